Context: an optimization exercise on an open-source flow, tuned for small area, a short achievable clock period and few clock cycles per item. The choices shown serve that exercise and are no tape-out recipe. Only simulation tests tie the RTL to the original design; equivalence was not proved. Runs are listed by start time; runs that overlapped did not see each other's results, and the first one shown may already differ from the original design. Not every run is shown, and edits may drop behaviour that the tests do not exercise.

[flow/design.v]
module hpf_fmul (
    input  wire [31:0] a,
    input  wire [31:0] b,
    output reg  [31:0] y
);
    wire       sa = a[31];
    wire       sb = b[31];
    wire [7:0] ea = a[30:23];
    wire [7:0] eb = b[30:23];
    wire [22:0] fa = a[22:0];
    wire [22:0] fb = b[22:0];
    wire a_nan  = (ea == 8'hff) && (fa != 0);
    wire b_nan  = (eb == 8'hff) && (fb != 0);
    wire a_inf  = (ea == 8'hff) && (fa == 0);
    wire b_inf  = (eb == 8'hff) && (fb == 0);
    wire a_zero = (ea == 8'h00) && (fa == 0);
    wire b_zero = (eb == 8'h00) && (fb == 0);
    wire s      = sa ^ sb;
    wire [23:0] ma = {(ea != 0), fa};
    wire [23:0] mb = {(eb != 0), fb};
    wire [9:0]  xa = (ea == 0) ? 10'd1 : {2'b00, ea};
    wire [9:0]  xb = (eb == 0) ? 10'd1 : {2'b00, eb};
    wire [47:0] prod = ma * mb;
    reg [5:0] lz;
    integer i;
    always @* begin
        lz = 6'd48;
        for (i = 0; i < 48; i = i + 1)
            if (prod[i]) lz = 6'd47 - i[5:0];
    end
    reg signed [11:0] e;        
    reg [47:0] pn;
    reg [6:0]  rsh;
    reg [95:0] sh;
    reg [23:0] m;
    reg        g, st, inc;
    reg [31:0] bits;
    always @* begin
        pn = prod << lz;
        e  = $signed({2'b00, xa}) + $signed({2'b00, xb}) - 12'sd126 - $signed({6'b0, lz});
        if (e < 12'sd1) begin
            rsh = (e < -12'sd60) ? 7'd62 : 7'd1 - e[6:0];
            e   = 12'sd1;
        end else begin
            rsh = 7'd0;
        end
        sh   = {pn, 48'b0} >> rsh;
        m    = sh[95:72];
        g    = sh[71];
        st   = |sh[70:0];
        inc  = g & (st | m[0]);
        bits = {1'b0, e[7:0] - 8'd1, 23'b0} + {8'b0, m} + {31'b0, inc};
        if (a_nan || b_nan || (a_inf && b_zero) || (b_inf && a_zero))
            y = 32'h7fc00000;
        else if (a_inf || b_inf)
            y = {s, 8'hff, 23'b0};
        else if (a_zero || b_zero)
            y = {s, 31'b0};
        else if (e > 12'sd254 || bits[30:23] == 8'hff)
            y = {s, 8'hff, 23'b0};
        else
            y = {s, bits[30:0]};
    end
endmodule
module hpf_fadd (
    input  wire [31:0] a,
    input  wire [31:0] b,
    input  wire        sub,
    output reg  [31:0] y
);
    wire [31:0] bb = {b[31] ^ sub, b[30:0]};
    wire a_nan = (a[30:23] == 8'hff) && (a[22:0] != 0);
    wire b_nan = (bb[30:23] == 8'hff) && (bb[22:0] != 0);
    wire a_inf = (a[30:23] == 8'hff) && (a[22:0] == 0);
    wire b_inf = (bb[30:23] == 8'hff) && (bb[22:0] == 0);
    wire        swap = bb[30:0] > a[30:0];
    wire [31:0] p = swap ? bb : a;
    wire [31:0] q = swap ? a : bb;
    wire [7:0]  ep = (p[30:23] == 0) ? 8'd1 : p[30:23];
    wire [7:0]  eq = (q[30:23] == 0) ? 8'd1 : q[30:23];
    wire [23:0] mp = {(p[30:23] != 0), p[22:0]};
    wire [23:0] mq = {(q[30:23] != 0), q[22:0]};
    wire [7:0]  d  = ep - eq;
    wire        eff_sub = p[31] ^ q[31];
    reg  [26:0] mq_al;
    reg  [49:0] qsh;
    always @* begin
        qsh   = {mq, 26'b0} >> ((d > 8'd26) ? 8'd26 : d);
        mq_al = {qsh[49:24], |qsh[23:0]};
    end
    wire [27:0] sum = eff_sub ? ({1'b0, mp, 3'b0} - {1'b0, mq_al})
                              : ({1'b0, mp, 3'b0} + {1'b0, mq_al});
    wire [7:0] epm1 = ep - 8'd1;
    reg [4:0]  lz;
    reg [8:0]  e;
    reg [26:0] n;
    reg [4:0]  lsh;
    reg        g, st, inc;
    reg [23:0] m;
    reg [31:0] bits;
    integer i;
    always @* begin
        lz  = 5'd27;
        lsh = 5'd0;
        for (i = 0; i < 27; i = i + 1)
            if (sum[i]) lz = 5'd26 - i[4:0];
        if (sum[27]) begin
            n = {sum[27:2], sum[1] | sum[0]};
            e = {1'b0, ep} + 9'd1;
        end else begin
            lsh = ({3'b0, lz} < ep) ? lz : epm1[4:0];
            n   = sum[26:0] << lsh;
            e   = {1'b0, ep} - {4'b0, lsh};
        end
        m    = n[26:3];
        g    = n[2];
        st   = n[1] | n[0];
        inc  = g & (st | m[0]);
        bits = {1'b0, e[7:0] - 8'd1, 23'b0} + {8'b0, m} + {31'b0, inc};
        if (a_nan || b_nan || (a_inf && b_inf && eff_sub))
            y = 32'h7fc00000;
        else if (a_inf || b_inf)
            y = p;
        else if (sum == 0)
            y = {eff_sub ? 1'b0 : p[31], 31'b0};
        else if (e > 9'd254 || bits[30:23] == 8'hff)
            y = {p[31], 8'hff, 23'b0};
        else
            y = {p[31], bits[30:0]};
    end
endmodule
module hpf_core (
    input  wire        clk,
    input  wire        rst,
    input  wire        cfg_we,
    input  wire [3:0]  cfg_addr,
    input  wire [31:0] cfg_data,
    input  wire        in_valid,
    output wire        in_ready,
    input  wire [31:0] in_v1,
    input  wire [31:0] in_v2,
    input  wire        in_clr,
    output reg         out_valid,
    output reg  [31:0] out_p,
    output reg  [31:0] out_y
);
    reg [31:0] coef [0:15];
    always @(posedge clk)
        if (cfg_we)
            coef[cfg_addr] <= cfg_data;
    reg        busy;
    reg [1:0]  sec;
    reg [3:0]  step;
    reg [31:0] w1 [0:2];
    reg [31:0] w2 [0:2];
    reg [31:0] v2_r;
    reg [31:0] x_r;      
    reg [31:0] y_r;      
    reg [31:0] t1_r;
    reg [31:0] t2_r;
    assign in_ready = !busy;
    wire [3:0] cbase = {2'b00, sec} * 4'd5;
    wire [31:0] c_b0 = coef[cbase + 4'd0];
    wire [31:0] c_b1 = coef[cbase + 4'd1];
    wire [31:0] c_b2 = coef[cbase + 4'd2];
    wire [31:0] c_a1 = coef[cbase + 4'd3];
    wire [31:0] c_a2 = coef[cbase + 4'd4];
    reg  [31:0] mul_a, mul_b;
    reg  [31:0] add_a, add_b;
    reg         add_sub;
    wire [31:0] mul_y, add_y;
    hpf_fmul u_mul (.a(mul_a), .b(mul_b), .y(mul_y));
    hpf_fadd u_add (.a(add_a), .b(add_b), .sub(add_sub), .y(add_y));
    localparam [3:0] S_PWR0 = 4'd0,    
                     S_PWR1 = 4'd1,    
                     S_B0X  = 4'd2,    
                     S_Y    = 4'd3,    
                     S_B1X  = 4'd4,    
                     S_A1Y  = 4'd5,    
                     S_D1   = 4'd6,    
                     S_W1   = 4'd7,    
                     S_B2X  = 4'd8,    
                     S_A2Y  = 4'd9,    
                     S_W2   = 4'd10;   
    always @* begin
        mul_a   = x_r;
        mul_b   = v2_r;
        add_a   = t1_r;
        add_b   = w1[sec];
        add_sub = 1'b0;
        case (step)
            S_PWR0: begin mul_a = t1_r; mul_b = v2_r;     end
            S_PWR1: begin mul_a = t1_r; mul_b = coef[15]; end
            S_B0X:  begin mul_a = c_b0; mul_b = x_r;      end
            S_Y:    begin add_a = t1_r; add_b = w1[sec];  end
            S_B1X:  begin mul_a = c_b1; mul_b = x_r;      end
            S_A1Y:  begin mul_a = c_a1; mul_b = y_r;      end
            S_D1:   begin add_a = t1_r; add_b = t2_r; add_sub = 1'b1; end
            S_W1:   begin add_a = t1_r; add_b = w2[sec];  end
            S_B2X:  begin mul_a = c_b2; mul_b = x_r;      end
            S_A2Y:  begin mul_a = c_a2; mul_b = y_r;      end
            S_W2:   begin add_a = t1_r; add_b = t2_r; add_sub = 1'b1; end
            default: ;
        endcase
    end
    integer k;
    always @(posedge clk) begin
        out_valid <= 1'b0;
        if (rst) begin
            busy <= 1'b0;
            sec  <= 2'd0;
            step <= S_PWR0;
            for (k = 0; k < 3; k = k + 1) begin
                w1[k] <= 32'h0;
                w2[k] <= 32'h0;
            end
        end else if (!busy) begin
            if (in_valid) begin
                busy <= 1'b1;
                sec  <= 2'd0;
                step <= S_PWR0;
                t1_r <= in_v1;
                v2_r <= in_v2;
                if (in_clr)
                    for (k = 0; k < 3; k = k + 1) begin
                        w1[k] <= 32'h0;
                        w2[k] <= 32'h0;
                    end
            end
        end else begin
            step <= step + 4'd1;
            case (step)
                S_PWR0: t1_r <= mul_y;
                S_PWR1: begin
                    x_r   <= {1'b0, mul_y[30:0]};
                    out_p <= {1'b0, mul_y[30:0]};
                end
                S_B0X:  t1_r <= mul_y;
                S_Y:    y_r  <= add_y;
                S_B1X:  t1_r <= mul_y;
                S_A1Y:  t2_r <= mul_y;
                S_D1:   t1_r <= add_y;
                S_W1:   w1[sec] <= add_y;
                S_B2X:  t1_r <= mul_y;
                S_A2Y:  t2_r <= mul_y;
                S_W2: begin
                    w2[sec] <= add_y;
                    x_r     <= y_r;
                    step    <= S_B0X;
                    sec     <= sec + 2'd1;
                    if (sec == 2'd2) begin
                        busy      <= 1'b0;
                        out_valid <= 1'b1;
                        out_y     <= y_r;
                    end
                end
                default: ;
            endcase
        end
    end
endmodule
[flow/run.sh]
#!/bin/bash
# synth_recipe.tcl (not shown) runs the flow's synth.tcl, then flattens the netlist and writes it again
# the make line also repeats each setting of config.mk as NAME=value (left out here)
make -C /OpenROAD-flow-scripts/flow DESIGN_CONFIG=/design/flow/config.mk WORK_HOME=/design/flow/orfs CLKGATE_MAP_FILE= SYNTH_SCRIPT=/design/flow/synth_recipe.tcl finish
[flow/config.mk]
export PLATFORM = sky130hd
export DESIGN_NAME = hpf_core
export DESIGN_NICKNAME = hpf_core
export VERILOG_FILES = /design/flow/design.v
export SDC_FILE = /design/flow/constraint.sdc
export NUM_CORES = 4
export LEC_CHECK = 0
export ABC_CLOCK_PERIOD_IN_PS = 18000
export CAP_MARGIN = 20
export CORE_MARGIN = 2
export CORE_UTILIZATION = 30
export SLEW_MARGIN = 20
[flow/constraint.sdc]
create_clock -name core_clock -period 24.0 [get_ports {clk}]
set_input_delay 4.8000 -clock core_clock [delete_from_list [all_inputs] [get_ports {clk}]]
set_output_delay 4.8000 -clock core_clock [all_outputs]
set_load 0.01 [all_outputs]
==> summary.md, run 1 <==
| Metric | Value |
|---|---|
| Drt total wl | roughly 400 mm |
| Clk Tree Root Cell | clkbuf_16 |
| Required time of the critical path | ~24000 ps |
| Distinct cell type count of the synthesized netlist | 124 |
| Number of routed nets with antenna violations | 0 |
| Via count of the routed design | between 70000 and 80000 |
| Synth Cell Area | 91300 sq um |
| Post-Route Skew | around 100 ps |
| Area share of the leading cell type in the synthesized netlist | 0.326 |
| Final-report setup violation count | 0 |
| Timing-limited maximum frequency | roughly 0.044 GHz |
| Number of buffers created by CTS | 95 |
| Clk pin slew, worst setup/hold paths | roughly 70 ps |
| Met3 Use GR | 0.0540 |
| Largest area contributor in the synthesized netlist | edfxtp_1 |
| Most common cell after layout, fill and taps aside | nand2_1 |
| PortBufs | approximately 170 |
| Largest family of logic cells by synthesized area | multiplexers |
| RSZ-0062 raised after global routing | no |
| Outcome | finished clean |
| Max stage delay on crit path | roughly 640 ps |
| Flop and latch count out of synthesis | 1001 |
| Relative slew slack | 0.100 |
| Initial core utilization | 0.301 |
| Synthesis-to-finish area growth | 12.0% |
| Final critical-path required period | ~23000 ps |
| FFs w/ async S/R, synth | 0 |
| Maximum buffer depth of the clock tree | 3 |
| Final standard cell count with taps included and fillers excluded | 12773 |
| Startpoint Class | register |
| Largest fanout on the critical path | 23 |
| GR Util met1 | 0.318 |
| DR DRC count | 0 |
| Sink Count | between 1000 and 1500 |
| Met2 track demand over resource | 0.385 |
| Grt total ovfl | 0 |
| Number of rows created at floorplan | between 200 and 250 |
| Wire per inst | between 30 and 40 microns |
| Post-Syn Nets | 9600 |
| Worst setup EP type | register |
| Sequential fraction of the synthesis area | 0.328 |
| Area of the core region | a little over 300000 sq um |
| Syn Area/Cell | approximately 11 sq um |
| Pin count of the biggest net entering global routing | between 100 and 150 |
| Cell types with the largest area share after synthesis | edfxtp_1 33%, mux4_2 14%, fa_1 11% |
| Total placed cells including tap cells | ~13000 |
| Horiz. Die Dim | roughly 560 microns |
| Hold WC Path Type | reg -> reg |
| Cells after Synth | 8689 |
| Number of slew-limit violations in the final report | 0 |
| Total half-perimeter wirelength after legalization and detailed placement | 293 mm |
| Final Hold Vio Count | 0 |
| Simple-Gate Fraction of Synth Area | 0.144 |
| Clock network latency to the later pin of the worst-skew pair | approximately 760 ps |
| Share of synthesized cell area in full adder, half adder and majority cells | 0.151 |
| TritonCTS clock tree | done |
| Busiest layer in global routing | met2 |
| Slew at the pin closest to its max-slew limit | ~1300 ps |
| Most frequent cells in the layout | 1051 x nand2_1, 991 x edfxtp_1, 685 x nor2_1 |
| Die ar. | 309000 sq um |
| Post-synthesis xor/xnor area fraction | 0.0165 |
| Number of nets in the layout | between 9000 and 10000 |
| EDFF count, synth | between 900 and 1000 |
| Crit path max-delay cell type | o221ai_1 |
| Deepest level of the CTS H-tree | 3 |
| Area fraction in compound gates after synthesis | 0.149 |
| Global-route wire length before repair | between 500 and 600 mm |
| Number of antenna violations at the first check in global routing | 36 |
| Via count of the first global-routing pass | 77365 |
| Final clock period utilization by the worst path | 0.954 |
| Max_cap viols | 0 |
| Flip-flop cell with the highest count after synthesis | edfxtp_1 |
| Multiplexer share of the synthesized area | 0.161 |
| Number of detailed-route iterations in the first pass | 9 |
| Cts hold-fix bufs | 0 |
| CP Class | reg -> reg |
| DRC marker count from the first detailed-route iteration | 10841 |
| Final RePlAce weighted congestion | 1.00 |
| Number of warnings printed during yosys synthesis | 3 |
| Global-route usage over all layers | 0.249 |
| Critical path data arrival time | 23280 ps |
| I/O Pins | ~170 |
| Floorplan die height | between 500 and 600 microns |
| Fraction of layout cells with a size suffix above 1 | 0.153 |
| DR vias/cell | about 6.2 |
routing by layer:
layer	up-vias	part of all wire	routed length, microns
met5	-	0.00042	168
met4	26	0.072	28600
met3	1055	0.11	42100
met2	5298	0.44	176000
met1	40176	0.38	149000
li1	32731	-	-
cell families after synthesis:
family                     count (synthesis)
DFF                                     1001
AOI/OAI and AO/OA                       1923
and+or+nand+nor                         2834
muxes                                    767
xor gates and xnor gates                 171
other                                      1
buffers and inverters                   1186
adders and majority gates                806
through the flow:
step / hold WS [ps] / setup TNS (ps) / utilization / setup WS (ps) / instance area [sq um]
final: 561 / 0 / 0.338 / 1110 / 102000
after CTS: 547 / 0 / 0.337 / 6.68 / 102000
after global routing: 575 / 0 / 0.337 / 110 / 102000
after floorplan: 442 / 0 / - / 2630 / 91300
after detailed placement: 505 / 0 / 0.326 / 18.7 / 98600
after global placement: 511 / -4110 / 0.326 / -198 / 98600
flip-flops by register name, summed over array words and instances, names as in the netlist, named ones only:
| register | flops |
|---|---|
| v2_r | 32 |
| coef | 512 |
| t2_r | 32 |
| step | 4 |
| out_valid | 1 |
| y_r | 32 |
| busy | 1 |
| out_p | 31 |
| w1 | 128 |
| x_r | 32 |
| out_y | 32 |
| sec | 2 |
| t1_r | 32 |
| w2 | 128 |
worst max-delay path, delay by kind of cell, from the launching register on:
family,cells,cell delay [ps]
xor+xnor,3,1010
compound gates,32,8960
buf+inv,6,1450
simple gates,28,7860
flops,1,360
mux,1,350
fa+ha+maj,7,2500
Yosys cell counts, types with 82 or more instances:
library cell and n:
a211oi_1 93, a21oi_1 376, a31oi_1 101, and2_1 157, clkbuf_1 451, edfxtp_1 991
fa_1 487, ha_1 319, inv_1 577, mux2i_1 159, mux4_2 558, nand2_1 1052
nand3_1 203, nand4_1 82, nor2_1 704, nor3_1 186, o211ai_1 110, o21ai_0 309
xnor2_1 112
final timing paths:
| check | startpoint | slack [ps] | depth (start not counted) | endpoint |
|---|---|---|---|---|
| hold reg to reg | y_r[25] | 560 | 0 | out_y[25] |
| setup / recovery | step[0] | 1110 | 77 | w1[3][5] |
| hold / removal | y_r[25] | 560 | 0 | out_y[25] |
| setup reg to reg | step[0] | 1110 | 77 | w1[3][5] |
what timing repair did:
item / in CTS / in global routing
endpoints found under the hold margin: 0 / 0
setup buffers: 0 / 0
gates resized for setup: 1 / 27
endpoints found under the setup margin: 4 / 295
cell type report:
cell class / instances / area [sq um]
clock buffers: 106 / 2430
repair buffers: 505 / 4310
well taps: 3978 / 4980
flip-flops and latches: 1001 / 30000
multi-input cells: 6502 / 57300
fillers: 30163 / 201000
diodes: 22 / 55.1
inverters: 587 / 2200
clock inverters: 72 / 923
Testbench counts, summed over its fixed seeds: cycles 48,004, items 1,600.
Power of run 1 is not shown: default switching activity piles up to over one toggle a cycle in this logic, so the estimate is an artifact.
==> run 2, diff against run 1 <==
==> flow/design.v (replaced) <==
module hpf_fmul (
    input  wire        clk,
    input  wire [31:0] a,
    input  wire [31:0] b,
    input  wire        absy,
    output reg  [31:0] y
);
    wire [7:0]  ea = a[30:23];
    wire [7:0]  eb = b[30:23];
    wire        a_ez = (ea == 8'h00);
    wire        b_ez = (eb == 8'h00);
    wire        a_fz = (a[22:0] == 23'h0);
    wire        b_fz = (b[22:0] == 23'h0);
    wire        a_e1 = (ea == 8'hff);
    wire        b_e1 = (eb == 8'hff);
    wire        a_nan = a_e1 & ~a_fz;
    wire        b_nan = b_e1 & ~b_fz;
    wire        a_inf = a_e1 & a_fz;
    wire        b_inf = b_e1 & b_fz;
    wire        a_zero = a_ez & a_fz;
    wire        b_zero = b_ez & b_fz;
    wire        nan1  = a_nan | b_nan | (a_inf & b_zero) | (b_inf & a_zero);
    wire        inf1  = a_inf | b_inf;
    wire        zero1 = a_zero | b_zero | (a_ez & b_ez);
    wire [22:0] fsub = a_ez ? a[22:0] : b[22:0];
    reg  [4:0]  lz;
    integer i;
    always @* begin
        lz = 5'd0;
        for (i = 0; i < 23; i = i + 1)
            if (fsub[i]) lz = 5'd23 - i[4:0];
    end
    wire [23:0] nsub = {1'b0, fsub} << lz;
    wire [23:0] ma1  = a_ez ? nsub : {1'b1, a[22:0]};
    wire [23:0] mb1  = (b_ez & ~a_ez) ? nsub : {1'b1, b[22:0]};
    wire [4:0]  lze  = (a_ez | b_ez) ? lz : 5'd0;
    wire [9:0]  E1 = {2'b00, ea} + {2'b00, eb} + {9'b0, a_ez} + {9'b0, b_ez}
                   - {5'b0, lze} - 10'd127;
    reg [23:0] ma2, mb2;
    reg [9:0]  E2;
    reg        s2, nan2, inf2, zero2;
    always @(posedge clk) begin
        ma2   <= ma1;
        mb2   <= mb1;
        E2    <= E1;
        s2    <= a[31] ^ b[31];
        nan2  <= nan1;
        inf2  <= inf1;
        zero2 <= zero1;
    end
    wire [47:0] ps, pc;
    hpf_mul24 u_tree (.a(ma2), .b(mb2), .s(ps), .c(pc));
    wire        Esg  = E2[9];                     
    wire        Ege1 = ~Esg & (E2 != 10'd0);      
    wire        uf   = Esg & (E2 <= 10'h3e7);      
    wire [9:0]  k0   = 10'd3 - E2;                
    wire [4:0]  ksub = (uf | k0 > 10'd27) ? 5'd27 : k0[4:0];
    wire        ov0  = ~Esg & (E2 >= 10'd255);
    wire        ov1  = ~Esg & (E2 >= 10'd254);
    reg [47:0] ps3, pc3;
    reg [7:0]  eb3;
    reg [4:0]  ks3;
    reg        s3, nan3, inf3, zero3, ege3, ov03, ov13;
    always @(posedge clk) begin
        ps3   <= ps;
        pc3   <= pc;
        eb3   <= E2[7:0];
        ks3   <= ksub;
        s3    <= s2;
        nan3  <= nan2;
        inf3  <= inf2;
        zero3 <= zero2 | uf;
        ege3  <= Ege1;
        ov03  <= ov0;
        ov13  <= ov1;
    end
    wire [47:0] P  = ps3 + pc3;
    wire        n  = P[47];
    wire        st0 = |P[21:0];
    wire [26:0] T  = {P[47:22], st0};
    wire [23:0] mN = n ? T[26:3] : T[25:2];
    wire        gN = n ? T[2] : T[1];
    wire        sN = n ? (T[1] | T[0]) : T[0];
    wire [53:0] sh = {T, 27'b0} >> ks3;
    wire [23:0] mS = sh[50:27];
    wire        gS = sh[26];
    wire        sS = |sh[25:0];
    wire [23:0] m  = ege3 ? mN : mS;
    wire        g  = ege3 ? gN : gS;
    wire        st = ege3 ? sN : sS;
    wire        inc = g & (st | m[0]);
    wire [7:0]  base = ege3 ? (n ? eb3 : eb3 - 8'd1) : 8'd0;
    wire [30:0] bits = {base, 23'b0} + {7'b0, m} + {30'b0, inc};
    wire        ovf = ege3 & (n ? ov13 : ov03);
    wire        so  = s3 & ~absy;
    always @(posedge clk) begin
        if (nan3)
            y <= 32'h7fc00000;
        else if (inf3)
            y <= {so, 8'hff, 23'b0};
        else if (zero3)
            y <= {so, 31'b0};
        else if (ovf || bits[30:23] == 8'hff)
            y <= {so, 8'hff, 23'b0};
        else
            y <= {so, bits};
    end
endmodule
module hpf_mul24 (input wire [23:0] a, input wire [23:0] b, output wire [47:0] s, output wire [47:0] c);
  wire n1 = (a[0]&b[19])^(a[1]&b[18]);
  wire n2 = (a[0]&b[19])&(a[1]&b[18]);
  wire n3 = (a[0]&b[20])^(a[1]&b[19])^(a[2]&b[18]);
  wire n4 = ((a[0]&b[20])&(a[1]&b[19]))|((a[0]&b[20])&(a[2]&b[18]))|((a[1]&b[19])&(a[2]&b[18]));
  wire n5 = (a[3]&b[17])^(a[4]&b[16]);
  wire n6 = (a[3]&b[17])&(a[4]&b[16]);
  wire n7 = (a[0]&b[21])^(a[1]&b[20])^(a[2]&b[19]);
  wire n8 = ((a[0]&b[21])&(a[1]&b[20]))|((a[0]&b[21])&(a[2]&b[19]))|((a[1]&b[20])&(a[2]&b[19]));
  wire n9 = (a[3]&b[18])^(a[4]&b[17])^(a[5]&b[16]);
  wire n10 = ((a[3]&b[18])&(a[4]&b[17]))|((a[3]&b[18])&(a[5]&b[16]))|((a[4]&b[17])&(a[5]&b[16]));
  wire n11 = (a[6]&b[15])^(a[7]&b[14]);
  wire n12 = (a[6]&b[15])&(a[7]&b[14]);
  wire n13 = (a[0]&b[22])^(a[1]&b[21])^(a[2]&b[20]);
  wire n14 = ((a[0]&b[22])&(a[1]&b[21]))|((a[0]&b[22])&(a[2]&b[20]))|((a[1]&b[21])&(a[2]&b[20]));
  wire n15 = (a[3]&b[19])^(a[4]&b[18])^(a[5]&b[17]);
  wire n16 = ((a[3]&b[19])&(a[4]&b[18]))|((a[3]&b[19])&(a[5]&b[17]))|((a[4]&b[18])&(a[5]&b[17]));
  wire n17 = (a[6]&b[16])^(a[7]&b[15])^(a[8]&b[14]);
  wire n18 = ((a[6]&b[16])&(a[7]&b[15]))|((a[6]&b[16])&(a[8]&b[14]))|((a[7]&b[15])&(a[8]&b[14]));
  wire n19 = (a[9]&b[13])^(a[10]&b[12]);
  wire n20 = (a[9]&b[13])&(a[10]&b[12]);
  wire n21 = (a[0]&b[23])^(a[1]&b[22])^(a[2]&b[21]);
  wire n22 = ((a[0]&b[23])&(a[1]&b[22]))|((a[0]&b[23])&(a[2]&b[21]))|((a[1]&b[22])&(a[2]&b[21]));
  wire n23 = (a[3]&b[20])^(a[4]&b[19])^(a[5]&b[18]);
  wire n24 = ((a[3]&b[20])&(a[4]&b[19]))|((a[3]&b[20])&(a[5]&b[18]))|((a[4]&b[19])&(a[5]&b[18]));
  wire n25 = (a[6]&b[17])^(a[7]&b[16])^(a[8]&b[15]);
  wire n26 = ((a[6]&b[17])&(a[7]&b[16]))|((a[6]&b[17])&(a[8]&b[15]))|((a[7]&b[16])&(a[8]&b[15]));
  wire n27 = (a[9]&b[14])^(a[10]&b[13])^(a[11]&b[12]);
  wire n28 = ((a[9]&b[14])&(a[10]&b[13]))|((a[9]&b[14])&(a[11]&b[12]))|((a[10]&b[13])&(a[11]&b[12]));
  wire n29 = (a[12]&b[11])^(a[13]&b[10]);
  wire n30 = (a[12]&b[11])&(a[13]&b[10]);
  wire n31 = (a[1]&b[23])^(a[2]&b[22])^(a[3]&b[21]);
  wire n32 = ((a[1]&b[23])&(a[2]&b[22]))|((a[1]&b[23])&(a[3]&b[21]))|((a[2]&b[22])&(a[3]&b[21]));
  wire n33 = (a[4]&b[20])^(a[5]&b[19])^(a[6]&b[18]);
  wire n34 = ((a[4]&b[20])&(a[5]&b[19]))|((a[4]&b[20])&(a[6]&b[18]))|((a[5]&b[19])&(a[6]&b[18]));
  wire n35 = (a[7]&b[17])^(a[8]&b[16])^(a[9]&b[15]);
  wire n36 = ((a[7]&b[17])&(a[8]&b[16]))|((a[7]&b[17])&(a[9]&b[15]))|((a[8]&b[16])&(a[9]&b[15]));
  wire n37 = (a[10]&b[14])^(a[11]&b[13])^(a[12]&b[12]);
  wire n38 = ((a[10]&b[14])&(a[11]&b[13]))|((a[10]&b[14])&(a[12]&b[12]))|((a[11]&b[13])&(a[12]&b[12]));
  wire n39 = (a[13]&b[11])^(a[14]&b[10]);
  wire n40 = (a[13]&b[11])&(a[14]&b[10]);
  wire n41 = (a[2]&b[23])^(a[3]&b[22])^(a[4]&b[21]);
  wire n42 = ((a[2]&b[23])&(a[3]&b[22]))|((a[2]&b[23])&(a[4]&b[21]))|((a[3]&b[22])&(a[4]&b[21]));
  wire n43 = (a[5]&b[20])^(a[6]&b[19])^(a[7]&b[18]);
  wire n44 = ((a[5]&b[20])&(a[6]&b[19]))|((a[5]&b[20])&(a[7]&b[18]))|((a[6]&b[19])&(a[7]&b[18]));
  wire n45 = (a[8]&b[17])^(a[9]&b[16])^(a[10]&b[15]);
  wire n46 = ((a[8]&b[17])&(a[9]&b[16]))|((a[8]&b[17])&(a[10]&b[15]))|((a[9]&b[16])&(a[10]&b[15]));
  wire n47 = (a[11]&b[14])^(a[12]&b[13])^(a[13]&b[12]);
  wire n48 = ((a[11]&b[14])&(a[12]&b[13]))|((a[11]&b[14])&(a[13]&b[12]))|((a[12]&b[13])&(a[13]&b[12]));
  wire n49 = (a[3]&b[23])^(a[4]&b[22])^(a[5]&b[21]);
  wire n50 = ((a[3]&b[23])&(a[4]&b[22]))|((a[3]&b[23])&(a[5]&b[21]))|((a[4]&b[22])&(a[5]&b[21]));
  wire n51 = (a[6]&b[20])^(a[7]&b[19])^(a[8]&b[18]);
  wire n52 = ((a[6]&b[20])&(a[7]&b[19]))|((a[6]&b[20])&(a[8]&b[18]))|((a[7]&b[19])&(a[8]&b[18]));
  wire n53 = (a[9]&b[17])^(a[10]&b[16])^(a[11]&b[15]);
  wire n54 = ((a[9]&b[17])&(a[10]&b[16]))|((a[9]&b[17])&(a[11]&b[15]))|((a[10]&b[16])&(a[11]&b[15]));
  wire n55 = (a[4]&b[23])^(a[5]&b[22])^(a[6]&b[21]);
  wire n56 = ((a[4]&b[23])&(a[5]&b[22]))|((a[4]&b[23])&(a[6]&b[21]))|((a[5]&b[22])&(a[6]&b[21]));
  wire n57 = (a[7]&b[20])^(a[8]&b[19])^(a[9]&b[18]);
  wire n58 = ((a[7]&b[20])&(a[8]&b[19]))|((a[7]&b[20])&(a[9]&b[18]))|((a[8]&b[19])&(a[9]&b[18]));
  wire n59 = (a[5]&b[23])^(a[6]&b[22])^(a[7]&b[21]);
  wire n60 = ((a[5]&b[23])&(a[6]&b[22]))|((a[5]&b[23])&(a[7]&b[21]))|((a[6]&b[22])&(a[7]&b[21]));
  wire n61 = (a[0]&b[13])^(a[1]&b[12]);
  wire n62 = (a[0]&b[13])&(a[1]&b[12]);
  wire n63 = (a[0]&b[14])^(a[1]&b[13])^(a[2]&b[12]);
  wire n64 = ((a[0]&b[14])&(a[1]&b[13]))|((a[0]&b[14])&(a[2]&b[12]))|((a[1]&b[13])&(a[2]&b[12]));
  wire n65 = (a[3]&b[11])^(a[4]&b[10]);
  wire n66 = (a[3]&b[11])&(a[4]&b[10]);
  wire n67 = (a[0]&b[15])^(a[1]&b[14])^(a[2]&b[13]);
  wire n68 = ((a[0]&b[15])&(a[1]&b[14]))|((a[0]&b[15])&(a[2]&b[13]))|((a[1]&b[14])&(a[2]&b[13]));
  wire n69 = (a[3]&b[12])^(a[4]&b[11])^(a[5]&b[10]);
  wire n70 = ((a[3]&b[12])&(a[4]&b[11]))|((a[3]&b[12])&(a[5]&b[10]))|((a[4]&b[11])&(a[5]&b[10]));
  wire n71 = (a[6]&b[9])^(a[7]&b[8]);
  wire n72 = (a[6]&b[9])&(a[7]&b[8]);
  wire n73 = (a[0]&b[16])^(a[1]&b[15])^(a[2]&b[14]);
  wire n74 = ((a[0]&b[16])&(a[1]&b[15]))|((a[0]&b[16])&(a[2]&b[14]))|((a[1]&b[15])&(a[2]&b[14]));
  wire n75 = (a[3]&b[13])^(a[4]&b[12])^(a[5]&b[11]);
  wire n76 = ((a[3]&b[13])&(a[4]&b[12]))|((a[3]&b[13])&(a[5]&b[11]))|((a[4]&b[12])&(a[5]&b[11]));
  wire n77 = (a[6]&b[10])^(a[7]&b[9])^(a[8]&b[8]);
  wire n78 = ((a[6]&b[10])&(a[7]&b[9]))|((a[6]&b[10])&(a[8]&b[8]))|((a[7]&b[9])&(a[8]&b[8]));
  wire n79 = (a[9]&b[7])^(a[10]&b[6]);
  wire n80 = (a[9]&b[7])&(a[10]&b[6]);
  wire n81 = (a[0]&b[17])^(a[1]&b[16])^(a[2]&b[15]);
  wire n82 = ((a[0]&b[17])&(a[1]&b[16]))|((a[0]&b[17])&(a[2]&b[15]))|((a[1]&b[16])&(a[2]&b[15]));
  wire n83 = (a[3]&b[14])^(a[4]&b[13])^(a[5]&b[12]);
  wire n84 = ((a[3]&b[14])&(a[4]&b[13]))|((a[3]&b[14])&(a[5]&b[12]))|((a[4]&b[13])&(a[5]&b[12]));
  wire n85 = (a[6]&b[11])^(a[7]&b[10])^(a[8]&b[9]);
  wire n86 = ((a[6]&b[11])&(a[7]&b[10]))|((a[6]&b[11])&(a[8]&b[9]))|((a[7]&b[10])&(a[8]&b[9]));
  wire n87 = (a[9]&b[8])^(a[10]&b[7])^(a[11]&b[6]);
  wire n88 = ((a[9]&b[8])&(a[10]&b[7]))|((a[9]&b[8])&(a[11]&b[6]))|((a[10]&b[7])&(a[11]&b[6]));
  wire n89 = (a[12]&b[5])^(a[13]&b[4]);
  wire n90 = (a[12]&b[5])&(a[13]&b[4]);
  wire n91 = (a[0]&b[18])^(a[1]&b[17])^(a[2]&b[16]);
  wire n92 = ((a[0]&b[18])&(a[1]&b[17]))|((a[0]&b[18])&(a[2]&b[16]))|((a[1]&b[17])&(a[2]&b[16]));
  wire n93 = (a[3]&b[15])^(a[4]&b[14])^(a[5]&b[13]);
  wire n94 = ((a[3]&b[15])&(a[4]&b[14]))|((a[3]&b[15])&(a[5]&b[13]))|((a[4]&b[14])&(a[5]&b[13]));
  wire n95 = (a[6]&b[12])^(a[7]&b[11])^(a[8]&b[10]);
  wire n96 = ((a[6]&b[12])&(a[7]&b[11]))|((a[6]&b[12])&(a[8]&b[10]))|((a[7]&b[11])&(a[8]&b[10]));
  wire n97 = (a[9]&b[9])^(a[10]&b[8])^(a[11]&b[7]);
  wire n98 = ((a[9]&b[9])&(a[10]&b[8]))|((a[9]&b[9])&(a[11]&b[7]))|((a[10]&b[8])&(a[11]&b[7]));
  wire n99 = (a[12]&b[6])^(a[13]&b[5])^(a[14]&b[4]);
  wire n100 = ((a[12]&b[6])&(a[13]&b[5]))|((a[12]&b[6])&(a[14]&b[4]))|((a[13]&b[5])&(a[14]&b[4]));
  wire n101 = (a[15]&b[3])^(a[16]&b[2]);
  wire n102 = (a[15]&b[3])&(a[16]&b[2]);
  wire n103 = n1^(a[2]&b[17])^(a[3]&b[16]);
  wire n104 = (n1&(a[2]&b[17]))|(n1&(a[3]&b[16]))|((a[2]&b[17])&(a[3]&b[16]));
  wire n105 = (a[4]&b[15])^(a[5]&b[14])^(a[6]&b[13]);
  wire n106 = ((a[4]&b[15])&(a[5]&b[14]))|((a[4]&b[15])&(a[6]&b[13]))|((a[5]&b[14])&(a[6]&b[13]));
  wire n107 = (a[7]&b[12])^(a[8]&b[11])^(a[9]&b[10]);
  wire n108 = ((a[7]&b[12])&(a[8]&b[11]))|((a[7]&b[12])&(a[9]&b[10]))|((a[8]&b[11])&(a[9]&b[10]));
  wire n109 = (a[10]&b[9])^(a[11]&b[8])^(a[12]&b[7]);
  wire n110 = ((a[10]&b[9])&(a[11]&b[8]))|((a[10]&b[9])&(a[12]&b[7]))|((a[11]&b[8])&(a[12]&b[7]));
  wire n111 = (a[13]&b[6])^(a[14]&b[5])^(a[15]&b[4]);
  wire n112 = ((a[13]&b[6])&(a[14]&b[5]))|((a[13]&b[6])&(a[15]&b[4]))|((a[14]&b[5])&(a[15]&b[4]));
  wire n113 = (a[16]&b[3])^(a[17]&b[2])^(a[18]&b[1]);
  wire n114 = ((a[16]&b[3])&(a[17]&b[2]))|((a[16]&b[3])&(a[18]&b[1]))|((a[17]&b[2])&(a[18]&b[1]));
  wire n115 = n2^n3^n5;
  wire n116 = (n2&n3)|(n2&n5)|(n3&n5);
  wire n117 = (a[5]&b[15])^(a[6]&b[14])^(a[7]&b[13]);
  wire n118 = ((a[5]&b[15])&(a[6]&b[14]))|((a[5]&b[15])&(a[7]&b[13]))|((a[6]&b[14])&(a[7]&b[13]));
  wire n119 = (a[8]&b[12])^(a[9]&b[11])^(a[10]&b[10]);
  wire n120 = ((a[8]&b[12])&(a[9]&b[11]))|((a[8]&b[12])&(a[10]&b[10]))|((a[9]&b[11])&(a[10]&b[10]));
  wire n121 = (a[11]&b[9])^(a[12]&b[8])^(a[13]&b[7]);
  wire n122 = ((a[11]&b[9])&(a[12]&b[8]))|((a[11]&b[9])&(a[13]&b[7]))|((a[12]&b[8])&(a[13]&b[7]));
  wire n123 = (a[14]&b[6])^(a[15]&b[5])^(a[16]&b[4]);
  wire n124 = ((a[14]&b[6])&(a[15]&b[5]))|((a[14]&b[6])&(a[16]&b[4]))|((a[15]&b[5])&(a[16]&b[4]));
  wire n125 = (a[17]&b[3])^(a[18]&b[2])^(a[19]&b[1]);
  wire n126 = ((a[17]&b[3])&(a[18]&b[2]))|((a[17]&b[3])&(a[19]&b[1]))|((a[18]&b[2])&(a[19]&b[1]));
  wire n127 = n4^n6^n7;
  wire n128 = (n4&n6)|(n4&n7)|(n6&n7);
  wire n129 = n9^n11^(a[8]&b[13]);
  wire n130 = (n9&n11)|(n9&(a[8]&b[13]))|(n11&(a[8]&b[13]));
  wire n131 = (a[9]&b[12])^(a[10]&b[11])^(a[11]&b[10]);
  wire n132 = ((a[9]&b[12])&(a[10]&b[11]))|((a[9]&b[12])&(a[11]&b[10]))|((a[10]&b[11])&(a[11]&b[10]));
  wire n133 = (a[12]&b[9])^(a[13]&b[8])^(a[14]&b[7]);
  wire n134 = ((a[12]&b[9])&(a[13]&b[8]))|((a[12]&b[9])&(a[14]&b[7]))|((a[13]&b[8])&(a[14]&b[7]));
  wire n135 = (a[15]&b[6])^(a[16]&b[5])^(a[17]&b[4]);
  wire n136 = ((a[15]&b[6])&(a[16]&b[5]))|((a[15]&b[6])&(a[17]&b[4]))|((a[16]&b[5])&(a[17]&b[4]));
  wire n137 = (a[18]&b[3])^(a[19]&b[2])^(a[20]&b[1]);
  wire n138 = ((a[18]&b[3])&(a[19]&b[2]))|((a[18]&b[3])&(a[20]&b[1]))|((a[19]&b[2])&(a[20]&b[1]));
  wire n139 = n8^n10^n12;
  wire n140 = (n8&n10)|(n8&n12)|(n10&n12);
  wire n141 = n13^n15^n17;
  wire n142 = (n13&n15)|(n13&n17)|(n15&n17);
  wire n143 = n19^(a[11]&b[11])^(a[12]&b[10]);
  wire n144 = (n19&(a[11]&b[11]))|(n19&(a[12]&b[10]))|((a[11]&b[11])&(a[12]&b[10]));
  wire n145 = (a[13]&b[9])^(a[14]&b[8])^(a[15]&b[7]);
  wire n146 = ((a[13]&b[9])&(a[14]&b[8]))|((a[13]&b[9])&(a[15]&b[7]))|((a[14]&b[8])&(a[15]&b[7]));
  wire n147 = (a[16]&b[6])^(a[17]&b[5])^(a[18]&b[4]);
  wire n148 = ((a[16]&b[6])&(a[17]&b[5]))|((a[16]&b[6])&(a[18]&b[4]))|((a[17]&b[5])&(a[18]&b[4]));
  wire n149 = (a[19]&b[3])^(a[20]&b[2])^(a[21]&b[1]);
  wire n150 = ((a[19]&b[3])&(a[20]&b[2]))|((a[19]&b[3])&(a[21]&b[1]))|((a[20]&b[2])&(a[21]&b[1]));
  wire n151 = n14^n16^n18;
  wire n152 = (n14&n16)|(n14&n18)|(n16&n18);
  wire n153 = n20^n21^n23;
  wire n154 = (n20&n21)|(n20&n23)|(n21&n23);
  wire n155 = n25^n27^n29;
  wire n156 = (n25&n27)|(n25&n29)|(n27&n29);
  wire n157 = (a[14]&b[9])^(a[15]&b[8])^(a[16]&b[7]);
  wire n158 = ((a[14]&b[9])&(a[15]&b[8]))|((a[14]&b[9])&(a[16]&b[7]))|((a[15]&b[8])&(a[16]&b[7]));
  wire n159 = (a[17]&b[6])^(a[18]&b[5])^(a[19]&b[4]);
  wire n160 = ((a[17]&b[6])&(a[18]&b[5]))|((a[17]&b[6])&(a[19]&b[4]))|((a[18]&b[5])&(a[19]&b[4]));
  wire n161 = (a[20]&b[3])^(a[21]&b[2])^(a[22]&b[1]);
  wire n162 = ((a[20]&b[3])&(a[21]&b[2]))|((a[20]&b[3])&(a[22]&b[1]))|((a[21]&b[2])&(a[22]&b[1]));
  wire n163 = n22^n24^n26;
  wire n164 = (n22&n24)|(n22&n26)|(n24&n26);
  wire n165 = n28^n30^n31;
  wire n166 = (n28&n30)|(n28&n31)|(n30&n31);
  wire n167 = n33^n35^n37;
  wire n168 = (n33&n35)|(n33&n37)|(n35&n37);
  wire n169 = n39^(a[15]&b[9])^(a[16]&b[8]);
  wire n170 = (n39&(a[15]&b[9]))|(n39&(a[16]&b[8]))|((a[15]&b[9])&(a[16]&b[8]));
  wire n171 = (a[17]&b[7])^(a[18]&b[6])^(a[19]&b[5]);
  wire n172 = ((a[17]&b[7])&(a[18]&b[6]))|((a[17]&b[7])&(a[19]&b[5]))|((a[18]&b[6])&(a[19]&b[5]));
  wire n173 = (a[20]&b[4])^(a[21]&b[3])^(a[22]&b[2]);
  wire n174 = ((a[20]&b[4])&(a[21]&b[3]))|((a[20]&b[4])&(a[22]&b[2]))|((a[21]&b[3])&(a[22]&b[2]));
  wire n175 = n32^n34^n36;
  wire n176 = (n32&n34)|(n32&n36)|(n34&n36);
  wire n177 = n38^n40^n41;
  wire n178 = (n38&n40)|(n38&n41)|(n40&n41);
  wire n179 = n43^n45^n47;
  wire n180 = (n43&n45)|(n43&n47)|(n45&n47);
  wire n181 = (a[14]&b[11])^(a[15]&b[10])^(a[16]&b[9]);
  wire n182 = ((a[14]&b[11])&(a[15]&b[10]))|((a[14]&b[11])&(a[16]&b[9]))|((a[15]&b[10])&(a[16]&b[9]));
  wire n183 = (a[17]&b[8])^(a[18]&b[7])^(a[19]&b[6]);
  wire n184 = ((a[17]&b[8])&(a[18]&b[7]))|((a[17]&b[8])&(a[19]&b[6]))|((a[18]&b[7])&(a[19]&b[6]));
  wire n185 = (a[20]&b[5])^(a[21]&b[4])^(a[22]&b[3]);
  wire n186 = ((a[20]&b[5])&(a[21]&b[4]))|((a[20]&b[5])&(a[22]&b[3]))|((a[21]&b[4])&(a[22]&b[3]));
  wire n187 = n42^n44^n46;
  wire n188 = (n42&n44)|(n42&n46)|(n44&n46);
  wire n189 = n48^n49^n51;
  wire n190 = (n48&n49)|(n48&n51)|(n49&n51);
  wire n191 = n53^(a[12]&b[14])^(a[13]&b[13]);
  wire n192 = (n53&(a[12]&b[14]))|(n53&(a[13]&b[13]))|((a[12]&b[14])&(a[13]&b[13]));
  wire n193 = (a[14]&b[12])^(a[15]&b[11])^(a[16]&b[10]);
  wire n194 = ((a[14]&b[12])&(a[15]&b[11]))|((a[14]&b[12])&(a[16]&b[10]))|((a[15]&b[11])&(a[16]&b[10]));
  wire n195 = (a[17]&b[9])^(a[18]&b[8])^(a[19]&b[7]);
  wire n196 = ((a[17]&b[9])&(a[18]&b[8]))|((a[17]&b[9])&(a[19]&b[7]))|((a[18]&b[8])&(a[19]&b[7]));
  wire n197 = (a[20]&b[6])^(a[21]&b[5])^(a[22]&b[4]);
  wire n198 = ((a[20]&b[6])&(a[21]&b[5]))|((a[20]&b[6])&(a[22]&b[4]))|((a[21]&b[5])&(a[22]&b[4]));
  wire n199 = n50^n52^n54;
  wire n200 = (n50&n52)|(n50&n54)|(n52&n54);
  wire n201 = n55^n57^(a[10]&b[17]);
  wire n202 = (n55&n57)|(n55&(a[10]&b[17]))|(n57&(a[10]&b[17]));
  wire n203 = (a[11]&b[16])^(a[12]&b[15])^(a[13]&b[14]);
  wire n204 = ((a[11]&b[16])&(a[12]&b[15]))|((a[11]&b[16])&(a[13]&b[14]))|((a[12]&b[15])&(a[13]&b[14]));
  wire n205 = (a[14]&b[13])^(a[15]&b[12])^(a[16]&b[11]);
  wire n206 = ((a[14]&b[13])&(a[15]&b[12]))|((a[14]&b[13])&(a[16]&b[11]))|((a[15]&b[12])&(a[16]&b[11]));
  wire n207 = (a[17]&b[10])^(a[18]&b[9])^(a[19]&b[8]);
  wire n208 = ((a[17]&b[10])&(a[18]&b[9]))|((a[17]&b[10])&(a[19]&b[8]))|((a[18]&b[9])&(a[19]&b[8]));
  wire n209 = (a[20]&b[7])^(a[21]&b[6])^(a[22]&b[5]);
  wire n210 = ((a[20]&b[7])&(a[21]&b[6]))|((a[20]&b[7])&(a[22]&b[5]))|((a[21]&b[6])&(a[22]&b[5]));
  wire n211 = n56^n58^n59;
  wire n212 = (n56&n58)|(n56&n59)|(n58&n59);
  wire n213 = (a[8]&b[20])^(a[9]&b[19])^(a[10]&b[18]);
  wire n214 = ((a[8]&b[20])&(a[9]&b[19]))|((a[8]&b[20])&(a[10]&b[18]))|((a[9]&b[19])&(a[10]&b[18]));
  wire n215 = (a[11]&b[17])^(a[12]&b[16])^(a[13]&b[15]);
  wire n216 = ((a[11]&b[17])&(a[12]&b[16]))|((a[11]&b[17])&(a[13]&b[15]))|((a[12]&b[16])&(a[13]&b[15]));
  wire n217 = (a[14]&b[14])^(a[15]&b[13])^(a[16]&b[12]);
  wire n218 = ((a[14]&b[14])&(a[15]&b[13]))|((a[14]&b[14])&(a[16]&b[12]))|((a[15]&b[13])&(a[16]&b[12]));
  wire n219 = (a[17]&b[11])^(a[18]&b[10])^(a[19]&b[9]);
  wire n220 = ((a[17]&b[11])&(a[18]&b[10]))|((a[17]&b[11])&(a[19]&b[9]))|((a[18]&b[10])&(a[19]&b[9]));
  wire n221 = (a[20]&b[8])^(a[21]&b[7])^(a[22]&b[6]);
  wire n222 = ((a[20]&b[8])&(a[21]&b[7]))|((a[20]&b[8])&(a[22]&b[6]))|((a[21]&b[7])&(a[22]&b[6]));
  wire n223 = n60^(a[6]&b[23])^(a[7]&b[22]);
  wire n224 = (n60&(a[6]&b[23]))|(n60&(a[7]&b[22]))|((a[6]&b[23])&(a[7]&b[22]));
  wire n225 = (a[8]&b[21])^(a[9]&b[20])^(a[10]&b[19]);
  wire n226 = ((a[8]&b[21])&(a[9]&b[20]))|((a[8]&b[21])&(a[10]&b[19]))|((a[9]&b[20])&(a[10]&b[19]));
  wire n227 = (a[11]&b[18])^(a[12]&b[17])^(a[13]&b[16]);
  wire n228 = ((a[11]&b[18])&(a[12]&b[17]))|((a[11]&b[18])&(a[13]&b[16]))|((a[12]&b[17])&(a[13]&b[16]));
  wire n229 = (a[14]&b[15])^(a[15]&b[14])^(a[16]&b[13]);
  wire n230 = ((a[14]&b[15])&(a[15]&b[14]))|((a[14]&b[15])&(a[16]&b[13]))|((a[15]&b[14])&(a[16]&b[13]));
  wire n231 = (a[17]&b[12])^(a[18]&b[11])^(a[19]&b[10]);
  wire n232 = ((a[17]&b[12])&(a[18]&b[11]))|((a[17]&b[12])&(a[19]&b[10]))|((a[18]&b[11])&(a[19]&b[10]));
  wire n233 = (a[20]&b[9])^(a[21]&b[8])^(a[22]&b[7]);
  wire n234 = ((a[20]&b[9])&(a[21]&b[8]))|((a[20]&b[9])&(a[22]&b[7]))|((a[21]&b[8])&(a[22]&b[7]));
  wire n235 = (a[7]&b[23])^(a[8]&b[22])^(a[9]&b[21]);
  wire n236 = ((a[7]&b[23])&(a[8]&b[22]))|((a[7]&b[23])&(a[9]&b[21]))|((a[8]&b[22])&(a[9]&b[21]));
  wire n237 = (a[10]&b[20])^(a[11]&b[19])^(a[12]&b[18]);
  wire n238 = ((a[10]&b[20])&(a[11]&b[19]))|((a[10]&b[20])&(a[12]&b[18]))|((a[11]&b[19])&(a[12]&b[18]));
  wire n239 = (a[13]&b[17])^(a[14]&b[16])^(a[15]&b[15]);
  wire n240 = ((a[13]&b[17])&(a[14]&b[16]))|((a[13]&b[17])&(a[15]&b[15]))|((a[14]&b[16])&(a[15]&b[15]));
  wire n241 = (a[16]&b[14])^(a[17]&b[13])^(a[18]&b[12]);
  wire n242 = ((a[16]&b[14])&(a[17]&b[13]))|((a[16]&b[14])&(a[18]&b[12]))|((a[17]&b[13])&(a[18]&b[12]));
  wire n243 = (a[19]&b[11])^(a[20]&b[10])^(a[21]&b[9]);
  wire n244 = ((a[19]&b[11])&(a[20]&b[10]))|((a[19]&b[11])&(a[21]&b[9]))|((a[20]&b[10])&(a[21]&b[9]));
  wire n245 = (a[8]&b[23])^(a[9]&b[22])^(a[10]&b[21]);
  wire n246 = ((a[8]&b[23])&(a[9]&b[22]))|((a[8]&b[23])&(a[10]&b[21]))|((a[9]&b[22])&(a[10]&b[21]));
  wire n247 = (a[11]&b[20])^(a[12]&b[19])^(a[13]&b[18]);
  wire n248 = ((a[11]&b[20])&(a[12]&b[19]))|((a[11]&b[20])&(a[13]&b[18]))|((a[12]&b[19])&(a[13]&b[18]));
  wire n249 = (a[14]&b[17])^(a[15]&b[16])^(a[16]&b[15]);
  wire n250 = ((a[14]&b[17])&(a[15]&b[16]))|((a[14]&b[17])&(a[16]&b[15]))|((a[15]&b[16])&(a[16]&b[15]));
  wire n251 = (a[17]&b[14])^(a[18]&b[13])^(a[19]&b[12]);
  wire n252 = ((a[17]&b[14])&(a[18]&b[13]))|((a[17]&b[14])&(a[19]&b[12]))|((a[18]&b[13])&(a[19]&b[12]));
  wire n253 = (a[9]&b[23])^(a[10]&b[22])^(a[11]&b[21]);
  wire n254 = ((a[9]&b[23])&(a[10]&b[22]))|((a[9]&b[23])&(a[11]&b[21]))|((a[10]&b[22])&(a[11]&b[21]));
  wire n255 = (a[12]&b[20])^(a[13]&b[19])^(a[14]&b[18]);
  wire n256 = ((a[12]&b[20])&(a[13]&b[19]))|((a[12]&b[20])&(a[14]&b[18]))|((a[13]&b[19])&(a[14]&b[18]));
  wire n257 = (a[15]&b[17])^(a[16]&b[16])^(a[17]&b[15]);
  wire n258 = ((a[15]&b[17])&(a[16]&b[16]))|((a[15]&b[17])&(a[17]&b[15]))|((a[16]&b[16])&(a[17]&b[15]));
  wire n259 = (a[10]&b[23])^(a[11]&b[22])^(a[12]&b[21]);
  wire n260 = ((a[10]&b[23])&(a[11]&b[22]))|((a[10]&b[23])&(a[12]&b[21]))|((a[11]&b[22])&(a[12]&b[21]));
  wire n261 = (a[13]&b[20])^(a[14]&b[19])^(a[15]&b[18]);
  wire n262 = ((a[13]&b[20])&(a[14]&b[19]))|((a[13]&b[20])&(a[15]&b[18]))|((a[14]&b[19])&(a[15]&b[18]));
  wire n263 = (a[11]&b[23])^(a[12]&b[22])^(a[13]&b[21]);
  wire n264 = ((a[11]&b[23])&(a[12]&b[22]))|((a[11]&b[23])&(a[13]&b[21]))|((a[12]&b[22])&(a[13]&b[21]));
  wire n265 = (a[0]&b[9])^(a[1]&b[8]);
  wire n266 = (a[0]&b[9])&(a[1]&b[8]);
  wire n267 = (a[0]&b[10])^(a[1]&b[9])^(a[2]&b[8]);
  wire n268 = ((a[0]&b[10])&(a[1]&b[9]))|((a[0]&b[10])&(a[2]&b[8]))|((a[1]&b[9])&(a[2]&b[8]));
  wire n269 = (a[3]&b[7])^(a[4]&b[6]);
  wire n270 = (a[3]&b[7])&(a[4]&b[6]);
  wire n271 = (a[0]&b[11])^(a[1]&b[10])^(a[2]&b[9]);
  wire n272 = ((a[0]&b[11])&(a[1]&b[10]))|((a[0]&b[11])&(a[2]&b[9]))|((a[1]&b[10])&(a[2]&b[9]));
  wire n273 = (a[3]&b[8])^(a[4]&b[7])^(a[5]&b[6]);
  wire n274 = ((a[3]&b[8])&(a[4]&b[7]))|((a[3]&b[8])&(a[5]&b[6]))|((a[4]&b[7])&(a[5]&b[6]));
  wire n275 = (a[6]&b[5])^(a[7]&b[4]);
  wire n276 = (a[6]&b[5])&(a[7]&b[4]);
  wire n277 = (a[0]&b[12])^(a[1]&b[11])^(a[2]&b[10]);
  wire n278 = ((a[0]&b[12])&(a[1]&b[11]))|((a[0]&b[12])&(a[2]&b[10]))|((a[1]&b[11])&(a[2]&b[10]));
  wire n279 = (a[3]&b[9])^(a[4]&b[8])^(a[5]&b[7]);
  wire n280 = ((a[3]&b[9])&(a[4]&b[8]))|((a[3]&b[9])&(a[5]&b[7]))|((a[4]&b[8])&(a[5]&b[7]));
  wire n281 = (a[6]&b[6])^(a[7]&b[5])^(a[8]&b[4]);
  wire n282 = ((a[6]&b[6])&(a[7]&b[5]))|((a[6]&b[6])&(a[8]&b[4]))|((a[7]&b[5])&(a[8]&b[4]));
  wire n283 = (a[9]&b[3])^(a[10]&b[2]);
  wire n284 = (a[9]&b[3])&(a[10]&b[2]);
  wire n285 = n61^(a[2]&b[11])^(a[3]&b[10]);
  wire n286 = (n61&(a[2]&b[11]))|(n61&(a[3]&b[10]))|((a[2]&b[11])&(a[3]&b[10]));
  wire n287 = (a[4]&b[9])^(a[5]&b[8])^(a[6]&b[7]);
  wire n288 = ((a[4]&b[9])&(a[5]&b[8]))|((a[4]&b[9])&(a[6]&b[7]))|((a[5]&b[8])&(a[6]&b[7]));
  wire n289 = (a[7]&b[6])^(a[8]&b[5])^(a[9]&b[4]);
  wire n290 = ((a[7]&b[6])&(a[8]&b[5]))|((a[7]&b[6])&(a[9]&b[4]))|((a[8]&b[5])&(a[9]&b[4]));
  wire n291 = (a[10]&b[3])^(a[11]&b[2])^(a[12]&b[1]);
  wire n292 = ((a[10]&b[3])&(a[11]&b[2]))|((a[10]&b[3])&(a[12]&b[1]))|((a[11]&b[2])&(a[12]&b[1]));
  wire n293 = n62^n63^n65;
  wire n294 = (n62&n63)|(n62&n65)|(n63&n65);
  wire n295 = (a[5]&b[9])^(a[6]&b[8])^(a[7]&b[7]);
  wire n296 = ((a[5]&b[9])&(a[6]&b[8]))|((a[5]&b[9])&(a[7]&b[7]))|((a[6]&b[8])&(a[7]&b[7]));
  wire n297 = (a[8]&b[6])^(a[9]&b[5])^(a[10]&b[4]);
  wire n298 = ((a[8]&b[6])&(a[9]&b[5]))|((a[8]&b[6])&(a[10]&b[4]))|((a[9]&b[5])&(a[10]&b[4]));
  wire n299 = (a[11]&b[3])^(a[12]&b[2])^(a[13]&b[1]);
  wire n300 = ((a[11]&b[3])&(a[12]&b[2]))|((a[11]&b[3])&(a[13]&b[1]))|((a[12]&b[2])&(a[13]&b[1]));
  wire n301 = n64^n66^n67;
  wire n302 = (n64&n66)|(n64&n67)|(n66&n67);
  wire n303 = n69^n71^(a[8]&b[7]);
  wire n304 = (n69&n71)|(n69&(a[8]&b[7]))|(n71&(a[8]&b[7]));
  wire n305 = (a[9]&b[6])^(a[10]&b[5])^(a[11]&b[4]);
  wire n306 = ((a[9]&b[6])&(a[10]&b[5]))|((a[9]&b[6])&(a[11]&b[4]))|((a[10]&b[5])&(a[11]&b[4]));
  wire n307 = (a[12]&b[3])^(a[13]&b[2])^(a[14]&b[1]);
  wire n308 = ((a[12]&b[3])&(a[13]&b[2]))|((a[12]&b[3])&(a[14]&b[1]))|((a[13]&b[2])&(a[14]&b[1]));
  wire n309 = n68^n70^n72;
  wire n310 = (n68&n70)|(n68&n72)|(n70&n72);
  wire n311 = n73^n75^n77;
  wire n312 = (n73&n75)|(n73&n77)|(n75&n77);
  wire n313 = n79^(a[11]&b[5])^(a[12]&b[4]);
  wire n314 = (n79&(a[11]&b[5]))|(n79&(a[12]&b[4]))|((a[11]&b[5])&(a[12]&b[4]));
  wire n315 = (a[13]&b[3])^(a[14]&b[2])^(a[15]&b[1]);
  wire n316 = ((a[13]&b[3])&(a[14]&b[2]))|((a[13]&b[3])&(a[15]&b[1]))|((a[14]&b[2])&(a[15]&b[1]));
  wire n317 = n74^n76^n78;
  wire n318 = (n74&n76)|(n74&n78)|(n76&n78);
  wire n319 = n80^n81^n83;
  wire n320 = (n80&n81)|(n80&n83)|(n81&n83);
  wire n321 = n85^n87^n89;
  wire n322 = (n85&n87)|(n85&n89)|(n87&n89);
  wire n323 = (a[14]&b[3])^(a[15]&b[2])^(a[16]&b[1]);
  wire n324 = ((a[14]&b[3])&(a[15]&b[2]))|((a[14]&b[3])&(a[16]&b[1]))|((a[15]&b[2])&(a[16]&b[1]));
  wire n325 = n82^n84^n86;
  wire n326 = (n82&n84)|(n82&n86)|(n84&n86);
  wire n327 = n88^n90^n91;
  wire n328 = (n88&n90)|(n88&n91)|(n90&n91);
  wire n329 = n93^n95^n97;
  wire n330 = (n93&n95)|(n93&n97)|(n95&n97);
  wire n331 = n99^n101^(a[17]&b[1]);
  wire n332 = (n99&n101)|(n99&(a[17]&b[1]))|(n101&(a[17]&b[1]));
  wire n333 = n92^n94^n96;
  wire n334 = (n92&n94)|(n92&n96)|(n94&n96);
  wire n335 = n98^n100^n102;
  wire n336 = (n98&n100)|(n98&n102)|(n100&n102);
  wire n337 = n103^n105^n107;
  wire n338 = (n103&n105)|(n103&n107)|(n105&n107);
  wire n339 = n109^n111^n113;
  wire n340 = (n109&n111)|(n109&n113)|(n111&n113);
  wire n341 = n104^n106^n108;
  wire n342 = (n104&n106)|(n104&n108)|(n106&n108);
  wire n343 = n110^n112^n114;
  wire n344 = (n110&n112)|(n110&n114)|(n112&n114);
  wire n345 = n115^n117^n119;
  wire n346 = (n115&n117)|(n115&n119)|(n117&n119);
  wire n347 = n121^n123^n125;
  wire n348 = (n121&n123)|(n121&n125)|(n123&n125);
  wire n349 = n116^n118^n120;
  wire n350 = (n116&n118)|(n116&n120)|(n118&n120);
  wire n351 = n122^n124^n126;
  wire n352 = (n122&n124)|(n122&n126)|(n124&n126);
  wire n353 = n127^n129^n131;
  wire n354 = (n127&n129)|(n127&n131)|(n129&n131);
  wire n355 = n133^n135^n137;
  wire n356 = (n133&n135)|(n133&n137)|(n135&n137);
  wire n357 = n128^n130^n132;
  wire n358 = (n128&n130)|(n128&n132)|(n130&n132);
  wire n359 = n134^n136^n138;
  wire n360 = (n134&n136)|(n134&n138)|(n136&n138);
  wire n361 = n139^n141^n143;
  wire n362 = (n139&n141)|(n139&n143)|(n141&n143);
  wire n363 = n145^n147^n149;
  wire n364 = (n145&n147)|(n145&n149)|(n147&n149);
  wire n365 = n140^n142^n144;
  wire n366 = (n140&n142)|(n140&n144)|(n142&n144);
  wire n367 = n146^n148^n150;
  wire n368 = (n146&n148)|(n146&n150)|(n148&n150);
  wire n369 = n151^n153^n155;
  wire n370 = (n151&n153)|(n151&n155)|(n153&n155);
  wire n371 = n157^n159^n161;
  wire n372 = (n157&n159)|(n157&n161)|(n159&n161);
  wire n373 = n152^n154^n156;
  wire n374 = (n152&n154)|(n152&n156)|(n154&n156);
  wire n375 = n158^n160^n162;
  wire n376 = (n158&n160)|(n158&n162)|(n160&n162);
  wire n377 = n163^n165^n167;
  wire n378 = (n163&n165)|(n163&n167)|(n165&n167);
  wire n379 = n169^n171^n173;
  wire n380 = (n169&n171)|(n169&n173)|(n171&n173);
  wire n381 = n164^n166^n168;
  wire n382 = (n164&n166)|(n164&n168)|(n166&n168);
  wire n383 = n170^n172^n174;
  wire n384 = (n170&n172)|(n170&n174)|(n172&n174);
  wire n385 = n175^n177^n179;
  wire n386 = (n175&n177)|(n175&n179)|(n177&n179);
  wire n387 = n181^n183^n185;
  wire n388 = (n181&n183)|(n181&n185)|(n183&n185);
  wire n389 = n176^n178^n180;
  wire n390 = (n176&n178)|(n176&n180)|(n178&n180);
  wire n391 = n182^n184^n186;
  wire n392 = (n182&n184)|(n182&n186)|(n184&n186);
  wire n393 = n187^n189^n191;
  wire n394 = (n187&n189)|(n187&n191)|(n189&n191);
  wire n395 = n193^n195^n197;
  wire n396 = (n193&n195)|(n193&n197)|(n195&n197);
  wire n397 = n188^n190^n192;
  wire n398 = (n188&n190)|(n188&n192)|(n190&n192);
  wire n399 = n194^n196^n198;
  wire n400 = (n194&n196)|(n194&n198)|(n196&n198);
  wire n401 = n199^n201^n203;
  wire n402 = (n199&n201)|(n199&n203)|(n201&n203);
  wire n403 = n205^n207^n209;
  wire n404 = (n205&n207)|(n205&n209)|(n207&n209);
  wire n405 = n200^n202^n204;
  wire n406 = (n200&n202)|(n200&n204)|(n202&n204);
  wire n407 = n206^n208^n210;
  wire n408 = (n206&n208)|(n206&n210)|(n208&n210);
  wire n409 = n211^n213^n215;
  wire n410 = (n211&n213)|(n211&n215)|(n213&n215);
  wire n411 = n217^n219^n221;
  wire n412 = (n217&n219)|(n217&n221)|(n219&n221);
  wire n413 = n212^n214^n216;
  wire n414 = (n212&n214)|(n212&n216)|(n214&n216);
  wire n415 = n218^n220^n222;
  wire n416 = (n218&n220)|(n218&n222)|(n220&n222);
  wire n417 = n223^n225^n227;
  wire n418 = (n223&n225)|(n223&n227)|(n225&n227);
  wire n419 = n229^n231^n233;
  wire n420 = (n229&n231)|(n229&n233)|(n231&n233);
  wire n421 = n224^n226^n228;
  wire n422 = (n224&n226)|(n224&n228)|(n226&n228);
  wire n423 = n230^n232^n234;
  wire n424 = (n230&n232)|(n230&n234)|(n232&n234);
  wire n425 = n235^n237^n239;
  wire n426 = (n235&n237)|(n235&n239)|(n237&n239);
  wire n427 = n241^n243^(a[22]&b[8]);
  wire n428 = (n241&n243)|(n241&(a[22]&b[8]))|(n243&(a[22]&b[8]));
  wire n429 = n236^n238^n240;
  wire n430 = (n236&n238)|(n236&n240)|(n238&n240);
  wire n431 = n242^n244^n245;
  wire n432 = (n242&n244)|(n242&n245)|(n244&n245);
  wire n433 = n247^n249^n251;
  wire n434 = (n247&n249)|(n247&n251)|(n249&n251);
  wire n435 = (a[20]&b[11])^(a[21]&b[10])^(a[22]&b[9]);
  wire n436 = ((a[20]&b[11])&(a[21]&b[10]))|((a[20]&b[11])&(a[22]&b[9]))|((a[21]&b[10])&(a[22]&b[9]));
  wire n437 = n246^n248^n250;
  wire n438 = (n246&n248)|(n246&n250)|(n248&n250);
  wire n439 = n252^n253^n255;
  wire n440 = (n252&n253)|(n252&n255)|(n253&n255);
  wire n441 = n257^(a[18]&b[14])^(a[19]&b[13]);
  wire n442 = (n257&(a[18]&b[14]))|(n257&(a[19]&b[13]))|((a[18]&b[14])&(a[19]&b[13]));
  wire n443 = (a[20]&b[12])^(a[21]&b[11])^(a[22]&b[10]);
  wire n444 = ((a[20]&b[12])&(a[21]&b[11]))|((a[20]&b[12])&(a[22]&b[10]))|((a[21]&b[11])&(a[22]&b[10]));
  wire n445 = n254^n256^n258;
  wire n446 = (n254&n256)|(n254&n258)|(n256&n258);
  wire n447 = n259^n261^(a[16]&b[17]);
  wire n448 = (n259&n261)|(n259&(a[16]&b[17]))|(n261&(a[16]&b[17]));
  wire n449 = (a[17]&b[16])^(a[18]&b[15])^(a[19]&b[14]);
  wire n450 = ((a[17]&b[16])&(a[18]&b[15]))|((a[17]&b[16])&(a[19]&b[14]))|((a[18]&b[15])&(a[19]&b[14]));
  wire n451 = (a[20]&b[13])^(a[21]&b[12])^(a[22]&b[11]);
  wire n452 = ((a[20]&b[13])&(a[21]&b[12]))|((a[20]&b[13])&(a[22]&b[11]))|((a[21]&b[12])&(a[22]&b[11]));
  wire n453 = n260^n262^n263;
  wire n454 = (n260&n262)|(n260&n263)|(n262&n263);
  wire n455 = (a[14]&b[20])^(a[15]&b[19])^(a[16]&b[18]);
  wire n456 = ((a[14]&b[20])&(a[15]&b[19]))|((a[14]&b[20])&(a[16]&b[18]))|((a[15]&b[19])&(a[16]&b[18]));
  wire n457 = (a[17]&b[17])^(a[18]&b[16])^(a[19]&b[15]);
  wire n458 = ((a[17]&b[17])&(a[18]&b[16]))|((a[17]&b[17])&(a[19]&b[15]))|((a[18]&b[16])&(a[19]&b[15]));
  wire n459 = (a[20]&b[14])^(a[21]&b[13])^(a[22]&b[12]);
  wire n460 = ((a[20]&b[14])&(a[21]&b[13]))|((a[20]&b[14])&(a[22]&b[12]))|((a[21]&b[13])&(a[22]&b[12]));
  wire n461 = n264^(a[12]&b[23])^(a[13]&b[22]);
  wire n462 = (n264&(a[12]&b[23]))|(n264&(a[13]&b[22]))|((a[12]&b[23])&(a[13]&b[22]));
  wire n463 = (a[14]&b[21])^(a[15]&b[20])^(a[16]&b[19]);
  wire n464 = ((a[14]&b[21])&(a[15]&b[20]))|((a[14]&b[21])&(a[16]&b[19]))|((a[15]&b[20])&(a[16]&b[19]));
  wire n465 = (a[17]&b[18])^(a[18]&b[17])^(a[19]&b[16]);
  wire n466 = ((a[17]&b[18])&(a[18]&b[17]))|((a[17]&b[18])&(a[19]&b[16]))|((a[18]&b[17])&(a[19]&b[16]));
  wire n467 = (a[20]&b[15])^(a[21]&b[14])^(a[22]&b[13]);
  wire n468 = ((a[20]&b[15])&(a[21]&b[14]))|((a[20]&b[15])&(a[22]&b[13]))|((a[21]&b[14])&(a[22]&b[13]));
  wire n469 = (a[13]&b[23])^(a[14]&b[22])^(a[15]&b[21]);
  wire n470 = ((a[13]&b[23])&(a[14]&b[22]))|((a[13]&b[23])&(a[15]&b[21]))|((a[14]&b[22])&(a[15]&b[21]));
  wire n471 = (a[16]&b[20])^(a[17]&b[19])^(a[18]&b[18]);
  wire n472 = ((a[16]&b[20])&(a[17]&b[19]))|((a[16]&b[20])&(a[18]&b[18]))|((a[17]&b[19])&(a[18]&b[18]));
  wire n473 = (a[19]&b[17])^(a[20]&b[16])^(a[21]&b[15]);
  wire n474 = ((a[19]&b[17])&(a[20]&b[16]))|((a[19]&b[17])&(a[21]&b[15]))|((a[20]&b[16])&(a[21]&b[15]));
  wire n475 = (a[14]&b[23])^(a[15]&b[22])^(a[16]&b[21]);
  wire n476 = ((a[14]&b[23])&(a[15]&b[22]))|((a[14]&b[23])&(a[16]&b[21]))|((a[15]&b[22])&(a[16]&b[21]));
  wire n477 = (a[17]&b[20])^(a[18]&b[19])^(a[19]&b[18]);
  wire n478 = ((a[17]&b[20])&(a[18]&b[19]))|((a[17]&b[20])&(a[19]&b[18]))|((a[18]&b[19])&(a[19]&b[18]));
  wire n479 = (a[15]&b[23])^(a[16]&b[22])^(a[17]&b[21]);
  wire n480 = ((a[15]&b[23])&(a[16]&b[22]))|((a[15]&b[23])&(a[17]&b[21]))|((a[16]&b[22])&(a[17]&b[21]));
  wire n481 = (a[0]&b[6])^(a[1]&b[5]);
  wire n482 = (a[0]&b[6])&(a[1]&b[5]);
  wire n483 = (a[0]&b[7])^(a[1]&b[6])^(a[2]&b[5]);
  wire n484 = ((a[0]&b[7])&(a[1]&b[6]))|((a[0]&b[7])&(a[2]&b[5]))|((a[1]&b[6])&(a[2]&b[5]));
  wire n485 = (a[3]&b[4])^(a[4]&b[3]);
  wire n486 = (a[3]&b[4])&(a[4]&b[3]);
  wire n487 = (a[0]&b[8])^(a[1]&b[7])^(a[2]&b[6]);
  wire n488 = ((a[0]&b[8])&(a[1]&b[7]))|((a[0]&b[8])&(a[2]&b[6]))|((a[1]&b[7])&(a[2]&b[6]));
  wire n489 = (a[3]&b[5])^(a[4]&b[4])^(a[5]&b[3]);
  wire n490 = ((a[3]&b[5])&(a[4]&b[4]))|((a[3]&b[5])&(a[5]&b[3]))|((a[4]&b[4])&(a[5]&b[3]));
  wire n491 = (a[6]&b[2])^(a[7]&b[1]);
  wire n492 = (a[6]&b[2])&(a[7]&b[1]);
  wire n493 = n265^(a[2]&b[7])^(a[3]&b[6]);
  wire n494 = (n265&(a[2]&b[7]))|(n265&(a[3]&b[6]))|((a[2]&b[7])&(a[3]&b[6]));
  wire n495 = (a[4]&b[5])^(a[5]&b[4])^(a[6]&b[3]);
  wire n496 = ((a[4]&b[5])&(a[5]&b[4]))|((a[4]&b[5])&(a[6]&b[3]))|((a[5]&b[4])&(a[6]&b[3]));
  wire n497 = (a[7]&b[2])^(a[8]&b[1])^(a[9]&b[0]);
  wire n498 = ((a[7]&b[2])&(a[8]&b[1]))|((a[7]&b[2])&(a[9]&b[0]))|((a[8]&b[1])&(a[9]&b[0]));
  wire n499 = n266^n267^n269;
  wire n500 = (n266&n267)|(n266&n269)|(n267&n269);
  wire n501 = (a[5]&b[5])^(a[6]&b[4])^(a[7]&b[3]);
  wire n502 = ((a[5]&b[5])&(a[6]&b[4]))|((a[5]&b[5])&(a[7]&b[3]))|((a[6]&b[4])&(a[7]&b[3]));
  wire n503 = (a[8]&b[2])^(a[9]&b[1])^(a[10]&b[0]);
  wire n504 = ((a[8]&b[2])&(a[9]&b[1]))|((a[8]&b[2])&(a[10]&b[0]))|((a[9]&b[1])&(a[10]&b[0]));
  wire n505 = n268^n270^n271;
  wire n506 = (n268&n270)|(n268&n271)|(n270&n271);
  wire n507 = n273^n275^(a[8]&b[3]);
  wire n508 = (n273&n275)|(n273&(a[8]&b[3]))|(n275&(a[8]&b[3]));
  wire n509 = (a[9]&b[2])^(a[10]&b[1])^(a[11]&b[0]);
  wire n510 = ((a[9]&b[2])&(a[10]&b[1]))|((a[9]&b[2])&(a[11]&b[0]))|((a[10]&b[1])&(a[11]&b[0]));
  wire n511 = n272^n274^n276;
  wire n512 = (n272&n274)|(n272&n276)|(n274&n276);
  wire n513 = n277^n279^n281;
  wire n514 = (n277&n279)|(n277&n281)|(n279&n281);
  wire n515 = n283^(a[11]&b[1])^(a[12]&b[0]);
  wire n516 = (n283&(a[11]&b[1]))|(n283&(a[12]&b[0]))|((a[11]&b[1])&(a[12]&b[0]));
  wire n517 = n278^n280^n282;
  wire n518 = (n278&n280)|(n278&n282)|(n280&n282);
  wire n519 = n284^n285^n287;
  wire n520 = (n284&n285)|(n284&n287)|(n285&n287);
  wire n521 = n289^n291^(a[13]&b[0]);
  wire n522 = (n289&n291)|(n289&(a[13]&b[0]))|(n291&(a[13]&b[0]));
  wire n523 = n286^n288^n290;
  wire n524 = (n286&n288)|(n286&n290)|(n288&n290);
  wire n525 = n292^n293^n295;
  wire n526 = (n292&n293)|(n292&n295)|(n293&n295);
  wire n527 = n297^n299^(a[14]&b[0]);
  wire n528 = (n297&n299)|(n297&(a[14]&b[0]))|(n299&(a[14]&b[0]));
  wire n529 = n294^n296^n298;
  wire n530 = (n294&n296)|(n294&n298)|(n296&n298);
  wire n531 = n300^n301^n303;
  wire n532 = (n300&n301)|(n300&n303)|(n301&n303);
  wire n533 = n305^n307^(a[15]&b[0]);
  wire n534 = (n305&n307)|(n305&(a[15]&b[0]))|(n307&(a[15]&b[0]));
  wire n535 = n302^n304^n306;
  wire n536 = (n302&n304)|(n302&n306)|(n304&n306);
  wire n537 = n308^n309^n311;
  wire n538 = (n308&n309)|(n308&n311)|(n309&n311);
  wire n539 = n313^n315^(a[16]&b[0]);
  wire n540 = (n313&n315)|(n313&(a[16]&b[0]))|(n315&(a[16]&b[0]));
  wire n541 = n310^n312^n314;
  wire n542 = (n310&n312)|(n310&n314)|(n312&n314);
  wire n543 = n316^n317^n319;
  wire n544 = (n316&n317)|(n316&n319)|(n317&n319);
  wire n545 = n321^n323^(a[17]&b[0]);
  wire n546 = (n321&n323)|(n321&(a[17]&b[0]))|(n323&(a[17]&b[0]));
  wire n547 = n318^n320^n322;
  wire n548 = (n318&n320)|(n318&n322)|(n320&n322);
  wire n549 = n324^n325^n327;
  wire n550 = (n324&n325)|(n324&n327)|(n325&n327);
  wire n551 = n329^n331^(a[18]&b[0]);
  wire n552 = (n329&n331)|(n329&(a[18]&b[0]))|(n331&(a[18]&b[0]));
  wire n553 = n326^n328^n330;
  wire n554 = (n326&n328)|(n326&n330)|(n328&n330);
  wire n555 = n332^n333^n335;
  wire n556 = (n332&n333)|(n332&n335)|(n333&n335);
  wire n557 = n337^n339^(a[19]&b[0]);
  wire n558 = (n337&n339)|(n337&(a[19]&b[0]))|(n339&(a[19]&b[0]));
  wire n559 = n334^n336^n338;
  wire n560 = (n334&n336)|(n334&n338)|(n336&n338);
  wire n561 = n340^n341^n343;
  wire n562 = (n340&n341)|(n340&n343)|(n341&n343);
  wire n563 = n345^n347^(a[20]&b[0]);
  wire n564 = (n345&n347)|(n345&(a[20]&b[0]))|(n347&(a[20]&b[0]));
  wire n565 = n342^n344^n346;
  wire n566 = (n342&n344)|(n342&n346)|(n344&n346);
  wire n567 = n348^n349^n351;
  wire n568 = (n348&n349)|(n348&n351)|(n349&n351);
  wire n569 = n353^n355^(a[21]&b[0]);
  wire n570 = (n353&n355)|(n353&(a[21]&b[0]))|(n355&(a[21]&b[0]));
  wire n571 = n350^n352^n354;
  wire n572 = (n350&n352)|(n350&n354)|(n352&n354);
  wire n573 = n356^n357^n359;
  wire n574 = (n356&n357)|(n356&n359)|(n357&n359);
  wire n575 = n361^n363^(a[22]&b[0]);
  wire n576 = (n361&n363)|(n361&(a[22]&b[0]))|(n363&(a[22]&b[0]));
  wire n577 = n358^n360^n362;
  wire n578 = (n358&n360)|(n358&n362)|(n360&n362);
  wire n579 = n364^n365^n367;
  wire n580 = (n364&n365)|(n364&n367)|(n365&n367);
  wire n581 = n369^n371^(a[23]&b[0]);
  wire n582 = (n369&n371)|(n369&(a[23]&b[0]))|(n371&(a[23]&b[0]));
  wire n583 = n366^n368^n370;
  wire n584 = (n366&n368)|(n366&n370)|(n368&n370);
  wire n585 = n372^n373^n375;
  wire n586 = (n372&n373)|(n372&n375)|(n373&n375);
  wire n587 = n377^n379^(a[23]&b[1]);
  wire n588 = (n377&n379)|(n377&(a[23]&b[1]))|(n379&(a[23]&b[1]));
  wire n589 = n374^n376^n378;
  wire n590 = (n374&n376)|(n374&n378)|(n376&n378);
  wire n591 = n380^n381^n383;
  wire n592 = (n380&n381)|(n380&n383)|(n381&n383);
  wire n593 = n385^n387^(a[23]&b[2]);
  wire n594 = (n385&n387)|(n385&(a[23]&b[2]))|(n387&(a[23]&b[2]));
  wire n595 = n382^n384^n386;
  wire n596 = (n382&n384)|(n382&n386)|(n384&n386);
  wire n597 = n388^n389^n391;
  wire n598 = (n388&n389)|(n388&n391)|(n389&n391);
  wire n599 = n393^n395^(a[23]&b[3]);
  wire n600 = (n393&n395)|(n393&(a[23]&b[3]))|(n395&(a[23]&b[3]));
  wire n601 = n390^n392^n394;
  wire n602 = (n390&n392)|(n390&n394)|(n392&n394);
  wire n603 = n396^n397^n399;
  wire n604 = (n396&n397)|(n396&n399)|(n397&n399);
  wire n605 = n401^n403^(a[23]&b[4]);
  wire n606 = (n401&n403)|(n401&(a[23]&b[4]))|(n403&(a[23]&b[4]));
  wire n607 = n398^n400^n402;
  wire n608 = (n398&n400)|(n398&n402)|(n400&n402);
  wire n609 = n404^n405^n407;
  wire n610 = (n404&n405)|(n404&n407)|(n405&n407);
  wire n611 = n409^n411^(a[23]&b[5]);
  wire n612 = (n409&n411)|(n409&(a[23]&b[5]))|(n411&(a[23]&b[5]));
  wire n613 = n406^n408^n410;
  wire n614 = (n406&n408)|(n406&n410)|(n408&n410);
  wire n615 = n412^n413^n415;
  wire n616 = (n412&n413)|(n412&n415)|(n413&n415);
  wire n617 = n417^n419^(a[23]&b[6]);
  wire n618 = (n417&n419)|(n417&(a[23]&b[6]))|(n419&(a[23]&b[6]));
  wire n619 = n414^n416^n418;
  wire n620 = (n414&n416)|(n414&n418)|(n416&n418);
  wire n621 = n420^n421^n423;
  wire n622 = (n420&n421)|(n420&n423)|(n421&n423);
  wire n623 = n425^n427^(a[23]&b[7]);
  wire n624 = (n425&n427)|(n425&(a[23]&b[7]))|(n427&(a[23]&b[7]));
  wire n625 = n422^n424^n426;
  wire n626 = (n422&n424)|(n422&n426)|(n424&n426);
  wire n627 = n428^n429^n431;
  wire n628 = (n428&n429)|(n428&n431)|(n429&n431);
  wire n629 = n433^n435^(a[23]&b[8]);
  wire n630 = (n433&n435)|(n433&(a[23]&b[8]))|(n435&(a[23]&b[8]));
  wire n631 = n430^n432^n434;
  wire n632 = (n430&n432)|(n430&n434)|(n432&n434);
  wire n633 = n436^n437^n439;
  wire n634 = (n436&n437)|(n436&n439)|(n437&n439);
  wire n635 = n441^n443^(a[23]&b[9]);
  wire n636 = (n441&n443)|(n441&(a[23]&b[9]))|(n443&(a[23]&b[9]));
  wire n637 = n438^n440^n442;
  wire n638 = (n438&n440)|(n438&n442)|(n440&n442);
  wire n639 = n444^n445^n447;
  wire n640 = (n444&n445)|(n444&n447)|(n445&n447);
  wire n641 = n449^n451^(a[23]&b[10]);
  wire n642 = (n449&n451)|(n449&(a[23]&b[10]))|(n451&(a[23]&b[10]));
  wire n643 = n446^n448^n450;
  wire n644 = (n446&n448)|(n446&n450)|(n448&n450);
  wire n645 = n452^n453^n455;
  wire n646 = (n452&n453)|(n452&n455)|(n453&n455);
  wire n647 = n457^n459^(a[23]&b[11]);
  wire n648 = (n457&n459)|(n457&(a[23]&b[11]))|(n459&(a[23]&b[11]));
  wire n649 = n454^n456^n458;
  wire n650 = (n454&n456)|(n454&n458)|(n456&n458);
  wire n651 = n460^n461^n463;
  wire n652 = (n460&n461)|(n460&n463)|(n461&n463);
  wire n653 = n465^n467^(a[23]&b[12]);
  wire n654 = (n465&n467)|(n465&(a[23]&b[12]))|(n467&(a[23]&b[12]));
  wire n655 = n462^n464^n466;
  wire n656 = (n462&n464)|(n462&n466)|(n464&n466);
  wire n657 = n468^n469^n471;
  wire n658 = (n468&n469)|(n468&n471)|(n469&n471);
  wire n659 = n473^(a[22]&b[14])^(a[23]&b[13]);
  wire n660 = (n473&(a[22]&b[14]))|(n473&(a[23]&b[13]))|((a[22]&b[14])&(a[23]&b[13]));
  wire n661 = n470^n472^n474;
  wire n662 = (n470&n472)|(n470&n474)|(n472&n474);
  wire n663 = n475^n477^(a[20]&b[17]);
  wire n664 = (n475&n477)|(n475&(a[20]&b[17]))|(n477&(a[20]&b[17]));
  wire n665 = (a[21]&b[16])^(a[22]&b[15])^(a[23]&b[14]);
  wire n666 = ((a[21]&b[16])&(a[22]&b[15]))|((a[21]&b[16])&(a[23]&b[14]))|((a[22]&b[15])&(a[23]&b[14]));
  wire n667 = n476^n478^n479;
  wire n668 = (n476&n478)|(n476&n479)|(n478&n479);
  wire n669 = (a[18]&b[20])^(a[19]&b[19])^(a[20]&b[18]);
  wire n670 = ((a[18]&b[20])&(a[19]&b[19]))|((a[18]&b[20])&(a[20]&b[18]))|((a[19]&b[19])&(a[20]&b[18]));
  wire n671 = (a[21]&b[17])^(a[22]&b[16])^(a[23]&b[15]);
  wire n672 = ((a[21]&b[17])&(a[22]&b[16]))|((a[21]&b[17])&(a[23]&b[15]))|((a[22]&b[16])&(a[23]&b[15]));
  wire n673 = n480^(a[16]&b[23])^(a[17]&b[22]);
  wire n674 = (n480&(a[16]&b[23]))|(n480&(a[17]&b[22]))|((a[16]&b[23])&(a[17]&b[22]));
  wire n675 = (a[18]&b[21])^(a[19]&b[20])^(a[20]&b[19]);
  wire n676 = ((a[18]&b[21])&(a[19]&b[20]))|((a[18]&b[21])&(a[20]&b[19]))|((a[19]&b[20])&(a[20]&b[19]));
  wire n677 = (a[21]&b[18])^(a[22]&b[17])^(a[23]&b[16]);
  wire n678 = ((a[21]&b[18])&(a[22]&b[17]))|((a[21]&b[18])&(a[23]&b[16]))|((a[22]&b[17])&(a[23]&b[16]));
  wire n679 = (a[17]&b[23])^(a[18]&b[22])^(a[19]&b[21]);
  wire n680 = ((a[17]&b[23])&(a[18]&b[22]))|((a[17]&b[23])&(a[19]&b[21]))|((a[18]&b[22])&(a[19]&b[21]));
  wire n681 = (a[20]&b[20])^(a[21]&b[19])^(a[22]&b[18]);
  wire n682 = ((a[20]&b[20])&(a[21]&b[19]))|((a[20]&b[20])&(a[22]&b[18]))|((a[21]&b[19])&(a[22]&b[18]));
  wire n683 = (a[18]&b[23])^(a[19]&b[22])^(a[20]&b[21]);
  wire n684 = ((a[18]&b[23])&(a[19]&b[22]))|((a[18]&b[23])&(a[20]&b[21]))|((a[19]&b[22])&(a[20]&b[21]));
  wire n685 = (a[0]&b[4])^(a[1]&b[3]);
  wire n686 = (a[0]&b[4])&(a[1]&b[3]);
  wire n687 = (a[0]&b[5])^(a[1]&b[4])^(a[2]&b[3]);
  wire n688 = ((a[0]&b[5])&(a[1]&b[4]))|((a[0]&b[5])&(a[2]&b[3]))|((a[1]&b[4])&(a[2]&b[3]));
  wire n689 = (a[3]&b[2])^(a[4]&b[1]);
  wire n690 = (a[3]&b[2])&(a[4]&b[1]);
  wire n691 = n481^(a[2]&b[4])^(a[3]&b[3]);
  wire n692 = (n481&(a[2]&b[4]))|(n481&(a[3]&b[3]))|((a[2]&b[4])&(a[3]&b[3]));
  wire n693 = (a[4]&b[2])^(a[5]&b[1])^(a[6]&b[0]);
  wire n694 = ((a[4]&b[2])&(a[5]&b[1]))|((a[4]&b[2])&(a[6]&b[0]))|((a[5]&b[1])&(a[6]&b[0]));
  wire n695 = n482^n483^n485;
  wire n696 = (n482&n483)|(n482&n485)|(n483&n485);
  wire n697 = (a[5]&b[2])^(a[6]&b[1])^(a[7]&b[0]);
  wire n698 = ((a[5]&b[2])&(a[6]&b[1]))|((a[5]&b[2])&(a[7]&b[0]))|((a[6]&b[1])&(a[7]&b[0]));
  wire n699 = n484^n486^n487;
  wire n700 = (n484&n486)|(n484&n487)|(n486&n487);
  wire n701 = n489^n491^(a[8]&b[0]);
  wire n702 = (n489&n491)|(n489&(a[8]&b[0]))|(n491&(a[8]&b[0]));
  wire n703 = n488^n490^n492;
  wire n704 = (n488&n490)|(n488&n492)|(n490&n492);
  wire n705 = n493^n495^n497;
  wire n706 = (n493&n495)|(n493&n497)|(n495&n497);
  wire n707 = n494^n496^n498;
  wire n708 = (n494&n496)|(n494&n498)|(n496&n498);
  wire n709 = n499^n501^n503;
  wire n710 = (n499&n501)|(n499&n503)|(n501&n503);
  wire n711 = n500^n502^n504;
  wire n712 = (n500&n502)|(n500&n504)|(n502&n504);
  wire n713 = n505^n507^n509;
  wire n714 = (n505&n507)|(n505&n509)|(n507&n509);
  wire n715 = n506^n508^n510;
  wire n716 = (n506&n508)|(n506&n510)|(n508&n510);
  wire n717 = n511^n513^n515;
  wire n718 = (n511&n513)|(n511&n515)|(n513&n515);
  wire n719 = n512^n514^n516;
  wire n720 = (n512&n514)|(n512&n516)|(n514&n516);
  wire n721 = n517^n519^n521;
  wire n722 = (n517&n519)|(n517&n521)|(n519&n521);
  wire n723 = n518^n520^n522;
  wire n724 = (n518&n520)|(n518&n522)|(n520&n522);
  wire n725 = n523^n525^n527;
  wire n726 = (n523&n525)|(n523&n527)|(n525&n527);
  wire n727 = n524^n526^n528;
  wire n728 = (n524&n526)|(n524&n528)|(n526&n528);
  wire n729 = n529^n531^n533;
  wire n730 = (n529&n531)|(n529&n533)|(n531&n533);
  wire n731 = n530^n532^n534;
  wire n732 = (n530&n532)|(n530&n534)|(n532&n534);
  wire n733 = n535^n537^n539;
  wire n734 = (n535&n537)|(n535&n539)|(n537&n539);
  wire n735 = n536^n538^n540;
  wire n736 = (n536&n538)|(n536&n540)|(n538&n540);
  wire n737 = n541^n543^n545;
  wire n738 = (n541&n543)|(n541&n545)|(n543&n545);
  wire n739 = n542^n544^n546;
  wire n740 = (n542&n544)|(n542&n546)|(n544&n546);
  wire n741 = n547^n549^n551;
  wire n742 = (n547&n549)|(n547&n551)|(n549&n551);
  wire n743 = n548^n550^n552;
  wire n744 = (n548&n550)|(n548&n552)|(n550&n552);
  wire n745 = n553^n555^n557;
  wire n746 = (n553&n555)|(n553&n557)|(n555&n557);
  wire n747 = n554^n556^n558;
  wire n748 = (n554&n556)|(n554&n558)|(n556&n558);
  wire n749 = n559^n561^n563;
  wire n750 = (n559&n561)|(n559&n563)|(n561&n563);
  wire n751 = n560^n562^n564;
  wire n752 = (n560&n562)|(n560&n564)|(n562&n564);
  wire n753 = n565^n567^n569;
  wire n754 = (n565&n567)|(n565&n569)|(n567&n569);
  wire n755 = n566^n568^n570;
  wire n756 = (n566&n568)|(n566&n570)|(n568&n570);
  wire n757 = n571^n573^n575;
  wire n758 = (n571&n573)|(n571&n575)|(n573&n575);
  wire n759 = n572^n574^n576;
  wire n760 = (n572&n574)|(n572&n576)|(n574&n576);
  wire n761 = n577^n579^n581;
  wire n762 = (n577&n579)|(n577&n581)|(n579&n581);
  wire n763 = n578^n580^n582;
  wire n764 = (n578&n580)|(n578&n582)|(n580&n582);
  wire n765 = n583^n585^n587;
  wire n766 = (n583&n585)|(n583&n587)|(n585&n587);
  wire n767 = n584^n586^n588;
  wire n768 = (n584&n586)|(n584&n588)|(n586&n588);
  wire n769 = n589^n591^n593;
  wire n770 = (n589&n591)|(n589&n593)|(n591&n593);
  wire n771 = n590^n592^n594;
  wire n772 = (n590&n592)|(n590&n594)|(n592&n594);
  wire n773 = n595^n597^n599;
  wire n774 = (n595&n597)|(n595&n599)|(n597&n599);
  wire n775 = n596^n598^n600;
  wire n776 = (n596&n598)|(n596&n600)|(n598&n600);
  wire n777 = n601^n603^n605;
  wire n778 = (n601&n603)|(n601&n605)|(n603&n605);
  wire n779 = n602^n604^n606;
  wire n780 = (n602&n604)|(n602&n606)|(n604&n606);
  wire n781 = n607^n609^n611;
  wire n782 = (n607&n609)|(n607&n611)|(n609&n611);
  wire n783 = n608^n610^n612;
  wire n784 = (n608&n610)|(n608&n612)|(n610&n612);
  wire n785 = n613^n615^n617;
  wire n786 = (n613&n615)|(n613&n617)|(n615&n617);
  wire n787 = n614^n616^n618;
  wire n788 = (n614&n616)|(n614&n618)|(n616&n618);
  wire n789 = n619^n621^n623;
  wire n790 = (n619&n621)|(n619&n623)|(n621&n623);
  wire n791 = n620^n622^n624;
  wire n792 = (n620&n622)|(n620&n624)|(n622&n624);
  wire n793 = n625^n627^n629;
  wire n794 = (n625&n627)|(n625&n629)|(n627&n629);
  wire n795 = n626^n628^n630;
  wire n796 = (n626&n628)|(n626&n630)|(n628&n630);
  wire n797 = n631^n633^n635;
  wire n798 = (n631&n633)|(n631&n635)|(n633&n635);
  wire n799 = n632^n634^n636;
  wire n800 = (n632&n634)|(n632&n636)|(n634&n636);
  wire n801 = n637^n639^n641;
  wire n802 = (n637&n639)|(n637&n641)|(n639&n641);
  wire n803 = n638^n640^n642;
  wire n804 = (n638&n640)|(n638&n642)|(n640&n642);
  wire n805 = n643^n645^n647;
  wire n806 = (n643&n645)|(n643&n647)|(n645&n647);
  wire n807 = n644^n646^n648;
  wire n808 = (n644&n646)|(n644&n648)|(n646&n648);
  wire n809 = n649^n651^n653;
  wire n810 = (n649&n651)|(n649&n653)|(n651&n653);
  wire n811 = n650^n652^n654;
  wire n812 = (n650&n652)|(n650&n654)|(n652&n654);
  wire n813 = n655^n657^n659;
  wire n814 = (n655&n657)|(n655&n659)|(n657&n659);
  wire n815 = n656^n658^n660;
  wire n816 = (n656&n658)|(n656&n660)|(n658&n660);
  wire n817 = n661^n663^n665;
  wire n818 = (n661&n663)|(n661&n665)|(n663&n665);
  wire n819 = n662^n664^n666;
  wire n820 = (n662&n664)|(n662&n666)|(n664&n666);
  wire n821 = n667^n669^n671;
  wire n822 = (n667&n669)|(n667&n671)|(n669&n671);
  wire n823 = n668^n670^n672;
  wire n824 = (n668&n670)|(n668&n672)|(n670&n672);
  wire n825 = n673^n675^n677;
  wire n826 = (n673&n675)|(n673&n677)|(n675&n677);
  wire n827 = n674^n676^n678;
  wire n828 = (n674&n676)|(n674&n678)|(n676&n678);
  wire n829 = n679^n681^(a[23]&b[17]);
  wire n830 = (n679&n681)|(n679&(a[23]&b[17]))|(n681&(a[23]&b[17]));
  wire n831 = n680^n682^n683;
  wire n832 = (n680&n682)|(n680&n683)|(n682&n683);
  wire n833 = (a[21]&b[20])^(a[22]&b[19])^(a[23]&b[18]);
  wire n834 = ((a[21]&b[20])&(a[22]&b[19]))|((a[21]&b[20])&(a[23]&b[18]))|((a[22]&b[19])&(a[23]&b[18]));
  wire n835 = n684^(a[19]&b[23])^(a[20]&b[22]);
  wire n836 = (n684&(a[19]&b[23]))|(n684&(a[20]&b[22]))|((a[19]&b[23])&(a[20]&b[22]));
  wire n837 = (a[21]&b[21])^(a[22]&b[20])^(a[23]&b[19]);
  wire n838 = ((a[21]&b[21])&(a[22]&b[20]))|((a[21]&b[21])&(a[23]&b[19]))|((a[22]&b[20])&(a[23]&b[19]));
  wire n839 = (a[20]&b[23])^(a[21]&b[22])^(a[22]&b[21]);
  wire n840 = ((a[20]&b[23])&(a[21]&b[22]))|((a[20]&b[23])&(a[22]&b[21]))|((a[21]&b[22])&(a[22]&b[21]));
  wire n841 = (a[0]&b[3])^(a[1]&b[2]);
  wire n842 = (a[0]&b[3])&(a[1]&b[2]);
  wire n843 = n685^(a[2]&b[2])^(a[3]&b[1]);
  wire n844 = (n685&(a[2]&b[2]))|(n685&(a[3]&b[1]))|((a[2]&b[2])&(a[3]&b[1]));
  wire n845 = n686^n687^n689;
  wire n846 = (n686&n687)|(n686&n689)|(n687&n689);
  wire n847 = n688^n690^n691;
  wire n848 = (n688&n690)|(n688&n691)|(n690&n691);
  wire n849 = n692^n694^n695;
  wire n850 = (n692&n694)|(n692&n695)|(n694&n695);
  wire n851 = n696^n698^n699;
  wire n852 = (n696&n698)|(n696&n699)|(n698&n699);
  wire n853 = n700^n702^n703;
  wire n854 = (n700&n702)|(n700&n703)|(n702&n703);
  wire n855 = n704^n706^n707;
  wire n856 = (n704&n706)|(n704&n707)|(n706&n707);
  wire n857 = n708^n710^n711;
  wire n858 = (n708&n710)|(n708&n711)|(n710&n711);
  wire n859 = n712^n714^n715;
  wire n860 = (n712&n714)|(n712&n715)|(n714&n715);
  wire n861 = n716^n718^n719;
  wire n862 = (n716&n718)|(n716&n719)|(n718&n719);
  wire n863 = n720^n722^n723;
  wire n864 = (n720&n722)|(n720&n723)|(n722&n723);
  wire n865 = n724^n726^n727;
  wire n866 = (n724&n726)|(n724&n727)|(n726&n727);
  wire n867 = n728^n730^n731;
  wire n868 = (n728&n730)|(n728&n731)|(n730&n731);
  wire n869 = n732^n734^n735;
  wire n870 = (n732&n734)|(n732&n735)|(n734&n735);
  wire n871 = n736^n738^n739;
  wire n872 = (n736&n738)|(n736&n739)|(n738&n739);
  wire n873 = n740^n742^n743;
  wire n874 = (n740&n742)|(n740&n743)|(n742&n743);
  wire n875 = n744^n746^n747;
  wire n876 = (n744&n746)|(n744&n747)|(n746&n747);
  wire n877 = n748^n750^n751;
  wire n878 = (n748&n750)|(n748&n751)|(n750&n751);
  wire n879 = n752^n754^n755;
  wire n880 = (n752&n754)|(n752&n755)|(n754&n755);
  wire n881 = n756^n758^n759;
  wire n882 = (n756&n758)|(n756&n759)|(n758&n759);
  wire n883 = n760^n762^n763;
  wire n884 = (n760&n762)|(n760&n763)|(n762&n763);
  wire n885 = n764^n766^n767;
  wire n886 = (n764&n766)|(n764&n767)|(n766&n767);
  wire n887 = n768^n770^n771;
  wire n888 = (n768&n770)|(n768&n771)|(n770&n771);
  wire n889 = n772^n774^n775;
  wire n890 = (n772&n774)|(n772&n775)|(n774&n775);
  wire n891 = n776^n778^n779;
  wire n892 = (n776&n778)|(n776&n779)|(n778&n779);
  wire n893 = n780^n782^n783;
  wire n894 = (n780&n782)|(n780&n783)|(n782&n783);
  wire n895 = n784^n786^n787;
  wire n896 = (n784&n786)|(n784&n787)|(n786&n787);
  wire n897 = n788^n790^n791;
  wire n898 = (n788&n790)|(n788&n791)|(n790&n791);
  wire n899 = n792^n794^n795;
  wire n900 = (n792&n794)|(n792&n795)|(n794&n795);
  wire n901 = n796^n798^n799;
  wire n902 = (n796&n798)|(n796&n799)|(n798&n799);
  wire n903 = n800^n802^n803;
  wire n904 = (n800&n802)|(n800&n803)|(n802&n803);
  wire n905 = n804^n806^n807;
  wire n906 = (n804&n806)|(n804&n807)|(n806&n807);
  wire n907 = n808^n810^n811;
  wire n908 = (n808&n810)|(n808&n811)|(n810&n811);
  wire n909 = n812^n814^n815;
  wire n910 = (n812&n814)|(n812&n815)|(n814&n815);
  wire n911 = n816^n818^n819;
  wire n912 = (n816&n818)|(n816&n819)|(n818&n819);
  wire n913 = n820^n822^n823;
  wire n914 = (n820&n822)|(n820&n823)|(n822&n823);
  wire n915 = n824^n826^n827;
  wire n916 = (n824&n826)|(n824&n827)|(n826&n827);
  wire n917 = n828^n830^n831;
  wire n918 = (n828&n830)|(n828&n831)|(n830&n831);
  wire n919 = n832^n834^n835;
  wire n920 = (n832&n834)|(n832&n835)|(n834&n835);
  wire n921 = n836^n838^n839;
  wire n922 = (n836&n838)|(n836&n839)|(n838&n839);
  wire n923 = n840^(a[21]&b[23])^(a[22]&b[22]);
  wire n924 = (n840&(a[21]&b[23]))|(n840&(a[22]&b[22]))|((a[21]&b[23])&(a[22]&b[22]));
  wire n925 = (a[0]&b[2])^(a[1]&b[1]);
  wire n926 = (a[0]&b[2])&(a[1]&b[1]);
  wire n927 = n841^(a[2]&b[1])^(a[3]&b[0]);
  wire n928 = (n841&(a[2]&b[1]))|(n841&(a[3]&b[0]))|((a[2]&b[1])&(a[3]&b[0]));
  wire n929 = n842^n843^(a[4]&b[0]);
  wire n930 = (n842&n843)|(n842&(a[4]&b[0]))|(n843&(a[4]&b[0]));
  wire n931 = n844^n845^(a[5]&b[0]);
  wire n932 = (n844&n845)|(n844&(a[5]&b[0]))|(n845&(a[5]&b[0]));
  wire n933 = n846^n847^n693;
  wire n934 = (n846&n847)|(n846&n693)|(n847&n693);
  wire n935 = n848^n849^n697;
  wire n936 = (n848&n849)|(n848&n697)|(n849&n697);
  wire n937 = n850^n851^n701;
  wire n938 = (n850&n851)|(n850&n701)|(n851&n701);
  wire n939 = n852^n853^n705;
  wire n940 = (n852&n853)|(n852&n705)|(n853&n705);
  wire n941 = n854^n855^n709;
  wire n942 = (n854&n855)|(n854&n709)|(n855&n709);
  wire n943 = n856^n857^n713;
  wire n944 = (n856&n857)|(n856&n713)|(n857&n713);
  wire n945 = n858^n859^n717;
  wire n946 = (n858&n859)|(n858&n717)|(n859&n717);
  wire n947 = n860^n861^n721;
  wire n948 = (n860&n861)|(n860&n721)|(n861&n721);
  wire n949 = n862^n863^n725;
  wire n950 = (n862&n863)|(n862&n725)|(n863&n725);
  wire n951 = n864^n865^n729;
  wire n952 = (n864&n865)|(n864&n729)|(n865&n729);
  wire n953 = n866^n867^n733;
  wire n954 = (n866&n867)|(n866&n733)|(n867&n733);
  wire n955 = n868^n869^n737;
  wire n956 = (n868&n869)|(n868&n737)|(n869&n737);
  wire n957 = n870^n871^n741;
  wire n958 = (n870&n871)|(n870&n741)|(n871&n741);
  wire n959 = n872^n873^n745;
  wire n960 = (n872&n873)|(n872&n745)|(n873&n745);
  wire n961 = n874^n875^n749;
  wire n962 = (n874&n875)|(n874&n749)|(n875&n749);
  wire n963 = n876^n877^n753;
  wire n964 = (n876&n877)|(n876&n753)|(n877&n753);
  wire n965 = n878^n879^n757;
  wire n966 = (n878&n879)|(n878&n757)|(n879&n757);
  wire n967 = n880^n881^n761;
  wire n968 = (n880&n881)|(n880&n761)|(n881&n761);
  wire n969 = n882^n883^n765;
  wire n970 = (n882&n883)|(n882&n765)|(n883&n765);
  wire n971 = n884^n885^n769;
  wire n972 = (n884&n885)|(n884&n769)|(n885&n769);
  wire n973 = n886^n887^n773;
  wire n974 = (n886&n887)|(n886&n773)|(n887&n773);
  wire n975 = n888^n889^n777;
  wire n976 = (n888&n889)|(n888&n777)|(n889&n777);
  wire n977 = n890^n891^n781;
  wire n978 = (n890&n891)|(n890&n781)|(n891&n781);
  wire n979 = n892^n893^n785;
  wire n980 = (n892&n893)|(n892&n785)|(n893&n785);
  wire n981 = n894^n895^n789;
  wire n982 = (n894&n895)|(n894&n789)|(n895&n789);
  wire n983 = n896^n897^n793;
  wire n984 = (n896&n897)|(n896&n793)|(n897&n793);
  wire n985 = n898^n899^n797;
  wire n986 = (n898&n899)|(n898&n797)|(n899&n797);
  wire n987 = n900^n901^n801;
  wire n988 = (n900&n901)|(n900&n801)|(n901&n801);
  wire n989 = n902^n903^n805;
  wire n990 = (n902&n903)|(n902&n805)|(n903&n805);
  wire n991 = n904^n905^n809;
  wire n992 = (n904&n905)|(n904&n809)|(n905&n809);
  wire n993 = n906^n907^n813;
  wire n994 = (n906&n907)|(n906&n813)|(n907&n813);
  wire n995 = n908^n909^n817;
  wire n996 = (n908&n909)|(n908&n817)|(n909&n817);
  wire n997 = n910^n911^n821;
  wire n998 = (n910&n911)|(n910&n821)|(n911&n821);
  wire n999 = n912^n913^n825;
  wire n1000 = (n912&n913)|(n912&n825)|(n913&n825);
  wire n1001 = n914^n915^n829;
  wire n1002 = (n914&n915)|(n914&n829)|(n915&n829);
  wire n1003 = n916^n917^n833;
  wire n1004 = (n916&n917)|(n916&n833)|(n917&n833);
  wire n1005 = n918^n919^n837;
  wire n1006 = (n918&n919)|(n918&n837)|(n919&n837);
  wire n1007 = n920^n921^(a[23]&b[20]);
  wire n1008 = (n920&n921)|(n920&(a[23]&b[20]))|(n921&(a[23]&b[20]));
  wire n1009 = n922^n923^(a[23]&b[21]);
  wire n1010 = (n922&n923)|(n922&(a[23]&b[21]))|(n923&(a[23]&b[21]));
  wire n1011 = n924^(a[22]&b[23])^(a[23]&b[22]);
  wire n1012 = (n924&(a[22]&b[23]))|(n924&(a[23]&b[22]))|((a[22]&b[23])&(a[23]&b[22]));
  assign s = {1'b0, n1012, n1010, n1008, n1006, n1004, n1002, n1000, n998, n996, n994, n992, n990, n988, n986, n984, n982, n980, n978, n976, n974, n972, n970, n968, n966, n964, n962, n960, n958, n956, n954, n952, n950, n948, n946, n944, n942, n940, n938, n936, n934, n932, n930, n928, n926, n925, (a[0]&b[1]), (a[0]&b[0])};
  assign c = {1'b0, (a[23]&b[23]), n1011, n1009, n1007, n1005, n1003, n1001, n999, n997, n995, n993, n991, n989, n987, n985, n983, n981, n979, n977, n975, n973, n971, n969, n967, n965, n963, n961, n959, n957, n955, n953, n951, n949, n947, n945, n943, n941, n939, n937, n935, n933, n931, n929, n927, (a[2]&b[0]), (a[1]&b[0]), 1'b0};
endmodule
module hpf_fadd (
    input  wire        clk,
    input  wire [31:0] a,
    input  wire [31:0] b,
    input  wire        sub,
    output reg  [31:0] y
);
    wire [31:0] bb = {b[31] ^ sub, b[30:0]};
    wire a_e1 = (a[30:23] == 8'hff);
    wire b_e1 = (bb[30:23] == 8'hff);
    wire a_fz = (a[22:0] == 23'h0);
    wire b_fz = (bb[22:0] == 23'h0);
    wire a_nan = a_e1 & ~a_fz;
    wire b_nan = b_e1 & ~b_fz;
    wire a_inf = a_e1 & a_fz;
    wire b_inf = b_e1 & b_fz;
    wire        swap = bb[30:0] > a[30:0];
    wire [31:0] p = swap ? bb : a;
    wire [31:0] q = swap ? a : bb;
    wire        pz = (p[30:23] == 8'h00);
    wire        qz = (q[30:23] == 8'h00);
    wire [7:0]  ep = {p[30:24], p[23] | pz};
    wire [7:0]  eq = {q[30:24], q[23] | qz};
    wire [7:0]  d  = ep - eq;
    wire [49:0] qsh = {~qz, q[22:0], 26'b0} >> ((d > 8'd26) ? 5'd26 : d[4:0]);
    reg [23:0] mp2;
    reg [26:0] mq2;
    reg [7:0]  ep2;
    reg        s2, sub2, nan2, inf2;
    always @(posedge clk) begin
        mp2  <= {~pz, p[22:0]};
        mq2  <= {qsh[49:24], |qsh[23:0]};
        ep2  <= ep;
        s2   <= p[31];
        sub2 <= p[31] ^ q[31];
        nan2 <= a_nan | b_nan | (a_inf & b_inf & (a[31] ^ bb[31]));
        inf2 <= a_inf | b_inf;
    end
    wire [27:0] sum = sub2 ? ({1'b0, mp2, 3'b0} - {1'b0, mq2})
                           : ({1'b0, mp2, 3'b0} + {1'b0, mq2});
    reg [4:0] lz;
    integer i;
    always @* begin
        lz = 5'd27;
        for (i = 0; i < 27; i = i + 1)
            if (sum[i]) lz = 5'd26 - i[4:0];
    end
    wire [7:0]  epm1 = ep2 - 8'd1;
    wire [4:0]  lsh  = ({3'b0, lz} < ep2) ? lz : epm1[4:0];
    wire [26:0] nl   = sum[26:0] << lsh;
    reg [26:0] n3;
    reg [8:0]  e3;
    reg        s3, sub3, nan3, inf3, zero3;
    always @(posedge clk) begin
        n3    <= sum[27] ? {sum[27:2], sum[1] | sum[0]} : nl;
        e3    <= sum[27] ? {1'b0, ep2} + 9'd1 : {1'b0, ep2} - {4'b0, lsh};
        s3    <= s2;
        sub3  <= sub2;
        nan3  <= nan2;
        inf3  <= inf2;
        zero3 <= (sum == 28'd0);
    end
    wire [23:0] m   = n3[26:3];
    wire        g   = n3[2];
    wire        st  = n3[1] | n3[0];
    wire        inc = g & (st | m[0]);
    wire [31:0] bits = {1'b0, e3[7:0] - 8'd1, 23'b0} + {8'b0, m} + {31'b0, inc};
    always @(posedge clk) begin
        if (nan3)
            y <= 32'h7fc00000;
        else if (inf3)
            y <= {s3, 8'hff, 23'b0};
        else if (zero3)
            y <= {~sub3 & s3, 31'b0};
        else if (e3 > 9'd254 || bits[30:23] == 8'hff)
            y <= {s3, 8'hff, 23'b0};
        else
            y <= {s3, bits[30:0]};
    end
endmodule
module hpf_core (
    input  wire        clk,
    input  wire        rst,
    input  wire        cfg_we,
    input  wire [3:0]  cfg_addr,
    input  wire [31:0] cfg_data,
    input  wire        in_valid,
    output wire        in_ready,
    input  wire [31:0] in_v1,
    input  wire [31:0] in_v2,
    input  wire        in_clr,
    output reg         out_valid,
    output reg  [31:0] out_p,
    output wire [31:0] out_y
);
    reg        cw_we;
    reg [3:0]  cw_addr;
    reg [31:0] cw_data;
    reg [31:0] coef [0:15];
    always @(posedge clk) begin
        cw_we   <= cfg_we;
        cw_addr <= cfg_addr;
        cw_data <= cfg_data;
        if (cw_we)
            coef[cw_addr] <= cw_data;
    end
    reg [4:0]  ph;
    reg        vf0, vf1, vf2;
    reg        clr0, clr1, clr2;
    reg        z0, z1, z2;        
    reg        rdy;
    wire acc = in_valid & rdy & ~rst;
    assign in_ready = rdy;
    wire        fend  = (ph == 5'd16);
    wire [4:0]  ph_n  = fend ? 5'd0 : ph + 5'd1;
    wire        vf1_n = fend ? vf0 : vf1;
    wire        vf2_n = fend ? vf1 : vf2;
    always @(posedge clk) begin
        if (rst) begin
            ph  <= 5'd0;
            vf0 <= 1'b0;
            vf1 <= 1'b0;
            vf2 <= 1'b0;
        end else begin
            ph  <= ph_n;
            if (fend) begin
                vf0 <= acc;
                vf1 <= vf0;
                vf2 <= vf1;
            end
        end
        rdy <= ~rst & (ph_n == 5'd16);
        if (fend) begin
            clr0 <= in_clr;
            clr1 <= clr0;
            clr2 <= clr1;
        end
        out_valid <= ~rst & vf1 & (ph == 5'd13);
    end
    wire [31:0] mo, ao;
    reg  [31:0] mo_d1;
    reg  [31:0] hv1, hv2, hp, hy1;
    reg  [31:0] w1_0, w1_1, w1_2, w2_0, w2_1, w2_2;
    assign out_y = ao;
    reg  [5:0]  msel;
    reg  [3:0]  ci;
    reg  [31:0] cb;
    reg         absy;
    reg  [5:0]  wsel;             
    reg         aa_st, aa_zero, ab_ao, asub;
    reg         we_w2_0, we_w1_0, we_w1_1, we_w2_1, we_w2_2, we_w1_2;
    reg         ld_v1in, ld_v1mo, ld_v1ao, ld_v2, ld_p, ld_y1, ld_op;
    always @* begin
        case (ph_n)
            5'd1:  ci = 4'd5;
            5'd2:  ci = 4'd1;
            5'd3:  ci = 4'd3;
            5'd4:  ci = 4'd2;
            5'd5:  ci = 4'd4;
            5'd6:  ci = 4'd6;
            5'd7:  ci = 4'd8;
            5'd8:  ci = 4'd10;
            5'd9:  ci = 4'd15;
            5'd10: ci = 4'd7;
            5'd11: ci = 4'd9;
            5'd12: ci = 4'd0;
            5'd13: ci = 4'd11;
            5'd14: ci = 4'd13;
            5'd15: ci = 4'd12;
            default: ci = 4'd14;
        endcase
    end
    always @(posedge clk) begin
        cb <= (ph_n == 5'd0) ? in_v2 : coef[ci];
        case (ph_n)
            5'd0, 5'd9, 5'd16:          msel <= 6'b000001;    
            5'd1, 5'd7, 5'd14:          msel <= 6'b000010;    
            5'd2, 5'd4:                 msel <= 6'b000100;    
            5'd3, 5'd5, 5'd6, 5'd10:    msel <= 6'b001000;    
            5'd8, 5'd11, 5'd13, 5'd15:  msel <= 6'b010000;    
            default:                    msel <= 6'b100000;    
        endcase
        absy <= (ph_n == 5'd11);
        aa_st   <= 1'b0;
        aa_zero <= 1'b0;
        ab_ao   <= 1'b0;
        asub    <= 1'b1;
        wsel    <= 6'b000000;
        case (ph_n)
            5'd15: begin aa_st <= 1'b1; wsel <= 6'b000001; aa_zero <= z0 | clr0; asub <= 1'b0; end
            5'd4:  begin aa_st <= 1'b1; wsel <= 6'b000010; aa_zero <= z1 | clr1; asub <= 1'b0; end
            5'd11: begin aa_st <= 1'b1; wsel <= 6'b000100; aa_zero <= z2 | clr1; asub <= 1'b0; end
            5'd9:  begin aa_st <= 1'b1; wsel <= 6'b001000; aa_zero <= z0 | clr1; asub <= 1'b0; ab_ao <= 1'b1; end
            5'd13: begin aa_st <= 1'b1; wsel <= 6'b010000; aa_zero <= z1 | clr1; asub <= 1'b0; ab_ao <= 1'b1; end
            5'd3:  begin aa_st <= 1'b1; wsel <= 6'b100000; aa_zero <= z2 | clr2; asub <= 1'b0; ab_ao <= 1'b1; end
            default: ;
        endcase
        we_w2_0 <= ~rst & vf1_n & (ph_n == 5'd11);
        we_w1_0 <= ~rst & vf1_n & (ph_n == 5'd12);
        we_w1_1 <= ~rst & vf1_n & (ph_n == 5'd16);
        we_w2_1 <= ~rst & vf2_n & (ph_n == 5'd0);
        we_w2_2 <= ~rst & vf2_n & (ph_n == 5'd5);
        we_w1_2 <= ~rst & vf2_n & (ph_n == 5'd6);
        ld_v1in <= (ph_n == 5'd16);
        ld_v1mo <= (ph_n == 5'd3);
        ld_v1ao <= (ph_n == 5'd14);
        ld_v2   <= (ph_n == 5'd1);
        ld_p    <= (ph_n == 5'd12);
        ld_y1   <= (ph_n == 5'd7);
        ld_op   <= (ph_n == 5'd0);
    end
    wire [31:0] ma = ({32{msel[0]}} & hv1) | ({32{msel[1]}} & ao)
                   | ({32{msel[2]}} & hp)  | ({32{msel[3]}} & hv2)
                   | ({32{msel[4]}} & hy1) | ({32{msel[5]}} & mo);
    hpf_fmul u_mul (.clk(clk), .a(ma), .b(cb), .absy(absy), .y(mo));
    wire [31:0] ws = ({32{wsel[0]}} & w1_0) | ({32{wsel[1]}} & w1_1)
                   | ({32{wsel[2]}} & w1_2) | ({32{wsel[3]}} & w2_0)
                   | ({32{wsel[4]}} & w2_1) | ({32{wsel[5]}} & w2_2);
    wire [31:0] aa = aa_st ? (aa_zero ? 32'h0 : ws) : mo_d1;
    wire [31:0] ab = ab_ao ? ao : mo;
    hpf_fadd u_add (.clk(clk), .a(aa), .b(ab), .sub(asub), .y(ao));
    always @(posedge clk) begin
        if (rst) begin
            z0 <= 1'b1;
            z1 <= 1'b1;
            z2 <= 1'b1;
        end else begin
            if (we_w1_0) z0 <= 1'b0;
            if (we_w1_1) z1 <= 1'b0;
            if (we_w1_2) z2 <= 1'b0;
        end
        if (we_w2_0) w2_0 <= ao;
        if (we_w1_0) w1_0 <= ao;
        if (we_w1_1) w1_1 <= ao;
        if (we_w2_1) w2_1 <= ao;
        if (we_w2_2) w2_2 <= ao;
        if (we_w1_2) w1_2 <= ao;
    end
    always @(posedge clk) begin
        mo_d1 <= mo;
        if (ld_v1in)
            hv1 <= in_v1;
        else if (ld_v1mo)
            hv1 <= mo;             
        else if (ld_v1ao)
            hv1 <= ao;             
        if (ld_v2)
            hv2 <= ao;             
        if (ld_p)
            hp <= mo;              
        if (ld_y1)
            hy1 <= ao;             
        if (ld_op)
            out_p <= hp;
    end
endmodule
==> summary.md, run 2 <==
| Metric | Value |
|---|---|
| EDFF count, synth | 867 (-13%) |
| Timing-limited maximum frequency | 0.0963 GHz (+120%) |
| Final RePlAce weighted congestion | 0.929 (-7.2%) |
| Number of rows created at floorplan | 191 (-5.4%) |
| Number of buffers created by CTS | 149 (+57%) |
| Via count of the first global-routing pass | 63353 (-18%) |
| Area share of the leading cell type in the synthesized netlist | 0.319 (-0.00710) |
| Hold WC Path Type | reg -> reg |
| Die ar. | 276000 sq um (-10%) |
| Syn Area/Cell | 10.3 sq um (-2.0%) |
| Sink Count | 1354 (+35%) |
| Number of antenna violations at the first check in global routing | 42 (+17%) |
| Post-Route Skew | 36.2 ps (-64.4 ps) |
| PortBufs | 170 (+0.59%) |
| Number of slew-limit violations in the final report | 0 (unchanged) |
| Cts hold-fix bufs | 0 (unchanged) |
| DR vias/cell | 5.45 (-12%) |
| Placed standard-cell area | 87400 sq um (-11%) |
| Final clock period utilization by the worst path | 0.433 (-0.521) |
| Register with the most flip-flops | coef |
| Non-Filler Cell Area, Final | 92700 sq um (-9.4%) |
| Final-report setup violation count | 0 (unchanged) |
| Area used by sequential logic in the layout | 35800 sq um (+19%) |
| Horiz. Die Dim | 526 microns (-5.4%) |
| Floorplan die height | 526 microns (-5.4%) |
| Worst setup EP type | register |
| Max FFs per register | 512 (unchanged) |
| Most common cell after layout, fill and taps aside | edfxtp_1 |
| Total half-perimeter wirelength after legalization and detailed placement | 203 mm (-31%) |
| Grt total ovfl | 0 (unchanged) |
| Largest fanout on the critical path | 58 (+150%) |
| Setup fix buffers added after clock tree synthesis | 0 (unchanged) |
| Leading cell type by number of instances after synthesis | edfxtp_1 |
| Area of the core region | 271000 sq um (-11%) |
| Via count of the routed design | 63531 (-20%) |
| Synthesis-to-finish area growth | 13.5% |
| Final Hold Vio Count | 0 (unchanged) |
| Cell types with the largest area share after synthesis | edfxtp_1 32%, fa_1 12%, dfxtp_1 12% |
| I/O Pins | 171 (unchanged) |
| Global-route usage over all layers | 0.206 (-0.0428) |
| Area used by multi-input combinational logic | 41400 sq um (-28%) |
| Top post-synthesis cells by count | 867 x edfxtp_1, 778 x nand2_1, 741 x inv_1, 489 x fa_1, 487 x dfxtp_1 |
| CP Class | reg -> reg |
| Flop and latch count out of synthesis | 1354 (+35%) |
| Outcome | finished clean |
| Max_cap viols | 0 (unchanged) |
| Sequential fraction of the synthesis area | 0.438 (+0.110) |
| Largest area contributor in the synthesized netlist | edfxtp_1 |
| Post-Syn Nets | 8729 (-9.1%) |
| Number of nets in the layout | 8742 (-9.0%) |
| Max stage delay on crit path | 680 ps (+40 ps) |
| Clk pin slew, worst setup/hold paths | 60 ps (about the same) |
| Critical path data arrival time | 11060 ps (-12220 ps) |
| Pin count of the biggest net entering global routing | 91 (-32%) |
| DR DRC count | 0 (unchanged) |
| Maximum buffer depth of the clock tree | 3 (unchanged) |
| Number of warnings printed during yosys synthesis | 3 (unchanged) |
| TritonCTS clock tree | done |
| Final critical-path required period | 10390 ps (-12500 ps) |
| Clock network latency to the later pin of the worst-skew pair | 800 ps (+40 ps) |
| Slew at the pin closest to its max-slew limit | 1170 ps (-162 ps) |
| Clk Tree Root Cell | clkbuf_16 |
| Required time of the critical path | 24670 ps (+280 ps) |
| Fill cells | 27018 (-10%) |
| Registers with the most flip-flops | coef (512), u_mul.ps3 (47), u_mul.pc3 (46) |
| Fin Setup TNS | 0 ps (unchanged) |
| Relative slew slack | 0.218 (+0.118) |
| Global-route wire length before repair | 428 mm (-24%) |
| DRC marker count from the first detailed-route iteration | 6986 (-36%) |
| Cells after Synth | 7931 (-8.7%) |
| Most frequent cells in the layout | 867 x edfxtp_1, 773 x nand2_1, 741 x inv_1 |
| Flip-flop cell with the highest count after synthesis | edfxtp_1 |
| Number of detailed-route iterations in the first pass | 6 (-3) |
| Distinct cell type count of the synthesized netlist | 106 (-15%) |
| FFs w/ async S/R, synth | 0 (unchanged) |
| Drt total wl | 293 mm (-26%) |
| Initial core utilization | 0.301 (about the same) |
| Wire per inst | 25.2 microns (-19%) |
| RSZ-0062 raised after global routing | no |
| Startpoint Class | register |
| Crit path max-delay cell type | nor2_1 |
| Fraction of layout cells with a size suffix above 1 | 0.0748 (-0.0779) |
| Synth Cell Area | 81600 sq um (-11%) |
| Cts repair resizes | 0 (-1) |
| Final Util | 0.342 (+0.00461) |
| Deepest level of the CTS H-tree | 4 (+1) |
| Number of routed nets with antenna violations | 0 (unchanged) |
-- run 2: cell count changes after synthesis, moves of 115 or more --
cell | before | now
a211oi_1 | 93 | 257
a22oi_1 | 63 | 210
and2_1 | 157 | 479
dfxtp_1 | 10 | 487
edfxtp_1 | 991 | 867
ha_1 | 319 | 204
inv_1 | 577 | 741
mux4_2 | 558 | 6
nand2_1 | 1052 | 778
nor2_1 | 704 | 380
-- run 2: cell type report --
cell class,count,area share
inverter,748,0.0303
multi-input combinational,5355,0.447
clock inverter,73,0.0109
antenna,12,0.000324
sequential,1354,0.386
timing repair buffer,336,0.0318
tap,3570,0.0482
clock buffer,204,0.0455
-- run 2: routing by layer --
metal	share of wire	vias to the layer above	track usage
met2	0.47	2704	0.340
met4	0.047	2	0.0887
met3	0.069	624	0.0331
met5	0.000044	-	0
li1	-	28268	-
met1	0.41	31933	0.267
-- run 2: critical path: cells and delay by family, from the launching register on --
kind | cells | cell delay (ps)
AO/OA/AOI/OAI | 13 | 3710
AND/OR/NAND/NOR | 13 | 3860
flip-flops | 1 | 310
adder cells (fa/ha/maj) | 3 | 940
buffers and inverters | 5 | 1390
-- run 2: kinds of logic (layout without fill, tap and decap cells) --
group / count (synthesis) / count (layout) / synth area share
simple gates: 2441 / 2441 / 0.151
compound gates: 1830 / 1830 / 0.155
other cells: 0 / 12 / 0
flops: 1354 / 1354 / 0.438
fa+ha+maj: 693 / 693 / 0.151
xor+xnor: 141 / 141 / 0.0152
buf+inv: 1222 / 1361 / 0.0571
mux: 250 / 250 / 0.0325
-- run 2: final timing paths --
kind / from / to / slack (ps) / depth (start not counted)
setup reg to reg: wsel[5] / u_add.mq2[0] / 13610 / 34
hold reg to reg: u_mul.s2 / u_mul.s3 / 330 / 0
setup / recovery: wsel[5] / u_add.mq2[0] / 13610 / 34
hold / removal: u_mul.s2 / u_mul.s3 / 330 / 0
-- run 2: stage by stage --
step,std cells,setup slack (ps),hold slack (ps)
floorplan,7931,15040,310
global placement,11362,13710,312
detailed placement,11363,13860,312
CTS,11640,13820,326
global route,11645,12970,331
finish,11652,13610,327
Testbench counts for the RTL of run 2, summed over its fixed seeds: cycles 27,328, items 1,600.
Power of run 2 is left out for the same reason.
==> run 3, diff against run 2 <==
--- a/flow/design.v
+++ b/flow/design.v
@@ -35,14 +35,16 @@
     wire [23:0] mb1  = (b_ez & ~a_ez) ? nsub : {1'b1, b[22:0]};
     wire [4:0]  lze  = (a_ez | b_ez) ? lz : 5'd0;
     wire [9:0]  E1 = {2'b00, ea} + {2'b00, eb} + {9'b0, a_ez} + {9'b0, b_ez}
-                   - {5'b0, lze} - 10'd127;
+                   - 10'd127;
     reg [23:0] ma2, mb2;
-    reg [9:0]  E2;
+    reg [9:0]  Eb2;
+    reg [4:0]  lz2;
     reg        s2, nan2, inf2, zero2;
     always @(posedge clk) begin
         ma2   <= ma1;
         mb2   <= mb1;
-        E2    <= E1;
+        Eb2   <= E1;
+        lz2   <= lze;
         s2    <= a[31] ^ b[31];
         nan2  <= nan1;
         inf2  <= inf1;
@@ -50,6 +52,7 @@
     end
     wire [47:0] ps, pc;
     hpf_mul24 u_tree (.a(ma2), .b(mb2), .s(ps), .c(pc));
+    wire [9:0]  E2   = Eb2 - {5'b0, lz2};
     wire        Esg  = E2[9];                     
     wire        Ege1 = ~Esg & (E2 != 10'd0);      
     wire        uf   = Esg & (E2 <= 10'h3e7);      
@@ -1144,24 +1147,30 @@
     wire        pz = (p[30:23] == 8'h00);
     wire        qz = (q[30:23] == 8'h00);
     wire [7:0]  ep = {p[30:24], p[23] | pz};
-    wire [7:0]  eq = {q[30:24], q[23] | qz};
-    wire [7:0]  d  = ep - eq;
-    wire [49:0] qsh = {~qz, q[22:0], 26'b0} >> ((d > 8'd26) ? 5'd26 : d[4:0]);
-    reg [23:0] mp2;
-    reg [26:0] mq2;
+    wire [7:0]  ea1 = {a[30:24], a[23] | (a[30:23] == 8'h00)};
+    wire [7:0]  eb1 = {bb[30:24], bb[23] | (bb[30:23] == 8'h00)};
+    wire [7:0]  dab = ea1 - eb1;
+    wire [7:0]  dba = eb1 - ea1;
+    wire [4:0]  dabc = (dab > 8'd26) ? 5'd26 : dab[4:0];
+    wire [4:0]  dbac = (dba > 8'd26) ? 5'd26 : dba[4:0];
+    reg [23:0] mp2, mq2;
+    reg [4:0]  d2;
     reg [7:0]  ep2;
     reg        s2, sub2, nan2, inf2;
     always @(posedge clk) begin
         mp2  <= {~pz, p[22:0]};
-        mq2  <= {qsh[49:24], |qsh[23:0]};
+        mq2  <= {~qz, q[22:0]};
+        d2   <= swap ? dbac : dabc;
         ep2  <= ep;
         s2   <= p[31];
         sub2 <= p[31] ^ q[31];
         nan2 <= a_nan | b_nan | (a_inf & b_inf & (a[31] ^ bb[31]));
         inf2 <= a_inf | b_inf;
     end
-    wire [27:0] sum = sub2 ? ({1'b0, mp2, 3'b0} - {1'b0, mq2})
-                           : ({1'b0, mp2, 3'b0} + {1'b0, mq2});
+    wire [49:0] qsh   = {mq2, 26'b0} >> d2;
+    wire [26:0] mq_al = {qsh[49:24], |qsh[23:0]};
+    wire [27:0] sum   = sub2 ? ({1'b0, mp2, 3'b0} - {1'b0, mq_al})
+                             : ({1'b0, mp2, 3'b0} + {1'b0, mq_al});
     reg [4:0] lz;
     integer i;
     always @* begin
@@ -1169,34 +1178,38 @@
         for (i = 0; i < 27; i = i + 1)
             if (sum[i]) lz = 5'd26 - i[4:0];
     end
-    wire [7:0]  epm1 = ep2 - 8'd1;
-    wire [4:0]  lsh  = ({3'b0, lz} < ep2) ? lz : epm1[4:0];
-    wire [26:0] nl   = sum[26:0] << lsh;
-    reg [26:0] n3;
-    reg [8:0]  e3;
-    reg        s3, sub3, nan3, inf3, zero3;
+    reg [27:0] sum3;
+    reg [4:0]  lz3;
+    reg [7:0]  ep3;
+    reg        s3, sub3, nan3, inf3;
     always @(posedge clk) begin
-        n3    <= sum[27] ? {sum[27:2], sum[1] | sum[0]} : nl;
-        e3    <= sum[27] ? {1'b0, ep2} + 9'd1 : {1'b0, ep2} - {4'b0, lsh};
-        s3    <= s2;
-        sub3  <= sub2;
-        nan3  <= nan2;
-        inf3  <= inf2;
-        zero3 <= (sum == 28'd0);
+        sum3 <= sum;
+        lz3  <= lz;
+        ep3  <= ep2;
+        s3   <= s2;
+        sub3 <= sub2;
+        nan3 <= nan2;
+        inf3 <= inf2;
     end
-    wire [23:0] m   = n3[26:3];
-    wire        g   = n3[2];
-    wire        st  = n3[1] | n3[0];
+    wire [7:0] epm1 = ep3 - 8'd1;
+    wire       lzok = {3'b0, lz3} < ep3;
+    wire [4:0] lsh  = lzok ? lz3 : epm1[4:0];
+    wire [26:0] nl  = sum3[26:0] << lsh;
+    wire [26:0] n   = sum3[27] ? {sum3[27:2], sum3[1] | sum3[0]} : nl;
+    wire [8:0]  e   = sum3[27] ? {1'b0, ep3} + 9'd1 : {1'b0, ep3} - {4'b0, lsh};
+    wire [23:0] m   = n[26:3];
+    wire        g   = n[2];
+    wire        st  = n[1] | n[0];
     wire        inc = g & (st | m[0]);
-    wire [31:0] bits = {1'b0, e3[7:0] - 8'd1, 23'b0} + {8'b0, m} + {31'b0, inc};
+    wire [31:0] bits = {1'b0, e[7:0] - 8'd1, 23'b0} + {8'b0, m} + {31'b0, inc};
     always @(posedge clk) begin
         if (nan3)
             y <= 32'h7fc00000;
         else if (inf3)
             y <= {s3, 8'hff, 23'b0};
-        else if (zero3)
+        else if (sum3 == 28'd0)
             y <= {~sub3 & s3, 31'b0};
-        else if (e3 > 9'd254 || bits[30:23] == 8'hff)
+        else if (e > 9'd254 || bits[30:23] == 8'hff)
             y <= {s3, 8'hff, 23'b0};
         else
             y <= {s3, bits[30:0]};
==> summary.md, run 3 <==
| Metric | Value |
|---|---|
| Final Util | 0.340 (-0.00231) |
| Number of antenna violations at the first check in global routing | 25 (-40%) |
| Outcome | finished clean |
| Number of detailed-route iterations in the first pass | 7 (+1) |
| Timing-limited maximum frequency | 0.137 GHz (+43%) |
| Max_cap viols | 0 (unchanged) |
| Clk pin slew, worst setup/hold paths | 60 ps (about the same) |
| PortBufs | 170 (unchanged) |
| Syn Area/Cell | 10.4 sq um (+0.65%) |
| Flip-flop cell with the highest count after synthesis | edfxtp_1 |
| Distinct cell type count of the synthesized netlist | 107 (+0.94%) |
| Global-route wire length before repair | 419 mm (-2.1%) |
| DR vias/cell | 5.46 (+0.18%) |
| R2r endpoint | u_mul.y[14] |
| Critical path data arrival time | 2490 ps (-8570 ps) |
| TritonCTS clock tree | done |
| Clk Tree Root Cell | clkbuf_16 |
| Wire per inst | 24.3 microns (-3.4%) |
| I/O Pins | 171 (unchanged) |
| Number of slew-limit violations in the final report | 0 (unchanged) |
| Post-Route Skew | 43.7 ps (+7.50 ps) |
| Initial core utilization | 0.302 (about the same) |
| Global-route usage over all layers | 0.198 (-0.00845) |
| Largest area contributor in the synthesized netlist | edfxtp_1 |
| Post-Syn Nets | 8766 (+0.42%) |
| Flop and latch count out of synthesis | 1365 (+0.81%) |
| DRC marker count from the first detailed-route iteration | 6597 (-5.6%) |
| Die ar. | 279000 sq um (+1.0%) |
| Total half-perimeter wirelength after legalization and detailed placement | 194 mm (-4.2%) |
| Buffers & Inverters on Critical Path | 1 (-4) |
| Final critical-path required period | 7290 ps (-3100 ps) |
| Fraction of layout cells with a size suffix above 1 | 0.0711 (-0.00376) |
| Startpoint Class | register |
| Deepest level of the CTS H-tree | 4 (unchanged) |
| Cts hold-fix bufs | 0 (unchanged) |
| Sink Count | 1365 (+0.81%) |
| Final Hold Vio Count | 0 (unchanged) |
| Most frequent cells in the layout | 867 x edfxtp_1, 789 x nand2_1, 759 x inv_1 |
| DR DRC count | 0 (unchanged) |
| RSZ-0062 raised after global routing | no |
| Via count of the first global-routing pass | 63927 (+0.91%) |
| Top post-synthesis cells by count | 867 x edfxtp_1, 792 x nand2_1, 759 x inv_1, 498 x dfxtp_1, 491 x fa_1 |
| Number of rows created at floorplan | 192 (+0.52%) |
| Horiz. Die Dim | 528 microns (+0.50%) |
| Clock network latency to the later pin of the worst-skew pair | 820 ps (+20 ps) |
| Via count of the routed design | 63740 (+0.33%) |
| Area share of the leading cell type in the synthesized netlist | 0.316 (-0.00321) |
| Cells after Synth | 7960 (+0.37%) |
| Placed standard-cell area | 88100 sq um (+0.82%) |
| Synth Cell Area | 82400 sq um (+1.0%) |
| Most common cell after layout, fill and taps aside | edfxtp_1 |
| Reg-to-reg slack, setup | 16900 ps (+3290 ps) |
| Cell types with the largest area share after synthesis | edfxtp_1 32%, dfxtp_1 12%, fa_1 12% |
| Final RePlAce weighted congestion | 0.947 (+2.0%) |
| Number of cells traversed by the worst register-to-register path | 20 (-41%) |
| Launching point of the worst reg2reg path | u_mul.pc3[30] |
| Drt total wl | 284 mm (-3.2%) |
| Number of warnings printed during yosys synthesis | 3 (unchanged) |
| Registers with the most flip-flops | coef (512), u_mul.ps3 (47), u_mul.pc3 (46) |
| Non-Filler Cell Area, Final | 92900 sq um (+0.28%) |
| Fin Setup TNS | 0 ps (unchanged) |
| Setup fix buffers added after clock tree synthesis | 0 (unchanged) |
| Final-report setup violation count | 0 (unchanged) |
| CP cell instances | clkdlybuf4s50_1 |
| Cts repair resizes | 0 (unchanged) |
| Max stage delay on crit path | 980 ps (+300 ps) |
| EDFF count, synth | 867 (unchanged) |
| Number of buffers created by CTS | 146 (-2.0%) |
| Area of the core region | 273000 sq um (+0.97%) |
| Crit path max-delay cell type | dfxtp_1 |
| Largest fanout on the critical path | 12 (-79%) |
| Synthesis-to-finish area growth | 12.7% |
| Number of routed nets with antenna violations | 0 (unchanged) |
| Register with the most flip-flops | coef |
| CP Class | reg -> out |
| Grt total ovfl | 0 (unchanged) |
| FFs w/ async S/R, synth | 0 (unchanged) |
| Worst setup EP type | output pin |
| Max FFs per register | 512 (unchanged) |
| Number of stages on the worst setup path | 1 (-97%) |
| Hold WC Path Type | reg -> reg |
| Family of cells with the greatest summed delay on the critical path | flip-flops |
| Sequential fraction of the synthesis area | 0.437 (-0.00175) |
| End point of the critical path | out_y[2] |
| Final clock period utilization by the worst path | 0.304 (-0.129) |
| Pin count of the biggest net entering global routing | 185 (+100%) |
| Slew at the pin closest to its max-slew limit | 1140 ps (-35.2 ps) |
| Required time of the critical path | 19200 ps (-5470 ps) |
| Relative slew slack | 0.243 (+0.0245) |
| Launching instance or port of the critical path | u_add.y[2] |
| Maximum buffer depth of the clock tree | 3 (unchanged) |
| Number of nets in the layout | 8760 (+0.21%) |
| Leading cell type by number of instances after synthesis | edfxtp_1 |
| Floorplan die height | 528 microns (+0.50%) |
[run 3: per-stage QoR]
step	hold WS (ps)	instances	setup WS, ps
5_1_grt	329	11666	16480
2_1_floorplan	310	7960	18560
4_1_cts	326	11664	16630
3_5_place_dp	314	11395	17150
6_report	316	11669	16710
3_3_place_gp	312	11395	16920
[run 3: cell families (layout without fill, tap and decap cells)]
logic type	Yosys count	in the layout	share of synthesized area
buf+inv	1236	1351	0.0575
flops	1365	1365	0.437
xor+xnor	159	159	0.0169
simple gates	2475	2475	0.151
fa+ha+maj	701	701	0.151
other cells	0	5	0
compound gates	1699	1699	0.141
mux	325	325	0.0450
[run 3: cell type report]
class	instances	area, sq um
fill	27391	180000
antenna	5	12.5
inverter	767	2880
tap	3589	4490
clock inverter	66	699
multi-input combinational	5359	41900
timing repair buffer	315	2820
sequential	1365	36000
clock buffer	203	4080
[run 3: layer usage]
| layer | routed length, microns | vias to the layer above | global-route usage |
|---|---|---|---|
| li1 | - | 28158 | - |
| met1 | 120000 | 32069 | 0.264 |
| met2 | 132000 | 2906 | 0.323 |
| met3 | 21400 | 595 | 0.0311 |
| met4 | 10700 | 12 | 0.0729 |
| met5 | 86 | - | 0 |
[run 3: how the worst min path moves through the flow]
stage | start | endpoint | slack (ps) | cells past startpoint
after floorplan | u_add.ep2[0] | u_add.ep3[0] | 310 | 0
after global placement | u_mul.nan2 | u_mul.nan3 | 310 | 0
after detailed placement | u_mul.nan2 | u_mul.nan3 | 310 | 0
after CTS | u_mul.nan2 | u_mul.nan3 | 330 | 0
after global routing | u_add.s2 | u_add.s3 | 330 | 0
final | u_mul.nan2 | u_mul.nan3 | 320 | 0
Testbench counts for the RTL of run 3, summed over its fixed seeds: cycles 27,328, items 1,600.
Power of run 3 is left out for the same reason.
==> run 4, diff against run 3 <==
--- a/flow/design.v
+++ b/flow/design.v
@@ -77,31 +77,48 @@
         ov03  <= ov0;
         ov13  <= ov1;
     end
-    wire [47:0] P  = ps3 + pc3;
-    wire        n  = P[47];
-    wire        st0 = |P[21:0];
-    wire [26:0] T  = {P[47:22], st0};
+    wire [47:0] P = ps3 + pc3;
+    reg [25:0] ph4;
+    reg        st4;
+    reg [7:0]  eb4;
+    reg [4:0]  ks4;
+    reg        s4, nan4, inf4, zero4, ege4, ov04, ov14;
+    always @(posedge clk) begin
+        ph4   <= P[47:22];
+        st4   <= |P[21:0];
+        eb4   <= eb3;
+        ks4   <= ks3;
+        s4    <= s3;
+        nan4  <= nan3;
+        inf4  <= inf3;
+        zero4 <= zero3;
+        ege4  <= ege3;
+        ov04  <= ov03;
+        ov14  <= ov13;
+    end
+    wire        n  = ph4[25];
+    wire [26:0] T  = {ph4, st4};
     wire [23:0] mN = n ? T[26:3] : T[25:2];
     wire        gN = n ? T[2] : T[1];
     wire        sN = n ? (T[1] | T[0]) : T[0];
-    wire [53:0] sh = {T, 27'b0} >> ks3;
+    wire [53:0] sh = {T, 27'b0} >> ks4;
     wire [23:0] mS = sh[50:27];
     wire        gS = sh[26];
     wire        sS = |sh[25:0];
-    wire [23:0] m  = ege3 ? mN : mS;
-    wire        g  = ege3 ? gN : gS;
-    wire        st = ege3 ? sN : sS;
+    wire [23:0] m  = ege4 ? mN : mS;
+    wire        g  = ege4 ? gN : gS;
+    wire        st = ege4 ? sN : sS;
     wire        inc = g & (st | m[0]);
-    wire [7:0]  base = ege3 ? (n ? eb3 : eb3 - 8'd1) : 8'd0;
-    wire [30:0] bits = {base, 23'b0} + {7'b0, m} + {30'b0, inc};
-    wire        ovf = ege3 & (n ? ov13 : ov03);
-    wire        so  = s3 & ~absy;
+    wire [7:0]  base = ege4 ? (n ? eb4 : eb4 - 8'd1) : 8'd0;
+    wire [30:0] bits = {base + {7'b0, m[23]}, m[22:0]} + {30'b0, inc};
+    wire        ovf = ege4 & (n ? ov14 : ov04);
+    wire        so  = s4 & ~absy;
     always @(posedge clk) begin
-        if (nan3)
+        if (nan4)
             y <= 32'h7fc00000;
-        else if (inf3)
+        else if (inf4)
             y <= {so, 8'hff, 23'b0};
-        else if (zero3)
+        else if (zero4)
             y <= {so, 31'b0};
         else if (ovf || bits[30:23] == 8'hff)
             y <= {so, 8'hff, 23'b0};
@@ -1169,50 +1186,59 @@
     end
     wire [49:0] qsh   = {mq2, 26'b0} >> d2;
     wire [26:0] mq_al = {qsh[49:24], |qsh[23:0]};
-    wire [27:0] sum   = sub2 ? ({1'b0, mp2, 3'b0} - {1'b0, mq_al})
-                             : ({1'b0, mp2, 3'b0} + {1'b0, mq_al});
-    reg [4:0] lz;
-    integer i;
-    always @* begin
-        lz = 5'd27;
-        for (i = 0; i < 27; i = i + 1)
-            if (sum[i]) lz = 5'd26 - i[4:0];
-    end
+    wire [27:0] sum   = {1'b0, mp2, 3'b0} + ({1'b0, mq_al} ^ {28{sub2}}) + {27'b0, sub2};
     reg [27:0] sum3;
-    reg [4:0]  lz3;
     reg [7:0]  ep3;
     reg        s3, sub3, nan3, inf3;
     always @(posedge clk) begin
         sum3 <= sum;
-        lz3  <= lz;
         ep3  <= ep2;
         s3   <= s2;
         sub3 <= sub2;
         nan3 <= nan2;
         inf3 <= inf2;
     end
-    wire [7:0] epm1 = ep3 - 8'd1;
-    wire       lzok = {3'b0, lz3} < ep3;
-    wire [4:0] lsh  = lzok ? lz3 : epm1[4:0];
-    wire [26:0] nl  = sum3[26:0] << lsh;
-    wire [26:0] n   = sum3[27] ? {sum3[27:2], sum3[1] | sum3[0]} : nl;
-    wire [8:0]  e   = sum3[27] ? {1'b0, ep3} + 9'd1 : {1'b0, ep3} - {4'b0, lsh};
-    wire [23:0] m   = n[26:3];
-    wire        g   = n[2];
-    wire        st  = n[1] | n[0];
+    reg [4:0] lz;
+    integer i;
+    always @* begin
+        lz = 5'd27;
+        for (i = 0; i < 27; i = i + 1)
+            if (sum3[i]) lz = 5'd26 - i[4:0];
+    end
+    wire [7:0]  epm1 = ep3 - 8'd1;
+    wire [8:0]  dlz  = {1'b0, ep3} - {4'b0, lz};      
+    wire        lzok = ~dlz[8] & (dlz != 9'd0);
+    wire [4:0]  lsh  = lzok ? lz : epm1[4:0];
+    wire [26:0] nl   = sum3[26:0] << lsh;
+    reg [26:0] n4;
+    reg [8:0]  e4;
+    reg        s4, sub4, nan4, inf4, zero4;
+    always @(posedge clk) begin
+        n4    <= sum3[27] ? {sum3[27:2], sum3[1] | sum3[0]} : nl;
+        e4    <= sum3[27] ? {1'b0, ep3} + 9'd1 : (lzok ? dlz : 9'd1);
+        s4    <= s3;
+        sub4  <= sub3;
+        nan4  <= nan3;
+        inf4  <= inf3;
+        zero4 <= (sum3 == 28'd0);
+    end
+    wire [23:0] m   = n4[26:3];
+    wire        g   = n4[2];
+    wire        st  = n4[1] | n4[0];
     wire        inc = g & (st | m[0]);
-    wire [31:0] bits = {1'b0, e[7:0] - 8'd1, 23'b0} + {8'b0, m} + {31'b0, inc};
+    wire [7:0]  ef  = e4[7:0] - 8'd1 + {7'b0, m[23]};
+    wire [30:0] bits = {ef, m[22:0]} + {30'b0, inc};
     always @(posedge clk) begin
-        if (nan3)
+        if (nan4)
             y <= 32'h7fc00000;
-        else if (inf3)
-            y <= {s3, 8'hff, 23'b0};
-        else if (sum3 == 28'd0)
-            y <= {~sub3 & s3, 31'b0};
-        else if (e > 9'd254 || bits[30:23] == 8'hff)
-            y <= {s3, 8'hff, 23'b0};
+        else if (inf4)
+            y <= {s4, 8'hff, 23'b0};
+        else if (zero4)
+            y <= {~sub4 & s4, 31'b0};
+        else if (e4 > 9'd254 || bits[30:23] == 8'hff)
+            y <= {s4, 8'hff, 23'b0};
         else
-            y <= {s3, bits[30:0]};
+            y <= {s4, bits[30:0]};
     end
 endmodule
 module hpf_core (
@@ -1228,7 +1254,7 @@
     input  wire        in_clr,
     output reg         out_valid,
     output reg  [31:0] out_p,
-    output wire [31:0] out_y
+    output reg  [31:0] out_y
 );
     reg        cw_we;
     reg [3:0]  cw_addr;
@@ -1242,7 +1268,7 @@
             coef[cw_addr] <= cw_data;
     end
     reg [4:0]  ph;
-    reg        vf0, vf1, vf2;
+    reg        vf0, vf1, vf2, vf3;
     reg        clr0, clr1, clr2;
     reg        z0, z1, z2;        
     reg        rdy;
@@ -1252,18 +1278,21 @@
     wire [4:0]  ph_n  = fend ? 5'd0 : ph + 5'd1;
     wire        vf1_n = fend ? vf0 : vf1;
     wire        vf2_n = fend ? vf1 : vf2;
+    wire        vf3_n = fend ? vf2 : vf3;
     always @(posedge clk) begin
         if (rst) begin
             ph  <= 5'd0;
             vf0 <= 1'b0;
             vf1 <= 1'b0;
             vf2 <= 1'b0;
+            vf3 <= 1'b0;
         end else begin
             ph  <= ph_n;
             if (fend) begin
                 vf0 <= acc;
                 vf1 <= vf0;
                 vf2 <= vf1;
+                vf3 <= vf2;
             end
         end
         rdy <= ~rst & (ph_n == 5'd16);
@@ -1272,88 +1301,90 @@
             clr1 <= clr0;
             clr2 <= clr1;
         end
-        out_valid <= ~rst & vf1 & (ph == 5'd13);
+        out_valid <= ~rst & vf2 & (ph == 5'd7);
     end
     wire [31:0] mo, ao;
     reg  [31:0] mo_d1;
     reg  [31:0] hv1, hv2, hp, hy1;
     reg  [31:0] w1_0, w1_1, w1_2, w2_0, w2_1, w2_2;
-    assign out_y = ao;
-    reg  [5:0]  msel;
+    reg  [4:0]  msel;             
     reg  [3:0]  ci;
     reg  [31:0] cb;
     reg         absy;
     reg  [5:0]  wsel;             
-    reg         aa_st, aa_zero, ab_ao, asub;
+    reg         asel_ao, asel_md, ab_ao, asub;
     reg         we_w2_0, we_w1_0, we_w1_1, we_w2_1, we_w2_2, we_w1_2;
-    reg         ld_v1in, ld_v1mo, ld_v1ao, ld_v2, ld_p, ld_y1, ld_op;
+    reg         ld_v1in, ld_v1mo, ld_v1ao, ld_v2, ld_p, ld_y1;
+    wire        z0_n = z0 & ~we_w1_0;
+    wire        z1_n = z1 & ~we_w1_1;
     always @* begin
         case (ph_n)
-            5'd1:  ci = 4'd5;
-            5'd2:  ci = 4'd1;
-            5'd3:  ci = 4'd3;
-            5'd4:  ci = 4'd2;
-            5'd5:  ci = 4'd4;
-            5'd6:  ci = 4'd6;
-            5'd7:  ci = 4'd8;
-            5'd8:  ci = 4'd10;
-            5'd9:  ci = 4'd15;
-            5'd10: ci = 4'd7;
-            5'd11: ci = 4'd9;
-            5'd12: ci = 4'd0;
-            5'd13: ci = 4'd11;
-            5'd14: ci = 4'd13;
-            5'd15: ci = 4'd12;
-            default: ci = 4'd14;
+            5'd1:  ci = 4'd1;
+            5'd2:  ci = 4'd3;
+            5'd3:  ci = 4'd2;
+            5'd4:  ci = 4'd4;
+            5'd5:  ci = 4'd5;
+            5'd6:  ci = 4'd15;
+            5'd7:  ci = 4'd11;
+            5'd8:  ci = 4'd13;
+            5'd9:  ci = 4'd12;
+            5'd10: ci = 4'd14;
+            5'd11: ci = 4'd0;
+            5'd12: ci = 4'd6;
+            5'd13: ci = 4'd8;
+            5'd14: ci = 4'd7;
+            5'd15: ci = 4'd9;
+            default: ci = 4'd10;
         endcase
     end
     always @(posedge clk) begin
         cb <= (ph_n == 5'd0) ? in_v2 : coef[ci];
         case (ph_n)
-            5'd0, 5'd9, 5'd16:          msel <= 6'b000001;    
-            5'd1, 5'd7, 5'd14:          msel <= 6'b000010;    
-            5'd2, 5'd4:                 msel <= 6'b000100;    
-            5'd3, 5'd5, 5'd6, 5'd10:    msel <= 6'b001000;    
-            5'd8, 5'd11, 5'd13, 5'd15:  msel <= 6'b010000;    
-            default:                    msel <= 6'b100000;    
+            5'd0, 5'd6, 5'd8, 5'd10:      msel <= 5'b00001;    
+            5'd2, 5'd13:                  msel <= 5'b00010;    
+            5'd1, 5'd3, 5'd11:            msel <= 5'b00100;    
+            5'd4, 5'd5, 5'd12, 5'd14:     msel <= 5'b01000;    
+            default:                      msel <= 5'b10000;    
         endcase
-        absy <= (ph_n == 5'd11);
-        aa_st   <= 1'b0;
-        aa_zero <= 1'b0;
-        ab_ao   <= 1'b0;
-        asub    <= 1'b1;
+        absy <= (ph_n == 5'd9);
         wsel    <= 6'b000000;
+        asel_ao <= 1'b0;
+        asel_md <= 1'b0;
+        ab_ao   <= 1'b0;
+        asub    <= 1'b0;
         case (ph_n)
-            5'd15: begin aa_st <= 1'b1; wsel <= 6'b000001; aa_zero <= z0 | clr0; asub <= 1'b0; end
-            5'd4:  begin aa_st <= 1'b1; wsel <= 6'b000010; aa_zero <= z1 | clr1; asub <= 1'b0; end
-            5'd11: begin aa_st <= 1'b1; wsel <= 6'b000100; aa_zero <= z2 | clr1; asub <= 1'b0; end
-            5'd9:  begin aa_st <= 1'b1; wsel <= 6'b001000; aa_zero <= z0 | clr1; asub <= 1'b0; ab_ao <= 1'b1; end
-            5'd13: begin aa_st <= 1'b1; wsel <= 6'b010000; aa_zero <= z1 | clr1; asub <= 1'b0; ab_ao <= 1'b1; end
-            5'd3:  begin aa_st <= 1'b1; wsel <= 6'b100000; aa_zero <= z2 | clr2; asub <= 1'b0; ab_ao <= 1'b1; end
-            default: ;
+            5'd15: wsel <= (z0_n | clr0) ? 6'b0 : 6'b000001;             
+            5'd9:  wsel <= (z1_n | clr1) ? 6'b0 : 6'b000010;             
+            5'd3: begin                                                  
+                wsel    <= (clr2 | vf3 | z2) ? 6'b0 : 6'b000100;
+                asel_ao <= ~clr2 & vf3;
+            end
+            5'd10: begin wsel <= (z0 | clr1) ? 6'b0 : 6'b001000; ab_ao <= 1'b1; end   
+            5'd4:  begin wsel <= (z1 | clr2) ? 6'b0 : 6'b010000; ab_ao <= 1'b1; end   
+            5'd16: begin wsel <= (z2 | clr2) ? 6'b0 : 6'b100000; ab_ao <= 1'b1; end   
+            default: begin asel_md <= 1'b1; asub <= 1'b1; end           
         endcase
-        we_w2_0 <= ~rst & vf1_n & (ph_n == 5'd11);
-        we_w1_0 <= ~rst & vf1_n & (ph_n == 5'd12);
-        we_w1_1 <= ~rst & vf1_n & (ph_n == 5'd16);
-        we_w2_1 <= ~rst & vf2_n & (ph_n == 5'd0);
-        we_w2_2 <= ~rst & vf2_n & (ph_n == 5'd5);
-        we_w1_2 <= ~rst & vf2_n & (ph_n == 5'd6);
+        we_w2_0 <= ~rst & vf1_n & (ph_n == 5'd12);
+        we_w1_0 <= ~rst & vf1_n & (ph_n == 5'd14);
+        we_w2_1 <= ~rst & vf2_n & (ph_n == 5'd6);
+        we_w1_1 <= ~rst & vf2_n & (ph_n == 5'd8);
+        we_w2_2 <= ~rst & vf3_n & (ph_n == 5'd1);
+        we_w1_2 <= ~rst & vf3_n & (ph_n == 5'd3);
         ld_v1in <= (ph_n == 5'd16);
-        ld_v1mo <= (ph_n == 5'd3);
-        ld_v1ao <= (ph_n == 5'd14);
-        ld_v2   <= (ph_n == 5'd1);
-        ld_p    <= (ph_n == 5'd12);
-        ld_y1   <= (ph_n == 5'd7);
-        ld_op   <= (ph_n == 5'd0);
+        ld_v1mo <= (ph_n == 5'd4);
+        ld_v1ao <= (ph_n == 5'd7);
+        ld_v2   <= (ph_n == 5'd2);
+        ld_p    <= (ph_n == 5'd10);
+        ld_y1   <= (ph_n == 5'd13);
     end
     wire [31:0] ma = ({32{msel[0]}} & hv1) | ({32{msel[1]}} & ao)
                    | ({32{msel[2]}} & hp)  | ({32{msel[3]}} & hv2)
-                   | ({32{msel[4]}} & hy1) | ({32{msel[5]}} & mo);
+                   | ({32{msel[4]}} & hy1);
     hpf_fmul u_mul (.clk(clk), .a(ma), .b(cb), .absy(absy), .y(mo));
-    wire [31:0] ws = ({32{wsel[0]}} & w1_0) | ({32{wsel[1]}} & w1_1)
+    wire [31:0] aa = ({32{wsel[0]}} & w1_0) | ({32{wsel[1]}} & w1_1)
                    | ({32{wsel[2]}} & w1_2) | ({32{wsel[3]}} & w2_0)
-                   | ({32{wsel[4]}} & w2_1) | ({32{wsel[5]}} & w2_2);
-    wire [31:0] aa = aa_st ? (aa_zero ? 32'h0 : ws) : mo_d1;
+                   | ({32{wsel[4]}} & w2_1) | ({32{wsel[5]}} & w2_2)
+                   | ({32{asel_ao}} & ao)   | ({32{asel_md}} & mo_d1);
     wire [31:0] ab = ab_ao ? ao : mo;
     hpf_fadd u_add (.clk(clk), .a(aa), .b(ab), .sub(asub), .y(ao));
     always @(posedge clk) begin
@@ -1368,8 +1399,8 @@
         end
         if (we_w2_0) w2_0 <= ao;
         if (we_w1_0) w1_0 <= ao;
-        if (we_w1_1) w1_1 <= ao;
         if (we_w2_1) w2_1 <= ao;
+        if (we_w1_1) w1_1 <= ao;
         if (we_w2_2) w2_2 <= ao;
         if (we_w1_2) w1_2 <= ao;
     end
@@ -1387,7 +1418,9 @@
             hp <= mo;              
         if (ld_y1)
             hy1 <= ao;             
-        if (ld_op)
-            out_p <= hp;
+        if (ld_p)
+            out_p <= hp;           
+        if (ld_v1ao)
+            out_y <= ao;           
     end
 endmodule
==> summary.md, run 4 <==
| Metric | Value |
|---|---|
| Register with the most flip-flops | coef |
| Number of buffers created by CTS | 158 (+8.2%) |
| Deepest level of the CTS H-tree | 4 (unchanged) |
| Slew at the pin closest to its max-slew limit | 1120 ps (-20.6 ps) |
| Number of routed nets with antenna violations | 0 (unchanged) |
| EDFF count, synth | 899 (+3.7%) |
| Post-Syn Nets | 8092 (-7.7%) |
| Reg-to-reg slack, setup | 17890 ps (+990 ps) |
| Cts repair resizes | 0 (unchanged) |
| Required time of the critical path | 19200 ps (about the same) |
| Relative slew slack | 0.249 (+0.00589) |
| Global-route usage over all layers | 0.182 (-0.0159) |
| Outcome | finished clean |
| Initial core utilization | 0.302 (+0.000581) |
| Hold wc startpoint | u_mul.eb3[3] |
| Final RePlAce weighted congestion | 0.935 (-1.3%) |
| PortBufs | 170 (unchanged) |
| Grt total ovfl | 0 (unchanged) |
| DR DRC count | 0 (unchanged) |
| Largest area contributor in the synthesized netlist | edfxtp_1 |
| Crit path max-delay cell type | clkdlybuf4s50_1 |
| Max_cap viols | 0 (unchanged) |
| Via count of the routed design | 57538 (-9.7%) |
| Flop and latch count out of synthesis | 1478 (+8.3%) |
| Syn Area/Cell | 11.1 sq um (+7.1%) |
| Total half-perimeter wirelength after legalization and detailed placement | 174 mm (-10%) |
| TritonCTS clock tree | done |
| Buffers & Inverters on Critical Path | 1 (unchanged) |
| Top post-synthesis cells by count | 899 x edfxtp_1, 706 x inv_1, 693 x nand2_1, 584 x and2_1, 579 x dfxtp_1 |
| Hold Slack | 324 ps (+7.94 ps) |
| Clk pin slew, worst setup/hold paths | 70 ps (about the same) |
| Area of the core region | 269000 sq um (-1.7%) |
| Flip-flop cell with the highest count after synthesis | edfxtp_1 |
| RSZ-0062 raised after global routing | no |
| Family of cells with the greatest summed delay on the critical path | buffers and inverters |
| DRC marker count from the first detailed-route iteration | 5856 (-11%) |
| Drt total wl | 256 mm (-9.9%) |
| Cell types with the largest area share after synthesis | edfxtp_1 33%, dfxtp_1 14%, fa_1 12% |
| Pin count of the biggest net entering global routing | 101 (-45%) |
| Leading cell type by number of instances after synthesis | edfxtp_1 |
| Most common cell after layout, fill and taps aside | edfxtp_1 |
| Number of slew-limit violations in the final report | 0 (unchanged) |
| Final-report setup violation count | 0 (unchanged) |
| Worst setup EP type | output pin |
| FFs w/ async S/R, synth | 0 (unchanged) |
| Final clock period utilization by the worst path | 0.278 (-0.0252) |
| Largest fanout on the critical path | 2 (-10) |
| Launching instance or port of the critical path | rdy |
| Synthesis-to-finish area growth | 14.0% |
| Max FFs per register | 512 (unchanged) |
| Horiz. Die Dim | 524 microns (-0.77%) |
| Fraction of layout cells with a size suffix above 1 | 0.0829 (+0.0118) |
| Area share of the leading cell type in the synthesized netlist | 0.333 (+0.0168) |
| Clock network latency to the later pin of the worst-skew pair | 840 ps (+20 ps) |
| Number of antenna violations at the first check in global routing | 31 (+24%) |
| Number of detailed-route iterations in the first pass | 9 (+2) |
| Cells after Synth | 7320 (-8.0%) |
| Hold WC Path Type | reg -> reg |
| Global-route wire length before repair | 375 mm (-11%) |
| I/O Pins | 171 (unchanged) |
| Floorplan die height | 524 microns (-0.77%) |
| Post-Route Skew | 63.0 ps (+19.3 ps) |
| Max stage delay on crit path | 590 ps (-390 ps) |
| Startpoint Class | register |
| Sink Count | 1478 (+8.3%) |
| Distinct cell type count of the synthesized netlist | 101 (-5.6%) |
| Critical path data arrival time | 1880 ps (-610 ps) |
| Registers with the most flip-flops | coef (512), u_mul.ps3 (47), u_mul.pc3 (46) |
| Most frequent cells in the layout | 899 x edfxtp_1, 706 x inv_1, 690 x nand2_1 |
| Maximum buffer depth of the clock tree | 3 (unchanged) |
| Die ar. | 275000 sq um (-1.5%) |
| Number of nets in the layout | 8177 (-6.7%) |
| Cts hold-fix bufs | 0 (unchanged) |
| CP Class | reg -> out |
| Launching point of the worst reg2reg path | u_add.sum3[6] |
| DR vias/cell | 5.18 (-5.1%) |
| Setup fix buffers added after clock tree synthesis | 0 (unchanged) |
| Number of rows created at floorplan | 190 (-1.0%) |
| Number of cells traversed by the worst register-to-register path | 19 (-5.0%) |
| Number of warnings printed during yosys synthesis | 3 (unchanged) |
| Clk Tree Root Cell | clkbuf_16 |
| Wire per inst | 23.0 microns (-5.2%) |
| Final critical-path required period | 6680 ps (-605 ps) |
| Final Hold Vio Count | 0 (unchanged) |
| Via count of the first global-routing pass | 57247 (-10%) |
| Hold path depth | 0 (unchanged) |
| Fin Setup TNS | 0 ps (unchanged) |
| Number of stages on the worst setup path | 1 (unchanged) |
| Timing-limited maximum frequency | 0.150 GHz (+9.1%) |
| Sequential fraction of the synthesis area | 0.475 (+0.0387) |
| CP cell instances | clkdlybuf4s50_1 |
| Synth Cell Area | 81200 sq um (-1.5%) |
run 4: changes by cell type after synthesis, sizes merged, moves of 49 or more:
cell / change
a21oi: -78
a22oi: -49
and2: +129
and3: -126
clkbuf: -56
dfxtp: +81
inv: -57
nand2: -97
nand3: -93
nor2: -62
o21ai: -87
run 4: per-layer routing:
layer / up-vias / wire (microns) / GRT usage / share of wire
met1: 28898 / 108000 / 0.241 / 0.42
met2: 2282 / 119000 / 0.296 / 0.47
met5: - / 10 / 0 / 0.000039
li1: 25873 / - / - / -
met4: 2 / 9310 / 0.0664 / 0.036
met3: 483 / 19900 / 0.0351 / 0.078
run 4: stage by stage:
step	utilization	cell area (sq um)	instances	worst slack, ps
global placement	0.324	87100	10796	17820
CTS	0.344	92500	11093	17290
floorplan	-	81200	7320	18690
detailed placement	0.324	87100	10796	17800
global route	0.344	92500	11095	17270
finish	0.344	92500	11098	17320
run 4: cell families after synthesis:
kind of cell    Yosys count  synth area share
flops                  1478             0.475
simple gates           2128             0.133
buf+inv                1119            0.0535
xor+xnor                192            0.0207
mux                     333            0.0495
compound gates         1403             0.120
fa+ha+maj               667             0.148
run 4: cell type report:
cell class | count | area [sq um]
Antenna cell | 4 | 10.0
Clock buffer | 222 | 4530
Clock inverter | 75 | 852
Fill cell | 26532 | 176000
Inverter | 708 | 2660
Multi-Input combinational cell | 4723 | 38500
Sequential cell | 1478 | 38600
Tap cell | 3552 | 4440
Timing Repair Buffer | 336 | 2970
run 4: path summary, 6_finish.rpt:
check,endpoint
hold reg to reg,u_mul.eb4[3]
setup / recovery,in_ready
setup reg to reg,u_add.n4[15]
hold / removal,u_mul.eb4[3]
Testbench counts for the RTL of run 4, summed over its fixed seeds: cycles 27,372, items 1,600.
Power of run 4 is not shown: the default activity estimate is doubtful for this run.
==> run 5, diff against run 4 <==
--- a/flow/design.v
+++ b/flow/design.v
@@ -60,13 +60,20 @@
     wire [4:0]  ksub = (uf | k0 > 10'd27) ? 5'd27 : k0[4:0];
     wire        ov0  = ~Esg & (E2 >= 10'd255);
     wire        ov1  = ~Esg & (E2 >= 10'd254);
-    reg [47:0] ps3, pc3;
+    wire [22:0] lo   = {1'b0, ps[21:0]} + {1'b0, pc[21:0]};
+    wire [21:0] zx   = ps[21:0] ^ pc[21:0];
+    wire [21:0] zo   = {ps[20:0] | pc[20:0], 1'b0};
+    wire        st1  = (zx != zo);
+    reg [25:0] ps3, pc3;
+    reg        c3, st3;
     reg [7:0]  eb3;
     reg [4:0]  ks3;
     reg        s3, nan3, inf3, zero3, ege3, ov03, ov13;
     always @(posedge clk) begin
-        ps3   <= ps;
-        pc3   <= pc;
+        ps3   <= ps[47:22];
+        pc3   <= pc[47:22];
+        c3    <= lo[22];
+        st3   <= st1;
         eb3   <= E2[7:0];
         ks3   <= ksub;
         s3    <= s2;
@@ -77,15 +84,15 @@
         ov03  <= ov0;
         ov13  <= ov1;
     end
-    wire [47:0] P = ps3 + pc3;
+    wire [25:0] P = ps3 + pc3 + {25'b0, c3};
     reg [25:0] ph4;
     reg        st4;
     reg [7:0]  eb4;
     reg [4:0]  ks4;
     reg        s4, nan4, inf4, zero4, ege4, ov04, ov14;
     always @(posedge clk) begin
-        ph4   <= P[47:22];
-        st4   <= |P[21:0];
+        ph4   <= P;
+        st4   <= st3;
         eb4   <= eb3;
         ks4   <= ks3;
         s4    <= s3;
@@ -101,10 +108,16 @@
     wire [23:0] mN = n ? T[26:3] : T[25:2];
     wire        gN = n ? T[2] : T[1];
     wire        sN = n ? (T[1] | T[0]) : T[0];
-    wire [53:0] sh = {T, 27'b0} >> ks4;
-    wire [23:0] mS = sh[50:27];
-    wire        gS = sh[26];
-    wire        sS = |sh[25:0];
+    wire [27:0] sh = {T, 1'b0} >> ks4;
+    wire [23:0] mS = sh[24:1];
+    wire        gS = sh[0];
+    reg  [25:0] mk;                  
+    integer j;
+    always @* begin
+        for (j = 0; j < 26; j = j + 1)
+            mk[j] = ({1'b0, ks4} > j[5:0] + 6'd1);
+    end
+    wire        sS = |(T[25:0] & mk);
     wire [23:0] m  = ege4 ? mN : mS;
     wire        g  = ege4 ? gN : gS;
     wire        st = ege4 ? sN : sS;
--- a/flow/config.mk
+++ b/flow/config.mk
@@ -8,5 +8,6 @@
 export ABC_CLOCK_PERIOD_IN_PS = 18000
 export CAP_MARGIN = 20
 export CORE_MARGIN = 2
-export CORE_UTILIZATION = 30
+export CORE_UTILIZATION = 55
+export PLACE_DENSITY = 0.75
 export SLEW_MARGIN = 20
==> summary.md, run 5 <==
| Metric | Value |
|---|---|
| Number of warnings printed during yosys synthesis | 3 (unchanged) |
| Final Hold Vio Count | 0 (unchanged) |
| Buffers & Inverters on Critical Path | 1 (unchanged) |
| Clk pin slew, worst setup/hold paths | 60 ps (about the same) |
| Pin count of the biggest net entering global routing | 98 (-3.0%) |
| Area of the core region | 144000 sq um (-46%) |
| Clock network latency to the later pin of the worst-skew pair | 790 ps (-50 ps) |
| Number of buffers created by CTS | 146 (-7.6%) |
| Distinct cell type count of the synthesized netlist | 94 (-6.9%) |
| Final clock period utilization by the worst path | 0.270 (-0.00872) |
| DR vias/cell | 6.12 (+18%) |
| Hold WC Path Type | reg -> reg |
| Critical path data arrival time | 1670 ps (-210 ps) |
| Grt total ovfl | 0 (unchanged) |
| Cts hold-fix bufs | 0 (unchanged) |
| Largest fanout on the critical path | 1 (-1) |
| Total placed cells including tap cells | 9028 (-16%) |
| Largest area contributor in the synthesized netlist | edfxtp_1 |
| Number of rows created at floorplan | 139 (-27%) |
| Final-report setup violation count | 0 (unchanged) |
| Wire per inst | 24.5 microns (+6.5%) |
| Post-Route Skew | 57.5 ps (-5.50 ps) |
| Max stage delay on crit path | 550 ps (-40 ps) |
| Drt total wl | 228 mm (-11%) |
| I/O Pins | 171 (unchanged) |
| Global-route wire length before repair | 346 mm (-7.6%) |
| Top post-synthesis cells by count | 899 x edfxtp_1, 753 x inv_1, 741 x nand2_1, 564 x and2_1, 538 x dfxtp_1 |
| Outcome | finished clean |
| Max_cap viols | 0 (unchanged) |
| Setup fix buffers added after clock tree synthesis | 0 (unchanged) |
| DRC marker count from the first detailed-route iteration | 6307 (+7.7%) |
| Global-route usage over all layers | 0.309 (+0.127) |
| Final worst setup slack | 17530 ps (+209 ps) |
| Worst setup EP type | output pin |
| Sink Count | 1437 (-2.8%) |
| Cts repair resizes | 0 (unchanged) |
| Via count of the first global-routing pass | 56854 (-0.69%) |
| Initial core utilization | 0.555 (+0.253) |
| Final critical-path required period | 6470 ps (-209 ps) |
| Slew at the pin closest to its max-slew limit | 1160 ps (+41.2 ps) |
| PortBufs | 170 (unchanged) |
| Family of cells with the greatest summed delay on the critical path | buffers and inverters |
| Flip-flop cell with the highest count after synthesis | edfxtp_1 |
| Number of detailed-route iterations in the first pass | 9 (unchanged) |
| Synthesis-to-finish area growth | 11.0% |
| Deepest level of the CTS H-tree | 4 (unchanged) |
| Register with the most flip-flops | coef |
| Die ar. | 148000 sq um (-46%) |
| Total half-perimeter wirelength after legalization and detailed placement | 153 mm (-12%) |
| Via count of the routed design | 56905 (-1.1%) |
| Maximum buffer depth of the clock tree | 3 (unchanged) |
| FFs w/ async S/R, synth | 0 (unchanged) |
| Final RePlAce weighted congestion | 0.967 (+3.5%) |
| Horiz. Die Dim | 385 microns (-27%) |
| Fraction of layout cells with a size suffix above 1 | 0.0768 (-0.00608) |
| Cells after Synth | 7211 (-1.5%) |
| Crit path max-delay cell type | clkdlybuf4s50_1 |
| Floorplan die height | 385 microns (-27%) |
| Cell types with the largest area share after synthesis | edfxtp_1 34%, dfxtp_1 13%, fa_1 12% |
| Number of nets in the layout | 8066 (-1.4%) |
| Max FFs per register | 512 (unchanged) |
| Number of slew-limit violations in the final report | 0 (unchanged) |
| Most frequent cells in the layout | 899 x edfxtp_1, 752 x inv_1, 739 x nand2_1 |
| Timing-limited maximum frequency | 0.155 GHz (+3.2%) |
| Required time of the critical path | 19200 ps (about the same) |
| Post-Syn Nets | 8003 (-1.1%) |
| DR DRC count | 0 (unchanged) |
| Startpoint Class | register |
| CP cell instances | clkdlybuf4s50_1 |
| EDFF count, synth | 899 (unchanged) |
| Hold Slack | 281 ps (-43.0 ps) |
| Number of antenna violations at the first check in global routing | 8 (-74%) |
| RSZ-0062 raised after global routing | no |
| Synth Cell Area | 79900 sq um (-1.6%) |
| Sequential fraction of the synthesis area | 0.473 (-0.00264) |
| Number of routed nets with antenna violations | 0 (unchanged) |
| Worst Setup Slack post-DPL | 17930 ps (+133 ps) |
| Most common cell after layout, fill and taps aside | edfxtp_1 |
| Syn Area/Cell | 11.1 sq um (about the same) |
| Final standard cell count with taps included and fillers excluded | 9301 (-16%) |
| Fin Setup TNS | 0 ps (unchanged) |
| TritonCTS clock tree | done |
| Flop and latch count out of synthesis | 1437 (-2.8%) |
| Leading cell type by number of instances after synthesis | edfxtp_1 |
| Relative slew slack | 0.218 (-0.0305) |
| Clk Tree Root Cell | clkbuf_16 |
| CP Class | reg -> out |
| Area share of the leading cell type in the synthesized netlist | 0.338 (+0.00534) |
[run 5: changes by cell type after synthesis, moves of 20 or more]
cell	change
a21oi_1	-52
nor3_1	-51
mux2i_1	+49
nand2_1	+48
inv_1	+47
dfxtp_1	-41
a21o_1	-24
and2_1	-20
[run 5: worst paths after layout]
| kind | end | from | slack [ps] | depth (start not counted) |
|---|---|---|---|---|
| setup / recovery | out_p[25] | out_p[25] | 17530 | 1 |
| setup reg to reg | u_mul.c3 | u_mul.ma2[0] | 17910 | 16 |
| hold reg to reg | u_mul.ks4[2] | u_mul.ks3[2] | 280 | 0 |
| hold / removal | u_mul.ks4[2] | u_mul.ks3[2] | 280 | 0 |
[run 5: cell families after synthesis]
family	synth area share
simple gates	0.129
flops	0.473
compound gates	0.110
buf+inv	0.0555
fa+ha+maj	0.154
mux	0.0565
xor+xnor	0.0230
[run 5: final cells by class]
| type | count | area (sq um) |
|---|---|---|
| fillers | 11150 | 55200 |
| clock buffers | 204 | 4130 |
| diodes | 1 | 2.50 |
| inverters | 754 | 2830 |
| clock inverters | 67 | 852 |
| repair buffers | 313 | 2790 |
| flip-flops and latches | 1437 | 37800 |
| multi-input cells | 4622 | 37900 |
| well taps | 1903 | 2380 |
[run 5: stage by stage]
stage / instance area (sq um) / utilization
3_5_place_dp: 83600 / 0.582
3_3_place_gp: 83600 / 0.582
4_1_cts: 88600 / 0.616
6_report: 88600 / 0.616
5_1_grt: 88600 / 0.616
2_1_floorplan: 79900 / -
[run 5: per-layer routing]
| layer | global-route usage | wire, microns | vias up |
|---|---|---|---|
| li1 | - | - | 25140 |
| met4 | 0.122 | 9260 | 2 |
| met1 | 0.414 | 89700 | 28198 |
| met2 | 0.486 | 105000 | 3026 |
| met3 | 0.0752 | 24100 | 539 |
| met5 | 0 | 7 | - |
Testbench counts for the RTL of run 5, summed over its fixed seeds: cycles 27,372, items 1,600.
Power of run 5 is left out: the tool's default activity adds up to more than one toggle a clock period on the data nets, which glitch-free logic cannot reach.
==> run 6, diff against run 5 <==
--- a/flow/design.v
+++ b/flow/design.v
@@ -1,13 +1,13 @@
 module hpf_fmul (
     input  wire        clk,
     input  wire [31:0] a,
+    input  wire        a_ez,      
     input  wire [31:0] b,
     input  wire        absy,
     output reg  [31:0] y
 );
     wire [7:0]  ea = a[30:23];
     wire [7:0]  eb = b[30:23];
-    wire        a_ez = (ea == 8'h00);
     wire        b_ez = (eb == 8'h00);
     wire        a_fz = (a[22:0] == 23'h0);
     wire        b_fz = (b[22:0] == 23'h0);
@@ -60,19 +60,33 @@
     wire [4:0]  ksub = (uf | k0 > 10'd27) ? 5'd27 : k0[4:0];
     wire        ov0  = ~Esg & (E2 >= 10'd255);
     wire        ov1  = ~Esg & (E2 >= 10'd254);
-    wire [22:0] lo   = {1'b0, ps[21:0]} + {1'b0, pc[21:0]};
     wire [21:0] zx   = ps[21:0] ^ pc[21:0];
+    wire [21:0] zg   = ps[21:0] & pc[21:0];
     wire [21:0] zo   = {ps[20:0] | pc[20:0], 1'b0};
     wire        st1  = (zx != zo);
+    reg  [5:0]  gg, gp;
+    integer k, b2;
+    always @* begin
+        for (k = 0; k < 6; k = k + 1) begin
+            gg[k] = 1'b0;
+            gp[k] = 1'b1;
+            for (b2 = 4 * k; b2 < 4 * k + 4 && b2 < 22; b2 = b2 + 1) begin
+                gg[k] = zg[b2] | (zx[b2] & gg[k]);
+                gp[k] = gp[k] & zx[b2];
+            end
+        end
+    end
     reg [25:0] ps3, pc3;
-    reg        c3, st3;
+    reg [5:0]  gg3, gp3;
+    reg        st3;
     reg [7:0]  eb3;
     reg [4:0]  ks3;
     reg        s3, nan3, inf3, zero3, ege3, ov03, ov13;
     always @(posedge clk) begin
         ps3   <= ps[47:22];
         pc3   <= pc[47:22];
-        c3    <= lo[22];
+        gg3   <= gg;
+        gp3   <= gp;
         st3   <= st1;
         eb3   <= E2[7:0];
         ks3   <= ksub;
@@ -84,6 +98,13 @@
         ov03  <= ov0;
         ov13  <= ov1;
     end
+    reg c3;
+    integer q;
+    always @* begin
+        c3 = 1'b0;
+        for (q = 0; q < 6; q = q + 1)
+            c3 = gg3[q] | (gp3[q] & c3);
+    end
     wire [25:0] P = ps3 + pc3 + {25'b0, c3};
     reg [25:0] ph4;
     reg        st4;
@@ -1393,7 +1414,12 @@
     wire [31:0] ma = ({32{msel[0]}} & hv1) | ({32{msel[1]}} & ao)
                    | ({32{msel[2]}} & hp)  | ({32{msel[3]}} & hv2)
                    | ({32{msel[4]}} & hy1);
-    hpf_fmul u_mul (.clk(clk), .a(ma), .b(cb), .absy(absy), .y(mo));
+    reg         hv1_z, hv2_z, hp_z, hy1_z;
+    wire        ao_z = (ao[30:23] == 8'h00);
+    wire        mo_z = (mo[30:23] == 8'h00);
+    wire        ma_z = (msel[0] & hv1_z) | (msel[1] & ao_z) | (msel[2] & hp_z)
+                     | (msel[3] & hv2_z) | (msel[4] & hy1_z);
+    hpf_fmul u_mul (.clk(clk), .a(ma), .a_ez(ma_z), .b(cb), .absy(absy), .y(mo));
     wire [31:0] aa = ({32{wsel[0]}} & w1_0) | ({32{wsel[1]}} & w1_1)
                    | ({32{wsel[2]}} & w1_2) | ({32{wsel[3]}} & w2_0)
                    | ({32{wsel[4]}} & w2_1) | ({32{wsel[5]}} & w2_2)
@@ -1419,21 +1445,30 @@
     end
     always @(posedge clk) begin
         mo_d1 <= mo;
-        if (ld_v1in)
-            hv1 <= in_v1;
-        else if (ld_v1mo)
-            hv1 <= mo;             
-        else if (ld_v1ao)
-            hv1 <= ao;             
-        if (ld_v2)
-            hv2 <= ao;             
-        if (ld_p)
-            hp <= mo;              
-        if (ld_y1)
-            hy1 <= ao;             
+        if (ld_v1in) begin
+            hv1   <= in_v1;
+            hv1_z <= (in_v1[30:23] == 8'h00);
+        end else if (ld_v1mo) begin
+            hv1   <= mo;           
+            hv1_z <= mo_z;
+        end else if (ld_v1ao) begin
+            hv1   <= ao;           
+            hv1_z <= ao_z;
+        end
+        if (ld_v2) begin
+            hv2   <= ao;           
+            hv2_z <= ao_z;
+        end
+        if (ld_p) begin
+            hp    <= mo;           
+            hp_z  <= mo_z;
+        end
+        if (ld_y1) begin
+            hy1   <= ao;           
+            hy1_z <= ao_z;
+        end
         if (ld_p)
             out_p <= hp;           
-        if (ld_v1ao)
-            out_y <= ao;           
+        out_y <= ao;               
     end
 endmodule
==> flow/flow/run.sh (new file) <==
#!/bin/bash
# The standard layout (standard.sh, unchanged synthesis and steps),
# except that the port buffers that placement inserts are buf_2 cells
# instead of the delay buffers the resizer picks by default.
set -euo pipefail
export BUFFER_PORTS_ARGS="-buffer_cell sky130_fd_sc_hd__buf_2"
bash standard.sh finish > standard.log 2>&1
==> flow/standard.sh (new file) <==
#!/bin/bash
# synth_recipe.tcl (not shown) runs the flow's synth.tcl, then flattens the netlist and writes it again
# the make line also repeats each setting of config.mk as NAME=value (left out here)
make -C /OpenROAD-flow-scripts/flow DESIGN_CONFIG=/design/flow/config.mk WORK_HOME=/design/flow/orfs CLKGATE_MAP_FILE= SYNTH_SCRIPT=/design/flow/synth_recipe.tcl "${@:-finish}"
--- a/flow/config.mk
+++ b/flow/config.mk
@@ -8,6 +8,7 @@
 export ABC_CLOCK_PERIOD_IN_PS = 18000
 export CAP_MARGIN = 20
 export CORE_MARGIN = 2
-export CORE_UTILIZATION = 55
-export PLACE_DENSITY = 0.75
+export CORE_UTILIZATION = 60
+export CTS_BUF_LIST = sky130_fd_sc_hd__clkbuf_8
+export PLACE_DENSITY = 0.8
 export SLEW_MARGIN = 20
removed: flow/run.sh
==> summary.md, run 6 <==
| Metric | Value |
|---|---|
| Outcome | finished clean |
| Slew at the pin closest to its max-slew limit | 1260 ps (+103 ps) |
| Die ar. | 137000 sq um (-7.8%) |
| Relative slew slack | 0.159 (-0.0590) |
| FFs w/ async S/R, synth | 0 (unchanged) |
| DRC marker count from the first detailed-route iteration | 7171 (+14%) |
| Leading cell type by number of instances after synthesis | edfxtp_1 |
| Final Hold Vio Count | 0 (unchanged) |
| Setup fix buffers added after clock tree synthesis | 0 (unchanged) |
| Post-Route Skew | 99.1 ps (+41.6 ps) |
| Flop and latch count out of synthesis | 1451 (+0.97%) |
| Met3 Use GR | 0.0888 (+0.0136) |
| RSZ-0062 raised after global routing | no |
| Worst setup EP type | output pin |
| Final critical-path required period | 6340 ps (-130 ps) |
| DR vias/cell | 6.28 (+2.7%) |
| EDFF count, synth | 871 (-3.1%) |
| Hold WC Path Type | reg -> reg |
| Number of buffers created by CTS | 221 (+51%) |
| Number of routed nets with antenna violations | 0 (unchanged) |
| Fin Setup TNS | 0 ps (unchanged) |
| Max FFs per register | 512 (unchanged) |
| Clk Tree Root Cell | clkbuf_8 |
| Cells after Synth | 7259 (+0.67%) |
| Largest fanout on the critical path | 1 (unchanged) |
| Total half-perimeter wirelength after legalization and detailed placement | 156 mm (+1.9%) |
| Met2 track demand over resource | 0.518 (+0.0316) |
| Flip-flop cell with the highest count after synthesis | edfxtp_1 |
| CP cell instances | buf_2 |
| Syn Area/Cell | 11.1 sq um (-0.16%) |
| I/O Pins | 171 (unchanged) |
| Initial core utilization | 0.603 (+0.0477) |
| Startpoint Class | register |
| Number of detailed-route iterations in the first pass | 8 (-1) |
| Number of slew-limit violations in the final report | 0 (unchanged) |
| Cts hold-fix bufs | 0 (unchanged) |
| Number of nets in the layout | 8195 (+1.6%) |
| Cell types with the largest area share after synthesis | edfxtp_1 33%, dfxtp_1 14%, fa_1 12% |
| Most common cell after layout, fill and taps aside | edfxtp_1 |
| Busiest layer in global routing | met2 |
| Buffers & Inverters on Critical Path | 1 (unchanged) |
| CP Class | reg -> out |
| Synthesis-to-finish area growth | 9.37% |
| Max stage delay on crit path | 380 ps (-170 ps) |
| Final RePlAce weighted congestion | 0.986 (+2.0%) |
| Via count of the routed design | 58840 (+3.4%) |
| GR Util met1 | 0.470 (+0.0556) |
| Final worst setup slack | 17660 ps (+130 ps) |
| Maximum buffer depth of the clock tree | 3 (unchanged) |
| Crit path max-delay cell type | dfxtp_1 |
| Clk pin slew, worst setup/hold paths | 60 ps (about the same) |
| Horiz. Die Dim | 370 microns (-4.0%) |
| Via count of the first global-routing pass | 58582 (+3.0%) |
| Register with the most flip-flops | coef |
| Clock network latency to the later pin of the worst-skew pair | 1020 ps (+230 ps) |
| Deepest level of the CTS H-tree | 4 (unchanged) |
| TritonCTS clock tree | done |
| Area of the core region | 133000 sq um (-7.4%) |
| Sequential fraction of the synthesis area | 0.470 (-0.00239) |
| Wire per inst | 25.1 microns (+2.4%) |
| Sink Count | 1451 (+0.97%) |
| PortBufs | 170 (unchanged) |
| Critical path data arrival time | 1540 ps (-130 ps) |
| Global-route wire length before repair | 355 mm (+2.5%) |
| Distinct cell type count of the synthesized netlist | 95 (+1.1%) |
| Max_cap viols | 0 (unchanged) |
| Family of cells with the greatest summed delay on the critical path | flip-flops |
| Pin count of the biggest net entering global routing | 178 (+82%) |
| Drt total wl | 235 mm (+3.2%) |
| Cts repair resizes | 0 (unchanged) |
| Required time of the critical path | 19200 ps (about the same) |
| Synth Cell Area | 80300 sq um (+0.51%) |
| Number of antenna violations at the first check in global routing | 16 (+8) |
| Final-report setup violation count | 0 (unchanged) |
| Most frequent cells in the layout | 871 x edfxtp_1, 825 x inv_1, 724 x nand2_1 |
| Final clock period utilization by the worst path | 0.264 (-0.00543) |
| Global-route usage over all layers | 0.344 (+0.0343) |
| Grt total ovfl | 0 (unchanged) |
| Fraction of layout cells with a size suffix above 1 | 0.112 (+0.0353) |
| Top post-synthesis cells by count | 871 x edfxtp_1, 753 x inv_1, 726 x nand2_1, 580 x dfxtp_1, 567 x and2_1 |
| DR DRC count | 0 (unchanged) |
| Number of rows created at floorplan | 134 (-3.6%) |
| Worst Setup Slack post-DPL | 17940 ps (+10.2 ps) |
| Area share of the leading cell type in the synthesized netlist | 0.326 (-0.0122) |
| Timing-limited maximum frequency | 0.158 GHz (+2.1%) |
| Floorplan die height | 370 microns (-4.0%) |
| Placed standard-cell area | 83100 sq um (-0.64%) |
| Non-Filler Cell Area, Final | 87800 sq um (-0.93%) |
| Largest area contributor in the synthesized netlist | edfxtp_1 |
| Number of warnings printed during yosys synthesis | 3 (unchanged) |
| Post-Syn Nets | 8048 (+0.56%) |
==> run 6: cell types whose count changed after synthesis, sizes merged, moves of 15 or more <==
cell,previous run,this run
nand2,742,726
mux2,72,98
xor2,86,103
edfxtp,899,871
dfxtp,538,580
a21oi,210,195
xnor2,124,109
and3,40,20
nor3,67,88
mux2i,277,244
==> run 6: worst paths after layout <==
kind	slack, ps	to	from	cells past startpoint
setup / recovery	17660	out_y[30]	out_y[30]	1
hold reg to reg	290	u_mul.eb4[4]	u_mul.eb3[4]	0
hold / removal	290	u_mul.eb4[4]	u_mul.eb3[4]	0
setup reg to reg	17780	u_add.sum3[25]	u_add.d2[0]	20
==> run 6: cells by family (layout without fill, tap and decap cells) <==
| group | count (synthesis) | in the layout | synth area share |
|---|---|---|---|
| AOI/OAI and AO/OA | 1280 | 1280 | 0.110 |
| xor gates and xnor gates | 212 | 212 | 0.0231 |
| adders and majority gates | 684 | 684 | 0.152 |
| buffers and inverters | 1150 | 1486 | 0.0551 |
| DFF | 1451 | 1451 | 0.470 |
| muxes | 381 | 381 | 0.0553 |
| other | 0 | 5 | 0 |
| and+or+nand+nor | 2101 | 2101 | 0.133 |
==> run 6: area by class of cell <==
class                   instances  area, sq um
fillers                      9855        45300
multi-input cells            4658        38300
flip-flops and latches       1451        37800
clock buffers                 250         3440
inverters                     754         2830
well taps                    1768         2210
repair buffers                320         2000
clock inverters               162         1260
diodes                          5         12.5
==> run 6: stage by stage <==
stage,instances,util,hold slack (ps)
6_report,9368,0.660,291
5_1_grt,9364,0.660,283
4_1_cts,9362,0.660,290
3_5_place_dp,8950,0.624,312
3_3_place_gp,8950,0.624,311
2_1_floorplan,7259,-,310
==> run 6: worst reg2reg max path: cells and delay by family, from the launching register on <==
family	cells	cell delay (ps)
adders and majority gates	1	310
buffers and inverters	1	410
AOI/OAI and AO/OA	7	2080
DFF	1	310
muxes	4	1000
xor gates and xnor gates	1	130
and+or+nand+nor	6	1810
==> run 6: per-layer routing <==
layer / share of wire / up-vias
met5: 0.00036 / -
met4: 0.048 / 12
met3: 0.12 / 688
met2: 0.44 / 3693
met1: 0.39 / 28812
li1: - / 25635
Testbench counts for the RTL of run 6, summed over its fixed seeds: cycles 27,372, items 1,600.
Power of run 6 is left out for the same reason.
==> run 7, diff against run 6 <==
--- a/flow/config.mk
+++ b/flow/config.mk
@@ -8,7 +8,6 @@
 export ABC_CLOCK_PERIOD_IN_PS = 18000
 export CAP_MARGIN = 20
 export CORE_MARGIN = 2
-export CORE_UTILIZATION = 60
-export CTS_BUF_LIST = sky130_fd_sc_hd__clkbuf_8
-export PLACE_DENSITY = 0.8
+export CORE_UTILIZATION = 55
+export PLACE_DENSITY = 0.75
 export SLEW_MARGIN = 20
==> summary.md, run 7 <==
| Metric | Value |
|---|---|
| Clk Tree Root Cell | clkbuf_16 |
| Buffers & Inverters on Critical Path | 1 (unchanged) |
| PortBufs | 170 (unchanged) |
| Synth Cell Area | 80300 sq um (unchanged) |
| Number of antenna violations at the first check in global routing | 21 (+5) |
| Top post-synthesis cells by count | 871 x edfxtp_1, 753 x inv_1, 726 x nand2_1, 580 x dfxtp_1, 567 x and2_1 |
| Number of buffers created by CTS | 149 (-33%) |
| Number of routed nets with antenna violations | 0 (unchanged) |
| Relative slew slack | 0.234 (+0.0747) |
| DR DRC count | 0 (unchanged) |
| Outcome | finished clean |
| Cts repair resizes | 0 (unchanged) |
| Area of the core region | 145000 sq um (+9.1%) |
| Global-route wire length before repair | 349 mm (-1.6%) |
| Number of rows created at floorplan | 140 (+4.5%) |
| Family of cells with the greatest summed delay on the critical path | compound AO/OA/AOI/OAI gates |
| Floorplan die height | 386 microns (+4.4%) |
| Cells after Synth | 7259 (unchanged) |
| Via count of the first global-routing pass | 57406 (-2.0%) |
| Clock network latency to the later pin of the worst-skew pair | 820 ps (-200 ps) |
| Cts hold-fix bufs | 0 (unchanged) |
| Total half-perimeter wirelength after legalization and detailed placement | 154 mm (-1.2%) |
| Grt total ovfl | 0 (unchanged) |
| Cell occurring most often along the worst timing path | or4_1 |
| CP cell instances | inv_1 -> mux2i_1 -> or2_2 -> nor4_1 -> nand2_1 -> mux2_2 -> or4_1 -> a221oi_1 -> ha_1 -> nand3_1 -> or4_1 -> a32o_1 -> o31ai_1 -> o311a_1 -> a221o_1 -> a211o_1 -> a21oi_1 -> xnor2_1 |
| Worst setup EP type | register |
| Clk pin slew, worst setup/hold paths | 60 ps (about the same) |
| CP Class | reg -> reg |
| EDFF count, synth | 871 (unchanged) |
| Met2 track demand over resource | 0.477 (-0.0401) |
| Slew at the pin closest to its max-slew limit | 1150 ps (-112 ps) |
| Max stage delay on crit path | 860 ps (+480 ps) |
| Register with the most flip-flops | coef |
| Sequential fraction of the synthesis area | 0.470 (unchanged) |
| Final clock period utilization by the worst path | 0.263 (-0.00121) |
| Flip-flop cell with the highest count after synthesis | edfxtp_1 |
| Syn Area/Cell | 11.1 sq um (unchanged) |
| Busiest layer in global routing | met2 |
| Global-route usage over all layers | 0.311 (-0.0320) |
| Sink Count | 1451 (unchanged) |
| I/O Pins | 171 (unchanged) |
| Setup fix buffers added after clock tree synthesis | 0 (unchanged) |
| DRC marker count from the first detailed-route iteration | 6591 (-8.1%) |
| Fraction of layout cells with a size suffix above 1 | 0.102 (-0.0102) |
| Die ar. | 149000 sq um (+9.0%) |
| Required time of the critical path | 24660 ps (+5460 ps) |
| Post-Route Skew | 88.3 ps (-10.8 ps) |
| Largest area contributor in the synthesized netlist | edfxtp_1 |
| Max_cap viols | 0 (unchanged) |
| Number of nets in the layout | 8108 (-1.1%) |
| Number of slew-limit violations in the final report | 0 (unchanged) |
| Wire per inst | 24.8 microns (-1.3%) |
| FFs w/ async S/R, synth | 0 (unchanged) |
| Final RePlAce weighted congestion | 0.977 (-0.97%) |
| Met3 Use GR | 0.0764 (-0.0124) |
| Startpoint Class | register |
| Critical path data arrival time | 6970 ps (+5430 ps) |
| DR vias/cell | 6.17 (-1.7%) |
| TritonCTS clock tree | done |
| Distinct cell type count of the synthesized netlist | 95 (unchanged) |
| Via count of the routed design | 57823 (-1.7%) |
| Final Hold Vio Count | 0 (unchanged) |
| Crit path max-delay cell type | dfxtp_1 |
| Leading cell type by number of instances after synthesis | edfxtp_1 |
| Number of detailed-route iterations in the first pass | 9 (+1) |
| Pin count of the biggest net entering global routing | 205 (+15%) |
| Initial core utilization | 0.553 (-0.0502) |
| Flop and latch count out of synthesis | 1451 (unchanged) |
| Synthesis-to-finish area growth | 10.1% |
| Number of warnings printed during yosys synthesis | 3 (unchanged) |
| Post-Syn Nets | 8048 (unchanged) |
| Area share of the leading cell type in the synthesized netlist | 0.326 (unchanged) |
| Largest fanout on the critical path | 23 (+22) |
| Most common cell after layout, fill and taps aside | edfxtp_1 |
| Deepest level of the CTS H-tree | 4 (unchanged) |
| Drt total wl | 232 mm (-1.3%) |
| Final critical-path required period | 6310 ps (-29.0 ps) |
| GR Util met1 | 0.423 (-0.0466) |
| Maximum buffer depth of the clock tree | 3 (unchanged) |
| Timing-limited maximum frequency | 0.158 GHz (+0.46%) |
| Max FFs per register | 512 (unchanged) |
| Fin Setup TNS | 0 ps (unchanged) |
| Cell types with the largest area share after synthesis | edfxtp_1 33%, dfxtp_1 14%, fa_1 12% |
| Horiz. Die Dim | 386 microns (+4.4%) |
| Most frequent cells in the layout | 871 x edfxtp_1, 753 x inv_1, 724 x nand2_1 |
| RSZ-0062 raised after global routing | no |
| Final-report setup violation count | 0 (unchanged) |
| Hold WC Path Type | reg -> reg |
## run 7: changes by cell type in the layout (fill, tap and decap cells not counted), sizes merged
cell,previous run,this run
bufinv,12,11
inv,834,762
diode,5,6
clkinv,63,44
clkbuf,251,212
buf,319,305
clkinvlp,7,2
## run 7: worst paths after layout
check	startpoint	to	slack, ps	cells past startpoint
setup reg to reg	u_add.d2[2]	u_add.sum3[27]	17690	18
hold reg to reg	u_mul.ks3[4]	u_mul.ks4[4]	320	0
hold / removal	u_mul.ks3[4]	u_mul.ks4[4]	320	0
setup / recovery	u_add.d2[2]	u_add.sum3[27]	17690	18
## run 7: cell type report
type,instances,area [sq um]
antenna,6,15.0
clock buffer,212,4250
clock inverter,65,905
fill,11333,56800
inverter,754,2830
multi-input combinational,4658,38300
sequential,1451,37800
tap,1917,2400
timing repair buffer,305,1920
## run 7: cells by family (layout without fill, tap and decap cells)
| kind of cell | Yosys count | in the layout | share of synthesized area |
|---|---|---|---|
| AND/OR/NAND/NOR | 2101 | 2101 | 0.133 |
| flip-flops | 1451 | 1451 | 0.470 |
| AO/OA/AOI/OAI | 1280 | 1280 | 0.110 |
| buffers and inverters | 1150 | 1336 | 0.0551 |
| adder cells (fa/ha/maj) | 684 | 684 | 0.152 |
| multiplexers | 381 | 381 | 0.0553 |
| XOR/XNOR | 212 | 212 | 0.0231 |
| other | 0 | 6 | 0 |
## run 7: per-layer routing
metal  wire length, microns  part of all wire
met1                  92200              0.40
met2                 104000              0.45
met3                  25200              0.11
met4                  10500             0.045
met5                    132           0.00057
## run 7: stage by stage
| step | instance area, sq um | setup WS (ps) | hold slack [ps] | utilization | std cells |
|---|---|---|---|---|---|
| finish | 88400 | 17690 | 320 | 0.609 | 9368 |
| global route | 88400 | 17350 | 324 | 0.609 | 9363 |
| CTS | 88300 | 17770 | 325 | 0.608 | 9361 |
| detailed placement | 83200 | 17830 | 312 | 0.573 | 9084 |
| global placement | 83200 | 17970 | 310 | 0.573 | 9084 |
| floorplan | 80300 | 18450 | 310 | - | 7259 |
Power of run 7 is left out for the same reason.
==> run 8, diff against run 7 <==
--- a/flow/design.v
+++ b/flow/design.v
@@ -1219,7 +1219,13 @@
         inf2 <= a_inf | b_inf;
     end
     wire [49:0] qsh   = {mq2, 26'b0} >> d2;
-    wire [26:0] mq_al = {qsh[49:24], |qsh[23:0]};
+    reg  [23:0] smk;
+    integer j;
+    always @* begin
+        for (j = 0; j < 24; j = j + 1)
+            smk[j] = ({1'b0, d2} > j[5:0] + 6'd2);
+    end
+    wire [26:0] mq_al = {qsh[49:24], |(mq2 & smk)};
     wire [27:0] sum   = {1'b0, mp2, 3'b0} + ({1'b0, mq_al} ^ {28{sub2}}) + {27'b0, sub2};
     reg [27:0] sum3;
     reg [7:0]  ep3;
--- a/flow/config.mk
+++ b/flow/config.mk
@@ -8,6 +8,7 @@
 export ABC_CLOCK_PERIOD_IN_PS = 18000
 export CAP_MARGIN = 20
 export CORE_MARGIN = 2
-export CORE_UTILIZATION = 55
-export PLACE_DENSITY = 0.75
+export CORE_UTILIZATION = 60
+export CTS_BUF_LIST = sky130_fd_sc_hd__clkbuf_8
+export PLACE_DENSITY = 0.8
 export SLEW_MARGIN = 20
==> summary.md, run 8 <==
| Metric | Value |
|---|---|
| Outcome | finished clean |
| Total half-perimeter wirelength after legalization and detailed placement | 149 mm (-3.3%) |
| Hold path depth | 0 (unchanged) |
| Relative slew slack | 0.250 (+0.0162) |
| Critical path data arrival time | 1540 ps (-5430 ps) |
| Launching point of the worst reg2reg path | u_mul.ma2[0] |
| Hold wc startpoint | u_mul.ov13 |
| I/O Pins | 171 (unchanged) |
| Slew at the pin closest to its max-slew limit | 1120 ps (-24.3 ps) |
| Startpoint Class | register |
| Leading cell type by number of instances after synthesis | edfxtp_1 |
| PortBufs | 170 (unchanged) |
| Crit path max-delay cell type | edfxtp_1 |
| CP cell instances | buf_2 |
| Area fraction in compound gates after synthesis | 0.110 (about the same) |
| Global-route usage over all layers | 0.326 (+0.0141) |
| EDFF count, synth | 871 (unchanged) |
| Number of warnings printed during yosys synthesis | 3 (unchanged) |
| Deepest level of the CTS H-tree | 4 (unchanged) |
| Reg-to-reg slack, setup | 17830 ps (+140 ps) |
| Cell types with the largest area share after synthesis | edfxtp_1 33%, dfxtp_1 14%, fa_1 12% |
| Fin Setup TNS | 0 ps (unchanged) |
| Metal2 WL | 102 mm (-2.5%) |
| Distinct cell type count of the synthesized netlist | 102 (+7.4%) |
| Number of routed nets with antenna violations | 0 (unchanged) |
| Setup fix buffers added after clock tree synthesis | 0 (unchanged) |
| Post-Syn Nets | 8033 (-0.19%) |
| Final critical-path required period | 6340 ps (+29.7 ps) |
| Multiplexer share of the synthesized area | 0.0556 (+0.000242) |
| Pin count of the biggest net entering global routing | 195 (-4.9%) |
| Syn Area/Cell | 11.1 sq um (about the same) |
| Post-synthesis xor/xnor area fraction | 0.0228 (-0.000279) |
| Grt total ovfl | 0 (unchanged) |
| Clk Tree Root Cell | clkbuf_8 |
| Buffers & Inverters on Critical Path | 1 (unchanged) |
| Cells after Synth | 7241 (-0.25%) |
| Die ar. | 136000 sq um (-8.4%) |
| Cts hold-fix bufs | 0 (unchanged) |
| Number of buffers created by CTS | 221 (+48%) |
| RSZ-0062 raised after global routing | no |
| Fill cells | 9812 (-13%) |
| Fraction of layout cells with a size suffix above 1 | 0.105 (+0.00337) |
| Global-route wire length before repair | 338 mm (-3.1%) |
| FFs w/ async S/R, synth | 0 (unchanged) |
| Most common cell after layout, fill and taps aside | edfxtp_1 |
| Largest family of logic cells by synthesized area | adder cells |
| Number of rows created at floorplan | 134 (-4.3%) |
| Final RePlAce weighted congestion | 0.988 (+1.2%) |
| Drt total wl | 223 mm (-4.0%) |
| Final clock period utilization by the worst path | 0.264 (+0.00124) |
| Post-Route Skew | 73.6 ps (-14.8 ps) |
| Worst setup EP type | output pin |
| Number of antenna violations at the first check in global routing | 15 (-29%) |
| Final-report setup violation count | 0 (unchanged) |
| Area share of the leading cell type in the synthesized netlist | 0.326 (+0.000692) |
| Timing-limited maximum frequency | 0.158 GHz (-0.47%) |
| DR vias/cell | 6.21 (+0.57%) |
| Most frequent cells in the layout | 871 x edfxtp_1, 827 x inv_1, 724 x nand2_1 |
| Max stage delay on crit path | 400 ps (-460 ps) |
| DR DRC count | 0 (unchanged) |
| Number of slew-limit violations in the final report | 0 (unchanged) |
| Synth Cell Area | 80100 sq um (-0.21%) |
| Met1 Routed Length | 85.9 mm (-6.8%) |
| Via count of the first global-routing pass | 57934 (+0.92%) |
| Top post-synthesis cells by count | 871 x edfxtp_1, 742 x inv_1, 726 x nand2_1, 580 x dfxtp_1, 572 x and2_1 |
| Number of nets in the layout | 8157 (+0.60%) |
| TritonCTS clock tree | done |
| Final Hold Vio Count | 0 (unchanged) |
| Share of synthesized cell area in full adder, half adder and majority cells | 0.153 (+0.000792) |
| Largest area contributor in the synthesized netlist | edfxtp_1 |
| Flop and latch count out of synthesis | 1451 (unchanged) |
| Cts repair resizes | 0 (unchanged) |
| Max_cap viols | 0 (unchanged) |
| Number of detailed-route iterations in the first pass | 9 (unchanged) |
| Sequential fraction of the synthesis area | 0.471 (+0.000999) |
| Required time of the critical path | 19200 ps (-5460 ps) |
| DRC marker count from the first detailed-route iteration | 7338 (+11%) |
| Horiz. Die Dim | 369 microns (-4.3%) |
| Simple-Gate Fraction of Synth Area | 0.132 (-0.00158) |
| Sink Count | 1451 (unchanged) |
| Number of cells traversed by the worst register-to-register path | 16 (-2) |
| Terminating pin of the worst hold path | u_mul.ov14 |
| Family of cells with the greatest summed delay on the critical path | flip-flops |
| Synthesis-to-finish area growth | 9.17% |
| Maximum buffer depth of the clock tree | 3 (unchanged) |
| Initial core utilization | 0.603 (+0.0497) |
| Met3 WL post-DR | 26.1 mm (+3.7%) |
| Area of the core region | 133000 sq um (-8.4%) |
| Max FFs per register | 512 (unchanged) |
| R2r endpoint | u_mul.st3 |
| Flip-flop cell with the highest count after synthesis | edfxtp_1 |
| Hold WC Path Type | reg -> reg |
| Largest fanout on the critical path | 1 (-96%) |
| Floorplan die height | 369 microns (-4.3%) |
| Register with the most flip-flops | coef |
| Highest routed layer | met5 |
| Clock network latency to the later pin of the worst-skew pair | 1010 ps (+190 ps) |
| Wire per inst | 23.9 microns (-3.6%) |
| CP Class | reg -> out |
| Clk pin slew, worst setup/hold paths | 60 ps (about the same) |
| Via count of the routed design | 57934 (+0.19%) |
## run 8: layout make-up
type                       instances  area [sq um]  share of cell area
multi-input combinational       4647         38100               0.436
sequential                      1451         37800               0.432
clock buffer                     254          3500              0.0400
inverter                         746          2800              0.0320
tap                             1768          2210              0.0253
timing repair buffer             298          1820              0.0209
clock inverter                   162          1200              0.0138
antenna                            7          17.5            0.000200
## run 8: kinds of logic after synthesis
group	Yosys count
xor+xnor	209
fa+ha+maj	687
mux	363
flops	1451
buf+inv	1143
compound gates	1283
simple gates	2105
## run 8: metal layers
| layer | vias to the layer above | track usage |
|---|---|---|
| li1 | 25427 | - |
| met2 | 3412 | 0.510 |
| met5 | - | 0 |
| met1 | 28466 | 0.431 |
| met4 | 12 | 0.138 |
| met3 | 617 | 0.0857 |
## run 8: worst max path at each step
stage	slack, ps	end	from	cells after the start
after detailed placement	17920	u_mul.st3	u_mul.ma2[0]	16
after CTS	17590	out_p[14]	out_p[14]	1
final	17660	out_p[23]	out_p[23]	1
after global placement	18020	u_add.n4[22]	u_add.sum3[1]	20
after global routing	17430	u_add.n4[22]	u_add.sum3[1]	20
after floorplan	18610	out_valid	rst	3
## run 8: worst register-to-register path, cell delays in order (launching register included)
cell	delay (ps)
dfxtp_1	920
nand2_1	210
fa_1	610
fa_1	450
fa_1	560
inv_1	60
fa_1	530
inv_1	50
fa_1	380
fa_1	510
inv_1	50
fa_1	460
ha_1	330
xor2_1	170
nand4_1	90
a2111oi_0	470
nand4_1	170
## run 8: through the flow
step           area (sq um)  worst slack (ps)  cells  utilization  hold slack (ps)
2_1_floorplan         80100             18610   7241            -              310
3_3_place_gp          82700             18020   8908        0.622              311
3_5_place_dp          82700             17920   8909        0.622              312
4_1_cts               87400             17590   9325        0.658              282
5_1_grt               87500             17430   9328        0.658              294
6_report              87500             17660   9333        0.658              265
Testbench counts for the RTL of run 8, summed over its fixed seeds: cycles 27,372, items 1,600.
Power of run 8 is left out for the same reason.
==> run 9, diff against run 8 <==
--- a/flow/design.v
+++ b/flow/design.v
@@ -1219,13 +1219,7 @@
         inf2 <= a_inf | b_inf;
     end
     wire [49:0] qsh   = {mq2, 26'b0} >> d2;
-    reg  [23:0] smk;
-    integer j;
-    always @* begin
-        for (j = 0; j < 24; j = j + 1)
-            smk[j] = ({1'b0, d2} > j[5:0] + 6'd2);
-    end
-    wire [26:0] mq_al = {qsh[49:24], |(mq2 & smk)};
+    wire [26:0] mq_al = {qsh[49:24], |qsh[23:0]};
     wire [27:0] sum   = {1'b0, mp2, 3'b0} + ({1'b0, mq_al} ^ {28{sub2}}) + {27'b0, sub2};
     reg [27:0] sum3;
     reg [7:0]  ep3;
--- a/flow/config.mk
+++ b/flow/config.mk
@@ -8,7 +8,7 @@
 export ABC_CLOCK_PERIOD_IN_PS = 18000
 export CAP_MARGIN = 20
 export CORE_MARGIN = 2
-export CORE_UTILIZATION = 60
+export CORE_UTILIZATION = 65
 export CTS_BUF_LIST = sky130_fd_sc_hd__clkbuf_8
-export PLACE_DENSITY = 0.8
+export PLACE_DENSITY = 0.85
 export SLEW_MARGIN = 20
==> summary.md, run 9 <==
| Metric | Value |
|---|---|
| Most frequent cells in the layout | 871 x edfxtp_1, 835 x inv_1, 724 x nand2_1 |
| Wire per inst | 25.3 microns (+5.9%) |
| Critical path data arrival time | 1690 ps (+150 ps) |
| Deepest level of the CTS H-tree | 4 (unchanged) |
| Initial core utilization | 0.657 (+0.0544) |
| DR DRC count | 0 (unchanged) |
| Largest area contributor in the synthesized netlist | edfxtp_1 |
| Number of buffers created by CTS | 221 (unchanged) |
| I/O Pins | 171 (unchanged) |
| Most common cell after layout, fill and taps aside | edfxtp_1 |
| Final-report setup violation count | 0 (unchanged) |
| Number of nets in the layout | 8175 (+0.22%) |
| Die ar. | 126000 sq um (-7.4%) |
| Area of the core region | 122000 sq um (-8.1%) |
| Number of warnings printed during yosys synthesis | 3 (unchanged) |
| Final worst setup slack | 17510 ps (-144 ps) |
| Required time of the critical path | 19200 ps (about the same) |
| Number of antenna violations at the first check in global routing | 11 (-4) |
| Final critical-path required period | 6490 ps (+144 ps) |
| Hold Slack | 319 ps (+54.0 ps) |
| Final clock period utilization by the worst path | 0.270 (+0.00599) |
| Max stage delay on crit path | 530 ps (+130 ps) |
| Grt total ovfl | 0 (unchanged) |
| Drt total wl | 233 mm (+4.6%) |
| Pin count of the biggest net entering global routing | 197 (+1.0%) |
| Worst setup EP type | output pin |
| Fin Setup TNS | 0 ps (unchanged) |
| Clk pin slew, worst setup/hold paths | 70 ps (about the same) |
| EDFF count, synth | 871 (unchanged) |
| Cell types with the largest area share after synthesis | edfxtp_1 33%, dfxtp_1 14%, fa_1 12% |
| FFs w/ async S/R, synth | 0 (unchanged) |
| Timing-limited maximum frequency | 0.154 GHz (-2.2%) |
| Outcome | finished clean |
| Distinct cell type count of the synthesized netlist | 95 (-6.9%) |
| Startpoint Class | register |
| Final RePlAce weighted congestion | 0.972 (-1.7%) |
| Crit path max-delay cell type | edfxtp_1 |
| DRC marker count from the first detailed-route iteration | 7497 (+2.2%) |
| Horiz. Die Dim | 355 microns (-3.8%) |
| Syn Area/Cell | 11.1 sq um (about the same) |
| Cts hold-fix bufs | 0 (unchanged) |
| Relative slew slack | 0.197 (-0.0536) |
| Via count of the first global-routing pass | 59826 (+3.3%) |
| PortBufs | 170 (unchanged) |
| Hold WC Path Type | reg -> reg |
| Floorplan die height | 355 microns (-3.8%) |
| DR vias/cell | 6.43 (+3.5%) |
| Post-Route Skew | 61.7 ps (-11.9 ps) |
| Max FFs per register | 512 (unchanged) |
| Slew at the pin closest to its max-slew limit | 1200 ps (+80.3 ps) |
| Register with the most flip-flops | coef |
| Area share of the leading cell type in the synthesized netlist | 0.326 (-0.000692) |
| Post-Syn Nets | 8048 (+0.19%) |
| Global-route wire length before repair | 353 mm (+4.4%) |
| RSZ-0062 raised after global routing | no |
| TritonCTS clock tree | done |
| Via count of the routed design | 59236 (+2.2%) |
| Leading cell type by number of instances after synthesis | edfxtp_1 |
| Setup fix buffers added after clock tree synthesis | 0 (unchanged) |
| Number of detailed-route iterations in the first pass | 9 (unchanged) |
| Maximum buffer depth of the clock tree | 3 (unchanged) |
| Total half-perimeter wirelength after legalization and detailed placement | 155 mm (+4.0%) |
| Worst Setup Slack post-DPL | 17940 ps (+21.3 ps) |
| Fraction of layout cells with a size suffix above 1 | 0.111 (+0.00585) |
| Clk Tree Root Cell | clkbuf_8 |
| Number of routed nets with antenna violations | 0 (unchanged) |
| Buffers & Inverters on Critical Path | 1 (unchanged) |
| Synth Cell Area | 80300 sq um (+0.21%) |
| Sequential fraction of the synthesis area | 0.470 (-0.000999) |
| Global-route usage over all layers | 0.369 (+0.0431) |
| CP Class | reg -> out |
| Cells after Synth | 7259 (+0.25%) |
| Top post-synthesis cells by count | 871 x edfxtp_1, 753 x inv_1, 726 x nand2_1, 580 x dfxtp_1, 567 x and2_1 |
| Fill cells | 8148 (-17%) |
| Synthesis-to-finish area growth | 8.84% |
| Max_cap viols | 0 (unchanged) |
| Number of rows created at floorplan | 128 (-4.5%) |
| Family of cells with the greatest summed delay on the critical path | flip-flops |
| Flop and latch count out of synthesis | 1451 (unchanged) |
| Flip-flop cell with the highest count after synthesis | edfxtp_1 |
| Number of slew-limit violations in the final report | 0 (unchanged) |
| Cts repair resizes | 0 (unchanged) |
| Sink Count | 1451 (unchanged) |
| Final Hold Vio Count | 0 (unchanged) |
| Largest fanout on the critical path | 1 (unchanged) |
| CP cell instances | buf_2 |
| Clock network latency to the later pin of the worst-skew pair | 960 ps (-50 ps) |
==> run 9: cell count changes after synthesis, sizes merged, moves of 10 or more <==
cell and change:
a21oi -35, and3 -16, inv +10, mux2 +24
mux4 -14, nand4 +12, nor3 -13, or3 +14
==> run 9: final timing paths <==
path           endpoint  slack (ps)  cells past startpoint        from
max reg2reg      cb[10]       17800                     15       ph[0]
max            out_p[5]       17510                      1    out_p[5]
min reg2reg  u_add.inf4         320                      0  u_add.inf3
min          u_add.inf4         320                      0  u_add.inf3
==> run 9: cell type report <==
| type | instances | area [sq um] | share of cell area |
|---|---|---|---|
| Antenna cell | 9 | 22.5 | 0.000258 |
| Sequential cell | 1451 | 37800 | 0.432 |
| Tap cell | 1625 | 2030 | 0.0233 |
| Clock buffer | 259 | 3560 | 0.0408 |
| Inverter | 754 | 2830 | 0.0324 |
| Clock inverter | 161 | 1040 | 0.0119 |
| Timing Repair Buffer | 300 | 1840 | 0.0210 |
| Multi-Input combinational cell | 4658 | 38300 | 0.438 |
==> run 9: worst reg2reg max path: stages, from the launching register on <==
cell	delay, ps
dfxtp_1	390
inv_1	110
ha_1	150
nand2b_1	90
nor3b_2	790
nand2b_1	370
o211ai_1	190
nand4_1	530
buf_4	820
buf_4	740
buf_4	820
a211oi_1	300
a311oi_1	330
a21oi_1	80
a211oi_1	320
a21o_1	140
==> run 9: through the flow <==
stage | instances | area [sq um] | utilization
global placement | 8788 | 82800 | 0.677
CTS | 9208 | 87400 | 0.715
finish | 9217 | 87400 | 0.715
floorplan | 7259 | 80300 | -
global route | 9209 | 87400 | 0.715
detailed placement | 8788 | 82800 | 0.677
==> run 9: per-layer routing <==
metal	share of wire	global-route usage	up-vias
met5	0.00013	0	-
met1	0.37	0.493	28954
met3	0.13	0.102	738
met2	0.45	0.561	3988
li1	-	-	25552
met4	0.050	0.177	4
==> run 9: cell families (layout without fill, tap and decap cells) <==
kind of cell / Yosys count / after routing / synth area share
xor gates and xnor gates: 212 / 212 / 0.0231
other: 0 / 9 / 0
DFF: 1451 / 1451 / 0.470
adders and majority gates: 684 / 684 / 0.152
and+or+nand+nor: 2101 / 2101 / 0.133
buffers and inverters: 1150 / 1474 / 0.0551
AOI/OAI and AO/OA: 1280 / 1280 / 0.110
muxes: 381 / 381 / 0.0553
Testbench counts for the RTL of run 9, summed over its fixed seeds: cycles 27,372, items 1,600.
Power of run 9 is left out for the same reason.

==> port drivers added, routing unchanged <==
Ports are ideal in the flow. The routed layouts listed here were re-timed in OpenROAD. Step 1: set_driving_cell puts a clkbuf_16 on clk and a buf_2 on each other input, an assumption about the parent block. Step 2 adds t to the input delays and takes it off the output delays; t is the mean of the earliest and latest rising clock arrival at the registers after step 1. Input paths then give back, and output paths get back, about the clock's delay inside the block. Three values: no drivers, after step 1, after step 2; two values: the first two.
run | shift t [ns] | setup WS [ns] | clock arrival spread, ns | slew at the worst register clock pin (ns) | cell pins on the clock port's net
run 1 | 0.789 | 1.110 / 1.110 / 1.110 | 0.100 / 0.100 | 0.09 / 0.09 | 1
run 2 | 0.879 | 13.614 / 13.614 / 13.614 | 0.050 / 0.051 | 0.07 / 0.07 | 1
run 3 | 0.891 | 16.714 / 16.613 / 16.902 | 0.051 / 0.050 | 0.07 / 0.07 | 1
run 4 | 0.907 | 17.319 / 17.223 / 17.677 | 0.076 / 0.076 | 0.07 / 0.07 | 1
run 5 | 0.849 | 17.528 / 17.442 / 17.914 | 0.059 / 0.059 | 0.07 / 0.07 | 1
run 6 | 1.051 | 17.658 / 17.577 / 17.776 | 0.099 / 0.100 | 0.07 / 0.07 | 1
run 7 | 0.861 | 17.687 / 17.687 / 17.687 | 0.088 / 0.089 | 0.07 / 0.07 | 1
run 8 | 1.059 | 17.658 / 17.578 / 17.833 | 0.087 / 0.087 | 0.08 / 0.08 | 1
run 9 | 1.007 | 17.514 / 17.433 / 17.796 | 0.061 / 0.062 | 0.07 / 0.07 | 1
After both steps setup and hold are still met in every run listed.
